From an optimization exercise on the open Yosys and OpenROAD flow, aimed at small area, a short achievable clock period and few clock cycles per item; shortcuts taken in it are not production practice.
Where RTL was checked, it was by simulation tests only, not by an equivalence proof against the original.
Order is by start time. A run may have started before the one above it ended, and the first run may already hold edits.
Some runs may be left out. An edit can pass the tests and still lose a function that they never use.
Function not checked in run 5: the RTL went through the layout flow alone.

===== config.mk =====
export PLATFORM = sky130hd
export DESIGN_NAME = harp_rxf
export DESIGN_NICKNAME = harp_rxf
export VERILOG_FILES = /design/flow/design.v
export SDC_FILE = /design/flow/constraint.sdc
export NUM_CORES = 4
export LEC_CHECK = 0
export CAP_MARGIN = 20
export CORE_MARGIN = 2
export CORE_UTILIZATION = 40
export SLEW_MARGIN = 20

===== constraint.sdc =====
create_clock -name core_clock -period 12.0 [get_ports {clk}]
set_input_delay 2.4000 -clock core_clock [delete_from_list [all_inputs] [get_ports {clk}]]
set_output_delay 2.4000 -clock core_clock [all_outputs]
set_load 0.01 [all_outputs]

===== design.v =====
module harp_rxf (
    input  wire       clk,
    input  wire       rst,         
    input  wire       in_valid,
    input  wire [7:0] in_data,
    output wire       in_ready,
    input  wire       flush,       
    output reg        out_valid,
    input  wire       out_ready,
    output reg  [7:0] out_data,
    output reg        out_last,
    output reg  [2:0] out_kind      
);
    localparam [2:0] K_FRAME    = 3'd0,
                     K_BADLEN   = 3'd1,
                     K_CHECKSUM = 3'd2,
                     K_BADTYPE  = 3'd3,
                     K_BADPTYPE = 3'd4,
                     K_LENMIS   = 3'd5;
    localparam [2:0] S_IDLE  = 3'd0,    
                     S_LEN   = 3'd1,    
                     S_SUM   = 3'd2,    
                     S_CHECK = 3'd3,    
                     S_OUT   = 3'd4,    
                     S_ERR   = 3'd5;    
    reg  [7:0] mem [0:255];
    reg  [7:0] head;
    reg  [7:0] tail;
    reg  [8:0] count;
    reg  [2:0] state;
    reg  [7:0] len_q;         
    reg  [8:0] idx;           
    reg  [7:0] sum;
    reg  [7:0] type_q;
    reg  [7:0] ptype_q;
    reg  [2:0] err_kind;
    reg  [8:0] skip;
    reg        in_garbage;
    reg  [7:0] rd_addr;
    wire [7:0] rd_data = mem[rd_addr];
    always @(*) begin
        if (state == S_LEN)
            rd_addr = head + 8'd1;
        else
            rd_addr = head + idx[7:0];
    end
    assign in_ready = (state == S_IDLE);
    wire [7:0] base_code = ptype_q & 8'hDF;
    wire       arr       = ptype_q[5];
    wire [7:0] n_pay     = len_q - 8'd4;
    reg  [3:0] esz;
    reg        base_ok;
    reg        mult_ok;       
    always @(*) begin
        base_ok = 1'b1;
        case (base_code)
            8'h01, 8'h81:        begin esz = 4'd1; mult_ok = 1'b1;                end
            8'h02, 8'h82:        begin esz = 4'd2; mult_ok = (n_pay[0]   == 1'b0); end
            8'h04, 8'h84, 8'h44: begin esz = 4'd4; mult_ok = (n_pay[1:0] == 2'b0); end
            8'h08, 8'h88:        begin esz = 4'd8; mult_ok = (n_pay[2:0] == 3'b0); end
            8'h10:               begin esz = 4'd6; mult_ok = ((n_pay % 8'd6) == 8'd0); end
            default: begin       esz = 4'd1; mult_ok = 1'b1; base_ok = 1'b0; end
        endcase
    end
    wire type_ok = (type_q == 8'h01) || (type_q == 8'h02) || (type_q == 8'h03) ||
                   (type_q == 8'h09) || (type_q == 8'h0A);
    wire shape_ok = mult_ok && (arr || (n_pay == 8'd0) || (n_pay == {4'd0, esz}));
    wire [8:0] frame_len = {1'b0, len_q} + 9'd2;
    always @(*) begin
        out_valid = 1'b0;
        out_data  = 8'd0;
        out_last  = 1'b0;
        out_kind  = K_FRAME;
        if (state == S_OUT) begin
            out_valid = 1'b1;
            out_data  = rd_data;
            out_last  = (idx == frame_len - 9'd1);
        end else if (state == S_ERR && !in_garbage) begin
            out_valid = 1'b1;
            out_data  = len_q;
            out_last  = 1'b1;
            out_kind  = err_kind;
        end
    end
    always @(posedge clk) begin
        if (in_ready && in_valid && !flush)
            mem[tail] <= in_data;
    end
    always @(posedge clk) begin
        if (rst) begin
            state      <= S_IDLE;
            head       <= 8'd0;
            tail       <= 8'd0;
            count      <= 9'd0;
            in_garbage <= 1'b0;
            len_q      <= 8'd0;
            idx        <= 9'd0;
            sum        <= 8'd0;
            type_q     <= 8'd0;
            ptype_q    <= 8'd0;
            err_kind   <= K_FRAME;
            skip       <= 9'd0;
        end else begin
            case (state)
                S_IDLE: begin
                    if (flush) begin
                        head       <= tail;
                        count      <= 9'd0;
                        in_garbage <= 1'b0;
                    end else if (in_valid) begin
                        tail  <= tail + 8'd1;
                        count <= count + 9'd1;
                        state <= S_LEN;
                    end
                end
                S_LEN: begin
                    if (count < 9'd2) begin
                        state <= S_IDLE;
                    end else begin
                        len_q <= rd_data;
                        if (rd_data < 8'd4 || rd_data == 8'd255) begin
                            err_kind <= K_BADLEN;
                            skip     <= 9'd1;
                            state    <= S_ERR;
                        end else if (count < {1'b0, rd_data} + 9'd2) begin
                            state <= S_IDLE;
                        end else begin
                            idx   <= 9'd0;
                            sum   <= 8'd0;
                            state <= S_SUM;
                        end
                    end
                end
                S_SUM: begin
                    if (idx == 9'd0) type_q  <= rd_data;
                    if (idx == 9'd4) ptype_q <= rd_data;
                    if (idx == {1'b0, len_q} + 9'd1) begin
                        if (rd_data != sum) begin
                            err_kind <= K_CHECKSUM;
                            skip     <= 9'd1;
                            state    <= S_ERR;
                        end else begin
                            state <= S_CHECK;
                        end
                    end else begin
                        sum <= sum + rd_data;
                        idx <= idx + 9'd1;
                    end
                end
                S_CHECK: begin
                    skip <= frame_len;
                    if (!type_ok) begin
                        err_kind <= K_BADTYPE;
                        state    <= S_ERR;
                    end else if (!base_ok) begin
                        err_kind <= K_BADPTYPE;
                        state    <= S_ERR;
                    end else if (!shape_ok) begin
                        err_kind <= K_LENMIS;
                        state    <= S_ERR;
                    end else begin
                        idx   <= 9'd0;
                        state <= S_OUT;
                    end
                end
                S_OUT: begin
                    if (out_ready) begin
                        if (idx == frame_len - 9'd1) begin
                            head       <= head + len_q + 8'd2;
                            count      <= count - frame_len;
                            in_garbage <= 1'b0;
                            state      <= S_LEN;
                        end else begin
                            idx <= idx + 9'd1;
                        end
                    end
                end
                S_ERR: begin
                    if (in_garbage || out_ready) begin
                        in_garbage <= 1'b1;
                        head       <= head + skip[7:0];
                        count      <= count - skip;
                        state      <= S_LEN;
                    end
                end
                default: state <= S_IDLE;
            endcase
        end
    end
endmodule

===== run.sh =====
#!/bin/bash
# synth_recipe.tcl (not shown) runs the flow's synth.tcl, then flattens the netlist and writes it again
# the make line also repeats each setting of config.mk as NAME=value (left out here)
make -C /OpenROAD-flow-scripts/flow DESIGN_CONFIG=/design/flow/config.mk WORK_HOME=/design/flow/orfs CLKGATE_MAP_FILE= SYNTH_SCRIPT=/design/flow/synth_recipe.tcl finish

==> reports/results.txt, run 1 <==
Area growth, synth to finish: 11.37%
XOR/XNOR share of the synthesized area: 0.7518%
Simple-gate area share of the yosys netlist: 5.770%
Layout Utilization: 44.84%
DRC Markers: 0
Hold_buf cts: 0
Share of layout cells above drive strength 1: 19.72%
Unrepaired setup endpoints after global routing: false
Max Freq: 0.09738 GHz
CTS resizes: 0
Final HPWL DP: 152600 um
Max-cap viol count: 0
Post-Syn Instances: 4904
Final Skew: 72.71 ps
Asr flop ratio synth: 0%
Pre-CTS setup slack: 2749 ps
Die Y: 474.5 um
Syn avg cell area: 18.06 um2
Syn nets: 4992
Synth area leader: edfxtp_1
Synth area leaders: edfxtp_1, mux4_2, dfxtp_1, nor2_1, nand3_1
Crit Path Category: flop to output pin
Vias per cell: 5.995
Post-synth top area share: 69.46%
Clock Pin Slew Worst Setup and Hold Paths: 60 ps
Largest net degree at the start of global routing: 110
H-tree levels: 4
Worst-Skew Late Latency: 890 ps
DIE AREA: 225100 um2
Routed Antenna Nets: 0
Root Driver: clkbuf_16
Main combinational cell family by area after synthesis: multiplexers
Setup violators final: 0
Mapped Area: 88540 um2
Status: no timing/DRC/antenna violations
Worst Path Required: 9600 ps
Arr. time, crit path: 7870 ps
Overflow after GRT: 0
Max Buffers Root-to-Sink: 3
Width of the die: 474.5 um
Starting Density: 40.26%
Starting DRT DRC Count: 5752
CTS buffer count: 210
Max-slew violations: 0
Setup Buffers After CTS: 0
EDFF count, synth: 2048
Post-synthesis sequential area ratio: 71.31%
Pre-antenna DRT Iters: 6
CP Capture Type: output pin
Final hold violation count: 0
Yosys warnings: 1
Critical path startpoint category: flop
Unique masters post-synth: 104
Crit path time final: 10270 ps
CTS tree: built
Vias: 48.33k
Post-synthesis mux area share: 14.30%
Nets: 5013
CP Max Fanout: 74
IO Port Bufs: 26
Setup TNS: 0 ps
CP startpoint: state[1]$_SDFFE_PP0P_
Worst-Margin Slew: 1131 ps
First-pass GRT wire length: 351800 um
Adder-cell share of the synthesized area: 1.113%
Max_slew headroom: 24.36%
Total Wirelength: 246200 um
Initial antenna violation count: 9
Ys flop type: edfxtp_1
Clock Sink Count: 2130
Final Worst Setup Slack: 1731 ps
Vias in the first global route: 47.33k
Core area: 219900 um2
Row Count: 172
Avg WL per Cell: 30.54 um
Worst r2r src: state[1]$_SDFFE_PP0P_
HP Start: sum[0]$_SDFFE_PP0P_
IO Pins: 27
Compound-gate portion of the synthesized area: 4.622%
Routability Congestion: 0.8824
#FFs+latches synth: 2130
GRT Overall Usage: 21.76%
Final Cycle Share: 85.57%
Hold crit path type: flop to flop
==> final timing paths <==
check                                            to  slack [ps]  depth (start not counted)
worst min register to register  sum[0]$_SDFFE_PP0P_         480                          2
worst max-delay path                    out_data[2]        1730                         14
worst min-delay path            sum[0]$_SDFFE_PP0P_         480                          2
worst max register to register  idx[1]$_SDFFE_PP0P_        3120                         23
==> metrics by stage <==
stage / area [um2] / hold slack, ps / cells
2_1_floorplan: 88540 / 452.2 / 4904
3_3_place_gp: 91900 / 466.6 / 7670
3_5_place_dp: 91910 / 474.3 / 7670
4_1_cts: 98570 / 482.0 / 8059
5_1_grt: 98610 / 502.6 / 8060
6_report: 98620 / 475.5 / 8062
==> sequential cells by signal (all words and copies together), names as in the netlist <==
register	count
mem	2048
count	9
idx	9
skip	9
head	8
len_q	8
ptype_q	8
sum	8
tail	8
type_q	8
err_kind	3
state	3
in_garbage	1
==> cell usage after synthesis, drive strengths merged (8+ instances only) <==
library cell	number
mux2	24
o21ai	135
and3	52
a311oi	20
o21a	13
dfxtp	82
nor2	404
inv	48
a22o	18
o211ai	18
nand3	216
o32ai	13
or3	9
a22oi	12
a21oi	87
mux4	528
buf	191
a31oi	38
ha	70
nor4b	8
a21o	23
xor2	30
a211oi	45
nor2b	19
nand2	208
nor4	16
and2	20
o22ai	14
nor3	38
edfxtp	2048
nand2b	10
o2111ai	30
mux2i	50
a211o	10
clkbuf	128
nand4	51
xnor2	46
a221oi	21
==> cell type report <==
cell class	instances	area (um2)
fill	18883	121300
clock inverter	119	1154
tap	2958	3701
sequential	2130	63140
clock buffer	270	5512
multi-input combinational	2406	23670
inverter	49	183.9
antenna	2	5.005
timing repair buffer	128	1250
==> layer usage <==
metal  GRT usage (%)  vias up  share of wire (%)
li1                -    19993                  -
met4           7.696       12                3.8
met3           4.314      443                8.7
met5               0        -              0.030
met2           33.79     2372                 47
met1           30.64    25509                 41
==> placed cells by master, fill, tap and decap left out, types with 15 or more instances in the layout <==
cell and count:
nor2b_1 19, and2_1 17, mux2i_1 49, a311oi_1 19, buf_4 86, mux4_2 528, xnor2_1 45, a211oi_1 39
clkbuf_16 211, and3_1 52, nor4_1 15, a21o_1 23, nand2_1 206, dfxtp_1 82, clkbuf_1 58, o2111ai_1 27
a221oi_1 20, a22o_1 18, edfxtp_1 2048, clkinv_1 53, o21ai_0 124, a31oi_1 36, nor2_1 398, a21oi_1 84
clkdlybuf4s50_1 17, clkinv_2 32, ha_1 69, inv_1 46, nand3_1 214, nand4_1 51, xor2_1 29, nor3_1 29
==> worst max-delay path: stages (launching register included) <==
cell and delay, ps:
dfxtp_1 690, or3b_1 420, nand2_1 160, ha_4 200, fa_4 550, a211oi_4 440, or2_4 780, nand2_8 640
mux4_2 610, nor2_1 50, o32ai_1 930, a32oi_2 450, inv_1 290, a22o_1 170, clkdlybuf4s50_1 540
==> cells by family (layout without fill, tap and decap cells) <==
group                      Yosys count  count (layout)
and+or+nand+nor                   1085            1085
other                                0               2
DFF                               2130            2130
AOI/OAI and AO/OA                  567             567
xor gates and xnor gates            76              76
adders and majority gates           76              76
muxes                              602             602
buffers and inverters              368             566
Testbench counts, summed over its fixed seeds: cycles 311,725, bytes 56,077.
Power of run 1 is not shown: the default activity estimate is doubtful for this run.
==> inputs of run 2 (changes only) <==
==> design.v (replaced) <==
module harp_rxf (
    input  wire       clk,
    input  wire       rst,         
    input  wire       in_valid,
    input  wire [7:0] in_data,
    output wire       in_ready,
    input  wire       flush,       
    output wire       out_valid,
    input  wire       out_ready,
    output wire [7:0] out_data,
    output wire       out_last,
    output wire [2:0] out_kind      
);
    localparam [2:0] K_BADLEN   = 3'd1,
                     K_CHECKSUM = 3'd2,
                     K_BADTYPE  = 3'd3,
                     K_BADPTYPE = 3'd4,
                     K_LENMIS   = 3'd5;
    localparam [2:0] D_L   = 3'd0,    
                     D_LD  = 3'd1,    
                     D_C   = 3'd2,    
                     D_CD  = 3'd3,    
                     D_P   = 3'd4,    
                     D_PD  = 3'd5,    
                     D_DEC = 3'd6;    
    reg  [7:0] mem_e [0:127];         
    reg  [7:0] mem_o [0:127];         
    reg  [8:0] tk;                    
    reg  [8:0] wp;                    
    reg  [7:0] rsum;                  
    reg        iv;                    
    reg  [7:0] ib;
    reg        in_rdy;
    reg        fl_pend;               
    wire [7:0] wsum = rsum + ib;
    always @(posedge clk) begin
        if (iv && !wp[0]) mem_e[wp[7:1]] <= wsum;
        if (iv &&  wp[0]) mem_o[wp[7:1]] <= wsum;
    end
    reg  [6:0] ra_e, ra_o;
    reg        ra_sw;
    reg  [1:0] rd_own;                
    wire [7:0] rd_e = mem_e[ra_e];
    wire [7:0] rd_o = mem_o[ra_o];
    wire [7:0] lo = ra_sw ? rd_o : rd_e;
    wire [7:0] hi = ra_sw ? rd_e : rd_o;
    reg  [2:0] st;
    reg  [8:0] h;                     
    reg  [7:0] pb;                    
    reg  [7:0] sh;                    
    reg  [7:0] se;                    
    reg  [7:0] len;
    reg  [7:0] typ;
    reg  [7:0] pty;
    reg        have_p;
    reg        cdone;                 
    reg        garb;
    wire [8:0] av = wp - h;
    reg  [1:0] rq_n;
    reg        rq0_err, rq1_err;
    reg  [2:0] rq0_kind, rq1_kind;
    reg  [7:0] rq0_len, rq1_len;
    reg  [8:0] rq0_st, rq1_st;
    reg  [7:0] rq0_pb, rq1_pb;
    wire       rq_full = rq_n[1];
    wire [7:0] base_code = pty & 8'hDF;
    wire       arr       = pty[5];
    wire [7:0] n_pay     = len - 8'd4;
    reg  [3:0] esz;
    reg        base_ok;
    reg        mult_ok;
    always @(*) begin
        base_ok = 1'b1;
        case (base_code)
            8'h01, 8'h81:        begin esz = 4'd1; mult_ok = 1'b1;                end
            8'h02, 8'h82:        begin esz = 4'd2; mult_ok = (n_pay[0]   == 1'b0); end
            8'h04, 8'h84, 8'h44: begin esz = 4'd4; mult_ok = (n_pay[1:0] == 2'b0); end
            8'h08, 8'h88:        begin esz = 4'd8; mult_ok = (n_pay[2:0] == 3'b0); end
            8'h10:               begin esz = 4'd6; mult_ok = ((n_pay % 8'd6) == 8'd0); end
            default: begin       esz = 4'd1; mult_ok = 1'b1; base_ok = 1'b0; end
        endcase
    end
    wire type_ok  = (typ == 8'h01) || (typ == 8'h02) || (typ == 8'h03) ||
                    (typ == 8'h09) || (typ == 8'h0A);
    wire shape_ok = mult_ok && (arr || (n_pay == 8'd0) || (n_pay == {4'd0, esz}));
    wire [7:0] d_len  = hi - lo;                  
    wire       d_badl = (d_len < 8'd4) || (d_len == 8'd255);
    wire       d_chk  = ((lo - pb) == (hi - lo));  
    wire [8:0] need   = {1'b0, len} + 9'd2;
    reg        f_act;
    reg  [8:0] fo;                    
    reg  [8:0] frem;                  
    reg  [7:0] pout;                  
    reg        f_inf;                 
    reg        f_in2;                 
    reg        f_inl;                 
    reg  [2:0] oq_n;
    reg  [7:0] oq_d0, oq_d1, oq_d2, oq_d3;
    reg        oq_l0, oq_l1, oq_l2, oq_l3;
    reg  [2:0] oq_k0, oq_k1, oq_k2, oq_k3;
    reg        ov;
    assign out_valid = ov;
    assign out_data  = oq_d0;
    assign out_last  = oq_l0;
    assign out_kind  = oq_k0;
    assign in_ready  = in_rdy;
    wire [2:0] oq_eff = oq_n + (f_inf ? (f_in2 ? 3'd2 : 3'd1) : 3'd0);
    wire       f_want = f_act && (oq_eff <= 3'd2);
    wire       f_urg  = f_act && (oq_eff <= 3'd1);
    reg        d_want;
    reg  [8:0] d_addr;
    reg        d_spec;                
    always @(*) begin
        d_want = 1'b0;
        d_addr = h;
        d_spec = 1'b0;
        case (st)
            D_L: begin
                d_want = (av >= 9'd2) && !rq_full;
            end
            D_LD, D_CD: begin
                d_want = (av >= 9'd3) && !rq_full;
                d_addr = h + 9'd1;
                d_spec = 1'b1;
            end
            D_C: begin
                if (av >= need) begin
                    d_want = !rq_full;
                    d_addr = h + {1'b0, len};
                end else if (av >= 9'd5 && !have_p) begin
                    d_want = 1'b1;
                    d_addr = h + 9'd3;
                end
            end
            D_P: begin
                d_want = 1'b1;
                d_addr = h + 9'd3;
            end
            default: ;
        endcase
    end
    wire g_f = f_urg || (f_want && !d_want);
    wire g_d = d_want && !f_urg;
    wire [8:0] r_addr = g_f ? fo : d_addr;
    wire [7:0] r_addr1 = r_addr[7:0] + 8'd1;
    wire settled = (st == D_L && av < 9'd2) || (st == D_C && av < need && (have_p || av < 9'd5));
    wire fl_apply = fl_pend && (wp == tk) && settled;
    wire [8:0] fp = f_act ? fo :
                    (rq_n != 2'd0 && !rq0_err) ? rq0_st :
                    (rq_n == 2'd2 && !rq1_err) ? rq1_st : h;
    wire [8:0] used = tk - fp;
    wire take  = in_rdy && in_valid && !flush;
    wire ftake = in_rdy && flush;
    wire f_start_frame = !f_act && rq_n != 2'd0 && !rq0_err;
    wire f_start_err   = !f_act && rq_n != 2'd0 && rq0_err && !f_inf && oq_n <= 3'd3;
    wire rq_pop = f_start_frame || f_start_err;
    reg        dec_push;              
    reg        dp_err;
    reg  [2:0] dp_kind;
    always @(*) begin
        dec_push = 1'b0;
        dp_err   = 1'b1;
        dp_kind  = K_BADLEN;
        case (st)
            D_LD: if (d_badl && !garb) begin dec_push = !rq_full; dp_kind = K_BADLEN; end
            D_CD: if (!d_chk && !garb) begin dec_push = !rq_full; dp_kind = K_CHECKSUM; end
            D_DEC: begin
                if (!type_ok)       dp_kind = K_BADTYPE;
                else if (!base_ok)  dp_kind = K_BADPTYPE;
                else if (!shape_ok) dp_kind = K_LENMIS;
                else                dp_err  = 1'b0;
                dec_push = (!dp_err || !garb) && !rq_full;
            end
            default: ;
        endcase
    end
    wire       pop = ov && out_ready;
    wire [7:0] fd0 = lo - pout;
    wire [7:0] fd1 = hi - lo;
    wire       fl0 = f_inl && !f_in2;
    wire       fl1 = f_inl;
    wire       push0 = (f_inf) || f_start_err;
    wire       push1 = f_inf && f_in2;
    wire [7:0] pd0 = f_inf ? fd0 : rq0_len;
    wire       pl0 = f_inf ? fl0 : 1'b1;
    wire [2:0] pk0 = f_inf ? 3'd0 : rq0_kind;
    wire [2:0] base = oq_n - {2'd0, pop};
    wire [7:0] s_d0 = pop ? oq_d1 : oq_d0;
    wire [7:0] s_d1 = pop ? oq_d2 : oq_d1;
    wire [7:0] s_d2 = pop ? oq_d3 : oq_d2;
    wire [7:0] s_d3 = oq_d3;
    wire       s_l0 = pop ? oq_l1 : oq_l0;
    wire       s_l1 = pop ? oq_l2 : oq_l1;
    wire       s_l2 = pop ? oq_l3 : oq_l2;
    wire       s_l3 = oq_l3;
    wire [2:0] s_k0 = pop ? oq_k1 : oq_k0;
    wire [2:0] s_k1 = pop ? oq_k2 : oq_k1;
    wire [2:0] s_k2 = pop ? oq_k3 : oq_k2;
    wire [2:0] s_k3 = oq_k3;
    always @(posedge clk) begin
        oq_d0 <= (push0 && base == 3'd0) ? pd0 : s_d0;
        oq_l0 <= (push0 && base == 3'd0) ? pl0 : s_l0;
        oq_k0 <= (push0 && base == 3'd0) ? pk0 : s_k0;
        oq_d1 <= (push0 && base == 3'd1) ? pd0 : (push1 && base == 3'd0) ? fd1 : s_d1;
        oq_l1 <= (push0 && base == 3'd1) ? pl0 : (push1 && base == 3'd0) ? fl1 : s_l1;
        oq_k1 <= (push0 && base == 3'd1) ? pk0 : (push1 && base == 3'd0) ? 3'd0 : s_k1;
        oq_d2 <= (push0 && base == 3'd2) ? pd0 : (push1 && base == 3'd1) ? fd1 : s_d2;
        oq_l2 <= (push0 && base == 3'd2) ? pl0 : (push1 && base == 3'd1) ? fl1 : s_l2;
        oq_k2 <= (push0 && base == 3'd2) ? pk0 : (push1 && base == 3'd1) ? 3'd0 : s_k2;
        oq_d3 <= (push0 && base == 3'd3) ? pd0 : (push1 && base == 3'd2) ? fd1 : s_d3;
        oq_l3 <= (push0 && base == 3'd3) ? pl0 : (push1 && base == 3'd2) ? fl1 : s_l3;
        oq_k3 <= (push0 && base == 3'd3) ? pk0 : (push1 && base == 3'd2) ? 3'd0 : s_k3;
        if (rq_pop) begin
            rq0_err <= rq1_err; rq0_kind <= rq1_kind; rq0_len <= rq1_len;
            rq0_st  <= rq1_st;  rq0_pb   <= rq1_pb;
        end
        if (dec_push) begin
            if (rq_n == 2'd0 || (rq_n == 2'd1 && rq_pop)) begin
                rq0_err <= dp_err; rq0_kind <= dp_kind; rq0_len <= len;
                rq0_st  <= h;      rq0_pb   <= pb;
                if (st == D_LD) rq0_len <= d_len;
            end else begin
                rq1_err <= dp_err; rq1_kind <= dp_kind; rq1_len <= len;
                rq1_st  <= h;      rq1_pb   <= pb;
                if (st == D_LD) rq1_len <= d_len;
            end
        end
        ib <= in_data;
        if (rst) begin
            tk      <= 9'd0;
            wp      <= 9'd0;
            rsum    <= 8'd0;
            iv      <= 1'b0;
            in_rdy  <= 1'b1;
            fl_pend <= 1'b0;
            rd_own  <= 2'd0;
            st      <= D_L;
            h       <= 9'd0;
            pb      <= 8'd0;
            have_p  <= 1'b0;
            cdone   <= 1'b0;
            garb    <= 1'b0;
            rq_n    <= 2'd0;
            f_act   <= 1'b0;
            f_inf   <= 1'b0;
            oq_n    <= 3'd0;
            ov      <= 1'b0;
        end else begin
            iv <= take;
            if (take) tk <= tk + 9'd1;
            if (iv) begin
                wp   <= wp + 9'd1;
                rsum <= wsum;
            end
            if (ftake) fl_pend <= 1'b1;
            else if (fl_apply) fl_pend <= 1'b0;
            in_rdy <= !fl_pend && !ftake && (take ? (used <= 9'd254) : (used <= 9'd255));
            rd_own <= g_f ? 2'd2 : g_d ? 2'd1 : 2'd0;
            ra_sw  <= r_addr[0];
            ra_o   <= r_addr[7:1];
            ra_e   <= r_addr1[7:1];
            rq_n <= rq_n + {1'b0, dec_push} - {1'b0, rq_pop};
            case (st)
                D_L: begin
                    if (fl_apply) begin
                        h    <= wp;
                        pb   <= rsum;
                        garb <= 1'b0;
                    end else if (g_d)
                        st <= D_LD;
                end
                D_LD: begin
                    if (rd_own != 2'd1) begin
                        st <= D_L;
                    end else if (d_badl) begin
                        if (!garb && rq_full) begin
                            st <= D_L;
                        end else begin
                            garb <= 1'b1;
                            h    <= h + 9'd1;
                            pb   <= lo;
                            st   <= g_d ? D_LD : D_L;
                        end
                    end else begin
                        len    <= d_len;
                        typ    <= lo - pb;
                        sh     <= lo;
                        have_p <= 1'b0;
                        cdone  <= 1'b0;
                        st     <= D_C;
                    end
                end
                D_C: begin
                    if (fl_apply) begin
                        h    <= wp;
                        pb   <= rsum;
                        garb <= 1'b0;
                        st   <= D_L;
                    end else if (g_d)
                        st <= (av >= need) ? D_CD : D_PD;
                end
                D_CD: begin
                    se <= hi;
                    if (!d_chk) begin
                        if (!garb && rq_full) begin
                            st <= D_C;
                        end else begin
                            garb <= 1'b1;
                            h    <= h + 9'd1;
                            pb   <= sh;
                            st   <= g_d ? D_LD : D_L;
                        end
                    end else begin
                        cdone <= 1'b1;
                        st    <= have_p ? D_DEC : D_P;
                    end
                end
                D_P: begin
                    if (g_d) st <= D_PD;
                end
                D_PD: begin
                    pty    <= hi - lo;
                    have_p <= 1'b1;
                    st     <= cdone ? D_DEC : D_C;
                end
                D_DEC: begin
                    if (dec_push || (dp_err && garb)) begin
                        garb <= dp_err;
                        h    <= h + need;
                        pb   <= se;
                        st   <= D_L;
                    end
                end
                default: st <= D_L;
            endcase
            f_inf <= g_f;
            if (g_f) begin
                f_in2 <= (frem >= 9'd2);
                f_inl <= (frem <= 9'd2);
                fo    <= fo + ((frem >= 9'd2) ? 9'd2 : 9'd1);
                frem  <= frem - ((frem >= 9'd2) ? 9'd2 : 9'd1);
                if (frem <= 9'd2) f_act <= 1'b0;
            end
            if (f_inf) pout <= f_in2 ? hi : lo;
            if (f_start_frame) begin
                f_act <= 1'b1;
                fo    <= rq0_st;
                frem  <= {1'b0, rq0_len} + 9'd2;
                pout  <= rq0_pb;
            end
            oq_n <= base + {2'd0, push0} + {2'd0, push1};
            ov   <= (base + {2'd0, push0} + {2'd0, push1}) != 3'd0;
        end
    end
endmodule
==> reports/results.txt, run 2 <==
Worst Path Required: 12760 ps
HP Start: ra_e[2]$_DFFE_PN_
GRT Overall Usage: 19.15%
Final HPWL DP: 143600 um
First-pass GRT wire length: 345400 um
Final Cycle Share: 73.93%
CTS tree: built
Synth area leader: edfxtp_1
#FFs+latches synth: 2320
Total Wirelength: 234700 um
Arr. time, crit path: 9640 ps
DP Area: 100300 um2
Most frequent cell after synthesis: edfxtp_1
Hold crit path type: flop to flop
DRC Markers: 0
Core area: 239900 um2
Vias in the first global route: 49.39k
Starting DRT DRC Count: 5121
Setup Buffers After CTS: 0
Slowest stage cell, crit path: dfxtp_4
Max-cap viol count: 0
Unrepaired setup endpoints after global routing: false
DIE AREA: 244600 um2
Area growth, synth to finish: 12.48%
Pre-CTS setup slack: 3188 ps
Starting Density: 40.13%
Crit path time final: 8872 ps
Unique masters post-synth: 94
Asr flop ratio synth: 0%
Die Y: 494.6 um
Pre-antenna DRT Iters: 9
Final hold violation count: 0
Filler Cells Inserted: 20.23k
Max_slew headroom: 25.60%
FF-to-FF path depth: 24
IO Pins: 27
Share of layout cells above drive strength 1: 22.15%
Crit-path max cell delay: 910 ps
Initial antenna violation count: 5
Vias: 49.25k
Worst-path cell chain: buf_4, mux4_2, mux4_2, mux4_2, mux2_2, o21ai_0, inv_1, ha_1, inv_1, fa_1, a21o_1, a21oi_1, o21bai_1, nor3b_1, a211oi_1, inv_1, xnor2_1, nand3_1, o21ai_2, o21ai_1, and3_1, o21ai_4, buf_4, mux2_1
Setup TNS: 0 ps
Avg WL per Cell: 27.27 um
Vias per cell: 5.721
Yosys warnings: 1
Mapped Area: 96260 um2
Worst-Margin Slew: 1112 ps
Routability Congestion: 0.9273
Syn nets: 5277
CTS buffer count: 226
CP Max Fanout: 40
Setup violators final: 0
Crit Path Category: flop to flop
Largest net degree at the start of global routing: 256
Flop2flop setup slack: 3130 ps
Max Freq: 0.1127 GHz
Synth area leaders: edfxtp_1, mux4_2, dfxtp_1, nor2_1, ha_1
Clock Sink Count: 2320
Post-synth top area share: 68.88%
CP Capture Type: flop
Syn avg cell area: 18.65 um2
Status: no timing/DRC/antenna violations
Post-Syn Instances: 5161
EDFF count, synth: 2208
Nets: 5342
Max Buffers Root-to-Sink: 3
Routed Antenna Nets: 0
Clock Pin Slew Worst Setup and Hold Paths: 60 ps
Most common cell after layout, fill and taps aside: edfxtp_1
Final Worst Setup Slack: 3128 ps
Post-synthesis sequential area ratio: 71.21%
Non-filler cells, final: 8608
IO Port Bufs: 26
Critical path startpoint category: flop
CTS resizes: 0
Post-synth top cells: edfxtp_1, mux4_2, nor2_1, nand2_1, clkbuf_1
Worst-Skew Late Latency: 890 ps
Hold_buf cts: 0
Post-placement cell count: 8177
Width of the die: 494.6 um
Min-Delay Path Depth: 2
Root Driver: clkbuf_16
Row Count: 180
Max-slew violations: 0
H-tree levels: 4
R2r endpoint: rq0_len[4]$_DFF_P_
Final Skew: 54.64 ps
Overflow after GRT: 0
Most frequent cells in the layout: edfxtp_1, mux4_2, nor2_1
Ys flop type: edfxtp_1
Fin area: 108300 um2
run 2: metal layers:
metal	vias to the layer above	part of all wire, %	GRT usage [%]
li1	21097	-	-
met1	26137	43	27.04
met2	1672	48	31.01
met3	341	6.3	3.028
met4	0	2.4	5.055
met5	-	0	0
run 2: final cells by class:
type	instances	area [um2]	area share (%)
Tap cell	3185	3985	3.680
Antenna cell	2	5.005	0.004622
Multi-Input combinational cell	2450	26270	24.26
Clock inverter	164	1968	1.818
Inverter	107	409.1	0.3779
Sequential cell	2320	68580	63.33
Timing Repair Buffer	121	1160	1.071
Clock buffer	259	5906	5.454
run 2: worst max-delay path by stage:
stage / endpoint / slack [ps] / cells past startpoint
floorplan: mem_e[0][6]$_DFFE_PP_ / 1700 / 9
global placement: rq0_kind[2]$_DFF_P_ / 3220 / 24
detailed placement: rq0_len[4]$_DFF_P_ / 3190 / 24
CTS: rq0_len[4]$_DFF_P_ / 3130 / 24
global route: rq0_len[4]$_DFF_P_ / 2600 / 24
finish: rq0_len[4]$_DFF_P_ / 3130 / 24
run 2: cell families (layout without fill, tap and decap cells):
logic type	after synthesis	in the layout	share of synthesized area (%)
AOI/OAI and AO/OA	535	535	3.741
xor gates and xnor gates	107	107	1.003
adders and majority gates	103	103	1.432
buffers and inverters	391	651	1.623
DFF	2320	2320	71.21
muxes	783	783	16.84
other	0	2	0
and+or+nand+nor	922	922	4.157
run 2: worst max-delay path, delay by kind of cell (launching register included):
kind | cells | cell delay [ps]
compound gates | 8 | 2550
flops | 1 | 910
fa+ha+maj | 2 | 460
mux | 5 | 2390
simple gates | 3 | 500
buf+inv | 5 | 1670
xor+xnor | 1 | 240
run 2: metrics by stage:
stage	util (%)	hold slack [ps]
2_1_floorplan	-	408.1
3_3_place_gp	41.80	438.5
3_5_place_dp	41.80	444.9
4_1_cts	45.08	462.0
5_1_grt	45.14	493.1
6_report	45.14	458.2
Testbench counts for the RTL of run 2, summed over its fixed seeds: cycles 64,861, bytes 56,077.
Power of run 2 is not shown: the default activity estimate is doubtful for this run.
==> inputs of run 3 (changes only) <==
==> design.v (replaced) <==
module harp_rxf (
    input  wire       clk,
    input  wire       rst,         
    input  wire       in_valid,
    input  wire [7:0] in_data,
    output wire       in_ready,
    input  wire       flush,       
    output wire       out_valid,
    input  wire       out_ready,
    output wire [7:0] out_data,
    output wire       out_last,
    output wire [2:0] out_kind      
);
    localparam [2:0] K_BADLEN   = 3'd1,
                     K_CHECKSUM = 3'd2,
                     K_BADTYPE  = 3'd3,
                     K_BADPTYPE = 3'd4,
                     K_LENMIS   = 3'd5;
    localparam [2:0] S_L   = 3'd0,    
                     S_C   = 3'd1,    
                     S_CK  = 3'd2,    
                     S_P   = 3'd3,    
                     S_DEC = 3'd4;    
    reg  [7:0] mem_e [0:127];         
    reg  [7:0] mem_o [0:127];         
    reg  [8:0] tk;                    
    reg        iv;                    
    reg  [7:0] ib;
    reg  [7:0] rs;                    
    reg        wv;                    
    reg  [8:0] wp;                    
    reg        in_rdy;
    reg        fl_pend;               
    always @(posedge clk) begin
        if (wv && !wp[0]) mem_e[wp[7:1]] <= rs;
        if (wv &&  wp[0]) mem_o[wp[7:1]] <= rs;
    end
    reg  [15:0] rh_e, rh_o;
    reg  [7:0]  rl_e, rl_o;
    reg         ra_sw;
    reg        a_v, a_f, a_2, a_l, a_c;
    reg  [8:0] a_j;
    reg  [7:0] lo, hi;
    reg        b_v, b_f, b_2, b_l, b_c;
    reg  [8:0] b_j;
    reg  [7:0] rd_e, rd_o;
    integer k;
    always @(*) begin
        rd_e = 8'd0;
        rd_o = 8'd0;
        for (k = 0; k < 128; k = k + 1) begin
            rd_e = rd_e | (mem_e[k] & {8{rh_e[k / 8] & rl_e[k % 8]}});
            rd_o = rd_o | (mem_o[k] & {8{rh_o[k / 8] & rl_o[k % 8]}});
        end
    end
    reg  [2:0] st;
    reg  [8:0] h;                     
    reg  [8:0] sp;                    
    reg  [8:0] hn;                    
    reg  [8:0] hl;                    
    reg  [7:0] hl1;                   
    reg  [8:0] h3;                    
    reg  [7:0] pb;                    
    reg  [7:0] sh;                    
    reg  [7:0] se;                    
    reg  [7:0] len;
    reg  [7:0] typ;
    reg        have_p;
    reg        garb;
    wire [8:0] av  = wp - h;
    wire [8:0] avs = wp - sp;
    wire [8:0] sph = sp - h;
    reg  [1:0] rq_n;
    reg        rq0_err, rq1_err;
    reg  [2:0] rq0_kind, rq1_kind;
    reg  [7:0] rq0_len, rq1_len;
    reg  [8:0] rq0_st, rq1_st;
    reg  [7:0] rq0_pb, rq1_pb;
    wire       rq_full = rq_n[1];
    reg        lf_n0, lf_m2, lf_m4, lf_m8, lf_m6, lf_e1, lf_e2, lf_e4, lf_e8, lf_e6;
    reg        t_ok;
    reg  [2:0] p_kind;                
    wire [7:0] n_pay = len - 8'd4;
    wire       v_err  = !t_ok || (p_kind != 3'd0);
    wire [2:0] v_kind = !t_ok ? K_BADTYPE : p_kind;
    wire       bd     = b_v && !b_f;
    wire       d1     = (st == S_L) && bd && (b_j == h);           
    wire [7:0] d_len  = hi - lo;
    wire       d_badl = (d_len < 8'd4) || (d_len == 8'd255);
    wire       d_cmpl = {1'b0, av} >= ({2'b0, d_len} + 10'd2);
    wire       d3     = (st == S_CK) && bd && (b_j == hl);         
    wire       d_chk  = ((lo - pb) == (hi - lo));
    wire       d2     = (st == S_C || st == S_CK || st == S_P) && bd && (b_j == h3);
    wire       r2_inf = a_v && !a_f && (a_j == h3);
    wire [8:0] need   = {1'b0, len} + 9'd2;
    wire [7:0] d_pty  = hi - lo;
    wire [7:0] d_base = d_pty & 8'hDF;
    reg  [2:0] d_pkind;
    always @(*) begin
        case (d_base)
            8'h01, 8'h81:        d_pkind = (d_pty[5] || lf_n0 || lf_e1) ? 3'd0 : K_LENMIS;
            8'h02, 8'h82:        d_pkind = (lf_m2 && (d_pty[5] || lf_n0 || lf_e2)) ? 3'd0 : K_LENMIS;
            8'h04, 8'h84, 8'h44: d_pkind = (lf_m4 && (d_pty[5] || lf_n0 || lf_e4)) ? 3'd0 : K_LENMIS;
            8'h08, 8'h88:        d_pkind = (lf_m8 && (d_pty[5] || lf_n0 || lf_e8)) ? 3'd0 : K_LENMIS;
            8'h10:               d_pkind = (lf_m6 && (d_pty[5] || lf_n0 || lf_e6)) ? 3'd0 : K_LENMIS;
            default:             d_pkind = K_BADPTYPE;
        endcase
    end
    reg        f_act;
    reg  [8:0] fo;                    
    reg  [8:0] frem;                  
    reg  [7:0] pout;                  
    reg  [7:0] pnext;                 
    reg  [2:0] oq_n;
    reg  [7:0] oq_d [0:4];
    reg        oq_l [0:4];
    reg  [2:0] oq_k [0:4];
    reg        ov;
    assign out_valid = ov;
    assign out_data  = oq_d[0];
    assign out_last  = oq_l[0];
    assign out_kind  = oq_k[0];
    assign in_ready  = in_rdy;
    wire [2:0] a_beats = (a_v && a_f) ? (a_2 ? 3'd2 : 3'd1) : 3'd0;
    wire [2:0] b_beats = (b_v && b_f) ? (b_2 ? 3'd2 : 3'd1) : 3'd0;
    wire [3:0] oq_eff  = {1'b0, oq_n} + {1'b0, a_beats} + {1'b0, b_beats};
    wire       f_want  = f_act && (oq_eff <= 4'd3);
    wire       f_two   = (frem >= 9'd2);
    wire       f_end   = (frem <= 9'd2);
    reg        d_want;
    reg        d_r1;                  
    reg        d_r3;                  
    reg  [8:0] d_addr;
    reg  [7:0] d_addr1;               
    wire [8:0] sp1 = sp + 9'd1;
    wire [8:0] h1  = h + 9'd1;
    wire [8:0] hd  = h + {1'b0, d_len};
    wire [7:0] hd1 = h1[7:0] + d_len;
    wire       r1_ok = (avs >= 9'd2);
    always @(*) begin
        d_want  = 1'b0;
        d_r1    = 1'b0;
        d_r3    = 1'b0;
        d_addr  = sp;
        d_addr1 = sp1[7:0];
        case (st)
            S_L: begin
                if (d1 && !d_badl && d_cmpl) begin
                    d_want  = 1'b1;
                    d_r3    = 1'b1;
                    d_addr  = hd;
                    d_addr1 = hd1;
                end else begin
                    d_want  = r1_ok && (sph <= 9'd2);
                    d_r1    = 1'b1;
                end
            end
            S_C: begin
                if (av >= need) begin
                    d_want  = 1'b1;
                    d_r3    = 1'b1;
                    d_addr  = hl;
                    d_addr1 = hl1;
                end else if (av >= 9'd5 && !have_p && !r2_inf) begin
                    d_want  = 1'b1;
                    d_addr  = h3;
                    d_addr1 = h3[7:0] + 8'd1;
                end
            end
            S_CK: begin
                if (sp == h1 && r1_ok) begin
                    d_want  = 1'b1;
                    d_r1    = 1'b1;
                end else if (!have_p && !r2_inf) begin
                    d_want  = 1'b1;
                    d_addr  = h3;
                    d_addr1 = h3[7:0] + 8'd1;
                end
            end
            S_P: begin
                d_want  = !r2_inf && !d2;
                d_addr  = h3;
                d_addr1 = h3[7:0] + 8'd1;
            end
            default: ;
        endcase
    end
    wire g_f = f_want;
    wire g_d = d_want && !f_want;
    wire [8:0] fo1     = fo + 9'd1;
    wire [8:0] r_addr  = g_f ? fo : d_addr;
    wire [7:0] r_addr1 = g_f ? fo1[7:0] : d_addr1;
    wire settled  = (st == S_L && av < 9'd2) || (st == S_C && av < need);
    reg  fl_apply;                    
    wire [8:0] fp = f_act ? fo :
                    (rq_n != 2'd0 && !rq0_err) ? rq0_st :
                    (rq_n == 2'd2 && !rq1_err) ? rq1_st : h;
    wire [8:0] used = tk - fp;
    wire take  = in_rdy && in_valid && !flush;
    wire ftake = in_rdy && flush;
    wire rq_frame      = rq_n != 2'd0 && !rq0_err;
    wire f_chain       = g_f && f_end && rq_frame;
    wire f_idle        = !(a_v && a_f) && !(b_v && b_f);
    wire f_start_frame = !f_act && rq_frame && f_idle;
    wire f_start_err   = !f_act && rq_n != 2'd0 && rq0_err && f_idle && oq_n <= 3'd4;
    wire rq_pop        = f_start_frame || f_start_err || f_chain;
    reg        dec_push;
    reg        dp_err;
    reg  [2:0] dp_kind;
    reg  [7:0] dp_len;
    always @(*) begin
        dec_push = 1'b0;
        dp_err   = 1'b1;
        dp_kind  = K_BADLEN;
        dp_len   = len;
        if (d1 && d_badl) begin
            dec_push = !garb && !rq_full;
            dp_len   = d_len;
        end else if (d3 && !d_chk) begin
            dec_push = !garb && !rq_full;
            dp_kind  = K_CHECKSUM;
        end else if ((d3 && have_p) || st == S_DEC) begin
            dp_err   = v_err;
            dp_kind  = v_kind;
            dec_push = (!v_err || !garb) && !rq_full;
        end
    end
    wire dec_go = !rq_full || (dp_err && garb);    
    wire       pop = ov && out_ready;
    wire [7:0] fd0 = lo - pout;
    wire [7:0] fd1 = hi - lo;
    wire       push0 = (b_v && b_f) || f_start_err;
    wire       push1 = b_v && b_f && b_2;
    wire [7:0] pd0 = b_f ? fd0 : rq0_len;
    wire       pl0 = b_f ? (b_l && !b_2) : 1'b1;
    wire [2:0] pk0 = b_f ? 3'd0 : rq0_kind;
    wire [2:0] base = oq_n - {2'd0, pop};
    wire [2:0] oq_nn = base + {2'd0, push0} + {2'd0, push1};
    integer i;
    always @(posedge clk) begin
        for (i = 0; i < 5; i = i + 1) begin
            if (push0 && base == i) begin
                oq_d[i] <= pd0; oq_l[i] <= pl0; oq_k[i] <= pk0;
            end else if (push1 && base + 3'd1 == i) begin
                oq_d[i] <= fd1; oq_l[i] <= b_l; oq_k[i] <= 3'd0;
            end else if (pop && i < 4) begin
                oq_d[i] <= oq_d[i+1]; oq_l[i] <= oq_l[i+1]; oq_k[i] <= oq_k[i+1];
            end
        end
        if (rq_pop) begin
            rq0_err <= rq1_err; rq0_kind <= rq1_kind; rq0_len <= rq1_len;
            rq0_st  <= rq1_st;  rq0_pb   <= rq1_pb;
        end
        if (dec_push) begin
            if (rq_n == 2'd0 || (rq_n == 2'd1 && rq_pop)) begin
                rq0_err <= dp_err; rq0_kind <= dp_kind; rq0_len <= dp_len;
                rq0_st  <= h;      rq0_pb   <= pb;
            end else begin
                rq1_err <= dp_err; rq1_kind <= dp_kind; rq1_len <= dp_len;
                rq1_st  <= h;      rq1_pb   <= pb;
            end
        end
        ra_sw <= r_addr[0];
        rh_o  <= 16'd1 << r_addr[7:4];
        rl_o  <= 8'd1 << r_addr[3:1];
        rh_e  <= 16'd1 << r_addr1[7:4];
        rl_e  <= 8'd1 << r_addr1[3:1];
        a_j   <= r_addr;
        a_f   <= g_f;
        a_2   <= f_two;
        a_l   <= f_end;
        a_c   <= f_chain;
        lo    <= ra_sw ? rd_o : rd_e;
        hi    <= ra_sw ? rd_e : rd_o;
        b_f   <= a_f;
        b_2   <= a_2;
        b_l   <= a_l;
        b_c   <= a_c;
        b_j   <= a_j;
        ib <= in_data;
        lf_n0 <= (n_pay == 8'd0);
        lf_m2 <= (n_pay[0] == 1'b0);
        lf_m4 <= (n_pay[1:0] == 2'b0);
        lf_m8 <= (n_pay[2:0] == 3'b0);
        lf_m6 <= ((n_pay % 8'd6) == 8'd0);
        lf_e1 <= (n_pay == 8'd1);
        lf_e2 <= (n_pay == 8'd2);
        lf_e4 <= (n_pay == 8'd4);
        lf_e8 <= (n_pay == 8'd8);
        lf_e6 <= (n_pay == 8'd6);
        t_ok  <= (typ == 8'h01) || (typ == 8'h02) || (typ == 8'h03) ||
                 (typ == 8'h09) || (typ == 8'h0A);
        if (iv) rs <= rs + ib;
        if (rst) begin
            tk      <= 9'd0;
            wp      <= 9'd0;
            rs      <= 8'd0;
            iv      <= 1'b0;
            wv      <= 1'b0;
            in_rdy  <= 1'b1;
            fl_pend <= 1'b0;
            fl_apply <= 1'b0;
            a_v     <= 1'b0;
            b_v     <= 1'b0;
            st      <= S_L;
            h       <= 9'd0;
            sp      <= 9'd0;
            pb      <= 8'd0;
            have_p  <= 1'b0;
            garb    <= 1'b0;
            rq_n    <= 2'd0;
            f_act   <= 1'b0;
            oq_n    <= 3'd0;
            ov      <= 1'b0;
        end else begin
            iv <= take;
            wv <= iv;
            if (take) tk <= tk + 9'd1;
            if (wv) wp <= wp + 9'd1;
            if (ftake) fl_pend <= 1'b1;
            else if (fl_apply) fl_pend <= 1'b0;
            fl_apply <= fl_pend && !fl_apply && (wp == tk) && settled;
            in_rdy <= !fl_pend && !ftake && (take ? (used <= 9'd254) : (used <= 9'd255));
            a_v <= g_f || g_d;
            b_v <= a_v;
            rq_n <= rq_n + {1'b0, dec_push} - {1'b0, rq_pop};
            if (g_d && d_r1) sp <= sp1;
            if (st == S_L && !(a_v && !a_f && a_j == h) && !(bd && b_j == h)) sp <= h;
            if (d2) begin
                p_kind <= d_pkind;
                have_p <= 1'b1;
            end
            case (st)
                S_L: begin
                    if (fl_apply) begin
                        h    <= wp;
                        sp   <= wp;
                        pb   <= rs;
                        garb <= 1'b0;
                    end else if (d1) begin
                        if (d_badl) begin
                            if (!dec_go) begin
                                sp <= h;                   
                            end else begin
                                garb <= 1'b1;
                                h    <= h1;
                                pb   <= lo;
                            end
                        end else begin
                            len    <= d_len;
                            typ    <= lo - pb;
                            sh     <= lo;
                            hn     <= hd + 9'd2;
                            hl     <= hd;
                            hl1    <= hd1;
                            h3     <= h + 9'd3;
                            have_p <= 1'b0;
                            sp     <= h1;
                            st     <= (g_d && d_r3) ? S_CK : S_C;
                        end
                    end
                end
                S_C: begin
                    if (fl_apply) begin
                        h    <= wp;
                        sp   <= wp;
                        pb   <= rs;
                        garb <= 1'b0;
                        st   <= S_L;
                    end else if (g_d && d_r3)
                        st <= S_CK;
                end
                S_CK: begin
                    if (d3) begin
                        se <= hi;
                        if (!d_chk) begin
                            if (!dec_go) begin
                                st <= S_C;                 
                            end else begin
                                garb <= 1'b1;
                                h    <= h1;
                                pb   <= sh;
                                st   <= S_L;
                            end
                        end else if (have_p) begin
                            if (dec_go) begin
                                garb <= dp_err;
                                h    <= hn;
                                sp   <= hn;
                                pb   <= hi;
                                st   <= S_L;
                            end else
                                st <= S_DEC;
                        end else
                            st <= S_P;
                    end
                end
                S_P: begin
                    if (d2) st <= S_DEC;
                end
                S_DEC: begin
                    if (dec_go) begin
                        garb <= dp_err;
                        h    <= hn;
                        sp   <= hn;
                        pb   <= se;
                        st   <= S_L;
                    end
                end
                default: st <= S_L;
            endcase
            if (g_f) begin
                fo   <= fo + (f_two ? 9'd2 : 9'd1);
                frem <= frem - (f_two ? 9'd2 : 9'd1);
                if (f_chain) begin
                    fo    <= rq0_st;
                    frem  <= {1'b0, rq0_len} + 9'd2;
                    pnext <= rq0_pb;
                end else if (f_end)
                    f_act <= 1'b0;
            end
            if (b_v && b_f) begin
                if (!b_l)     pout <= b_2 ? hi : lo;
                else if (b_c) pout <= pnext;
            end
            if (f_start_frame) begin
                f_act <= 1'b1;
                fo    <= rq0_st;
                frem  <= {1'b0, rq0_len} + 9'd2;
                pout  <= rq0_pb;
            end
            oq_n <= oq_nn;
            ov   <= oq_nn != 3'd0;
        end
    end
endmodule
==> config.mk (replaced) <==
export PLATFORM = sky130hd
export DESIGN_NAME = harp_rxf
export DESIGN_NICKNAME = harp_rxf
export VERILOG_FILES = /design/flow/design.v
export SDC_FILE = /design/flow/constraint.sdc
export NUM_CORES = 4
export LEC_CHECK = 0
export CAP_MARGIN = 30
export CORE_MARGIN = 2
export CORE_UTILIZATION = 50
export CTS_BUF_LIST = sky130_fd_sc_hd__clkbuf_8
export SETUP_SLACK_MARGIN = 5
export SLEW_MARGIN = 40
==> reports/results.txt, run 3 <==
Post-synth top area share: 66.19%
Clock Sink Count: 2447
Unrepaired setup endpoints after global routing: false
Setup violators final: 0
Asr flop ratio synth: 0%
H-tree levels: 5
Most frequent cell after synthesis: edfxtp_1
CP Capture Type: flop
First-pass GRT wire length: 585600 um
Nets: 7838
Hold crit path type: flop to flop
Post-synthesis sequential area ratio: 70.31%
IO Port Bufs: 26
Routability Congestion: 1.026
Area growth, synth to finish: 13.07%
Compound-gate portion of the synthesized area: 12.95%
Syn avg cell area: 13.75 um2
Crit Path Category: flop to flop
Largest net degree at the start of global routing: 100
Starting DRT DRC Count: 14.00k
Overflow after GRT: 0
Most frequent cells in the layout: edfxtp_1, nand3_1, nor2_1
Routed Antenna Nets: 0
Most common cell after layout, fill and taps aside: edfxtp_1
Final Cycle Share: 51.78%
Setup TNS: 0 ps
Max-cap viol count: 0
Adder-cell share of the synthesized area: 1.834%
Total Wirelength: 434700 um
Main combinational cell family by area after synthesis: compound AO/OA/AOI/OAI gates
Vias: 75.94k
Root Driver: clkbuf_8
Arr. time, crit path: 7110 ps
Final hold violation count: 0
CTS tree: built
Core area: 201900 um2
DRC Markers: 0
Share of layout cells above drive strength 1: 15.17%
Post-synth top cells: edfxtp_1, nor2_1, nand3_1, clkbuf_1, a22oi_1
Starting Density: 50.29%
Vias per cell: 7.123
Hold_buf cts: 0
Syn nets: 7537
Max_slew headroom: 26.82%
Unique masters post-synth: 99
Final HPWL DP: 283500 um
Ys flop type: edfxtp_1
Global Route met2 Usage: 58.91%
Top Usage Layer GRT: met2
Critical path startpoint category: flop
IO Pins: 27
Layout Utilization: 56.86%
CP Max Fanout: 13
Width of the die: 454.6 um
CTS resizes: 0
Status: no timing/DRC/antenna violations
DIE AREA: 206700 um2
EDFF count, synth: 2238
Die Y: 454.6 um
Post-Syn Instances: 7385
Worst-Skew Late Latency: 1180 ps
Max Buffers Root-to-Sink: 4
Clock Pin Slew Worst Setup and Hold Paths: 70 ps
Post-synthesis mux area share: 1.132%
Worst Path Required: 12890 ps
Synth area leader: edfxtp_1
Simple-gate area share of the yosys netlist: 9.396%
GRT Overall Usage: 41.37%
Yosys warnings: 4
Worst-Margin Slew: 1089 ps
Setup Buffers After CTS: 0
Met1 usage: 53.38%
Hold slack: 331.8 ps
Pre-antenna DRT Iters: 9
Crit path time final: 6214 ps
#FFs+latches synth: 2447
Initial antenna violation count: 19
Mapped Area: 101500 um2
Final Skew: 165.7 ps
Met3 usage: 16.77%
Filler Cells Inserted: 16.39k
Max Freq: 0.1609 GHz
XOR/XNOR share of the synthesized area: 1.881%
Row Count: 165
Max-slew violations: 0
Avg WL per Cell: 40.77 um
Vias in the first global route: 70.25k
Synth area leaders: edfxtp_1, dfxtp_1, nand3_1, a22oi_1, nor2_1
CTS buffer count: 410
==> run 3: path summary, 6_finish.rpt <==
path | slack, ps | from | endpoint | depth (start not counted)
max | 5790 | lo[1]$_DFF_P_ | sp[2]$_SDFF_PP0_ | 23
min | 330 | a_l$_DFF_P_ | b_l$_DFF_P_ | 0
max reg2reg | 5790 | lo[1]$_DFF_P_ | sp[2]$_SDFF_PP0_ | 23
min reg2reg | 330 | a_l$_DFF_P_ | b_l$_DFF_P_ | 0
==> run 3: cell families after synthesis <==
family | Yosys count
buffers and inverters | 664
AOI/OAI and AO/OA | 1815
adders and majority gates | 140
muxes | 113
DFF | 2447
xor gates and xnor gates | 218
and+or+nand+nor | 1988
==> run 3: cell type report <==
| class | count | area [um2] | share of cell area, % |
|---|---|---|---|
| multi-input cells | 4274 | 28940 | 25.20 |
| flip-flops and latches | 2447 | 71490 | 62.27 |
| repair buffers | 400 | 3208 | 2.794 |
| clock inverters | 268 | 1230 | 1.071 |
| inverters | 153 | 574.3 | 0.5002 |
| clock buffers | 436 | 6001 | 5.227 |
| diodes | 11 | 27.53 | 0.02398 |
| well taps | 2672 | 3343 | 2.912 |
==> run 3: routing by layer <==
metal,wire length [um],vias up
met5,480,-
met4,31090,16
met2,181100,6969
met3,71740,1445
met1,150300,37745
li1,-,29763
==> run 3: critical path, cell delays in order, from the launching register on <==
cell and delay, ps:
dfxtp_1 490, inv_1 170, fa_1 530, a211oi_1 370, or2_1 270, nand2_1 370, inv_1 410, nand3_1 170
nand2b_1 180, xor2_1 140, ha_1 290, o21a_1 100, o21ai_0 200, nor2_1 70, a211o_1 370, nor4b_2 190
buf_4 240, o22ai_1 140, buf_4 180, o211ai_2 290, o21ai_0 340, a31oi_1 140, o32ai_1 300, a21oi_1 100
==> run 3: metrics by stage <==
stage	area [um2]	worst slack [ps]	cells
floorplan	101500	5674	7385
global placement	106400	5376	9920
detailed placement	107400	5859	9939
CTS	114600	5824	10643
global route	114800	5258	10653
finish	114800	5786	10661
Testbench counts for the RTL of run 3, summed over its fixed seeds: cycles 59,386, bytes 56,077.
Power of run 3 is not shown: the default activity estimate is doubtful for this run.
==> inputs of run 4 (changes only) <==
==> design.v (replaced) <==
module harp_rxf (
    input  wire       clk,
    input  wire       rst,         
    input  wire       in_valid,
    input  wire [7:0] in_data,
    output wire       in_ready,
    input  wire       flush,       
    output wire       out_valid,
    input  wire       out_ready,
    output wire [7:0] out_data,
    output wire       out_last,
    output wire [2:0] out_kind      
);
    localparam [2:0] K_BADLEN   = 3'd1,
                     K_CHECKSUM = 3'd2,
                     K_BADTYPE  = 3'd3,
                     K_BADPTYPE = 3'd4,
                     K_LENMIS   = 3'd5;
    localparam [2:0] S_L   = 3'd0,    
                     S_C   = 3'd1,    
                     S_CK  = 3'd2,    
                     S_P   = 3'd3,    
                     S_DEC = 3'd4;    
    reg  [7:0] mem_e [0:127];         
    reg  [7:0] mem_o [0:127];         
    reg  [8:0] tk;                    
    reg        iv;                    
    reg  [7:0] ib;
    reg  [7:0] rs;                    
    reg        wv;                    
    reg  [8:0] wp;                    
    reg        in_rdy;
    reg        fl_pend;               
    reg        fl_apply;              
    always @(posedge clk) begin
        if (wv && !wp[0]) mem_e[wp[7:1]] <= rs;
        if (wv &&  wp[0]) mem_o[wp[7:1]] <= rs;
    end
    reg  [15:0] rh_e, rh_o;
    reg  [7:0]  rl_e, rl_o;
    reg         ra_sw;                
    reg         a_v, a_f, a_2, a_l, a_c;
    reg  [8:0]  a_j;
    reg  [7:0]  lo, hi;
    reg         b_v, b_f, b_2, b_l, b_c;
    reg  [8:0]  b_j;
    reg         c_v;
    reg  [8:0]  c_j;
    reg  [7:0]  c_lo, c_hi;           
    reg  [7:0]  c_len;                
    reg  [8:0]  c_len2;               
    reg         c_badl;               
    reg         c_chk;                
    reg  [2:0]  c_pk;                 
    reg  [7:0] rd_e, rd_o;
    integer k;
    always @(*) begin
        rd_e = 8'd0;
        rd_o = 8'd0;
        for (k = 0; k < 128; k = k + 1) begin
            rd_e = rd_e | (mem_e[k] & {8{rh_e[k / 8] & rl_e[k % 8]}});
            rd_o = rd_o | (mem_o[k] & {8{rh_o[k / 8] & rl_o[k % 8]}});
        end
    end
    reg  [2:0] st;
    reg  [8:0] h;                     
    reg  [2:0] so;                    
    reg  [8:0] av;                    
    reg  [8:0] need;                  
    reg  [8:0] need2;                 
    reg  [8:0] hn;                    
    reg  [8:0] hl;                    
    reg  [7:0] hl1;                   
    reg  [8:0] h3;                    
    reg  [7:0] pb;                    
    reg  [7:0] sh;                    
    reg  [7:0] se;                    
    reg  [7:0] len;
    reg        have_p;
    reg        garb;
    reg        nn_iss;                
    wire [8:0] h1  = h + 9'd1;
    wire [8:0] sp  = h + {6'd0, so};
    wire [8:0] av_w = av + {8'd0, wv};
    wire       whole = (av >= need);  
    reg  [1:0] rq_n;
    reg        rq0_err, rq1_err;
    reg  [2:0] rq0_kind, rq1_kind;
    reg  [7:0] rq0_len, rq1_len;
    reg  [8:0] rq0_st, rq1_st;
    reg  [7:0] rq0_pb, rq1_pb;
    wire       rq_full = rq_n[1];
    reg        lf_n0, lf_m2, lf_m4, lf_m8, lf_m6, lf_e1, lf_e2, lf_e4, lf_e8, lf_e6;
    reg        t_ok;
    reg  [2:0] p_kind;                
    wire [7:0] n_pay  = len - 8'd4;
    wire [3:0] len_ds = len[1:0] + len[3:2] + len[5:4] + len[7:6];
    wire [2:0] len_d2 = len_ds[1:0] + len_ds[3:2];
    wire [1:0] len_m3 = (len_d2 == 3'd3 || len_d2 == 3'd6) ? 2'd0 :
                        (len_d2 == 3'd4) ? 2'd1 :
                        (len_d2 == 3'd5) ? 2'd2 : len_d2[1:0];
    wire [7:0] typ    = sh - pb;
    wire       v_err  = !t_ok || (p_kind != 3'd0);
    wire [2:0] v_kind = !t_ok ? K_BADTYPE : p_kind;
    wire [7:0] b_len  = hi - lo;
    wire [7:0] b_base = b_len & 8'hDF;
    reg  [2:0] b_pk;
    always @(*) begin
        case (b_base)
            8'h01, 8'h81:        b_pk = (b_len[5] || lf_n0 || lf_e1) ? 3'd0 : K_LENMIS;
            8'h02, 8'h82:        b_pk = (lf_m2 && (b_len[5] || lf_n0 || lf_e2)) ? 3'd0 : K_LENMIS;
            8'h04, 8'h84, 8'h44: b_pk = (lf_m4 && (b_len[5] || lf_n0 || lf_e4)) ? 3'd0 : K_LENMIS;
            8'h08, 8'h88:        b_pk = (lf_m8 && (b_len[5] || lf_n0 || lf_e8)) ? 3'd0 : K_LENMIS;
            8'h10:               b_pk = (lf_m6 && (b_len[5] || lf_n0 || lf_e6)) ? 3'd0 : K_LENMIS;
            default:             b_pk = K_BADPTYPE;
        endcase
    end
    wire       d1   = (st == S_L) && c_v && (c_j == h);            
    wire       d3   = (st == S_CK) && c_v && (c_j == hl);          
    wire       d2   = (st == S_C || st == S_CK || st == S_P) && c_v && (c_j == h3);
    wire       cmpl = (av >= c_len2);                           
    wire       r2_inf = (a_v && !a_f && a_j == h3) || (b_v && !b_f && b_j == h3) ||
                        (c_v && c_j == h3);
    reg        f_act;
    reg  [8:0] fo;                    
    reg  [8:0] frem;                  
    reg  [7:0] pout;                  
    reg  [7:0] pnext;                 
    reg  [2:0]  oq_n;
    reg  [11:0] oq [0:4];             
    reg         ov;
    assign out_valid = ov;
    assign out_data  = oq[0][7:0];
    assign out_last  = oq[0][8];
    assign out_kind  = oq[0][11:9];
    assign in_ready  = in_rdy;
    reg  [2:0] oq_eff;                
    reg        f_want;                
    wire       f_two   = (frem >= 9'd2);
    wire       f_end   = (frem <= 9'd2);
    reg        d_want;
    reg        d_r1;                  
    reg        d_r3;                  
    reg        d_rn;                  
    wire [8:0] hn1 = hn + 9'd1;
    reg  [8:0] d_addr;
    reg  [7:0] d_addr1;               
    wire [8:0] sp1 = h1 + {6'd0, so};
    wire [8:0] hc  = h + {1'b0, c_len};
    wire [7:0] hc1 = h1[7:0] + c_len;
    wire       r1_ok = (av >= {6'd0, so} + 9'd2);
    always @(*) begin
        d_want  = 1'b0;
        d_r1    = 1'b0;
        d_r3    = 1'b0;
        d_rn    = 1'b0;
        d_addr  = sp;
        d_addr1 = sp1[7:0];
        case (st)
            S_L: begin
                if (d1 && !c_badl && cmpl) begin
                    d_want  = 1'b1;
                    d_r3    = 1'b1;
                    d_addr  = hc;
                    d_addr1 = hc1;
                end else begin
                    d_want  = r1_ok && (so <= 3'd3);
                    d_r1    = 1'b1;
                end
            end
            S_C: begin
                if (whole) begin
                    d_want  = 1'b1;
                    d_r3    = 1'b1;
                    d_addr  = hl;
                    d_addr1 = hl1;
                end else if (av >= 9'd5 && !have_p && !r2_inf) begin
                    d_want  = 1'b1;
                    d_addr  = h3;
                    d_addr1 = h3[7:0] + 8'd1;
                end
            end
            S_CK, S_P: begin
                if (garb && st == S_CK && so == 3'd1 && r1_ok) begin
                    d_want  = 1'b1;
                    d_r1    = 1'b1;
                end else if (!have_p && !r2_inf) begin
                    d_want  = 1'b1;
                    d_addr  = h3;
                    d_addr1 = h3[7:0] + 8'd1;
                end else if (!nn_iss && av >= need2) begin
                    d_want  = 1'b1;
                    d_rn    = 1'b1;
                    d_addr  = hn;
                    d_addr1 = hn1[7:0];
                end else if (st == S_CK && so == 3'd1 && r1_ok) begin
                    d_want  = 1'b1;
                    d_r1    = 1'b1;
                end
            end
            default: ;
        endcase
    end
    wire g_f = f_want;
    wire g_d = d_want && !f_want;
    wire [8:0] fo1     = fo + 9'd1;
    wire [8:0] r_addr  = g_f ? fo : d_addr;
    wire [7:0] r_addr1 = g_f ? fo1[7:0] : d_addr1;
    wire settled  = (st == S_L && av < 9'd2) || (st == S_C && !whole);
    wire [8:0] fp = f_act ? fo :
                    (rq_n != 2'd0 && !rq0_err) ? rq0_st :
                    (rq_n == 2'd2 && !rq1_err) ? rq1_st : h;
    wire [8:0] used = tk - fp;
    wire take  = in_rdy && in_valid && !flush;
    wire ftake = in_rdy && flush;
    wire rq_frame      = rq_n != 2'd0 && !rq0_err;
    wire f_chain       = g_f && f_end && rq_frame;
    wire f_idle        = !(a_v && a_f) && !(b_v && b_f);
    wire f_start_frame = !f_act && rq_frame && f_idle;
    wire f_start_err   = !f_act && rq_n != 2'd0 && rq0_err && f_idle && oq_eff <= 3'd4;
    wire rq_pop        = f_start_frame || f_start_err || f_chain;
    reg        dec_push;
    reg        dp_err;
    reg  [2:0] dp_kind;
    reg  [7:0] dp_len;
    always @(*) begin
        dec_push = 1'b0;
        dp_err   = 1'b1;
        dp_kind  = K_BADLEN;
        dp_len   = len;
        if (d1 && c_badl) begin
            dec_push = !garb && !rq_full;
            dp_len   = c_len;
        end else if (d3 && !c_chk) begin
            dec_push = !garb && !rq_full;
            dp_kind  = K_CHECKSUM;
        end else if ((d3 && have_p) || st == S_DEC) begin
            dp_err   = v_err;
            dp_kind  = v_kind;
            dec_push = (!v_err || !garb) && !rq_full;
        end else if (st == S_P && d2) begin
            dp_err   = !t_ok || (c_pk != 3'd0);
            dp_kind  = !t_ok ? K_BADTYPE : c_pk;
            dec_push = (!dp_err || !garb) && !rq_full;
        end
    end
    wire dec_go = !rq_full || (dp_err && garb);    
    wire       pop = ov && out_ready;
    wire [7:0] fd0 = lo - pout;
    wire [7:0] fd1 = hi - lo;
    wire       push0 = (b_v && b_f) || f_start_err;
    wire       push1 = b_v && b_f && b_2;
    wire [7:0] pd0 = b_f ? fd0 : rq0_len;
    wire       pl0 = b_f ? (b_l && !b_2) : 1'b1;
    wire [2:0] pk0 = b_f ? 3'd0 : rq0_kind;
    wire [11:0] pe0 = {pk0, pl0, pd0};
    wire [11:0] pe1 = {3'd0, b_l, fd1};
    wire [2:0]  oq_np = oq_n + {2'd0, push0} + {2'd0, push1};
    wire [2:0]  oq_nn = pop ? oq_np - 3'd1 : oq_np;
    wire        f_act_n = f_start_frame || (f_act && !(g_f && f_end && !f_chain));
    wire [2:0]  oq_eff_n = oq_eff - {2'd0, pop} + {2'd0, f_start_err} +
                           (g_f ? (f_two ? 3'd2 : 3'd1) : 3'd0);
    integer i;
    always @(posedge clk) begin
        for (i = 0; i < 5; i = i + 1) begin
            oq[i] <= pop ? ((push0 && oq_n == i + 1) ? pe0 :
                            (push1 && oq_n == i)     ? pe1 :
                            (i < 4) ? oq[(i < 4) ? i + 1 : i] : oq[i])
                         : ((push0 && oq_n == i)     ? pe0 :
                            (push1 && oq_n + 3'd1 == i) ? pe1 : oq[i]);
        end
        if (rq_pop) begin
            rq0_err <= rq1_err; rq0_kind <= rq1_kind; rq0_len <= rq1_len;
            rq0_st  <= rq1_st;  rq0_pb   <= rq1_pb;
        end
        if (dec_push) begin
            if (rq_n == 2'd0 || (rq_n == 2'd1 && rq_pop)) begin
                rq0_err <= dp_err; rq0_kind <= dp_kind; rq0_len <= dp_len;
                rq0_st  <= h;      rq0_pb   <= pb;
            end else begin
                rq1_err <= dp_err; rq1_kind <= dp_kind; rq1_len <= dp_len;
                rq1_st  <= h;      rq1_pb   <= pb;
            end
        end
        ra_sw <= r_addr[0];
        rh_o  <= 16'd1 << r_addr[7:4];
        rl_o  <= 8'd1 << r_addr[3:1];
        rh_e  <= 16'd1 << r_addr1[7:4];
        rl_e  <= 8'd1 << r_addr1[3:1];
        a_j   <= r_addr;
        a_f   <= g_f;
        a_2   <= f_two;
        a_l   <= f_end;
        a_c   <= f_chain;
        lo    <= ra_sw ? rd_o : rd_e;
        hi    <= ra_sw ? rd_e : rd_o;
        b_f   <= a_f;
        b_2   <= a_2;
        b_l   <= a_l;
        b_c   <= a_c;
        b_j   <= a_j;
        c_j    <= b_j;
        c_lo   <= lo;
        c_hi   <= hi;
        c_len  <= b_len;
        c_len2 <= {1'b0, b_len} + 9'd2;
        c_badl <= (b_len < 8'd4) || (b_len == 8'd255);
        c_chk  <= ((lo - pb) == b_len);
        c_pk   <= b_pk;
        ib <= in_data;
        if (iv) rs <= rs + ib;
        lf_n0 <= (n_pay == 8'd0);
        lf_m2 <= (n_pay[0] == 1'b0);
        lf_m4 <= (n_pay[1:0] == 2'b0);
        lf_m8 <= (n_pay[2:0] == 3'b0);
        lf_m6 <= !len[0] && (len_m3 == 2'd1);    
        lf_e1 <= (n_pay == 8'd1);
        lf_e2 <= (n_pay == 8'd2);
        lf_e4 <= (n_pay == 8'd4);
        lf_e8 <= (n_pay == 8'd8);
        lf_e6 <= (n_pay == 8'd6);
        t_ok  <= (typ == 8'h01) || (typ == 8'h02) || (typ == 8'h03) ||
                 (typ == 8'h09) || (typ == 8'h0A);
        if (rst) begin
            tk       <= 9'd0;
            wp       <= 9'd0;
            rs       <= 8'd0;
            iv       <= 1'b0;
            wv       <= 1'b0;
            in_rdy   <= 1'b1;
            fl_pend  <= 1'b0;
            fl_apply <= 1'b0;
            a_v      <= 1'b0;
            b_v      <= 1'b0;
            c_v      <= 1'b0;
            st       <= S_L;
            h        <= 9'd0;
            so       <= 3'd0;
            av       <= 9'd0;
            pb       <= 8'd0;
            have_p   <= 1'b0;
            garb     <= 1'b0;
            rq_n     <= 2'd0;
            f_act    <= 1'b0;
            oq_n     <= 3'd0;
            oq_eff   <= 3'd0;
            f_want   <= 1'b0;
            ov       <= 1'b0;
        end else begin
            iv <= take;
            wv <= iv;
            if (take) tk <= tk + 9'd1;
            if (wv) wp <= wp + 9'd1;
            if (ftake) fl_pend <= 1'b1;
            else if (fl_apply) fl_pend <= 1'b0;
            fl_apply <= fl_pend && !fl_apply && (wp == tk) && settled;
            in_rdy <= !fl_pend && !ftake && (take ? (used <= 9'd254) : (used <= 9'd255));
            a_v <= g_f || g_d;
            b_v <= a_v;
            c_v <= b_v && !b_f;
            rq_n <= rq_n + {1'b0, dec_push} - {1'b0, rq_pop};
            av <= av_w;
            if (g_d && d_r1) so <= so + 3'd1;
            if (g_d && d_rn) nn_iss <= 1'b1;
            if (d2) begin
                p_kind <= c_pk;
                have_p <= 1'b1;
            end
            case (st)
                S_L: begin
                    if (fl_apply) begin
                        h    <= wp;
                        so   <= 3'd0;
                        av   <= 9'd0;
                        pb   <= rs;
                        garb <= 1'b0;
                    end else if (d1) begin
                        if (c_badl) begin
                            if (!dec_go) begin
                                so <= 3'd0;                
                            end else begin
                                garb <= 1'b1;
                                h    <= h1;
                                so   <= so + {2'd0, g_d && d_r1} - 3'd1;
                                av   <= av_w - 9'd1;
                                pb   <= c_lo;
                            end
                        end else begin
                            len    <= c_len;
                            sh     <= c_lo;
                            hn     <= hc + 9'd2;
                            nn_iss <= 1'b0;
                            hl     <= hc;
                            hl1    <= hc1;
                            h3     <= h + 9'd3;
                            have_p <= 1'b0;
                            so     <= 3'd1;
                            need   <= c_len2;
                            need2  <= c_len2 + 9'd2;
                            st     <= (g_d && d_r3) ? S_CK : S_C;
                        end
                    end
                end
                S_C: begin
                    if (fl_apply) begin
                        h    <= wp;
                        so   <= 3'd0;
                        av   <= 9'd0;
                        pb   <= rs;
                        garb <= 1'b0;
                        st   <= S_L;
                    end else if (g_d && d_r3)
                        st <= S_CK;
                end
                S_CK: begin
                    if (d3) begin
                        se <= c_hi;
                        if (!c_chk) begin
                            if (!dec_go) begin
                                so <= 3'd1;
                                st <= S_C;                 
                            end else begin
                                garb <= 1'b1;
                                h    <= h1;
                                so   <= so + {2'd0, g_d && d_r1} - 3'd1;
                                av   <= av_w - 9'd1;
                                pb   <= sh;
                                st   <= S_L;
                            end
                        end else if (have_p) begin
                            if (dec_go) begin
                                garb <= dp_err;
                                h    <= hn;
                                so   <= (nn_iss || (g_d && d_rn)) ? 3'd1 : 3'd0;
                            av   <= av_w - need;
                                pb   <= c_hi;
                                st   <= S_L;
                            end else
                                st <= S_DEC;
                        end else
                            st <= S_P;
                    end
                end
                S_P: begin
                    if (d2) begin
                        if (dec_go) begin
                            garb <= dp_err;
                            h    <= hn;
                            so   <= (nn_iss || (g_d && d_rn)) ? 3'd1 : 3'd0;
                            av   <= av_w - need;
                            pb   <= se;
                            st   <= S_L;
                        end else
                            st <= S_DEC;
                    end
                end
                S_DEC: begin
                    if (dec_go) begin
                        garb <= dp_err;
                        h    <= hn;
                        so   <= 3'd0;
                            av   <= av_w - need;
                        pb   <= se;
                        st   <= S_L;
                    end
                end
                default: st <= S_L;
            endcase
            if (g_f) begin
                fo   <= fo + (f_two ? 9'd2 : 9'd1);
                frem <= frem - (f_two ? 9'd2 : 9'd1);
                if (f_chain) begin
                    fo    <= rq0_st;
                    frem  <= {1'b0, rq0_len} + 9'd2;
                    pnext <= rq0_pb;
                end else if (f_end)
                    f_act <= 1'b0;
            end
            if (b_v && b_f) begin
                if (!b_l)     pout <= b_2 ? hi : lo;
                else if (b_c) pout <= pnext;
            end
            if (f_start_frame) begin
                f_act <= 1'b1;
                fo    <= rq0_st;
                frem  <= {1'b0, rq0_len} + 9'd2;
                pout  <= rq0_pb;
            end
            oq_n <= oq_nn;
            oq_eff <= oq_eff_n;
            f_want <= f_act_n && (oq_eff_n <= 3'd3);
            ov   <= oq_nn != 3'd0;
        end
    end
endmodule
--- a/config.mk
+++ b/config.mk
@@ -8,6 +8,5 @@
 export CAP_MARGIN = 30
 export CORE_MARGIN = 2
 export CORE_UTILIZATION = 50
-export CTS_BUF_LIST = sky130_fd_sc_hd__clkbuf_8
 export SETUP_SLACK_MARGIN = 5
 export SLEW_MARGIN = 40
==> reports/results.txt, run 4 <==
Post-synth top area share: 65.42%
Vias per cell: 7.173
Vias: 74.95k
FF-to-FF path depth: 15
Arr. time, crit path: 5520 ps
Final HPWL DP: 273400 um
R2r endpoint: so[0]$_SDFF_PP0_
Syn avg cell area: 13.89 um2
Ys flop type: edfxtp_1
Crit path time final: 4748 ps
CTS buffer count: 280
Pre-antenna DRT Iters: 7
Avg WL per Cell: 40.58 um
Worst-Margin Slew: 1004 ps
Setup crit end: so[0]$_SDFF_PP0_
Final Cycle Share: 39.56%
Filler Cells Inserted: 16.10k
EDFF count, synth: 2247
#FFs+latches synth: 2509
Mapped Area: 103100 um2
Post-synth top cells: edfxtp_1, nor2_1, nand3_1, nand2_1, clkbuf_1
Max-slew violations: 0
Worst Path Required: 12770 ps
First-pass GRT wire length: 574400 um
Worst-Skew Late Latency: 950 ps
Crit Path Category: flop to flop
Synth area leaders: edfxtp_1, dfxtp_1, a22oi_1, nor2_1, nand3_1
Most common cell after layout, fill and taps aside: edfxtp_1
Width of the die: 458.2 um
Setup TNS: 0 ps
Unique masters post-synth: 89
Max Buffers Root-to-Sink: 4
GRT Overall Usage: 39.60%
Post-Syn Instances: 7424
CTS resizes: 0
CP Max Fanout: 32
Starting Density: 50.36%
H-tree levels: 5
Flop2flop setup slack: 7250 ps
Non-filler cells, final: 10.45k
Clock Pin Slew Worst Setup and Hold Paths: 60 ps
DR WL met2: 176100 um
Most frequent cell after synthesis: edfxtp_1
Hold crit path type: flop to flop
Max_slew headroom: 32.39%
CP startpoint: b_f$_DFF_P_
Status: no timing/DRC/antenna violations
Final Skew: 54.28 ps
Initial antenna violation count: 22
Critical path startpoint category: flop
Vias in the first global route: 69.06k
Hold_buf cts: 0
Syn nets: 7595
IO Pins: 27
CP Capture Type: flop
Met3 Wirelength: 70430 um
DIE AREA: 209900 um2
Total Wirelength: 424000 um
Routed Antenna Nets: 0
Worst r2r src: b_f$_DFF_P_
Max Freq: 0.2106 GHz
Overflow after GRT: 0
Highest Signal Layer: met5
DRC Markers: 0
CTS tree: built
Setup violators final: 0
Pre-CTS setup slack: 6474 ps
Share of layout cells above drive strength 1: 13.86%
Most frequent cells in the layout: edfxtp_1, nand3_1, nor2_1
Metal-1 WL: 151200 um
Starting DRT DRC Count: 14.14k
IO Port Bufs: 26
Yosys warnings: 2
Post-synthesis sequential area ratio: 70.51%
Die Y: 458.2 um
Asr flop ratio synth: 0%
Layout Utilization: 57.54%
Area growth, synth to finish: 14.25%
Root Driver: clkbuf_16
Row Count: 166
Max-cap viol count: 0
Largest net degree at the start of global routing: 107
Final hold violation count: 0
Setup Buffers After CTS: 0
Core area: 204800 um2
Clock Sink Count: 2509
Post-placement cell count: 9951
Synth area leader: edfxtp_1
Routability Congestion: 1.046
Nets: 7721
Unrepaired setup endpoints after global routing: false
Final Worst Setup Slack: 7252 ps
## run 4: cell types whose count changed after synthesis, moves of 16 or more
cell | previous run | this run
o211ai_1 | 28 | 45
nand4_1 | 119 | 142
dfxtp_1 | 209 | 262
a21oi_1 | 318 | 248
nand3_1 | 484 | 404
a32oi_1 | 164 | 198
xnor2_1 | 133 | 152
nand2_1 | 318 | 395
o2111ai_1 | 32 | 16
nor2_1 | 628 | 560
o22ai_1 | 74 | 46
## run 4: metrics by stage
| stage | cell area (um2) | hold slack [ps] |
|---|---|---|
| 2_1_floorplan | 103100 | 309.6 |
| 3_3_place_gp | 107700 | 311.7 |
| 3_5_place_dp | 108700 | 312.8 |
| 4_1_cts | 117600 | 326.0 |
| 5_1_grt | 117800 | 335.7 |
| 6_report | 117800 | 328.7 |
## run 4: worst min path at each step
stage           startpoint     endpoint  slack (ps)  cells after the start
3_5_place_dp   a_c$_DFF_P_  b_c$_DFF_P_         310                      0
6_report       a_c$_DFF_P_  b_c$_DFF_P_         330                      0
3_3_place_gp   a_c$_DFF_P_  b_c$_DFF_P_         310                      0
4_1_cts        a_c$_DFF_P_  b_c$_DFF_P_         330                      0
5_1_grt        a_c$_DFF_P_  b_c$_DFF_P_         340                      0
2_1_floorplan  a_2$_DFF_P_  b_2$_DFF_P_         310                      0
## run 4: layer usage
metal	track usage, %	up-vias
li1	-	29573
met5	0	-
met1	52.88	37435
met2	55.78	6702
met4	20.45	6
met3	15.73	1231
## run 4: critical path: stages (launching register included)
cell and delay [ps]:
dfxtp_1 460, inv_1 430, nand2_1 290, or4_1 550
nand4b_1 120, buf_4 390, o31ai_1 150, a2111oi_0 610
nor3_1 220, inv_1 100, ha_1 240, o21ai_0 120
a21boi_0 240, o32ai_1 120, a2111oi_0 460, nor2_1 80
## run 4: kinds of logic (layout without fill, tap and decap cells)
| logic type | after synthesis | after routing | share of synthesized area [%] |
|---|---|---|---|
| adder cells (fa/ha/maj) | 158 | 158 | 2.070 |
| flip-flops | 2509 | 2509 | 70.51 |
| XOR/XNOR | 228 | 228 | 1.936 |
| AO/OA/AOI/OAI | 1809 | 1809 | 12.92 |
| other | 0 | 12 | 0 |
| AND/OR/NAND/NOR | 1944 | 1944 | 9.102 |
| multiplexers | 97 | 97 | 0.9547 |
| buffers and inverters | 679 | 1003 | 2.511 |
## run 4: area by class of cell
cell class	instances	area, um2	share of cell area [%]
flip-flops and latches	2509	72820	61.80
inverters	158	593.1	0.5033
clock buffers	345	7533	6.393
clock inverters	135	1418	1.203
repair buffers	365	2912	2.471
diodes	12	30.03	0.02548
multi-input cells	4236	29170	24.75
well taps	2688	3363	2.854
Testbench counts for the RTL of run 4, summed over its fixed seeds: cycles 59,769, bytes 56,077.
Power of run 4 is not shown: the default activity estimate is doubtful for this run.
==> inputs of run 5 (changes only) <==
--- a/design.v
+++ b/design.v
@@ -126,13 +126,15 @@
     reg  [8:0] frem;                  
     reg  [7:0] pout;                  
     reg  [7:0] pnext;                 
-    reg  [2:0]  oq_n;
-    reg  [11:0] oq [0:4];             
+    reg  [11:0] oh;                   
     reg         ov;
+    reg  [11:0] ob [0:3];
+    reg  [2:0]  ob_n;
+    reg  [1:0]  ob_rd, ob_wr;
     assign out_valid = ov;
-    assign out_data  = oq[0][7:0];
-    assign out_last  = oq[0][8];
-    assign out_kind  = oq[0][11:9];
+    assign out_data  = oh[7:0];
+    assign out_last  = oh[8];
+    assign out_kind  = oh[11:9];
     assign in_ready  = in_rdy;
     reg  [2:0] oq_eff;                
     reg        f_want;                
@@ -255,20 +257,19 @@
     wire [2:0] pk0 = b_f ? 3'd0 : rq0_kind;
     wire [11:0] pe0 = {pk0, pl0, pd0};
     wire [11:0] pe1 = {3'd0, b_l, fd1};
-    wire [2:0]  oq_np = oq_n + {2'd0, push0} + {2'd0, push1};
-    wire [2:0]  oq_nn = pop ? oq_np - 3'd1 : oq_np;
+    wire        oh_can  = (ob_n != 3'd0) || push0;
+    wire        oh_take = (pop || !ov) && oh_can;
+    wire [11:0] oh_src  = (ob_n != 3'd0) ? ob[ob_rd] : pe0;
+    wire [2:0]  ob_np   = ob_n + {2'd0, push0} + {2'd0, push1};
     wire        f_act_n = f_start_frame || (f_act && !(g_f && f_end && !f_chain));
-    wire [2:0]  oq_eff_n = oq_eff - {2'd0, pop} + {2'd0, f_start_err} +
+    wire [2:0]  oq_eff_p = oq_eff + {2'd0, f_start_err} +
                            (g_f ? (f_two ? 3'd2 : 3'd1) : 3'd0);
+    wire [2:0]  oq_eff_q = oq_eff_p - 3'd1;
     integer i;
     always @(posedge clk) begin
-        for (i = 0; i < 5; i = i + 1) begin
-            oq[i] <= pop ? ((push0 && oq_n == i + 1) ? pe0 :
-                            (push1 && oq_n == i)     ? pe1 :
-                            (i < 4) ? oq[(i < 4) ? i + 1 : i] : oq[i])
-                         : ((push0 && oq_n == i)     ? pe0 :
-                            (push1 && oq_n + 3'd1 == i) ? pe1 : oq[i]);
-        end
+        if (push0) ob[ob_wr] <= pe0;
+        if (push1) ob[ob_wr + 2'd1] <= pe1;
+        if (oh_take) oh <= oh_src;
         if (rq_pop) begin
             rq0_err <= rq1_err; rq0_kind <= rq1_kind; rq0_len <= rq1_len;
             rq0_st  <= rq1_st;  rq0_pb   <= rq1_pb;
@@ -342,7 +343,9 @@
             garb     <= 1'b0;
             rq_n     <= 2'd0;
             f_act    <= 1'b0;
-            oq_n     <= 3'd0;
+            ob_n     <= 3'd0;
+            ob_rd    <= 2'd0;
+            ob_wr    <= 2'd0;
             oq_eff   <= 3'd0;
             f_want   <= 1'b0;
             ov       <= 1'b0;
@@ -486,10 +489,12 @@
                 frem  <= {1'b0, rq0_len} + 9'd2;
                 pout  <= rq0_pb;
             end
-            oq_n <= oq_nn;
-            oq_eff <= oq_eff_n;
-            f_want <= f_act_n && (oq_eff_n <= 3'd3);
-            ov   <= oq_nn != 3'd0;
+            ob_wr  <= ob_wr + {1'b0, push0} + {1'b0, push1};
+            ob_rd  <= ob_rd + {1'b0, oh_take};
+            ob_n   <= oh_take ? ob_np - 3'd1 : ob_np;
+            ov     <= (pop || !ov) ? oh_can : 1'b1;
+            oq_eff <= pop ? oq_eff_q : oq_eff_p;
+            f_want <= f_act_n && (pop ? (oq_eff_q <= 3'd3) : (oq_eff_p <= 3'd3));
         end
     end
 endmodule
--- a/config.mk
+++ b/config.mk
@@ -5,8 +5,11 @@
 export SDC_FILE = /design/flow/constraint.sdc
 export NUM_CORES = 4
 export LEC_CHECK = 0
-export CAP_MARGIN = 30
+export CAP_MARGIN = 20
 export CORE_MARGIN = 2
 export CORE_UTILIZATION = 50
+export CTS_BUF_LIST = sky130_fd_sc_hd__clkbuf_16
+export CTS_CLUSTER_DIAMETER = 70
+export CTS_CLUSTER_SIZE = 28
 export SETUP_SLACK_MARGIN = 5
-export SLEW_MARGIN = 40
+export SLEW_MARGIN = 20
==> reports/results.txt, run 5 <==
CTS resizes: 0
DR WL met2: 173100 um
Initial antenna violation count: 20
Most frequent cells in the layout: edfxtp_1, nand3_1, nor2_1
Share of layout cells above drive strength 1: 11.03%
Starting DRT DRC Count: 14.42k
Post-synth top area share: 65.57%
Arr. time, crit path: 5620 ps
GRT Overall Usage: 39.12%
Routability Congestion: 1.043
Vias: 73.02k
Post-synthesis sequential area ratio: 71.01%
Syn nets: 7483
Starting Density: 50.18%
Avg WL per Cell: 41.13 um
Post-Syn Instances: 7310
Hold crit path type: flop to flop
Slowest stage cell, crit path: a22oi_1
Worst-path cell chain: buf_4, buf_4, buf_4, a22oi_1, o22ai_1, nor2_1, o2111ai_1, nor4_1, nand4_1, nor4_2, buf_4, mux2i_1
Die Y: 456.4 um
Final HPWL DP: 270900 um
Total Wirelength: 416300 um
Unique masters post-synth: 88
Asr flop ratio synth: 0%
Syn avg cell area: 14.00 um2
Max Buffers Root-to-Sink: 3
Metal-1 WL: 149000 um
First-pass GRT wire length: 563800 um
Nets: 7491
Setup TNS: 0 ps
Post-synth top cells: edfxtp_1, nor2_1, nand3_1, a22oi_1, clkbuf_1
Width of the die: 456.4 um
Setup Buffers After CTS: 0
Ys flop type: edfxtp_1
CTS buffer count: 141
Hold_buf cts: 0
Overflow after GRT: 0
Max-cap viol count: 1
Clock Sink Count: 2513
Pre-antenna DRT Iters: 13
Crit-path max cell delay: 690 ps
Highest Signal Layer: met5
Vias in the first global route: 67.03k
Routed Antenna Nets: 0
Final Cycle Share: 40.97%
CP Max Fanout: 24
Clock Pin Slew Worst Setup and Hold Paths: 100 ps
Largest net degree at the start of global routing: 183
Max_slew headroom: 1.210%
Final Skew: 73.83 ps
DRC Markers: 0
Most frequent cell after synthesis: edfxtp_1
EDFF count, synth: 2235
Failed Checks: capacitance limit
Synth area leaders: edfxtp_1, dfxtp_1, a22oi_1, nand3_1, nor2_1
Critical path startpoint category: flop
IO Port Bufs: 26
Vias per cell: 7.215
Max Freq: 0.2034 GHz
Final hold violation count: 0
Worst-Margin Slew: 1468 ps
#FFs+latches synth: 2513
Core area: 204000 um2
Area growth, synth to finish: 9.730%
Crit-path most repeated cell: buf_4
H-tree levels: 4
IO Pins: 27
Worst Path Required: 12700 ps
Synth area leader: edfxtp_1
DIE AREA: 208300 um2
Most common cell after layout, fill and taps aside: edfxtp_1
Unrepaired setup endpoints after global routing: false
Max-slew violations: 0
Status: failed layout checks
CP Capture Type: flop
Row Count: 166
CTS tree: built
Top delay family on crit path: simple AND/OR/NAND/NOR gates
Met3 Wirelength: 66760 um
Crit Path Category: flop to flop
Yosys warnings: 1
Mapped Area: 102400 um2
Root Driver: clkbuf_16
Worst-Skew Late Latency: 880 ps
Buf+Inv Stages, Crit Path: 4
Crit path time final: 4916 ps
Setup violators final: 0
run 5: logic make-up (layout without fill, tap and decap cells):
| kind of cell | after synthesis | after routing | synth area share [%] |
|---|---|---|---|
| AO/OA/AOI/OAI | 1706 | 1706 | 12.13 |
| XOR/XNOR | 230 | 230 | 1.968 |
| adder cells (fa/ha/maj) | 160 | 160 | 2.117 |
| buffers and inverters | 667 | 784 | 2.471 |
| flip-flops | 2513 | 2513 | 71.01 |
| multiplexers | 123 | 123 | 1.365 |
| other | 0 | 6 | 0 |
| AND/OR/NAND/NOR | 1911 | 1911 | 8.944 |
run 5: cell type report:
| type | count | area [um2] |
|---|---|---|
| Sequential cell | 2513 | 72780 |
| Fill cell | 16597 | 91650 |
| Multi-Input combinational cell | 4130 | 27700 |
| Clock inverter | 103 | 1195 |
| Clock buffer | 149 | 3729 |
| Inverter | 185 | 694.4 |
| Antenna cell | 6 | 15.01 |
| Tap cell | 2688 | 3363 |
| Timing Repair Buffer | 347 | 2844 |
run 5: worst paths after layout:
path | from | endpoint | slack (ps) | cells past startpoint
worst max register to register | rh_e[9]$_SDFF_PN0_ | hi[4]$_DFF_P_ | 7080 | 12
worst min register to register | a_c$_DFF_P_ | b_c$_DFF_P_ | 340 | 0
worst min-delay path | a_c$_DFF_P_ | b_c$_DFF_P_ | 340 | 0
worst max-delay path | rh_e[9]$_SDFF_PN0_ | hi[4]$_DFF_P_ | 7080 | 12
run 5: per-stage QoR:
step                      hold WS [ps]  setup WS (ps)  util [%]  area, um2  std cells
after floorplan                  309.6           5963         -     102400       7310
after global placement           310.9           7013     52.47     107000       9847
after detailed placement         312.1           7134     52.55     107200       9854
after CTS                        336.5           7247     54.96     112100      10106
after global routing             345.5           6759     55.06     112300      10117
final                            335.6           7084     55.07     112300      10121
run 5: routing by layer:
metal	vias to the layer above	global-route usage (%)
li1	28714	-
met1	36598	51.94
met2	6414	55.05
met3	1274	15.64
met4	24	20.65
met5	-	1.194
Power of run 5 is not shown: the default activity estimate is doubtful for this run.
==> inputs of run 6 (changes only) <==
--- a/design.v
+++ b/design.v
@@ -81,6 +81,8 @@
     reg        nn_iss;                
     wire [8:0] h1  = h + 9'd1;
     wire [8:0] sp  = h + {6'd0, so};
+    wire [2:0] so_up = so + {2'd0, g_d && d_r1};
+    wire [2:0] so_dn = (so_up == 3'd0) ? 3'd0 : so_up - 3'd1;
     wire [8:0] av_w = av + {8'd0, wv};
     wire       whole = (av >= need);  
     reg  [1:0] rq_n;
@@ -384,7 +386,7 @@
                             end else begin
                                 garb <= 1'b1;
                                 h    <= h1;
-                                so   <= so + {2'd0, g_d && d_r1} - 3'd1;
+                                so   <= so_dn;
                                 av   <= av_w - 9'd1;
                                 pb   <= c_lo;
                             end
@@ -425,7 +427,7 @@
                             end else begin
                                 garb <= 1'b1;
                                 h    <= h1;
-                                so   <= so + {2'd0, g_d && d_r1} - 3'd1;
+                                so   <= so_dn;
                                 av   <= av_w - 9'd1;
                                 pb   <= sh;
                                 st   <= S_L;
==> config.mk (replaced) <==
export PLATFORM = sky130hd
export DESIGN_NAME = harp_rxf
export DESIGN_NICKNAME = harp_rxf
export VERILOG_FILES = /design/flow/design.v
export SDC_FILE = /design/flow/constraint.sdc
export NUM_CORES = 4
export LEC_CHECK = 0
export CAP_MARGIN = 30
export CORE_MARGIN = 2
export CORE_UTILIZATION = 50
export CTS_BUF_LIST = sky130_fd_sc_hd__clkbuf_16
export CTS_CLUSTER_DIAMETER = 60
export CTS_CLUSTER_SIZE = 24
export SETUP_SLACK_MARGIN = 5
export SLEW_MARGIN = 40
==> reports/results.txt, run 6 <==
DRC Markers: 0
DIE AREA: 208000 um2
Clock Sink Count: 2513
Area growth, synth to finish: 11.30%
DP Area: 107800 um2
Routed Antenna Nets: 0
Arr. time, crit path: 5460 ps
Hold crit path type: flop to flop
Vias: 72.64k
CTS resizes: 0
Worst-Margin Slew: 1030 ps
CP Max Fanout: 9
Largest net degree at the start of global routing: 142
Post-synth top cells: edfxtp_1, nor2_1, nand3_1, clkbuf_1, a22oi_1
Final Skew: 61.53 ps
Vias per cell: 7.217
Max-cap viol count: 0
Core area: 202700 um2
Most frequent cell after synthesis: edfxtp_1
Worst-Skew Late Latency: 900 ps
Final HPWL DP: 276200 um
Width of the die: 456.1 um
#FFs+latches synth: 2513
Starting Density: 50.41%
Post-Syn Instances: 7192
Max Freq: 0.2102 GHz
Buf+Inv Stages, Crit Path: 1
Synth area leader: edfxtp_1
Fin area: 113800 um2
Share of layout cells above drive strength 1: 13.30%
Worst-path cell chain: ha_1, a21oi_1, o21ai_0, nand2_1, nand2_1, o211ai_1, a21oi_1, o31ai_1, and2_1, inv_2, nor3_2
Max_slew headroom: 31.28%
Avg WL per Cell: 41.95 um
Routability Congestion: 1.018
Syn nets: 7365
Syn avg cell area: 14.21 um2
Mapped Area: 102200 um2
Ys flop type: edfxtp_1
Synth area leaders: edfxtp_1, dfxtp_1, nand3_1, a22oi_1, nor2_1
Crit-path max cell delay: 720 ps
Most frequent cells in the layout: edfxtp_1, nand3_1, nor2_1
Setup Buffers After CTS: 0
IO Port Bufs: 26
Critical path startpoint category: flop
Overflow after GRT: 0
Starting DRT DRC Count: 14.15k
Top delay family on crit path: simple AND/OR/NAND/NOR gates
Setup violators final: 0
Worst Path Required: 12700 ps
Layout Utilization: 56.11%
Max-slew violations: 0
Nets: 7422
GRT Overall Usage: 39.76%
Unique masters post-synth: 100
First-pass GRT wire length: 570500 um
Row Count: 165
Post-synthesis sequential area ratio: 71.11%
Die Y: 456.1 um
Max Buffers Root-to-Sink: 3
Crit Path Category: flop to flop
Setup TNS: 0 ps
EDFF count, synth: 2235
Hold_buf cts: 0
H-tree levels: 4
Root Driver: clkbuf_16
Initial antenna violation count: 27
CTS tree: built
Yosys warnings: 1
Final hold violation count: 0
Total Wirelength: 422300 um
Crit path time final: 4758 ps
Most common cell after layout, fill and taps aside: edfxtp_1
CTS buffer count: 165
CP Capture Type: flop
Filler Cells Inserted: 16.26k
Asr flop ratio synth: 0%
IO Pins: 27
Slowest stage cell, crit path: nor3_2
Clock Pin Slew Worst Setup and Hold Paths: 80 ps
Status: no timing/DRC/antenna violations
Final Cycle Share: 39.65%
Post-synth top area share: 65.67%
Pre-antenna DRT Iters: 10
Flop2flop setup slack: 7240 ps
Vias in the first global route: 67.38k
Unrepaired setup endpoints after global routing: false
run 6: cell count changes after synthesis, sizes merged, moves of 18 or more:
cell,previous run,this run
xor2,106,83
a22oi,376,290
nand3,504,476
inv,178,160
a221oi,45,77
a21oi,297,235
a22o,161,189
nand2,304,285
a32oi,134,176
run 6: kinds of logic after synthesis:
group / after synthesis / share of synthesized area [%]
AO/OA/AOI/OAI: 1655 / 12.12
multiplexers: 115 / 1.293
flip-flops: 2513 / 71.11
adder cells (fa/ha/maj): 160 / 2.120
buffers and inverters: 647 / 2.462
AND/OR/NAND/NOR: 1880 / 8.980
XOR/XNOR: 222 / 1.916
run 6: path summary, 6_finish.rpt:
path / from / end / depth (start not counted)
worst max-delay path: av[4]$_SDFF_PP0_ / rh_o[2]$_SDFF_PP0_ / 11
worst min-delay path: a_c$_DFF_P_ / b_c$_DFF_P_ / 0
worst max register to register: av[4]$_SDFF_PP0_ / rh_o[2]$_SDFF_PP0_ / 11
worst min register to register: a_c$_DFF_P_ / b_c$_DFF_P_ / 0
run 6: layout make-up:
cell class | instances | area, um2 | area share [%]
multi-input cells | 4032 | 28230 | 24.81
diodes | 12 | 30.03 | 0.02640
clock inverters | 127 | 1448 | 1.273
inverters | 167 | 629.4 | 0.5533
repair buffers | 370 | 2997 | 2.634
well taps | 2672 | 3343 | 2.939
flip-flops and latches | 2513 | 72780 | 63.98
clock buffers | 172 | 4304 | 3.784
run 6: through the flow:
stage,instances,hold slack (ps),setup slack [ps]
2_1_floorplan,7192,309.6,6414
3_3_place_gp,9721,309.8,7060
3_5_place_dp,9745,313.6,7311
4_1_cts,10044,333.1,7314
5_1_grt,10054,342.3,7147
6_report,10065,332.4,7242
run 6: layer usage:
layer  track usage (%)  vias to the layer above  wire length, um
li1                  -                    28532                -
met5                 0                        -              461
met2             56.38                     6393           176200
met3             16.15                     1333            67830
met1             51.55                    36344           147300
met4             22.91                       36            30450
Testbench counts for the RTL of run 6, summed over its fixed seeds: cycles 59,769, bytes 56,077.
Power of run 6 is not shown: the default activity estimate is doubtful for this run.
==> inputs of run 7 (changes only) <==
--- a/design.v
+++ b/design.v
@@ -52,14 +52,24 @@
     reg         c_badl;               
     reg         c_chk;                
     reg  [2:0]  c_pk;                 
+    reg  [7:0] row_e [0:15];
+    reg  [7:0] row_o [0:15];
     reg  [7:0] rd_e, rd_o;
-    integer k;
+    integer k, r;
     always @(*) begin
+        for (r = 0; r < 16; r = r + 1) begin
+            row_e[r] = 8'd0;
+            row_o[r] = 8'd0;
+            for (k = 0; k < 8; k = k + 1) begin
+                row_e[r] = row_e[r] | (mem_e[8 * r + k] & {8{rl_e[k]}});
+                row_o[r] = row_o[r] | (mem_o[8 * r + k] & {8{rl_o[k]}});
+            end
+        end
         rd_e = 8'd0;
         rd_o = 8'd0;
-        for (k = 0; k < 128; k = k + 1) begin
-            rd_e = rd_e | (mem_e[k] & {8{rh_e[k / 8] & rl_e[k % 8]}});
-            rd_o = rd_o | (mem_o[k] & {8{rh_o[k / 8] & rl_o[k % 8]}});
+        for (r = 0; r < 16; r = r + 1) begin
+            rd_e = rd_e | (row_e[r] & {8{rh_e[r]}});
+            rd_o = rd_o | (row_o[r] & {8{rh_o[r]}});
         end
     end
     reg  [2:0] st;
@@ -81,8 +91,10 @@
     reg        nn_iss;                
     wire [8:0] h1  = h + 9'd1;
     wire [8:0] sp  = h + {6'd0, so};
-    wire [2:0] so_up = so + {2'd0, g_d && d_r1};
-    wire [2:0] so_dn = (so_up == 3'd0) ? 3'd0 : so_up - 3'd1;
+    wire [2:0] so_p1 = so + 3'd1;
+    wire [2:0] so_m1 = (so == 3'd0) ? 3'd0 : so - 3'd1;
+    wire       so_in = g_d && d_r1;   
+    wire [2:0] so_dn = so_in ? so : so_m1;
     wire [8:0] av_w = av + {8'd0, wv};
     wire       whole = (av >= need);  
     reg  [1:0] rq_n;
@@ -121,8 +133,7 @@
     wire       d3   = (st == S_CK) && c_v && (c_j == hl);          
     wire       d2   = (st == S_C || st == S_CK || st == S_P) && c_v && (c_j == h3);
     wire       cmpl = (av >= c_len2);                           
-    wire       r2_inf = (a_v && !a_f && a_j == h3) || (b_v && !b_f && b_j == h3) ||
-                        (c_v && c_j == h3);
+    reg        r2_inf;                
     reg        f_act;
     reg  [8:0] fo;                    
     reg  [8:0] frem;                  
@@ -146,6 +157,7 @@
     reg        d_r1;                  
     reg        d_r3;                  
     reg        d_rn;                  
+    reg        d_r2;                  
     wire [8:0] hn1 = hn + 9'd1;
     reg  [8:0] d_addr;
     reg  [7:0] d_addr1;               
@@ -158,6 +170,7 @@
         d_r1    = 1'b0;
         d_r3    = 1'b0;
         d_rn    = 1'b0;
+        d_r2    = 1'b0;
         d_addr  = sp;
         d_addr1 = sp1[7:0];
         case (st)
@@ -180,6 +193,7 @@
                     d_addr1 = hl1;
                 end else if (av >= 9'd5 && !have_p && !r2_inf) begin
                     d_want  = 1'b1;
+                    d_r2    = 1'b1;
                     d_addr  = h3;
                     d_addr1 = h3[7:0] + 8'd1;
                 end
@@ -190,6 +204,7 @@
                     d_r1    = 1'b1;
                 end else if (!have_p && !r2_inf) begin
                     d_want  = 1'b1;
+                    d_r2    = 1'b1;
                     d_addr  = h3;
                     d_addr1 = h3[7:0] + 8'd1;
                 end else if (!nn_iss && av >= need2) begin
@@ -342,6 +357,7 @@
             av       <= 9'd0;
             pb       <= 8'd0;
             have_p   <= 1'b0;
+            r2_inf   <= 1'b0;
             garb     <= 1'b0;
             rq_n     <= 2'd0;
             f_act    <= 1'b0;
@@ -365,8 +381,9 @@
             c_v <= b_v && !b_f;
             rq_n <= rq_n + {1'b0, dec_push} - {1'b0, rq_pop};
             av <= av_w;
-            if (g_d && d_r1) so <= so + 3'd1;
+            if (so_in) so <= so_p1;
             if (g_d && d_rn) nn_iss <= 1'b1;
+            if (g_d && d_r2) r2_inf <= 1'b1;
             if (d2) begin
                 p_kind <= c_pk;
                 have_p <= 1'b1;
@@ -395,6 +412,7 @@
                             sh     <= c_lo;
                             hn     <= hc + 9'd2;
                             nn_iss <= 1'b0;
+                            r2_inf <= 1'b0;
                             hl     <= hc;
                             hl1    <= hc1;
                             h3     <= h + 9'd3;
==> reports/results.txt, run 7 <==
GRT Overall Usage: 28.31%
Row Count: 163
CTS buffer count: 162
Max-cap viol count: 0
Critical path startpoint category: flop
#FFs+latches synth: 2514
DRC Markers: 0
Worst-Margin Slew: 891.9 ps
Post-synth top cells: edfxtp_1, a22oi_1, nor2_1, clkbuf_1, nand4_1
Post-synth top area share: 67.55%
Pre-antenna DRT Iters: 8
Hold crit path type: flop to flop
Yosys warnings: 3
Starting DRT DRC Count: 7699
Synth area leader: edfxtp_1
Syn nets: 6907
CP Max Fanout: 12
Routability Congestion: 0.9560
Asr flop ratio synth: 0%
CTS tree: built
CTS resizes: 0
Worst-path cell chain: inv_1, ha_1, ha_1, a21o_1, a21oi_1, o21ai_0, a2111oi_0, nor3_1, xnor2_1, a221o_1, o31ai_1, nand2_1, nor2_1
Post-synthesis sequential area ratio: 73.18%
Final Cycle Share: 38.34%
Max Buffers Root-to-Sink: 3
Initial antenna violation count: 6
Syn avg cell area: 14.76 um2
Ys flop type: edfxtp_1
HP Start: a_l$_DFF_P_
Clock Pin Slew Worst Setup and Hold Paths: 90 ps
Overflow after GRT: 0
Arr. time, crit path: 5390 ps
Setup TNS: 0 ps
Met1 usage: 40.96%
Min-Delay Path Depth: 0
Unique masters post-synth: 82
FF-to-FF path depth: 13
Synth area leaders: edfxtp_1, a22oi_1, dfxtp_1, nor2_1, nand4_1
EDFF count, synth: 2235
Max_slew headroom: 40.09%
IO Pins: 27
Global Route met2 Usage: 43.74%
First-pass GRT wire length: 418700 um
Compound-gate portion of the synthesized area: 12.60%
Worst-Skew Late Latency: 860 ps
Slowest stage cell, crit path: dfxtp_1
Met3 usage: 5.131%
Crit-path most repeated cell: ha_1
Most frequent cells in the layout: edfxtp_1, a22oi_1, nor2_1
Worst Path Required: 12790 ps
Hold Path Sink: b_l$_DFF_P_
Post-Syn Instances: 6733
Buf+Inv Stages, Crit Path: 1
Main combinational cell family by area after synthesis: compound AO/OA/AOI/OAI gates
DIE AREA: 202300 um2
Crit Path Category: flop to flop
Die Y: 449.8 um
Largest net degree at the start of global routing: 195
Post-synthesis mux area share: 1.183%
Area growth, synth to finish: 9.739%
IO Port Bufs: 26
Most frequent cell after synthesis: edfxtp_1
Final Skew: 37.51 ps
Total Wirelength: 291800 um
Setup violators final: 0
Final Worst Setup Slack: 7399 ps
Avg WL per Cell: 31.06 um
Top delay family on crit path: compound AO/OA/AOI/OAI gates
Adder-cell share of the synthesized area: 2.194%
Hold_buf cts: 0
Vias in the first global route: 57.94k
Final HPWL DP: 175900 um
H-tree levels: 4
Vias: 60.81k
Flop2flop setup slack: 7400 ps
Share of layout cells above drive strength 1: 10.85%
Clock Sink Count: 2514
Vias per cell: 6.474
Starting Density: 50.32%
Nets: 6799
Routed Antenna Nets: 0
Pre-CTS setup slack: 7112 ps
Unrepaired setup endpoints after global routing: false
Worst r2r src: h[0]$_SDFFE_PP0P_
Width of the die: 449.8 um
Root Driver: clkbuf_16
R2r endpoint: rh_e[2]$_SDFF_PP0_
Most common cell after layout, fill and taps aside: edfxtp_1
CP Capture Type: flop
Core area: 197400 um2
Setup Buffers After CTS: 0
Simple-gate area share of the yosys netlist: 6.807%
Max-slew violations: 0
Crit-path max cell delay: 690 ps
Mapped Area: 99350 um2
XOR/XNOR share of the synthesized area: 1.931%
Status: no timing/DRC/antenna violations
Final hold violation count: 0
Crit path time final: 4601 ps
Top Usage Layer GRT: met2
Max Freq: 0.2173 GHz
run 7: cell count changes after synthesis, moves of 48 or more:
cell	before	now
a21oi_1	233	183
a222oi_1	112	1
a22o_1	189	0
buf_1	87	27
a32oi_1	176	5
a22oi_1	290	1169
a221oi_1	76	12
nand3_1	476	86
and3_1	68	20
nor4_1	72	17
nand4_1	132	307
run 7: area by class of cell:
cell class | count | area [um2]
clock buffer | 169 | 4229
tap | 2640 | 3303
antenna | 3 | 7.507
multi-input combinational | 3668 | 25360
sequential | 2514 | 72790
timing repair buffer | 132 | 1380
inverter | 147 | 551.8
fill | 15855 | 88390
clock inverter | 119 | 1395
run 7: worst max-delay path by stage:
stage                             startpoint                  to  slack (ps)  cells after the start
after floorplan                          rst     h3[0]$_DFFE_PP_        5250                      2
after global placement              in_valid   in_rdy$_SDFF_PP1_        7130                      7
after detailed placement            in_valid   in_rdy$_SDFF_PP1_        7110                      7
after CTS                 st[1]$_SDFFE_PP0P_   h[5]$_SDFFE_PP0P_        7370                     11
after global routing       h[0]$_SDFFE_PP0P_  rh_e[3]$_SDFF_PP0_        7080                     13
final                      h[0]$_SDFFE_PP0P_  rh_e[2]$_SDFF_PP0_        7400                     13
run 7: cell families after synthesis:
kind of cell / count (synthesis)
AND/OR/NAND/NOR: 1413
multiplexers: 100
buffers and inverters: 551
adder cells (fa/ha/maj): 161
flip-flops: 2514
XOR/XNOR: 219
AO/OA/AOI/OAI: 1775
run 7: stage by stage:
step	instances	hold WS [ps]	utilization [%]	instance area, um2
finish	9392	330.5	55.22	109000
global route	9391	335.6	55.22	109000
CTS	9381	330.7	55.06	108700
detailed placement	9093	312.1	52.21	103100
global placement	9089	311.6	51.86	102400
floorplan	6733	309.6	-	99360
run 7: layer usage:
metal | up-vias | routed length, um
li1 | 26400 | -
met1 | 30967 | 120800
met2 | 3002 | 134500
met3 | 437 | 27300
met4 | 2 | 9099
met5 | - | 12
run 7: worst register-to-register path: cells and delay by family, from the launching register on:
family | cells | cell delay, ps
AO/OA/AOI/OAI | 6 | 2130
adder cells (fa/ha/maj) | 2 | 730
flip-flops | 1 | 690
AND/OR/NAND/NOR | 3 | 510
buffers and inverters | 1 | 320
XOR/XNOR | 1 | 190
Testbench counts for the RTL of run 7, summed over its fixed seeds: cycles 59,769, bytes 56,077.
Power of run 7 is not shown: the default activity estimate is doubtful for this run.
==> inputs of run 8 (changes only) <==
--- a/config.mk
+++ b/config.mk
@@ -7,7 +7,7 @@
 export LEC_CHECK = 0
 export CAP_MARGIN = 30
 export CORE_MARGIN = 2
-export CORE_UTILIZATION = 50
+export CORE_UTILIZATION = 70
 export CTS_BUF_LIST = sky130_fd_sc_hd__clkbuf_16
 export CTS_CLUSTER_DIAMETER = 60
 export CTS_CLUSTER_SIZE = 24
==> reports/results.txt, run 8 <==
Arr. time, crit path: 5430 ps
GRT Overall Usage: 38.14%
Ys flop type: edfxtp_1
Max Buffers Root-to-Sink: 3
Vias in the first global route: 59.60k
Clock Sink Count: 2514
Hold crit path type: flop to flop
Setup Buffers After CTS: 0
Post-synth top area share: 67.55%
Initial antenna violation count: 2
Crit Path Category: flop to flop
Slowest stage cell, crit path: a2111oi_4
Area occupied by registers: 72790 um2
Critical path startpoint category: flop
Max Freq: 0.2096 GHz
Overflow after GRT: 0
Worst-path cell chain: buf_4, nor2_2, nor4b_2, nand4_1, or4_4, a2111oi_4, nand2b_1, o21ai_0, a221o_1, o21ai_0, a21oi_1
Worst-Skew Late Latency: 820 ps
CTS buffer count: 148
Max_slew headroom: 35.15%
Unrepaired setup endpoints after global routing: false
Nets: 6800
Footprint of the multi-input gates: 25240 um2
CP Capture Type: flop
Worst-Margin Slew: 972.8 ps
Synth area leaders: edfxtp_1, a22oi_1, dfxtp_1, nor2_1, nand4_1
#FFs+latches synth: 2514
Setup violators final: 0
Synth area leader: edfxtp_1
Vias: 62.50k
First-pass GRT wire length: 403100 um
Vias per cell: 7.249
Syn nets: 6907
Setup TNS: 0 ps
IO Port Bufs: 26
Unique masters post-synth: 82
Buf+Inv Stages, Crit Path: 1
Flop2flop setup slack: 7230 ps
Top delay family on crit path: simple AND/OR/NAND/NOR gates
Final hold violation count: 0
Crit path time final: 4772 ps
Mapped Area: 99350 um2
IO Pins: 27
HP Start: a_j[7]$_DFF_P_
Routability Congestion: 0.9459
Post-synth top cells: edfxtp_1, a22oi_1, nor2_1, clkbuf_1, nand4_1
Max-cap viol count: 0
Most frequent cell after synthesis: edfxtp_1
Post-Syn Instances: 6733
Area growth, synth to finish: 7.970%
Most frequent cells in the layout: edfxtp_1, a22oi_1, nor2_1
Hold_buf cts: 0
Width of the die: 380.7 um
Die Y: 380.7 um
Most common cell after layout, fill and taps aside: edfxtp_1
Max-slew violations: 0
Final HPWL DP: 170900 um
Starting Density: 70.34%
Pre-antenna DRT Iters: 6
Root Driver: clkbuf_16
H-tree levels: 4
DRC Markers: 0
Filler Cells Inserted: 8415
Yosys warnings: 3
EDFF count, synth: 2235
Largest net degree at the start of global routing: 219
CTS tree: built
Worst Path Required: 12660 ps
Starting DRT DRC Count: 9157
Syn avg cell area: 14.76 um2
Clock Pin Slew Worst Setup and Hold Paths: 90 ps
Row Count: 138
Status: no timing/DRC/antenna violations
CP Max Fanout: 37
Asr flop ratio synth: 0%
Final Skew: 46.65 ps
CP startpoint: st[1]$_SDFFE_PP0P_
Worst r2r src: st[1]$_SDFFE_PP0P_
Final Cycle Share: 39.77%
Core area: 141200 um2
DIE AREA: 145000 um2
Crit-path most repeated cell: o21ai_0
Share of layout cells above drive strength 1: 9.970%
Post-synthesis sequential area ratio: 73.18%
Avg WL per Cell: 32.28 um
Crit-path max cell delay: 780 ps
Total Wirelength: 278300 um
CTS resizes: 0
Routed Antenna Nets: 0
run 8: routing by layer:
| layer | track usage (%) | share of wire (%) |
|---|---|---|
| met1 | 54.56 | 36 |
| met2 | 57.45 | 46 |
| met3 | 8.530 | 13 |
| met4 | 16.23 | 4.8 |
| met5 | 0 | 0.0043 |
run 8: cells by family after synthesis:
family / after synthesis / share of synthesized area, %
adder cells (fa/ha/maj): 161 / 2.194
buffers and inverters: 551 / 2.108
AO/OA/AOI/OAI: 1775 / 12.60
XOR/XNOR: 219 / 1.931
flip-flops: 2514 / 73.18
AND/OR/NAND/NOR: 1413 / 6.807
multiplexers: 100 / 1.183
run 8: worst register-to-register path: cells and delay by family (launching register included):
family / cells / cell delay, ps
AND/OR/NAND/NOR: 5 / 2300
buffers and inverters: 1 / 470
flip-flops: 1 / 310
AO/OA/AOI/OAI: 5 / 1590
run 8: worst paths after layout:
check	to	depth (start not counted)
hold / removal	b_j[7]$_DFF_P_	0
setup reg to reg	h[5]$_SDFFE_PP0P_	11
hold reg to reg	b_j[7]$_DFF_P_	0
setup / recovery	h[5]$_SDFFE_PP0P_	11
run 8: layout make-up:
class                           count  area share (%)
Tap cell                         1890           2.205
Sequential cell                  2514           67.86
Clock inverter                    101           1.036
Timing Repair Buffer              147           1.276
Antenna cell                        2        0.004666
Clock buffer                      153           3.569
Multi-Input combinational cell   3668           23.53
Inverter                          147          0.5144
run 8: per-stage QoR:
stage	std cells	setup WS, ps	cell area, um2	util (%)	hold WS (ps)
finish	8622	7228	107300	75.95	331.4
global route	8620	7023	107300	75.94	336.6
CTS	8616	7449	106900	75.69	331.3
detailed placement	8362	7279	102000	72.19	312.1
global placement	8354	7353	101500	71.83	310.8
floorplan	6733	5246	99360	-	309.6
Power of run 8 is not shown: the default activity estimate is doubtful for this run.
==> inputs of run 9 (changes only) <==
--- a/config.mk
+++ b/config.mk
@@ -7,7 +7,7 @@
 export LEC_CHECK = 0
 export CAP_MARGIN = 30
 export CORE_MARGIN = 2
-export CORE_UTILIZATION = 70
+export CORE_UTILIZATION = 60
 export CTS_BUF_LIST = sky130_fd_sc_hd__clkbuf_16
 export CTS_CLUSTER_DIAMETER = 60
 export CTS_CLUSTER_SIZE = 24
==> reports/results.txt, run 9 <==
Buf+Inv Stages, Crit Path: 1
Hold crit path type: flop to flop
Crit-path max cell delay: 780 ps
Unrepaired setup endpoints after global routing: false
Worst-Margin Slew: 910.2 ps
Pre-CTS setup slack: 7233 ps
CP Max Fanout: 37
CP Capture Type: flop
Post-synth top area share: 67.55%
Crit Path Category: flop to flop
Status: no timing/DRC/antenna violations
Starting Density: 60.35%
Worst-Skew Late Latency: 830 ps
Routability Congestion: 0.9592
Crit path time final: 4684 ps
Routed Antenna Nets: 0
Top delay family on crit path: simple AND/OR/NAND/NOR gates
Root Driver: clkbuf_16
Area growth, synth to finish: 8.777%
Crit-path most repeated cell: o21ai_0
Largest net degree at the start of global routing: 120
First-pass GRT wire length: 412500 um
Post-synthesis sequential area ratio: 73.18%
CTS resizes: 0
H-tree levels: 4
DRC Markers: 0
Setup Buffers After CTS: 0
Syn avg cell area: 14.76 um2
IO Port Bufs: 26
Clock Sink Count: 2514
Avg WL per Cell: 32.19 um
Most frequent cell after synthesis: edfxtp_1
CTS buffer count: 158
Vias per cell: 6.842
Share of layout cells above drive strength 1: 10.56%
Post-synth top cells: edfxtp_1, a22oi_1, nor2_1, clkbuf_1, nand4_1
Final Cycle Share: 39.03%
Vias in the first global route: 57.73k
Synth area leaders: edfxtp_1, a22oi_1, dfxtp_1, nor2_1, nand4_1
EDFF count, synth: 2235
Nets: 6791
Die Y: 410.9 um
Worst Path Required: 12690 ps
Unique masters post-synth: 82
Arr. time, crit path: 5370 ps
Max-cap viol count: 0
Core area: 164600 um2
Max Freq: 0.2135 GHz
Yosys warnings: 3
#FFs+latches synth: 2514
Slowest stage cell, crit path: a2111oi_4
Max_slew headroom: 38.88%
Ys flop type: edfxtp_1
GRT Overall Usage: 33.89%
Asr flop ratio synth: 0%
Critical path startpoint category: flop
IO Pins: 27
Clock Pin Slew Worst Setup and Hold Paths: 80 ps
Final HPWL DP: 175200 um
Width of the die: 410.9 um
Total Wirelength: 287600 um
Most common cell after layout, fill and taps aside: edfxtp_1
CTS tree: built
Initial antenna violation count: 8
Overflow after GRT: 0
Post-Syn Instances: 6733
Row Count: 149
Syn nets: 6907
Final Worst Setup Slack: 7316 ps
Setup violators final: 0
Final Skew: 29.87 ps
DIE AREA: 168900 um2
Mapped Area: 99350 um2
Final hold violation count: 0
Pre-antenna DRT Iters: 6
Worst-path cell chain: buf_4, nor2_2, nor4b_2, nand4_1, or4_4, a2111oi_4, nand2b_1, o21ai_0, a221o_1, o21ai_0, a21oi_1
Max Buffers Root-to-Sink: 3
Synth area leader: edfxtp_1
Max-slew violations: 0
Most frequent cells in the layout: edfxtp_1, a22oi_1, nor2_1
Setup TNS: 0 ps
Vias: 61.12k
Starting DRT DRC Count: 8098
Hold_buf cts: 0
## run 9: layer usage
layer	vias up	global-route usage (%)	routed length (um)
met5	-	0	85
met4	12	11.37	10440
met3	526	7.646	29810
met2	3297	51.36	131200
met1	30923	49.01	116000
li1	26364	-	-
## run 9: cells by family (layout without fill, tap and decap cells)
kind of cell | count (synthesis) | in the layout | share of synthesized area [%]
DFF | 2514 | 2514 | 73.18
AOI/OAI and AO/OA | 1775 | 1775 | 12.60
and+or+nand+nor | 1413 | 1413 | 6.807
buffers and inverters | 551 | 562 | 2.108
xor gates and xnor gates | 219 | 219 | 1.931
adders and majority gates | 161 | 161 | 2.194
muxes | 100 | 100 | 1.183
other | 0 | 1 | 0
## run 9: path summary, 6_finish.rpt
| kind | cells after the start | slack, ps | startpoint | to |
|---|---|---|---|---|
| setup / recovery | 11 | 7320 | st[1]$_SDFFE_PP0P_ | h[5]$_SDFFE_PP0P_ |
| hold / removal | 0 | 320 | a_j[4]$_DFF_P_ | b_j[4]$_DFF_P_ |
| setup reg to reg | 11 | 7320 | st[1]$_SDFFE_PP0P_ | h[5]$_SDFFE_PP0P_ |
| hold reg to reg | 0 | 320 | a_j[4]$_DFF_P_ | b_j[4]$_DFF_P_ |
## run 9: final cells by class
cell class	count	area, um2
well taps	2189	2739
clock inverters	122	1230
flip-flops and latches	2514	72790
repair buffers	128	1261
clock buffers	165	4129
multi-input cells	3668	25360
diodes	1	2.502
fillers	11648	56550
inverters	147	551.8
## run 9: through the flow
stage | hold WS [ps] | cells | area [um2] | utilization (%)
global placement | 310.4 | 8639 | 101800 | 61.85
CTS | 325.3 | 8931 | 107800 | 65.47
floorplan | 309.6 | 6733 | 99360 | -
finish | 324.5 | 8934 | 108100 | 65.65
global route | 330.7 | 8933 | 108100 | 65.65
detailed placement | 312.1 | 8644 | 102400 | 62.22
## run 9: worst register-to-register path, cell delays in order, from the launching register on
cell and delay, ps:
dfxtp_1 310, buf_4 470, nor2_2 180, nor4b_2 290, nand4_1 390, or4_4 650
a2111oi_4 780, nand2b_1 750, o21ai_0 210, a221o_1 300, o21ai_0 150, a21oi_1 80
Power of run 9 is not shown: the default activity estimate is doubtful for this run.
==> inputs of run 10 (changes only) <==
--- a/config.mk
+++ b/config.mk
@@ -7,9 +7,9 @@
 export LEC_CHECK = 0
 export CAP_MARGIN = 30
 export CORE_MARGIN = 2
-export CORE_UTILIZATION = 60
+export CORE_UTILIZATION = 50
 export CTS_BUF_LIST = sky130_fd_sc_hd__clkbuf_16
-export CTS_CLUSTER_DIAMETER = 60
-export CTS_CLUSTER_SIZE = 24
+export CTS_CLUSTER_DIAMETER = 70
+export CTS_CLUSTER_SIZE = 28
 export SETUP_SLACK_MARGIN = 5
 export SLEW_MARGIN = 40
==> reports/results.txt, run 10 <==
Most common cell after layout, fill and taps aside: edfxtp_1
CP Capture Type: flop
Worst Path Required: 12770 ps
Syn nets: 6907
CTS resizes: 0
Vias per cell: 6.495
Hold slack: 330.5 ps
Final hold violation count: 0
Avg WL per Cell: 31.18 um
Routed Antenna Nets: 0
Post-synthesis sequential area ratio: 73.18%
Max Buffers Root-to-Sink: 3
Width of the die: 449.8 um
Status: no timing/DRC/antenna violations
Hold crit path type: flop to flop
First-pass GRT wire length: 417900 um
Hold_buf cts: 0
IO Port Bufs: 26
Clock Pin Slew Worst Setup and Hold Paths: 100 ps
Share of layout cells above drive strength 1: 10.27%
CP Max Fanout: 12
Core area: 197400 um2
Synth area leaders: edfxtp_1, a22oi_1, dfxtp_1, nor2_1, nand4_1
Ys flop type: edfxtp_1
DRC Markers: 0
Syn avg cell area: 14.76 um2
Critical path startpoint category: flop
Max_slew headroom: 37.52%
Unrepaired setup endpoints after global routing: false
Die Y: 449.8 um
Post-synth top cells: edfxtp_1, a22oi_1, nor2_1, clkbuf_1, nand4_1
Crit path time final: 4533 ps
Final HPWL DP: 175900 um
Max-cap viol count: 0
Final Skew: 46.12 ps
Post-synth top area share: 67.55%
Setup TNS: 0 ps
EDFF count, synth: 2235
Starting DRT DRC Count: 7815
FF-to-FF path depth: 13
DIE AREA: 202300 um2
Vias in the first global route: 57.75k
Footprint of the multi-input gates: 25370 um2
CTS tree: built
Setup violators final: 0
Root Driver: clkbuf_16
Largest net degree at the start of global routing: 195
Min-Delay Path Depth: 0
Worst-Margin Slew: 935.9 ps
Vias: 60.69k
Pre-antenna DRT Iters: 8
Yosys warnings: 3
Asr flop ratio synth: 0%
Synth area leader: edfxtp_1
Mapped Area: 99350 um2
Most frequent cell after synthesis: edfxtp_1
Initial antenna violation count: 7
Setup Buffers After CTS: 0
#FFs+latches synth: 2514
Routability Congestion: 0.9560
Area occupied by registers: 72800 um2
Arr. time, crit path: 5300 ps
Filler Cells Inserted: 15.91k
CTS buffer count: 138
Nets: 6775
Max-slew violations: 0
Most frequent cells in the layout: edfxtp_1, a22oi_1, nor2_1
H-tree levels: 4
Starting Density: 50.32%
Crit Path Category: flop to flop
Unique masters post-synth: 82
Final Cycle Share: 37.78%
IO Pins: 27
Row Count: 163
Clock Sink Count: 2514
Area growth, synth to finish: 8.949%
Worst-Skew Late Latency: 850 ps
Post-Syn Instances: 6733
Total Wirelength: 291400 um
Max Freq: 0.2206 GHz
Overflow after GRT: 0
GRT Overall Usage: 28.25%
[run 10: per-stage QoR]
step	setup slack, ps	utilization (%)	instance area [um2]	std cells
3_3_place_gp	7127	51.86	102400	9089
6_report	7467	54.83	108200	9344
4_1_cts	7376	54.66	107900	9333
3_5_place_dp	7112	52.21	103100	9093
2_1_floorplan	5246	-	99360	6733
5_1_grt	7076	54.83	108200	9342
[run 10: layout make-up]
cell class / instances / share of cell area, %
Sequential cell: 2514 / 67.25
Antenna cell: 3 / 0.006936
Clock inverter: 99 / 1.207
Multi-Input combinational cell: 3668 / 23.44
Inverter: 147 / 0.5098
Clock buffer: 141 / 3.260
Tap cell: 2640 / 3.052
Timing Repair Buffer: 132 / 1.275
[run 10: worst paths after layout]
check / slack, ps / start / end
worst min register to register: 330 / a_l$_DFF_P_ / b_l$_DFF_P_
worst max register to register: 7470 / h[0]$_SDFFE_PP0P_ / rh_e[3]$_SDFF_PP0_
worst min-delay path: 330 / a_l$_DFF_P_ / b_l$_DFF_P_
worst max-delay path: 7470 / h[0]$_SDFFE_PP0P_ / rh_e[3]$_SDFF_PP0_
[run 10: cell families after synthesis]
kind of cell | Yosys count | synth area share, %
buf+inv | 551 | 2.108
mux | 100 | 1.183
compound gates | 1775 | 12.60
fa+ha+maj | 161 | 2.194
simple gates | 1413 | 6.807
flops | 2514 | 73.18
xor+xnor | 219 | 1.931
[run 10: worst max-delay path, cell delays in order, from the launching register on]
cell and delay [ps]:
dfxtp_1 690, inv_1 310, ha_1 440, ha_1 290
a21o_1 170, a21oi_1 340, o21ai_0 170, a2111oi_0 440
nor3_1 130, xnor2_1 190, a221o_1 380, o31ai_1 570
nand2_1 230, nor2_1 140
[run 10: layer usage]
| layer | GRT usage, % | wire, um | vias up |
|---|---|---|---|
| li1 | - | - | 26299 |
| met1 | 41.10 | 122800 | 30962 |
| met5 | 0 | 27 | - |
| met3 | 4.783 | 25440 | 445 |
| met2 | 43.50 | 133700 | 2976 |
| met4 | 9.108 | 9347 | 4 |
Power of run 10 is not shown: the default activity estimate is doubtful for this run.
==> inputs of run 11 (changes only) <==
--- a/design.v
+++ b/design.v
@@ -16,11 +16,16 @@
                      K_BADTYPE  = 3'd3,
                      K_BADPTYPE = 3'd4,
                      K_LENMIS   = 3'd5;
-    localparam [2:0] S_L   = 3'd0,    
-                     S_C   = 3'd1,    
-                     S_CK  = 3'd2,    
-                     S_P   = 3'd3,    
-                     S_DEC = 3'd4;    
+    localparam       S_L   = 0,       
+                     S_C   = 1,       
+                     S_CK  = 2,       
+                     S_P   = 3,       
+                     S_DEC = 4;       
+    localparam [4:0] O_L   = 5'b00001,
+                     O_C   = 5'b00010,
+                     O_CK  = 5'b00100,
+                     O_P   = 5'b01000,
+                     O_DEC = 5'b10000;
     reg  [7:0] mem_e [0:127];         
     reg  [7:0] mem_o [0:127];         
     reg  [8:0] tk;                    
@@ -72,7 +77,7 @@
             rd_o = rd_o | (row_o[r] & {8{rh_o[r]}});
         end
     end
-    reg  [2:0] st;
+    reg  [4:0] st;                    
     reg  [8:0] h;                     
     reg  [2:0] so;                    
     reg  [8:0] av;                    
@@ -129,9 +134,9 @@
             default:             b_pk = K_BADPTYPE;
         endcase
     end
-    wire       d1   = (st == S_L) && c_v && (c_j == h);            
-    wire       d3   = (st == S_CK) && c_v && (c_j == hl);          
-    wire       d2   = (st == S_C || st == S_CK || st == S_P) && c_v && (c_j == h3);
+    wire       d1   = (st[S_L]) && c_v && (c_j == h);            
+    wire       d3   = (st[S_CK]) && c_v && (c_j == hl);          
+    wire       d2   = (st[S_C] || st[S_CK] || st[S_P]) && c_v && (c_j == h3);
     wire       cmpl = (av >= c_len2);                           
     reg        r2_inf;                
     reg        f_act;
@@ -173,8 +178,8 @@
         d_r2    = 1'b0;
         d_addr  = sp;
         d_addr1 = sp1[7:0];
-        case (st)
-            S_L: begin
+        case (1'b1)
+            st[S_L]: begin
                 if (d1 && !c_badl && cmpl) begin
                     d_want  = 1'b1;
                     d_r3    = 1'b1;
@@ -185,7 +190,7 @@
                     d_r1    = 1'b1;
                 end
             end
-            S_C: begin
+            st[S_C]: begin
                 if (whole) begin
                     d_want  = 1'b1;
                     d_r3    = 1'b1;
@@ -198,8 +203,8 @@
                     d_addr1 = h3[7:0] + 8'd1;
                 end
             end
-            S_CK, S_P: begin
-                if (garb && st == S_CK && so == 3'd1 && r1_ok) begin
+            st[S_CK], st[S_P]: begin
+                if (garb && st[S_CK] && so == 3'd1 && r1_ok) begin
                     d_want  = 1'b1;
                     d_r1    = 1'b1;
                 end else if (!have_p && !r2_inf) begin
@@ -212,7 +217,7 @@
                     d_rn    = 1'b1;
                     d_addr  = hn;
                     d_addr1 = hn1[7:0];
-                end else if (st == S_CK && so == 3'd1 && r1_ok) begin
+                end else if (st[S_CK] && so == 3'd1 && r1_ok) begin
                     d_want  = 1'b1;
                     d_r1    = 1'b1;
                 end
@@ -225,7 +230,7 @@
     wire [8:0] fo1     = fo + 9'd1;
     wire [8:0] r_addr  = g_f ? fo : d_addr;
     wire [7:0] r_addr1 = g_f ? fo1[7:0] : d_addr1;
-    wire settled  = (st == S_L && av < 9'd2) || (st == S_C && !whole);
+    wire settled  = (st[S_L] && av < 9'd2) || (st[S_C] && !whole);
     wire [8:0] fp = f_act ? fo :
                     (rq_n != 2'd0 && !rq0_err) ? rq0_st :
                     (rq_n == 2'd2 && !rq1_err) ? rq1_st : h;
@@ -253,11 +258,11 @@
         end else if (d3 && !c_chk) begin
             dec_push = !garb && !rq_full;
             dp_kind  = K_CHECKSUM;
-        end else if ((d3 && have_p) || st == S_DEC) begin
+        end else if ((d3 && have_p) || st[S_DEC]) begin
             dp_err   = v_err;
             dp_kind  = v_kind;
             dec_push = (!v_err || !garb) && !rq_full;
-        end else if (st == S_P && d2) begin
+        end else if (st[S_P] && d2) begin
             dp_err   = !t_ok || (c_pk != 3'd0);
             dp_kind  = !t_ok ? K_BADTYPE : c_pk;
             dec_push = (!dp_err || !garb) && !rq_full;
@@ -351,7 +356,7 @@
             a_v      <= 1'b0;
             b_v      <= 1'b0;
             c_v      <= 1'b0;
-            st       <= S_L;
+            st       <= O_L;
             h        <= 9'd0;
             so       <= 3'd0;
             av       <= 9'd0;
@@ -388,8 +393,8 @@
                 p_kind <= c_pk;
                 have_p <= 1'b1;
             end
-            case (st)
-                S_L: begin
+            case (1'b1)
+                st[S_L]: begin
                     if (fl_apply) begin
                         h    <= wp;
                         so   <= 3'd0;
@@ -420,35 +425,35 @@
                             so     <= 3'd1;
                             need   <= c_len2;
                             need2  <= c_len2 + 9'd2;
-                            st     <= (g_d && d_r3) ? S_CK : S_C;
+                            st     <= (g_d && d_r3) ? O_CK : O_C;
                         end
                     end
                 end
-                S_C: begin
+                st[S_C]: begin
                     if (fl_apply) begin
                         h    <= wp;
                         so   <= 3'd0;
                         av   <= 9'd0;
                         pb   <= rs;
                         garb <= 1'b0;
-                        st   <= S_L;
+                        st   <= O_L;
                     end else if (g_d && d_r3)
-                        st <= S_CK;
+                        st <= O_CK;
                 end
-                S_CK: begin
+                st[S_CK]: begin
                     if (d3) begin
                         se <= c_hi;
                         if (!c_chk) begin
                             if (!dec_go) begin
                                 so <= 3'd1;
-                                st <= S_C;                 
+                                st <= O_C;                 
                             end else begin
                                 garb <= 1'b1;
                                 h    <= h1;
                                 so   <= so_dn;
                                 av   <= av_w - 9'd1;
                                 pb   <= sh;
-                                st   <= S_L;
+                                st   <= O_L;
                             end
                         end else if (have_p) begin
                             if (dec_go) begin
@@ -457,14 +462,14 @@
                                 so   <= (nn_iss || (g_d && d_rn)) ? 3'd1 : 3'd0;
                             av   <= av_w - need;
                                 pb   <= c_hi;
-                                st   <= S_L;
+                                st   <= O_L;
                             end else
-                                st <= S_DEC;
+                                st <= O_DEC;
                         end else
-                            st <= S_P;
+                            st <= O_P;
                     end
                 end
-                S_P: begin
+                st[S_P]: begin
                     if (d2) begin
                         if (dec_go) begin
                             garb <= dp_err;
@@ -472,22 +477,22 @@
                             so   <= (nn_iss || (g_d && d_rn)) ? 3'd1 : 3'd0;
                             av   <= av_w - need;
                             pb   <= se;
-                            st   <= S_L;
+                            st   <= O_L;
                         end else
-                            st <= S_DEC;
+                            st <= O_DEC;
                     end
                 end
-                S_DEC: begin
+                st[S_DEC]: begin
                     if (dec_go) begin
                         garb <= dp_err;
                         h    <= hn;
                         so   <= 3'd0;
                             av   <= av_w - need;
                         pb   <= se;
-                        st   <= S_L;
+                        st   <= O_L;
                     end
                 end
-                default: st <= S_L;
+                default: st <= O_L;
             endcase
             if (g_f) begin
                 fo   <= fo + (f_two ? 9'd2 : 9'd1);
--- a/config.mk
+++ b/config.mk
@@ -9,7 +9,7 @@
 export CORE_MARGIN = 2
 export CORE_UTILIZATION = 50
 export CTS_BUF_LIST = sky130_fd_sc_hd__clkbuf_16
-export CTS_CLUSTER_DIAMETER = 70
-export CTS_CLUSTER_SIZE = 28
+export CTS_CLUSTER_DIAMETER = 60
+export CTS_CLUSTER_SIZE = 24
 export SETUP_SLACK_MARGIN = 5
 export SLEW_MARGIN = 40
==> reports/results.txt, run 11 <==
Hold crit path type: flop to flop
Most frequent cells in the layout: edfxtp_1, a22oi_1, nor2_1
Final hold violation count: 0
CTS tree: built
Buf+Inv Stages, Crit Path: 1
Vias in the first global route: 57.88k
Crit Path Category: flop to output pin
Most common cell after layout, fill and taps aside: edfxtp_1
Post-Syn Instances: 6738
Arr. time, crit path: 2040 ps
GRT Overall Usage: 27.78%
DRC Markers: 0
Worst-Margin Slew: 907.9 ps
Width of the die: 450.2 um
Max Freq: 0.2250 GHz
Clock Sink Count: 2516
Max-slew violations: 0
Critical path startpoint category: flop
Post-synthesis sequential area ratio: 73.06%
CTS resizes: 0
Worst-path cell chain: clkdlybuf4s50_1
Die Y: 450.2 um
#FFs+latches synth: 2516
Setup violators final: 0
Status: no timing/DRC/antenna violations
Filler Cells Inserted: 15.74k
Yosys warnings: 3
EDFF count, synth: 2235
Post-synth top area share: 67.41%
Hold_buf cts: 0
CP Max Fanout: 3
Core area: 197600 um2
Syn avg cell area: 14.78 um2
Final Skew: 44.69 ps
Synth area leader: edfxtp_1
Initial antenna violation count: 7
Max-cap viol count: 0
IO Port Bufs: 26
Nets: 6802
Overflow after GRT: 0
CTS buffer count: 165
Starting DRT DRC Count: 7898
Avg WL per Cell: 30.41 um
IO Pins: 27
Final Cycle Share: 37.03%
Worst-Skew Late Latency: 860 ps
Worst Path Required: 9600 ps
Clock Pin Slew Worst Setup and Hold Paths: 100 ps
Row Count: 163
Share of layout cells above drive strength 1: 10.63%
Setup TNS: 0 ps
Vias per cell: 6.455
Area growth, synth to finish: 9.384%
Largest net degree at the start of global routing: 177
Unique masters post-synth: 88
Root Driver: clkbuf_16
DIE AREA: 202700 um2
H-tree levels: 4
Ys flop type: edfxtp_1
Post-synth top cells: edfxtp_1, a22oi_1, nor2_1, clkbuf_1, nand4_1
Max Buffers Root-to-Sink: 3
Slowest stage cell, crit path: clkdlybuf4s50_1
First-pass GRT wire length: 413900 um
Unrepaired setup endpoints after global routing: false
CP Capture Type: output pin
Max_slew headroom: 39.47%
Top delay family on crit path: buffers and inverters
Pre-antenna DRT Iters: 5
Setup Buffers After CTS: 0
Crit path time final: 4444 ps
Vias: 60.70k
Asr flop ratio synth: 0%
Syn nets: 6912
Final HPWL DP: 174600 um
Crit-path max cell delay: 630 ps
Starting Density: 50.38%
Total Wirelength: 286000 um
Most frequent cell after synthesis: edfxtp_1
Routability Congestion: 0.9325
Mapped Area: 99560 um2
Routed Antenna Nets: 0
Synth area leaders: edfxtp_1, a22oi_1, dfxtp_1, nor2_1, nand4_1
run 11: changes by cell type in the layout (fill, tap and decap cells not counted), sizes merged, moves of 15 or more:
cell / before / now
clkbuf: 142 / 170
a31oi: 40 / 10
inv: 178 / 227
nand3: 86 / 71
mux2i: 69 / 88
xor2: 84 / 69
run 11: per-layer routing:
metal	part of all wire, %	GRT usage, %
met1	42	40.74
met2	47	43.50
met3	8.2	3.985
met4	2.6	7.750
met5	0.0045	0
run 11: per-stage QoR:
step / cell area, um2 / util [%] / instances / setup slack (ps) / hold WS [ps]
finish: 108900 / 55.10 / 9404 / 7556 / 322.9
global route: 108900 / 55.10 / 9403 / 7447 / 325.5
CTS: 108600 / 54.97 / 9398 / 7481 / 326.4
detailed placement: 103100 / 52.15 / 9097 / 7396 / 312.1
global placement: 102500 / 51.85 / 9095 / 7258 / 310.5
floorplan: 99560 / - / 6738 / 5076 / 309.6
run 11: layout make-up:
cell class / instances / area, um2 / share of cell area (%)
Multi-Input combinational cell: 3661 / 25430 / 23.35
Timing Repair Buffer: 131 / 1187 / 1.090
Inverter: 153 / 574.3 / 0.5274
Tap cell: 2640 / 3303 / 3.033
Sequential cell: 2516 / 72830 / 66.88
Clock inverter: 133 / 1364 / 1.252
Antenna cell: 2 / 5.005 / 0.004596
Clock buffer: 168 / 4204 / 3.860
run 11: path summary, 6_finish.rpt:
path / start / to / slack (ps) / cells past startpoint
max: in_rdy$_SDFF_PP1_ / in_ready / 7560 / 1
min: a_j[2]$_DFF_P_ / b_j[2]$_DFF_P_ / 320 / 0
max reg2reg: h[1]$_SDFFE_PP0P_ / rh_e[4]$_SDFF_PP0_ / 7740 / 11
min reg2reg: a_j[2]$_DFF_P_ / b_j[2]$_DFF_P_ / 320 / 0
run 11: kinds of logic after synthesis:
| family | Yosys count | share of synthesized area [%] |
|---|---|---|
| flip-flops | 2516 | 73.06 |
| buffers and inverters | 561 | 2.160 |
| AO/OA/AOI/OAI | 1768 | 12.67 |
| multiplexers | 106 | 1.224 |
| adder cells (fa/ha/maj) | 161 | 2.189 |
| XOR/XNOR | 202 | 1.791 |
| AND/OR/NAND/NOR | 1424 | 6.905 |
Testbench counts for the RTL of run 11, summed over its fixed seeds: cycles 59,769, bytes 56,077.
Power of run 11 is not shown: the default activity estimate is doubtful for this run.
==> inputs of run 12 (changes only) <==
--- a/config.mk
+++ b/config.mk
@@ -9,7 +9,7 @@
 export CORE_MARGIN = 2
 export CORE_UTILIZATION = 50
 export CTS_BUF_LIST = sky130_fd_sc_hd__clkbuf_16
-export CTS_CLUSTER_DIAMETER = 60
-export CTS_CLUSTER_SIZE = 24
+export CTS_CLUSTER_DIAMETER = 70
+export CTS_CLUSTER_SIZE = 28
 export SETUP_SLACK_MARGIN = 5
 export SLEW_MARGIN = 40
==> reports/results.txt, run 12 <==
Non-filler cells, final: 9339
Max-slew violations: 0
Initial antenna violation count: 6
Crit path time final: 4444 ps
Syn avg cell area: 14.78 um2
Die Y: 450.2 um
IO Pins: 27
Setup TNS: 0 ps
Unrepaired setup endpoints after global routing: false
Mapped Area: 99560 um2
Area growth, synth to finish: 8.458%
Clock Pin Slew Worst Setup and Hold Paths: 100 ps
Max Buffers Root-to-Sink: 3
Starting DRT DRC Count: 7436
Worst-Margin Slew: 914.5 ps
Width of the die: 450.2 um
Max-cap viol count: 0
CTS buffer count: 134
Worst-Skew Late Latency: 850 ps
Post-placement cell count: 9097
Filler Cells Inserted: 15.78k
HP Start: a_j[2]$_DFF_P_
Vias: 60.59k
Status: no timing/DRC/antenna violations
CTS tree: built
CP Max Fanout: 3
First-pass GRT wire length: 412200 um
Yosys warnings: 3
Post-synth top cells: edfxtp_1, a22oi_1, nor2_1, clkbuf_1, nand4_1
Buf+Inv Stages, Crit Path: 1
Clock Sink Count: 2516
Unique masters post-synth: 88
Slowest stage cell, crit path: clkdlybuf4s50_1
Top delay family on crit path: buffers and inverters
Setup violators final: 0
Hold_buf cts: 0
Row Count: 163
Most frequent cell after synthesis: edfxtp_1
H-tree levels: 4
Hold slack: 316.2 ps
Root Driver: clkbuf_16
IO Port Bufs: 26
GRT Overall Usage: 27.69%
Most common cell after layout, fill and taps aside: edfxtp_1
Starting Density: 50.38%
Max Freq: 0.2250 GHz
Asr flop ratio synth: 0%
Overflow after GRT: 0
Total Wirelength: 285300 um
CP startpoint: in_rdy$_SDFF_PP1_
Hold crit path type: flop to flop
Post-synth top area share: 67.41%
Final Skew: 42.09 ps
Pre-antenna DRT Iters: 6
Worst r2r src: h[1]$_SDFFE_PP0P_
Core area: 197600 um2
Arr. time, crit path: 2040 ps
Flop2flop setup slack: 7720 ps
Worst Path Required: 9600 ps
DIE AREA: 202700 um2
Final HPWL DP: 174600 um
Synth area leader: edfxtp_1
Critical path startpoint category: flop
Final Cycle Share: 37.03%
Routed Antenna Nets: 0
Vias in the first global route: 57.50k
Avg WL per Cell: 30.55 um
Largest net degree at the start of global routing: 177
Syn nets: 6912
Routability Congestion: 0.9325
CP Capture Type: output pin
#FFs+latches synth: 2516
EDFF count, synth: 2235
Worst-path cell chain: clkdlybuf4s50_1
Max_slew headroom: 39.03%
Post-Syn Instances: 6738
DRC Markers: 0
Final hold violation count: 0
Crit Path Category: flop to output pin
Share of layout cells above drive strength 1: 9.719%
Vias per cell: 6.488
Layout Utilization: 54.64%
Most frequent cells in the layout: edfxtp_1, a22oi_1, nor2_1
Setup Buffers After CTS: 0
CTS resizes: 0
Crit-path max cell delay: 620 ps
Ys flop type: edfxtp_1
Post-synthesis sequential area ratio: 73.06%
Synth area leaders: edfxtp_1, a22oi_1, dfxtp_1, nor2_1, nand4_1
Nets: 6771
==> run 12: cell counts after synthesis <==
No cell type changed its count.
==> run 12: cell families (layout without fill, tap and decap cells) <==
logic type,Yosys count,count (layout),synth area share (%)
adders and majority gates,161,161,2.189
muxes,106,106,1.224
buffers and inverters,561,521,2.160
xor gates and xnor gates,202,202,1.791
and+or+nand+nor,1424,1424,6.905
DFF,2516,2516,73.06
other,0,1,0
AOI/OAI and AO/OA,1768,1768,12.67
==> run 12: area by class of cell <==
cell class	count	area, um2	area share, %
tap	2640	3303	3.059
clock inverter	101	1250	1.158
antenna	1	2.502	0.002318
multi-input combinational	3661	25420	23.54
inverter	153	574.3	0.5319
timing repair buffer	131	1187	1.100
clock buffer	136	3403	3.152
sequential	2516	72830	67.45
==> run 12: path summary, 6_finish.rpt <==
kind	depth (start not counted)	to
worst max register to register	12	rh_e[14]$_SDFF_PN0_
worst max-delay path	1	in_ready
worst min register to register	0	b_j[2]$_DFF_P_
worst min-delay path	0	b_j[2]$_DFF_P_
==> run 12: per-stage QoR <==
step / area [um2] / setup WS (ps)
2_1_floorplan: 99560 / 5076
3_3_place_gp: 102500 / 7258
3_5_place_dp: 103100 / 7396
4_1_cts: 107700 / 7454
5_1_grt: 108000 / 7405
6_report: 108000 / 7556
==> run 12: metal layers <==
metal,vias to the layer above,wire length (um),share of wire [%],global-route usage (%)
li1,26342,-,-,-
met1,31077,121400,43,40.78
met2,2771,133400,47,43.45
met3,399,22930,8.0,3.745
met4,2,7501,2.6,7.524
met5,-,13,0.0046,0
Power of run 12 is not shown: the default activity estimate is doubtful for this run.

-- afterwards: timing with drivers on the ports --
Ports are ideal in the flow. The routed layouts listed here were re-timed in OpenROAD.
Step 1: set_driving_cell puts a clkbuf_16 on clk and a buf_2 on each other input, an assumption about the parent block.
Step 2, shift: input delay + t, output delay - t, t = (earliest + latest rising clock arrival at the registers) / 2. This alone moves slack from input paths to output paths.
a / b / c = ideal ports / drivers / drivers and shift; a / b = the first two.
| run | t, ns | slack for setup (ns) | hold slack, ns | worst setup path after step 2 | clock arrival spread, ns |
|---|---|---|---|---|---|
| run 1 | 0.943 | 1.731 / 1.641 / 2.584 | 0.476 / 0.476 / 0.476 | register to output | 0.073 / 0.073 |
| run 2 | 0.964 | 3.128 / 3.128 / 3.128 | 0.458 / 0.458 / 0.458 | register to register | 0.054 / 0.055 |
| run 3 | 1.182 | 5.786 / 5.786 / 5.717 | 0.332 / 0.332 / 0.332 | input to register | 0.172 / 0.172 |
| run 4 | 1.020 | 7.252 / 7.252 / 6.424 | 0.329 / 0.329 / 0.329 | input to register | 0.073 / 0.073 |
| run 5 | 0.938 | 7.084 / 7.084 / 7.084 | 0.336 / 0.336 / 0.336 | register to register | 0.082 / 0.082 |
| run 6 | 0.952 | 7.242 / 7.242 / 7.242 | 0.332 / 0.332 / 0.332 | register to register | 0.066 / 0.067 |
| run 7 | 0.927 | 7.399 / 7.399 / 7.045 | 0.331 / 0.331 / 0.331 | input to register | 0.043 / 0.043 |
| run 8 | 0.879 | 7.228 / 7.228 / 7.194 | 0.331 / 0.331 / 0.331 | input to register | 0.054 / 0.053 |
| run 9 | 0.906 | 7.316 / 7.316 / 7.221 | 0.324 / 0.324 / 0.324 | input to register | 0.041 / 0.040 |
| run 10 | 0.903 | 7.467 / 7.467 / 7.070 | 0.330 / 0.330 / 0.330 | input to register | 0.049 / 0.049 |
| run 11 | 0.915 | 7.556 / 7.470 / 7.342 | 0.323 / 0.323 / 0.323 | input to register | 0.059 / 0.059 |
| run 12 | 0.912 | 7.556 / 7.469 / 7.360 | 0.316 / 0.316 / 0.316 | input to register | 0.046 / 0.046 |
The setup slack of run 4, which loses most, moves by 0.000 ns with the drivers and by -0.828 ns with both steps.
